This is an optimization exercise on Yosys and OpenROAD, whose aim is small area, not a production implementation.
At most, simulation tests tie the RTL to the original design; equivalence was not proved.
Order is by start time. A run may have started before the one above it ended, and the first run may already hold edits.
The series may have gaps, and a smaller design here may also do less where the tests do not look.
No functional check of the RTL was part of runs 4 to 6 and 12.
In runs 10 to 22 the design's own scripts or RTL, not TritonCTS, make the clock network.
The flow treats the clock pin as an ideal source. Dropping or thinning the clock tree relies on that and would not hold on a real chip.
Power is estimated from default activity; no workload was simulated.

===== design.v =====
module stpm3x_crc8 (
    input  wire [31:0] data,
    output reg  [7:0]  crc
);
    integer i;
    reg [7:0] acc;
    always @* begin
        acc = 8'h00;
        for (i = 31; i >= 0; i = i - 1) begin
            if (data[i] ^ acc[7])
                acc = {acc[6:0], 1'b0} ^ 8'h07;
            else
                acc = {acc[6:0], 1'b0};
        end
        crc = acc;
    end
endmodule
module stpm3x_frame_codec (
    input  wire [2:0]  op,
    input  wire [7:0]  a,
    input  wire [39:0] d,
    output reg  [79:0] result
);
    localparam OP_CRC8 = 3'd1;
    localparam OP_ENCW = 3'd2;
    localparam OP_ENCR = 3'd3;
    localparam OP_DEC  = 3'd4;
    localparam OP_CHK  = 3'd5;
    wire [7:0] crc_op;
    stpm3x_crc8 u_crc_op (.data(d[39:8]), .crc(crc_op));
    wire [31:0] encw_body = {8'hFF, a, d[7:0], d[15:8]};
    wire [7:0]  encw_crc;
    stpm3x_crc8 u_crc_encw (.data(encw_body), .crc(encw_crc));
    wire [31:0] encr_body = {a, 24'hFFFFFF};
    wire [7:0]  encr_crc;
    stpm3x_crc8 u_crc_encr (.data(encr_body), .crc(encr_crc));
    wire [7:0] chk_crc;
    stpm3x_crc8 u_crc_chk (.data(d[39:8]), .crc(chk_crc));
    always @* begin
        result = 80'd0;
        case (op)
            OP_CRC8: result[7:0]  = crc_op;
            OP_ENCW: result[39:0] = {encw_body, encw_crc};
            OP_ENCR: result       = {encr_body, encr_crc, 40'hFFFFFFFFDE};
            OP_DEC:  result[31:0] = {d[15:8], d[23:16], d[31:24], d[39:32]};
            OP_CHK:  result[0]    = (chk_crc == d[7:0]);
            default: result       = 80'd0;
        endcase
    end
endmodule
module stpm3x_link (
    input  wire        clk,
    input  wire        rst,
    input  wire [7:0]  t_min,         
    input  wire        cmd_valid,
    output wire        cmd_ready,
    input  wire [2:0]  cmd_op,
    input  wire [7:0]  cmd_addr,
    input  wire [39:0] cmd_data,
    output reg         rsp_valid,
    output reg  [2:0]  rsp_code,
    output reg  [79:0] rsp_data,
    output reg  [1:0]  rsp_crc_err,   
    output reg         arb_req,
    input  wire        arb_ack,
    input  wire        arb_gnt,
    output reg         bus_held,
    output reg         spi_cs_n,
    output reg         spi_sclk,
    output wire        spi_mosi,
    input  wire        spi_miso
);
    localparam OP_RSVD  = 3'd0;
    localparam OP_WRREG = 3'd6;
    localparam OP_RDREG = 3'd7;
    localparam RC_OK       = 3'd0;
    localparam RC_OK_VALUE = 3'd1;
    localparam RC_OK_PURE  = 3'd2;
    localparam RC_ERR_ACQ  = 3'd3;
    localparam RC_ERR_ADDR = 3'd4;
    localparam RC_ERR_OP   = 3'd5;
    localparam [4:0] S_IDLE  = 5'd0,
                     S_CHECK = 5'd1,    
                     S_ACQ   = 5'd2,    
                     S_W2    = 5'd3,    
                     S_W3    = 5'd4,    
                     S_W4    = 5'd5,    
                     S_W5    = 5'd6,    
                     S_W6    = 5'd7,    
                     S_W7    = 5'd8,    
                     S_W8    = 5'd9,    
                     S_W9    = 5'd10,   
                     S_W10   = 5'd11,   
                     S_W11   = 5'd12,   
                     S_W12   = 5'd13,   
                     S_Q2    = 5'd14,   
                     S_Q3    = 5'd15,   
                     S_Q4    = 5'd16,   
                     S_Q5    = 5'd17,   
                     S_Q6    = 5'd18,   
                     S_Q7    = 5'd19,   
                     S_Q8    = 5'd20,   
                     S_Q9    = 5'd21;   
    reg [4:0]  phase;
    reg        op_is_rd;
    reg [7:0]  addr_r;      
    reg [31:0] wdata_r;     
    reg [39:0] txf;         
    reg [39:0] rx_shift;    
    reg [39:0] rxf0;        
    reg [39:0] rxf1;        
    reg [7:0]  dly_cnt;
    reg [5:0]  bit_cnt;
    assign cmd_ready = (phase == S_IDLE);
    assign spi_mosi  = txf[39];
    wire [79:0] pure_result;
    stpm3x_frame_codec u_codec (
        .op(cmd_op), .a(cmd_addr), .d(cmd_data), .result(pure_result)
    );
    wire [7:0]  addr_p1 = addr_r + 8'd1;
    wire [31:0] wr_lo_body = {8'hFF, addr_r,  wdata_r[7:0],   wdata_r[15:8]};
    wire [31:0] wr_hi_body = {8'hFF, addr_p1, wdata_r[23:16], wdata_r[31:24]};
    wire [31:0] rd_lo_body = {addr_r, 24'hFFFFFF};
    wire [7:0]  wr_lo_crc, wr_hi_crc, rd_lo_crc;
    stpm3x_crc8 u_crc_wlo (.data(wr_lo_body), .crc(wr_lo_crc));
    stpm3x_crc8 u_crc_whi (.data(wr_hi_body), .crc(wr_hi_crc));
    stpm3x_crc8 u_crc_rlo (.data(rd_lo_body), .crc(rd_lo_crc));
    localparam [39:0] FILL_FRAME = 40'hFFFFFFFFDE;
    wire [7:0] rx0_crc, rx1_crc;
    stpm3x_crc8 u_crc_rx0 (.data(rxf0[39:8]), .crc(rx0_crc));
    stpm3x_crc8 u_crc_rx1 (.data(rxf1[39:8]), .crc(rx1_crc));
    wire addr_legal = (addr_r[0] == 1'b0) && (addr_r <= 8'hFC);
    wire dly_done   = (dly_cnt >= t_min);
    wire xfer_last  = spi_sclk && (bit_cnt == 6'd39);
    always @(posedge clk) begin
        if (rst) begin
            phase     <= S_IDLE;
            rsp_valid <= 1'b0;
            arb_req   <= 1'b0;
            bus_held  <= 1'b0;
            spi_cs_n  <= 1'b1;
            spi_sclk  <= 1'b0;
        end else begin
            rsp_valid <= 1'b0;
            if (phase == S_W4 || phase == S_W9 || phase == S_Q4 || phase == S_Q6) begin
                if (!spi_sclk) begin
                    spi_sclk <= 1'b1;
                    rx_shift <= {rx_shift[38:0], spi_miso};
                end else begin
                    spi_sclk <= 1'b0;
                    txf      <= {txf[38:0], 1'b0};
                    bit_cnt  <= bit_cnt + 6'd1;
                end
            end
            case (phase)
                S_IDLE: begin
                    if (cmd_valid) begin
                        case (cmd_op)
                            OP_WRREG, OP_RDREG: begin
                                addr_r   <= cmd_addr;
                                op_is_rd <= (cmd_op == OP_RDREG);
                                if (cmd_op == OP_WRREG)
                                    wdata_r <= cmd_data[31:0];
                                phase    <= S_CHECK;
                            end
                            OP_RSVD: begin
                                rsp_valid <= 1'b1;
                                rsp_code  <= RC_ERR_OP;
                                rsp_data  <= 80'd0;
                                rsp_crc_err <= 2'b00;
                            end
                            default: begin
                                rsp_valid <= 1'b1;
                                rsp_code  <= RC_OK_PURE;
                                rsp_data  <= pure_result;
                                rsp_crc_err <= 2'b00;
                            end
                        endcase
                    end
                end
                S_CHECK: begin
                    if (addr_legal) begin
                        arb_req <= 1'b1;
                        phase   <= S_ACQ;
                    end else begin
                        rsp_valid   <= 1'b1;
                        rsp_code    <= RC_ERR_ADDR;
                        rsp_data    <= 80'd0;
                        rsp_crc_err <= 2'b00;
                        phase       <= S_IDLE;
                    end
                end
                S_ACQ: begin
                    if (arb_ack) begin
                        arb_req <= 1'b0;
                        if (arb_gnt) begin
                            bus_held <= 1'b1;
                            dly_cnt  <= 8'd0;
                            if (op_is_rd) begin
                                txf   <= {rd_lo_body, rd_lo_crc};
                                phase <= S_Q2;
                            end else begin
                                txf   <= {wr_lo_body, wr_lo_crc};
                                phase <= S_W2;
                            end
                        end else begin
                            rsp_valid   <= 1'b1;
                            rsp_code    <= RC_ERR_ACQ;
                            rsp_data    <= 80'd0;
                            rsp_crc_err <= 2'b00;
                            phase       <= S_IDLE;
                        end
                    end
                end
                S_W2: begin
                    dly_cnt <= dly_cnt + 8'd1;
                    if (dly_done) phase <= S_W3;
                end
                S_W3: begin
                    spi_cs_n <= 1'b0;
                    bit_cnt  <= 6'd0;
                    phase    <= S_W4;
                end
                S_W4: begin
                    if (xfer_last) begin
                        dly_cnt <= 8'd0;
                        phase   <= S_W5;
                    end
                end
                S_W5: begin
                    dly_cnt <= dly_cnt + 8'd1;
                    if (dly_done) phase <= S_W6;
                end
                S_W6: begin
                    spi_cs_n <= 1'b1;
                    dly_cnt  <= 8'd0;
                    phase    <= S_W7;
                end
                S_W7: begin
                    txf     <= {wr_hi_body, wr_hi_crc};
                    dly_cnt <= dly_cnt + 8'd1;
                    if (dly_done) phase <= S_W8;
                end
                S_W8: begin
                    spi_cs_n <= 1'b0;
                    bit_cnt  <= 6'd0;
                    phase    <= S_W9;
                end
                S_W9: begin
                    if (xfer_last) begin
                        dly_cnt <= 8'd0;
                        phase   <= S_W10;
                    end
                end
                S_W10: begin
                    dly_cnt <= dly_cnt + 8'd1;
                    if (dly_done) phase <= S_W11;
                end
                S_W11: begin
                    spi_cs_n <= 1'b1;
                    phase    <= S_W12;
                end
                S_W12: begin
                    bus_held    <= 1'b0;
                    rsp_valid   <= 1'b1;
                    rsp_code    <= RC_OK;
                    rsp_data    <= 80'd0;
                    rsp_crc_err <= 2'b00;
                    phase       <= S_IDLE;
                end
                S_Q2: begin
                    dly_cnt <= dly_cnt + 8'd1;
                    if (dly_done) phase <= S_Q3;
                end
                S_Q3: begin
                    spi_cs_n <= 1'b0;
                    bit_cnt  <= 6'd0;
                    phase    <= S_Q4;
                end
                S_Q4: begin
                    if (xfer_last) begin
                        rxf0    <= rx_shift;
                        dly_cnt <= 8'd0;
                        phase   <= S_Q5;
                    end
                end
                S_Q5: begin
                    txf     <= FILL_FRAME;
                    bit_cnt <= 6'd0;
                    dly_cnt <= dly_cnt + 8'd1;
                    if (dly_done) phase <= S_Q6;
                end
                S_Q6: begin
                    if (xfer_last) begin
                        rxf1    <= rx_shift;
                        dly_cnt <= 8'd0;
                        phase   <= S_Q7;
                    end
                end
                S_Q7: begin
                    dly_cnt <= dly_cnt + 8'd1;
                    if (dly_done) phase <= S_Q8;
                end
                S_Q8: begin
                    spi_cs_n <= 1'b1;
                    phase    <= S_Q9;
                end
                S_Q9: begin
                    bus_held    <= 1'b0;
                    rsp_valid   <= 1'b1;
                    rsp_code    <= RC_OK_VALUE;
                    rsp_data    <= {48'd0, rxf1[31:24], rxf1[39:32], rxf0[31:24], rxf0[39:32]};
                    rsp_crc_err <= {rx1_crc != rxf1[7:0], rx0_crc != rxf0[7:0]};
                    phase       <= S_IDLE;
                end
                default: phase <= S_IDLE;
            endcase
        end
    end
endmodule

===== run.sh =====
#!/bin/bash
# synth_recipe.tcl (not shown) runs the flow's synth.tcl, then flattens the netlist and writes it again
# the make line also repeats each setting of config.mk as NAME=value (left out here)
make -C /OpenROAD-flow-scripts/flow DESIGN_CONFIG=/design/flow/config.mk WORK_HOME=/design/flow/orfs CLKGATE_MAP_FILE= SYNTH_SCRIPT=/design/flow/synth_recipe.tcl finish

===== config.mk =====
export PLATFORM = sky130hd
export DESIGN_NAME = stpm3x_link
export DESIGN_NICKNAME = stpm3x_link
export VERILOG_FILES = /design/flow/design.v
export SDC_FILE = /design/flow/constraint.sdc
export NUM_CORES = 4
export LEC_CHECK = 0
export CAP_MARGIN = 20
export CORE_MARGIN = 2
export CORE_UTILIZATION = 40
export SLEW_MARGIN = 20

===== constraint.sdc =====
create_clock -name core_clock -period 8.0 [get_ports {clk}]
set_input_delay 1.6000 -clock core_clock [delete_from_list [all_inputs] [get_ports {clk}]]
set_output_delay 1.6000 -clock core_clock [all_outputs]
set_load 0.01 [all_outputs]

==> flow_metrics.env, run 1 <==
export IMPL_critPathArrivalTime_ns=2.77
export IMPL_min_path_type="flip-flop to flip-flop"
export IMPL_highest_layer="met5"
export IMPL_cp_required_ns=6.40
export IMPL_synth_top_cell_by_area="edfxtp_1"
export IMPL_cts_buffer_depth=3
export IMPL_status="no timing/DRC/antenna violations"
export IMPL_p_per_area_nw_per_um2=277
export IMPL_cts_setup_buffers=0
export IMPL_ys_flop_type="edfxtp_1"
export IMPL_cts_tree="built"
export IMPL_p_leak_nw=6.71
export IMPL_fin_cells=2123
export IMPL_viasPerCell=5.28
export IMPL_cpPeakStageDelay_ns=0.59
export IMPL_placed_area_um2=18500
export IMPL_vias=11199
export IMPL_grt_pass1_vias=11075
export IMPL_fin_crit_sh=0.546
export IMPL_max_freq_mhz=229
export IMPL_ios=157
export IMPL_yosys_cell_types_count=64
export IMPL_cap_violations=0
export IMPL_nNetsFinal=1649
export IMPL_place_inst=2066
export IMPL_core_um2=40900
export IMPL_synth_comb_area_leader="XOR/XNOR gates"
export IMPL_cp_end_kind="output pin"
export IMPL_dr_wl_met3_um=2870
export IMPL_synth_most_common_cell="xnor2_1"
export IMPL_holdWs_ns=0.463
export IMPL_dieArea_um2=43200
export IMPL_cp_max_fo=19
export IMPL_synth_edff_count=270
export IMPL_setup_tns_ns=0
export IMPL_max_vdd_ir_drop_mv=0.171
export IMPL_drt_initial_drc_count=995
export IMPL_track_usage=0.211
export IMPL_gp_congestion=0.875
export IMPL_n_fill_cell=3743
export IMPL_path_depth=5
export IMPL_antenna_found_initial=1
export IMPL_skew_ns=0.0243
export IMPL_synth_commonest_cells="323 x xnor2_1, 270 x edfxtp_1, 117 x xor2_1"
export IMPL_cp_cell_sequence="or2_2 > nor2_1 > nand2_1 > inv_1 > clkdlybuf4s50_1"
export IMPL_critPathTopFamily="simple AND/OR/NAND/NOR gates"
export IMPL_die_w_um=208
export IMPL_syn_avg_cell_area_um2=11.3
export IMPL_htreeDepth=1
export IMPL_finalSetupViolations=0
export IMPL_fin_util=0.476
export IMPL_ys_seq_area_frac=0.500
export IMPL_final_antenna_net_count=0
export IMPL_overflow=0
export IMPL_initial_core_util=0.406
export IMPL_worst_pin_slew_ns=1.08
export IMPL_firstDrtPassIters=7
export IMPL_cts_inserted_buffers=31
export IMPL_syn_to_final_growth_pct=17.2
export IMPL_final_area_um2=19500
export IMPL_worst_hold_path_num_cells=0
export IMPL_postCtsResizedCells=0
export IMPL_rsz0062_at_grt="no"
export IMPL_dp_hpwl_um=34200
export IMPL_wl_met1_um=20900
export IMPL_cts_sinks=280
export IMPL_drv_slew=0
export IMPL_synth_top_cell_area_share=0.488
export IMPL_cts_hold_buffers_added=0
export IMPL_synthCells=1465
export IMPL_ff2ff_path_depth=8
export IMPL_dieHeight_um=208
export IMPL_clockRootBuffer="clkbuf_16"
export IMPL_wl_um=46500
export IMPL_synthTopCellsByArea="edfxtp_1 49%, xnor2_1 17%, xor2_1 6.2%"
export IMPL_cp_num_buf_inv=2
export IMPL_synth_warnings=3
export IMPL_route_met2_wl_um=21600
export IMPL_diodes=0
export IMPL_synth_fa_ha_area_frac=0.0134
export IMPL_grt_max_degree=56
export IMPL_portBuffers=156
export IMPL_synthesis_area_um2=16600
export IMPL_slowest_stage="clkdlybuf4s50_1"
export IMPL_rows=74
export IMPL_crit_type="flip-flop to output pin"
export IMPL_synth_compound_area_share=0.0845
export IMPL_wl_per_cell_um=21.9
export IMPL_synth_xor_area_share=0.257
export IMPL_drive_above_1_share=0.0578
export IMPL_slew_headroom=0.281
export IMPL_synth_async_reset_ratio=0
export IMPL_startpoint_type="flip-flop"
export IMPL_hold_viol=0
export IMPL_drcViolationCount=0
export IMPL_synth_mux_area_frac=0.0266
export IMPL_grt_pass1_wl_um=69700
export IMPL_ys_seq_elements=280
export IMPL_synthSimpleGateAreaFrac=0.0845
export IMPL_post_route_min_period_ns=4.37
export IMPL_clk_latency_ns=0.61
export IMPL_path_clk_slew_ns=0.06
## report_power, final
part	switching [mW]	total, mW	internal [mW]	leakage, nW
sequential	0.152	2.05	1.90	2.57
clock	0.611	1.42	0.811	0.472
combinational	1.04	1.91	0.875	3.66
## flip-flops by register name (all words and copies together), names as in the netlist
register,flops
arb_req,1
rx_shift,40
rsp_data,50
bus_held,1
rxf1,40
bit_cnt,6
rsp_valid,1
rxf0,40
spi_sclk,1
txf,40
rsp_crc_err,2
spi_cs_n,1
rsp_code,3
op_is_rd,1
dly_cnt,8
phase,5
wdata_r,32
addr_r,8
## through the flow
step	worst slack, ns	power, mW
3_3_place_gp	3.25	3.96
3_5_place_dp	3.18	3.98
5_1_grt	3.46	5.67
4_1_cts	3.66	5.41
6_report	3.63	5.39
2_1_floorplan	0.177	3.41
## worst paths after layout
check,endpoint,slack (ns),start
max,cmd_ready,3.63,phase[2]
min,rxf0[37],0.46,rx_shift[37]
min reg2reg,rxf0[37],0.46,rx_shift[37]
max reg2reg,txf[4],4.03,phase[4]
## cell type report
cell class	instances	area, µm²	area share
clock buffer	38	802	0.0412
clock inverter	19	195	0.0100
inverter	19	71.3	0.00366
multi-input combinational	1065	7770	0.399
sequential	280	8310	0.426
tap	532	666	0.0342
timing repair buffer	170	1670	0.0855
## kinds of logic (layout without fill, tap and decap cells)
family / count (synthesis) / after routing
compound gates: 229 / 229
xor+xnor: 460 / 460
fa+ha+maj: 18 / 18
buf+inv: 120 / 246
flops: 280 / 280
mux: 43 / 43
simple gates: 315 / 315
## placed cells by master (no fill, tap or decap), types with 5 or more instances in the layout
cell type / netlist / layout
xnor2_1: 323 / 323
edfxtp_1: 270 / 270
clkdlybuf4s50_1: 0 / 156
xor2_1: 117 / 117
nand2_1: 107 / 106
nor2_1: 102 / 101
o21ai_0: 82 / 81
a21oi_1: 62 / 62
mux2i_1: 33 / 33
clkbuf_16: 0 / 31
nand3_1: 30 / 30
nor3_1: 22 / 22
inv_1: 19 / 19
ha_1: 17 / 17
buf_4: 30 / 14
and2_1: 12 / 12
a21o_1: 11 / 11
o22ai_1: 10 / 10
xnor3_1: 10 / 10
mux2_2: 10 / 10
a31oi_1: 10 / 10
dfxtp_1: 10 / 10
a32o_1: 9 / 9
nor2b_1: 7 / 7
and3_1: 8 / 7
nand2b_1: 7 / 7
clkbuf_1: 59 / 7
xnor2_2: 6 / 6
clkinv_1: 0 / 6
o221ai_1: 5 / 5
o31ai_1: 5 / 5
## layer usage
layer,up-vias,track usage
met1,5430,0.293
met3,70,0.0351
li1,5297,-
met5,-,0
met2,400,0.341
met4,2,0.0582
==> run 2: changes to the inputs <==
==> design.v (replaced) <==
module stpm3x_crc8 (
    input  wire [31:0] data,
    output reg  [7:0]  crc
);
    integer i;
    reg [7:0] acc;
    always @* begin
        acc = 8'h00;
        for (i = 31; i >= 0; i = i - 1) begin
            if (data[i] ^ acc[7])
                acc = {acc[6:0], 1'b0} ^ 8'h07;
            else
                acc = {acc[6:0], 1'b0};
        end
        crc = acc;
    end
endmodule
module stpm3x_frame_codec (
    input  wire [2:0]  op,
    input  wire [7:0]  a,
    input  wire [39:0] d,
    output reg  [79:0] result
);
    localparam OP_CRC8 = 3'd1;
    localparam OP_ENCW = 3'd2;
    localparam OP_ENCR = 3'd3;
    localparam OP_DEC  = 3'd4;
    localparam OP_CHK  = 3'd5;
    wire [7:0] crc_op;
    stpm3x_crc8 u_crc_op (.data(d[39:8]), .crc(crc_op));
    wire [31:0] encw_body = {8'hFF, a, d[7:0], d[15:8]};
    wire [7:0]  encw_crc;
    stpm3x_crc8 u_crc_encw (.data(encw_body), .crc(encw_crc));
    wire [31:0] encr_body = {a, 24'hFFFFFF};
    wire [7:0]  encr_crc;
    stpm3x_crc8 u_crc_encr (.data(encr_body), .crc(encr_crc));
    wire [7:0] chk_crc;
    stpm3x_crc8 u_crc_chk (.data(d[39:8]), .crc(chk_crc));
    always @* begin
        result = 80'd0;
        case (op)
            OP_CRC8: result[7:0]  = crc_op;
            OP_ENCW: result[39:0] = {encw_body, encw_crc};
            OP_ENCR: result       = {encr_body, encr_crc, 40'hFFFFFFFFDE};
            OP_DEC:  result[31:0] = {d[15:8], d[23:16], d[31:24], d[39:32]};
            OP_CHK:  result[0]    = (chk_crc == d[7:0]);
            default: result       = 80'd0;
        endcase
    end
endmodule
module stpm3x_link (
    input  wire        clk,
    input  wire        rst,
    input  wire [7:0]  t_min,         
    input  wire        cmd_valid,
    output wire        cmd_ready,
    input  wire [2:0]  cmd_op,
    input  wire [7:0]  cmd_addr,
    input  wire [39:0] cmd_data,
    output wire        rsp_valid,
    output wire [2:0]  rsp_code,
    output wire [79:0] rsp_data,
    output wire [1:0]  rsp_crc_err,   
    output reg         arb_req,
    input  wire        arb_ack,
    input  wire        arb_gnt,
    output reg         bus_held,
    output reg         spi_cs_n,
    output reg         spi_sclk,
    output wire        spi_mosi,
    input  wire        spi_miso
);
    localparam [3:0] ST_IDLE  = 4'd0,
                     ST_COMP  = 4'd1,    
                     ST_REQ   = 4'd2,    
                     ST_DLYCS = 4'd3,    
                     ST_FRAME = 4'd4,    
                     ST_DLYE  = 4'd5,    
                     ST_CSHI  = 4'd6,    
                     ST_GAP   = 4'd7,    
                     ST_FINAL = 4'd8,    
                     ST_CLOSE = 4'd9,    
                     ST_RES   = 4'd10;   
    localparam [2:0] D_ZERO = 3'd0, D_ONE = 3'd1, D_S39 = 3'd2, D_S31 = 3'd3,
                     D_S23  = 3'd4, D_S15 = 3'd5, D_C7 = 3'd6, D_DE = 3'd7;
    reg  [3:0]  st;
    reg  [2:0]  op;
    reg  [7:0]  cnt;
    reg         fr;        
    reg         err;       
    reg         eaddr;     
    reg         e0, e1;    
    reg  [39:0] S;
    reg  [7:0]  C;
    wire [2:0] bi = cnt[5:3];    
    wire [2:0] ki = cnt[2:0];    
    wire s_idle  = (st == ST_IDLE);
    wire s_comp  = (st == ST_COMP);
    wire s_frame = (st == ST_FRAME);
    wire s_final = (st == ST_FINAL);
    wire s_res   = (st == ST_RES);
    wire is_rd   = op[0];
    wire cnt_t   = (cnt == t_min);
    wire cnt_39  = (cnt[5:0] == 6'd39);
    reg        fullrot;    
    reg        ash, bsh;   
    reg        ain_one;    
    reg        bin_c7;     
    reg        c_lfsr, c_shift;
    reg        rx;         
    reg  [2:0] dsel;
    reg        force1;
    always @* begin
        fullrot = 1'b0; ash = 1'b0; bsh = 1'b0; ain_one = 1'b0; bin_c7 = 1'b0;
        c_lfsr = 1'b0; c_shift = 1'b0; rx = 1'b0; dsel = D_ZERO; force1 = 1'b0;
        if ((s_comp && op == 3'd2) || (s_frame && !is_rd)) begin
            case (bi)
                3'd0: begin c_lfsr = 1'b1; dsel = D_ONE; end
                3'd1: begin fullrot = 1'b1; c_lfsr = 1'b1; dsel = fr ? D_S23 : D_S39;
                            force1 = fr && (ki == 3'd7); end
                3'd2: begin fullrot = 1'b1; c_lfsr = 1'b1; dsel = D_S15; end
                3'd3: begin fullrot = 1'b1; c_lfsr = 1'b1; dsel = D_S31; end
                default: begin c_shift = s_frame; dsel = D_C7; end
            endcase
        end else if (s_comp && op[1:0] == 2'b11) begin
            case (bi)
                3'd0: begin fullrot = 1'b1; c_lfsr = 1'b1; dsel = D_S39; end
                3'd1, 3'd2, 3'd3: begin ash = 1'b1; ain_one = 1'b1; c_lfsr = 1'b1; dsel = D_ONE; end
                default: begin bsh = 1'b1; bin_c7 = 1'b1; c_shift = 1'b1; dsel = D_DE; end
            endcase
        end else if (s_comp && op == 3'd1) begin
            if (bi != 3'd4) begin fullrot = 1'b1; c_lfsr = 1'b1; dsel = D_S39; end
        end else if (s_comp && op == 3'd5) begin
            fullrot = 1'b1; c_lfsr = 1'b1; dsel = D_S39;
        end else if (s_comp && op == 3'd4) begin
            if (bi == 3'd0) begin fullrot = 1'b1; c_shift = 1'b1; dsel = D_S39; end
        end else if (s_frame) begin
            rx = 1'b1; c_lfsr = 1'b1; dsel = D_ONE;
            if (!fr) begin
                case (bi)
                    3'd0: begin bsh = 1'b1; dsel = D_S15; end
                    3'd1: ash = 1'b1;
                    3'd4: begin bsh = 1'b1; dsel = D_S15; end
                    default: ;
                endcase
            end else begin
                case (bi)
                    3'd0, 3'd1: ash = 1'b1;
                    3'd4: dsel = D_DE;
                    default: ;
                endcase
            end
        end else if (s_final) begin
            bsh = 1'b1; c_shift = 1'b1; dsel = D_S15;
        end
    end
    wire step = s_comp || s_final || (s_frame && spi_sclk);
    wire de_bit = !((ki == 3'd2) || (ki == 3'd7));
    reg  dsrc;
    always @* begin
        case (dsel)
            D_ONE:   dsrc = 1'b1;
            D_S39:   dsrc = S[39];
            D_S31:   dsrc = S[31];
            D_S23:   dsrc = S[23];
            D_S15:   dsrc = S[15];
            D_C7:    dsrc = C[7];
            D_DE:    dsrc = de_bit;
            default: dsrc = 1'b0;
        endcase
    end
    wire dbit = dsrc | force1;
    wire cin  = rx ? spi_miso : dbit;
    wire ain  = rx ? spi_miso : (ain_one ? 1'b1 : S[15]);
    wire bin  = rx ? spi_miso : (bin_c7 ? C[7] : S[39]);
    assign spi_mosi = dbit;
    wire load  = (s_idle || s_res) && cmd_valid;
    wire c_clr = load;
    wire cz    = (C == 8'd0);
    wire legal = !S[32] && (S[39:33] != 7'h7F);
    assign cmd_ready = s_comp && (cnt == 8'd0);
    reg [3:0] st_n;
    reg       cnt_clr;
    reg       c_clr2;
    always @* begin
        st_n = st; cnt_clr = 1'b0; c_clr2 = 1'b0;
        case (st)
            ST_IDLE:  if (cmd_valid) begin st_n = ST_COMP; cnt_clr = 1'b1; end
            ST_RES:   if (cmd_valid) begin st_n = ST_COMP; cnt_clr = 1'b1; end
                      else st_n = ST_IDLE;
            ST_COMP: begin
                if (cnt == 8'd0 && op == 3'd0) st_n = ST_RES;
                else if (cnt == 8'd0 && op[2:1] == 2'b11 && !legal) st_n = ST_RES;
                else if (cnt == 8'd0 && op == 3'd6) st_n = ST_REQ;
                else if (cnt_39) st_n = op[2:1] == 2'b11 ? ST_REQ : ST_RES;
            end
            ST_REQ: if (arb_ack) begin
                st_n = arb_gnt ? ST_DLYCS : ST_RES; cnt_clr = 1'b1;
            end
            ST_DLYCS: if (cnt_t) begin st_n = ST_FRAME; cnt_clr = 1'b1; c_clr2 = 1'b1; end
            ST_FRAME: if (spi_sclk && cnt_39) begin
                st_n = is_rd ? (fr ? ST_FINAL : ST_GAP) : ST_DLYE; cnt_clr = 1'b1;
            end
            ST_GAP:   if (cnt_t) begin st_n = ST_FRAME; cnt_clr = 1'b1; c_clr2 = 1'b1; end
            ST_FINAL: if (cnt[2:0] == 3'd7) begin st_n = ST_DLYE; cnt_clr = 1'b1; end
            ST_DLYE:  if (cnt_t) begin st_n = (!is_rd && !fr) ? ST_CSHI : ST_CLOSE; cnt_clr = 1'b1; end
            ST_CSHI:  if (cnt_t) begin st_n = ST_FRAME; cnt_clr = 1'b1; c_clr2 = 1'b1; end
            ST_CLOSE: st_n = ST_RES;
            default:  st_n = ST_IDLE;
        endcase
    end
    always @(posedge clk) begin
        if (rst) begin
            st       <= ST_IDLE;
            arb_req  <= 1'b0;
            bus_held <= 1'b0;
            spi_cs_n <= 1'b1;
            spi_sclk <= 1'b0;
        end else begin
            st <= st_n;
            if (s_comp && st_n == ST_REQ) arb_req <= 1'b1;
            if (st == ST_REQ && arb_ack) begin
                arb_req <= 1'b0;
                if (arb_gnt) bus_held <= 1'b1;
            end
            if ((st == ST_DLYCS || st == ST_CSHI) && cnt_t) spi_cs_n <= 1'b0;
            if (st == ST_DLYE && cnt_t) spi_cs_n <= 1'b1;
            if (st == ST_CLOSE) bus_held <= 1'b0;
            if (s_frame) spi_sclk <= !spi_sclk;
        end
    end
    always @(posedge clk) begin
        if (cnt_clr)
            cnt <= 8'd0;
        else if (step || !s_frame)
            cnt <= cnt + 8'd1;
        if (load) begin
            op  <= cmd_op;
            fr  <= 1'b0;
            err <= 1'b0;
        end
        if (s_comp && cnt == 8'd0 && op[2:1] == 2'b11 && !legal) begin
            err <= 1'b1; eaddr <= 1'b1;
        end
        if (st == ST_REQ && arb_ack && !arb_gnt) begin
            err <= 1'b1; eaddr <= 1'b0;
        end
        if ((st == ST_GAP || st == ST_CSHI) && cnt_t) fr <= 1'b1;
        if (st == ST_GAP && cnt_t) e0 <= !cz;
        if (s_final && cnt[2:0] == 3'd0) e1 <= !cz;
    end
    always @(posedge clk) begin
        if (c_clr || c_clr2)
            C <= 8'd0;
        else if (step && c_lfsr)
            C <= {C[6:0], 1'b0} ^ ({8{cin ^ C[7]}} & 8'h07);
        else if (step && c_shift)
            C <= {C[6:0], cin};
    end
    always @(posedge clk) begin
        if (load) begin
            S[39:32] <= cmd_op[1] ? cmd_addr : cmd_data[39:32];
            S[31:0]  <= cmd_data[31:0];
        end else if (step) begin
            if (fullrot || ash) S[39:16] <= {S[38:16], ain};
            if (fullrot || bsh) S[15:0]  <= {S[14:0], bin};
        end
    end
    assign rsp_valid = s_res;
    assign rsp_code  = err ? (eaddr ? 3'd4 : 3'd3)
                     : (op == 3'd0) ? 3'd5
                     : (op == 3'd6) ? 3'd0
                     : (op == 3'd7) ? 3'd1 : 3'd2;
    assign rsp_data  = {S[15:8], 24'hFFFFFF, S[7:0], 8'hFF,
                        S[23:16], S[31:24], S[39:32],
                        C[7:1], (op == 3'd5) ? cz : C[0]};
    assign rsp_crc_err = {e1, e0};
endmodule
==> run 2 against run 1 <==
Compared with the run above:
- still clean on timing, DRC and antenna
- critical path depth up 3
- worst setup slack lost 0.62 ns
- clock skew decreased by 0.015 ns
- clock power fell by 75%
- via count decreased by 64%
- count of clock-buffer cells in the layout fell by 26
- final area shrank 69%
- sequential cell count decreased by 208
- critical endpoint is now spi_mosi
- utilization up 5.2 points
- synthesized area fell by 72%
- cell count shrank 63%
- largest cell class is now multi-input gates
- largest power group is now combinational logic
==> flow_metrics.env, run 2 <==
export IMPL_status="no timing/DRC/antenna violations"
export IMPL_wl_um=12400
export IMPL_setup_tns_ns=0
export IMPL_synth_most_common_cell="nand2_1"
export IMPL_max_flop_register="S"
export IMPL_cts_setup_buffers=0
export IMPL_skew_ns=0.00954
export IMPL_largest_reg_flops=40
export IMPL_synth_mux_area_frac=0.0446
export IMPL_core_um2=11400
export IMPL_final_common_cell="nand2_1"
export IMPL_synthSimpleGateAreaFrac=0.240
export IMPL_max_vdd_ir_drop_mv=0.140
export IMPL_critPathTopFamily="compound AO/OA/AOI/OAI gates"
export IMPL_synthTopCellsByArea="edfxtp_1 29%, dfxtp_1 12%, nand2_1 11%"
export IMPL_layout_common_cells="130 x nand2_1, 124 x clkdlybuf4s50_1, 45 x edfxtp_1"
export IMPL_synth_top_cell_area_share=0.292
export IMPL_dieHeight_um=112
export IMPL_cp_max_fo=20
export IMPL_critPathArrivalTime_ns=3.39
export IMPL_clk_latency_ns=0.34
export IMPL_synth_async_reset_ratio=0
export IMPL_path_clk_slew_ns=0.06
export IMPL_synthesis_area_um2=4620
export IMPL_crit_start="st[2]"
export IMPL_cp_cell_sequence="nor4b_4 > o211ai_1 > a41oi_2 > o2111ai_1 > o2bb2ai_1 > a22o_4 > nand2_1 > clkdlybuf4s50_1"
export IMPL_synth_commonest_cells="130 x nand2_1, 45 x edfxtp_1, 44 x nor2_1"
export IMPL_min_from="spi_cs_n"
export IMPL_worst_pin_slew_ns=1.02
export IMPL_ys_flop_type="edfxtp_1"
export IMPL_path_depth=8
export IMPL_synth_edff_count=45
export IMPL_fin_util=0.528
export IMPL_synth_fa_ha_area_frac=0.0108
export IMPL_nNetsFinal=704
export IMPL_clockRootBuffer="clkbuf_16"
export IMPL_p_leak_nw=2.35
export IMPL_synth_warnings=1
export IMPL_initial_core_util=0.407
export IMPL_firstDrtPassIters=4
export IMPL_cts_tree="built"
export IMPL_cpPeakStageDelay_ns=0.75
export IMPL_min_path_type="flip-flop to flip-flop"
export IMPL_cts_inserted_buffers=9
export IMPL_yosys_cell_types_count=74
export IMPL_drv_slew=0
export IMPL_cts_hold_buffers_added=0
export IMPL_finalSetupViolations=0
export IMPL_final_antenna_net_count=0
export IMPL_portBuffers=124
export IMPL_ff2ff_path_depth=7
export IMPL_synth_comb_area_leader="simple AND/OR/NAND/NOR gates"
export IMPL_gp_congestion=0.911
export IMPL_r2r_start="st[0]"
export IMPL_diodes=0
export IMPL_fin_crit_sh=0.624
export IMPL_slowest_stage="dfxtp_1"
export IMPL_synth_top_cell_by_area="edfxtp_1"
export IMPL_htreeDepth=3
export IMPL_syn_to_final_growth_pct=29.7
export IMPL_ys_seq_area_frac=0.409
export IMPL_crit_type="flip-flop to output pin"
export IMPL_drt_initial_drc_count=183
export IMPL_rows=39
export IMPL_cp_required_ns=6.40
export IMPL_worst_hold_path_num_cells=2
export IMPL_dieArea_um2=12400
export IMPL_postCtsResizedCells=0
export IMPL_rsz0062_at_grt="no"
export IMPL_cts_buffer_depth=2
export IMPL_startpoint_type="flip-flop"
export IMPL_cp_num_buf_inv=1
export IMPL_grt_pass1_vias=3911
export IMPL_drcViolationCount=0
export IMPL_dp_hpwl_um=9210
export IMPL_hold_viol=0
export IMPL_post_route_min_period_ns=4.99
export IMPL_die_w_um=112
export IMPL_ys_seq_elements=72
export IMPL_cap_violations=0
export IMPL_syn_avg_cell_area_um2=8.56
export IMPL_p_per_area_nw_per_um2=304
export IMPL_drive_above_1_share=0.0547
export IMPL_vias=4038
export IMPL_overflow=0
export IMPL_antenna_found_initial=0
export IMPL_cts_sinks=72
export IMPL_slew_headroom=0.309
export IMPL_track_usage=0.200
export IMPL_synthCells=540
export IMPL_synth_compound_area_share=0.153
export IMPL_wl_per_cell_um=15.8
export IMPL_viasPerCell=5.16
export IMPL_grt_max_degree=55
export IMPL_max_freq_mhz=200
export IMPL_synth_xor_area_share=0.0360
export IMPL_top_regs="S (40), C (8), cnt (8)"
export IMPL_cp_end_kind="output pin"
export IMPL_ios=157
export IMPL_grt_pass1_wl_um=19900
-- run 2: changes by cell type in the layout (fill, tap and decap cells not counted), sizes merged, moves of 26 or more --
cell / before / now
a21oi: 62 / 24
clkbuf: 38 / 12
clkdlybuf4s50: 156 / 124
conb: 0 / 32
edfxtp: 270 / 45
nor2: 102 / 44
o21ai: 84 / 28
xnor2: 330 / 15
xor2: 118 / 4
-- run 2: layout make-up --
class / instances / area, µm²
clock inverter: 4 / 23.8
tap: 143 / 179
multi-input combinational: 416 / 2370
sequential: 72 / 1890
clock buffer: 12 / 236
timing repair buffer: 126 / 1260
inverter: 10 / 37.5
fill: 1089 / 5370
-- run 2: metal layers --
metal,vias to the layer above,part of all wire,routed length [µm],GRT usage
met3,16,0.061,757,0.0370
met2,159,0.48,5930,0.322
met5,-,0,0,0
li1,2008,-,-,-
met4,0,0.017,216,0.0905
met1,1855,0.44,5490,0.263
-- run 2: kinds of logic after synthesis --
kind of cell,after synthesis
AOI/OAI and AO/OA,101
xor gates and xnor gates,19
adders and majority gates,4
buffers and inverters,83
DFF,72
muxes,20
other,1
and+or+nand+nor,240
-- run 2: final timing paths --
path	endpoint	slack [ns]
max	spi_mosi	3.01
min reg2reg	spi_cs_n	0.47
max reg2reg	S[2]	4.35
min	spi_cs_n	0.47
-- run 2: power breakdown --
part / leakage, nW / switching (mW) / internal [mW]
Combinational: 1.57 / 0.408 / 0.370
Sequential: 0.644 / 0.122 / 0.562
Clock: 0.130 / 0.152 / 0.209
Total: 2.35 / 0.681 / 1.14
-- run 2: metrics by stage --
stage               total power, mW  setup WS [ns]  hold WS [ns]  instance area (µm²)  std cells
global route                   1.94           2.80         0.503                 6000        783
finish                         1.82           3.01         0.475                 6000        783
CTS                            1.84           3.02         0.483                 5990        783
global placement               1.46           3.43         0.448                 5730        767
detailed placement             1.47           3.35         0.476                 5730        767
floorplan                      1.14           4.26         0.464                 4740        571
-- run 2: worst min-delay path, stage by stage (launching register included) --
cell and delay [ns]:
dfxtp_1 0.31, o21ai_0 0.07, nand2_1 0.05
==> run 3: changes to the inputs <==
--- a/config.mk
+++ b/config.mk
@@ -7,2 +7,3 @@
 export LEC_CHECK = 0
+export ABC_AREA = 1
 export CAP_MARGIN = 20
@@ -10,2 +11,3 @@
 export CORE_UTILIZATION = 40
+export CTS_BUF_LIST = sky130_fd_sc_hd__clkbuf_4
 export SLEW_MARGIN = 20
==> run 3 against run 2 <==
Compared with the run above:
- cell count grew 11%
- critical path type unchanged
- power shrank 3.0%
- via count grew 5.4%
- final area shrank 2.7%
- synthesized cell count grew 13%
- worst setup slack gained 0.71 ns
- worst hold slack gained 0.0014 ns
- combinational power grew 12%
- critical path depth grew 5
- fmax grew 17%
- clock skew grew 0.0066 ns
==> flow_metrics.env, run 3 <==
export IMPL_cts_sinks=72
export IMPL_cp_required_ns=6.40
export IMPL_clk_latency_ns=0.44
export IMPL_path_clk_slew_ns=0.12
export IMPL_synthesis_area_um2=4540
export IMPL_clockRootBuffer="clkbuf_4"
export IMPL_comb_power_share=0.495
export IMPL_max_flop_register="S"
export IMPL_slowest_stage="dfxtp_1"
export IMPL_worst_hold_path_num_cells=2
export IMPL_drive_above_1_share=0.0713
export IMPL_synth_xor_area_share=0.0193
export IMPL_top_regs="S (40), C (8), cnt (8)"
export IMPL_cap_violations=0
export IMPL_switchingPower_uw=727
export IMPL_cp_end_kind="output pin"
export IMPL_critPathArrivalTime_ns=2.68
export IMPL_min_path_type="flip-flop to flip-flop"
export IMPL_max_vdd_ir_drop_mv=0.152
export IMPL_fin_cells=869
export IMPL_cp_max_fo=10
export IMPL_synthTopCellsByArea="edfxtp_1 30%, nand2_1 16%, dfxtp_1 12%"
export IMPL_layout_common_cells="190 x nand2_1, 124 x clkdlybuf4s50_1, 58 x inv_1"
export IMPL_hold_end="spi_cs_n"
export IMPL_rows=38
export IMPL_syn_to_final_growth_pct=28.5
export IMPL_max_freq_mhz=233
export IMPL_grt_pass1_vias=4150
export IMPL_drv_slew=0
export IMPL_dieArea_um2=12200
export IMPL_largest_reg_flops=40
export IMPL_antenna_found_initial=0
export IMPL_synth_mux_area_frac=0
export IMPL_final_area_um2=5840
export IMPL_synth_top_cell_by_area="edfxtp_1"
export IMPL_postCtsResizedCells=0
export IMPL_track_usage=0.201
export IMPL_status="no timing/DRC/antenna violations"
export IMPL_drt_initial_drc_count=272
export IMPL_p_total_mw=1.77
export IMPL_grt_max_degree=47
export IMPL_yosys_cell_types_count=43
export IMPL_die_w_um=111
export IMPL_pre_cts_slack_ns=4.21
export IMPL_synth_top_cell_area_share=0.298
export IMPL_internal_power_mw=1.04
export IMPL_worst_r2r_endpoint="S[32]"
export IMPL_final_common_cell="nand2_1"
export IMPL_r2r_start="st[1]"
export IMPL_synth_warnings=1
export IMPL_dieHeight_um=111
export IMPL_wl_per_cell_um=14.1
export IMPL_ios=157
export IMPL_diodes=0
export IMPL_skew_ns=0.0161
export IMPL_critPathMostFrequentCell="nand2_1"
export IMPL_synthCells=611
export IMPL_final_antenna_net_count=0
export IMPL_drcViolationCount=0
export IMPL_vias=4256
export IMPL_worst_pin_slew_ns=0.580
export IMPL_synth_most_common_cell="nand2_1"
export IMPL_fin_util=0.531
export IMPL_synthSimpleGateAreaFrac=0.313
export IMPL_ys_seq_area_frac=0.417
export IMPL_grt_pass1_wl_um=20200
export IMPL_synth_commonest_cells="190 x nand2_1, 58 x inv_1, 56 x nor2_1"
export IMPL_synth_fa_ha_area_frac=0.0110
export IMPL_ff2ff_setup_slack_ns=5.42
export IMPL_setup_tns_ns=0
export IMPL_portBuffers=124
export IMPL_cpPeakStageDelay_ns=0.62
export IMPL_share_clk_of_total_power=0.112
export IMPL_switching_share=0.411
export IMPL_dp_hpwl_um=9480
export IMPL_hold_viol=0
export IMPL_cts_tree="built"
export IMPL_wl_um=12300
export IMPL_p_leak_nw=2.51
export IMPL_place_inst=853
export IMPL_startpoint_type="flip-flop"
export IMPL_viasPerCell=4.90
export IMPL_p_seq_frac=0.393
export IMPL_synth_compound_area_share=0.101
export IMPL_cts_hold_buffers_added=0
export IMPL_crit_type="flip-flop to output pin"
export IMPL_p_per_area_nw_per_um2=303
export IMPL_gp_congestion=0.919
export IMPL_cts_setup_buffers=0
export IMPL_n_fill_cell=1121
export IMPL_firstDrtPassIters=5
export IMPL_rsz0062_at_grt="no"
export IMPL_ys_flop_type="edfxtp_1"
export IMPL_min_from="spi_cs_n"
export IMPL_finalSetupViolations=0
export IMPL_nNetsFinal=793
export IMPL_placed_area_um2=5730
export IMPL_ff2ff_path_depth=9
export IMPL_synth_async_reset_ratio=0
export IMPL_syn_avg_cell_area_um2=7.43
export IMPL_overflow=0
export IMPL_cts_buffer_depth=2
export IMPL_initial_core_util=0.414
export IMPL_slew_headroom=0.610
export IMPL_worst_slack_ns=3.72
export IMPL_cp_cell_sequence="inv_1 > nand2_1 > nand3_1 > nand2_1 > nand2_2 > nand2_4 > nand2_1 > nand3_1 > nand2_1 > nand2_1 > nand2_1 > nand2_2 > clkdlybuf4s50_1"
export IMPL_ys_seq_elements=72
export IMPL_htreeDepth=3
export IMPL_cts_inserted_buffers=9
export IMPL_core_um2=11000
export IMPL_synth_edff_count=45
export IMPL_synth_comb_area_leader="simple AND/OR/NAND/NOR gates"
export IMPL_post_route_min_period_ns=4.28
export IMPL_holdWs_ns=0.476
export IMPL_fin_crit_sh=0.535
[run 3: final cells by class]
type | instances | area [µm²] | share of cell area
clock inverters | 5 | 25.0 | 0.00429
clock buffers | 11 | 82.6 | 0.0141
well taps | 140 | 175 | 0.0300
inverters | 66 | 249 | 0.0427
flip-flops and latches | 72 | 1890 | 0.324
repair buffers | 128 | 1270 | 0.218
multi-input cells | 447 | 2140 | 0.367
[run 3: worst max-delay path by stage]
stage / start / end / cells past startpoint
global placement: cnt[5] / spi_mosi / 13
detailed placement: st[1] / spi_mosi / 15
global route: cnt[5] / spi_mosi / 13
CTS: cnt[5] / spi_mosi / 13
finish: cnt[5] / spi_mosi / 13
floorplan: cmd_valid / S[16] / 5
[run 3: critical path, delay by kind of cell, from the launching register on]
family | cells | cell delay (ns)
flip-flops | 1 | 0.62
AND/OR/NAND/NOR | 11 | 0.83
buffers and inverters | 2 | 0.77
[run 3: kinds of logic after synthesis]
logic type / after synthesis
buffers and inverters: 123
adder cells (fa/ha/maj): 4
AND/OR/NAND/NOR: 322
flip-flops: 72
other: 1
AO/OA/AOI/OAI: 79
XOR/XNOR: 10
[run 3: metal layers]
metal	GRT usage	wire length, µm
met2	0.330	5710
met1	0.261	5320
met3	0.0456	1000
met5	0	0
met4	0.0733	229
[run 3: power by group through the flow]
| stage | clock, mW | sequential [mW] | combinational (mW) |
|---|---|---|---|
| after floorplan | 0 | 0.721 | 0.470 |
| after global placement | 0 | 0.704 | 0.876 |
| after detailed placement | 0 | 0.698 | 0.887 |
| after CTS | 0.205 | 0.697 | 0.887 |
| after global routing | 0.220 | 0.716 | 0.979 |
| final | 0.198 | 0.695 | 0.875 |
==> run 4: changes to the inputs <==
==> design.v (replaced) <==
module stpm3x_crc8 (
    input  wire [31:0] data,
    output reg  [7:0]  crc
);
    integer i;
    reg [7:0] acc;
    always @* begin
        acc = 8'h00;
        for (i = 31; i >= 0; i = i - 1) begin
            if (data[i] ^ acc[7])
                acc = {acc[6:0], 1'b0} ^ 8'h07;
            else
                acc = {acc[6:0], 1'b0};
        end
        crc = acc;
    end
endmodule
module stpm3x_frame_codec (
    input  wire [2:0]  op,
    input  wire [7:0]  a,
    input  wire [39:0] d,
    output reg  [79:0] result
);
    localparam OP_CRC8 = 3'd1;
    localparam OP_ENCW = 3'd2;
    localparam OP_ENCR = 3'd3;
    localparam OP_DEC  = 3'd4;
    localparam OP_CHK  = 3'd5;
    wire [7:0] crc_op;
    stpm3x_crc8 u_crc_op (.data(d[39:8]), .crc(crc_op));
    wire [31:0] encw_body = {8'hFF, a, d[7:0], d[15:8]};
    wire [7:0]  encw_crc;
    stpm3x_crc8 u_crc_encw (.data(encw_body), .crc(encw_crc));
    wire [31:0] encr_body = {a, 24'hFFFFFF};
    wire [7:0]  encr_crc;
    stpm3x_crc8 u_crc_encr (.data(encr_body), .crc(encr_crc));
    wire [7:0] chk_crc;
    stpm3x_crc8 u_crc_chk (.data(d[39:8]), .crc(chk_crc));
    always @* begin
        result = 80'd0;
        case (op)
            OP_CRC8: result[7:0]  = crc_op;
            OP_ENCW: result[39:0] = {encw_body, encw_crc};
            OP_ENCR: result       = {encr_body, encr_crc, 40'hFFFFFFFFDE};
            OP_DEC:  result[31:0] = {d[15:8], d[23:16], d[31:24], d[39:32]};
            OP_CHK:  result[0]    = (chk_crc == d[7:0]);
            default: result       = 80'd0;
        endcase
    end
endmodule
module stpm3x_link (
    input  wire        clk,
    input  wire        rst,
    input  wire [7:0]  t_min,         
    input  wire        cmd_valid,
    output wire        cmd_ready,
    input  wire [2:0]  cmd_op,
    input  wire [7:0]  cmd_addr,
    input  wire [39:0] cmd_data,
    output wire        rsp_valid,
    output wire [2:0]  rsp_code,
    output wire [79:0] rsp_data,
    output wire [1:0]  rsp_crc_err,   
    output reg         arb_req,
    input  wire        arb_ack,
    input  wire        arb_gnt,
    output reg         bus_held,
    output reg         spi_cs_n,
    output reg         spi_sclk,
    output wire        spi_mosi,
    input  wire        spi_miso
);
    localparam [2:0] ST_IDLE  = 3'd0,
                     ST_COMP  = 3'd1,    
                     ST_REQ   = 3'd2,    
                     ST_DLYO  = 3'd3,    
                     ST_FRAME = 3'd4,    
                     ST_DLYE  = 3'd5,    
                     ST_CLOSE = 3'd6,    
                     ST_RES   = 3'd7;    
    localparam [2:0] D_ZERO = 3'd0, D_ONE = 3'd1, D_S39 = 3'd2, D_S31 = 3'd3,
                     D_S23  = 3'd4, D_S15 = 3'd5, D_C7 = 3'd6, D_DE = 3'd7;
    reg  [2:0]  st;
    reg  [2:0]  op;
    reg  [7:0]  cnt;       
    reg         fr;        
    reg         e0, e1;    
    reg  [39:0] S;
    reg  [7:0]  C;
    wire [2:0] bi = cnt[5:3];
    wire [2:0] ki = cnt[2:0];    
    wire s_idle  = (st == ST_IDLE);
    wire s_comp  = (st == ST_COMP);
    wire s_req   = (st == ST_REQ);
    wire s_dlyo  = (st == ST_DLYO);
    wire s_frame = (st == ST_FRAME);
    wire s_dlye  = (st == ST_DLYE);
    wire s_close = (st == ST_CLOSE);
    wire s_res   = (st == ST_RES);
    wire is_rd   = op[0];
    wire is_bus  = (op[2:1] == 2'b11);
    wire cnt0    = (cnt == 8'd0);
    reg        fullrot;    
    reg        ash, bsh;   
    reg        ain_one;    
    reg        bin_c7;     
    reg        c_lfsr, c_shift;
    reg        rx;         
    reg  [2:0] dsel;
    reg        force1;
    always @* begin
        fullrot = 1'b0; ash = 1'b0; bsh = 1'b0; ain_one = 1'b0; bin_c7 = 1'b0;
        c_lfsr = 1'b0; c_shift = 1'b0; rx = 1'b0; dsel = D_ZERO; force1 = 1'b0;
        if ((s_comp && op == 3'd2) || (s_frame && !is_rd)) begin
            case (bi)
                3'd4: begin c_lfsr = 1'b1; dsel = D_ONE; end
                3'd3: begin fullrot = 1'b1; c_lfsr = 1'b1; dsel = fr ? D_S23 : D_S39;
                            force1 = fr && (ki == 3'd0); end
                3'd2: begin fullrot = 1'b1; c_lfsr = 1'b1; dsel = D_S15; end
                3'd1: begin fullrot = 1'b1; c_lfsr = 1'b1; dsel = D_S31; end
                default: begin c_shift = s_frame; dsel = D_C7; end
            endcase
        end else if (s_comp && op[1:0] == 2'b11) begin
            case (bi)
                3'd4: begin fullrot = 1'b1; c_lfsr = 1'b1; dsel = D_S39; end
                3'd3, 3'd2, 3'd1: begin ash = 1'b1; ain_one = 1'b1; c_lfsr = 1'b1; dsel = D_ONE; end
                default: begin bsh = 1'b1; bin_c7 = 1'b1; c_shift = 1'b1; dsel = D_DE; end
            endcase
        end else if (s_comp && op == 3'd1) begin
            if (bi != 3'd0) begin fullrot = 1'b1; c_lfsr = 1'b1; dsel = D_S39; end
        end else if (s_comp && op == 3'd5) begin
            fullrot = 1'b1; c_lfsr = 1'b1; dsel = D_S39;
        end else if (s_comp && op == 3'd4) begin
            if (bi == 3'd4) begin fullrot = 1'b1; c_shift = 1'b1; dsel = D_S39; end
        end else if (s_frame) begin
            rx = 1'b1; c_lfsr = 1'b1; dsel = D_ONE;
            if (!fr) begin
                case (bi)
                    3'd4: begin bsh = 1'b1; dsel = D_S15; end
                    3'd3: ash = 1'b1;
                    3'd0: begin bsh = 1'b1; dsel = D_S15; end
                    default: ;
                endcase
            end else begin
                case (bi)
                    3'd4, 3'd3: ash = 1'b1;
                    3'd0: dsel = D_DE;
                    default: ;
                endcase
            end
        end else if (s_close) begin
            bsh = 1'b1; c_shift = 1'b1; dsel = D_S15;
        end
    end
    wire step = s_comp || s_close || (s_frame && spi_sclk);
    wire de_bit = !((ki == 3'd5) || (ki == 3'd0));
    reg  dsrc;
    always @* begin
        case (dsel)
            D_ONE:   dsrc = 1'b1;
            D_S39:   dsrc = S[39];
            D_S31:   dsrc = S[31];
            D_S23:   dsrc = S[23];
            D_S15:   dsrc = S[15];
            D_C7:    dsrc = C[7];
            D_DE:    dsrc = de_bit;
            default: dsrc = 1'b0;
        endcase
    end
    wire dbit = dsrc | force1;
    wire cin  = rx ? spi_miso : dbit;
    wire ain  = rx ? spi_miso : (ain_one ? 1'b1 : S[15]);
    wire bin  = rx ? spi_miso : (bin_c7 ? C[7] : S[39]);
    assign spi_mosi = dbit;
    wire load  = (s_idle || s_res) && cmd_valid;
    wire cz    = (C == 8'd0);
    wire legal = !S[32] && (S[39:33] != 7'h7F);
    wire first = (cnt[5:0] == 6'd39);
    assign cmd_ready = s_comp && first;
    reg [2:0] st_n;
    reg       ld_t, ld_39, ld_7;
    always @* begin
        st_n = st; ld_t = 1'b0; ld_39 = 1'b0; ld_7 = 1'b0;
        case (st)
            ST_IDLE, ST_RES: if (cmd_valid) begin st_n = ST_COMP; ld_39 = 1'b1; end
                             else st_n = ST_IDLE;
            ST_COMP: begin
                if (first && (op == 3'd0 || (is_bus && !legal))) st_n = ST_RES;
                else if (first && op == 3'd6) st_n = ST_REQ;
                else if (cnt0) st_n = is_bus ? ST_REQ : ST_RES;
            end
            ST_REQ: if (arb_ack) begin st_n = arb_gnt ? ST_DLYO : ST_RES; ld_t = 1'b1; end
            ST_DLYO: if (cnt0) begin st_n = ST_FRAME; ld_39 = 1'b1; end
            ST_FRAME: if (spi_sclk && cnt0) begin
                st_n = (is_rd && !fr) ? ST_DLYO : ST_DLYE; ld_t = 1'b1;
            end
            ST_DLYE: if (cnt0) begin
                if (!is_rd && !fr) begin st_n = ST_DLYO; ld_t = 1'b1; end
                else begin st_n = ST_CLOSE; ld_7 = 1'b1; end
            end
            default: if (cnt0) st_n = ST_RES;    
        endcase
    end
    always @(posedge clk) begin
        if (rst) begin
            st       <= ST_IDLE;
            arb_req  <= 1'b0;
            bus_held <= 1'b0;
            spi_cs_n <= 1'b1;
            spi_sclk <= 1'b0;
        end else begin
            st <= st_n;
            if (s_comp && st_n == ST_REQ) arb_req <= 1'b1;
            if (s_req && arb_ack) begin
                arb_req <= 1'b0;
                if (arb_gnt) bus_held <= 1'b1;
            end
            if (s_dlyo && cnt0) spi_cs_n <= 1'b0;
            if (s_dlye && cnt0) spi_cs_n <= 1'b1;
            if (s_close && cnt0) bus_held <= 1'b0;
            if (s_frame) spi_sclk <= !spi_sclk;
        end
    end
    always @(posedge clk) begin
        if (ld_t)
            cnt <= t_min;
        else if (ld_39 || ld_7)
            cnt <= {2'b00, ld_39, 2'b00, 3'b111};
        else if (step || !s_frame)
            cnt <= cnt - 8'd1;
        if (load) begin
            op <= cmd_op;
            fr <= 1'b0;
        end
        if ((s_frame || s_dlye) && st_n == ST_DLYO) fr <= 1'b1;
        if (s_comp && first) e0 <= 1'b1;              
        if (s_req) e0 <= 1'b0;                        
        if (s_dlyo && cnt0) e0 <= !cz;
        if (s_dlye && cnt0) e1 <= !cz;
    end
    always @(posedge clk) begin
        if (load || (s_dlyo && cnt0))
            C <= 8'd0;
        else if (step && c_lfsr)
            C <= {C[6:0], 1'b0} ^ ({8{cin ^ C[7]}} & 8'h07);
        else if (step && c_shift)
            C <= {C[6:0], cin};
    end
    always @(posedge clk) begin
        if (load) begin
            S[39:32] <= cmd_op[1] ? cmd_addr : cmd_data[39:32];
            S[31:0]  <= cmd_data[31:0];
        end else if (step) begin
            if (fullrot || ash) S[39:16] <= {S[38:16], ain};
            if (fullrot || bsh) S[15:0]  <= {S[14:0], bin};
        end
    end
    assign rsp_valid = s_res;
    assign rsp_code  = is_bus ? (fr ? {2'b00, is_rd} : (e0 ? 3'd4 : 3'd3))
                     : (op == 3'd0) ? 3'd5 : 3'd2;
    assign rsp_data  = {S[15:8], 24'hFFFFFF, S[7:0], 8'hFF,
                        S[23:16], S[31:24], S[39:32],
                        C[7:1], (op == 3'd5) ? cz : C[0]};
    assign rsp_crc_err = {e1, e0};
endmodule
==> flow/run.sh (new file) <==
#!/bin/bash
set -euo pipefail
export BUFFER_PORTS_ARGS="-buffer_cell sky130_fd_sc_hd__buf_1"
bash standard.sh synth > synth.log 2>&1
bash standard.sh finish > finish.log 2>&1
==> standard.sh (new file) <==
#!/bin/bash
# synth_recipe.tcl (not shown) runs the flow's synth.tcl, then flattens the netlist and writes it again
# the make line also repeats each setting of config.mk as NAME=value (left out here)
make -C /OpenROAD-flow-scripts/flow DESIGN_CONFIG=/design/flow/config.mk WORK_HOME=/design/flow/orfs CLKGATE_MAP_FILE= SYNTH_SCRIPT=/design/flow/synth_recipe.tcl "${@:-finish}"
--- a/config.mk
+++ b/config.mk
@@ -11,3 +11,3 @@
 export CORE_UTILIZATION = 40
-export CTS_BUF_LIST = sky130_fd_sc_hd__clkbuf_4
+export CTS_BUF_LIST = sky130_fd_sc_hd__clkbuf_4 sky130_fd_sc_hd__clkbuf_8
 export SLEW_MARGIN = 20
removed: run.sh
==> run 4 against run 3 <==
Compared with the run above:
- largest cell class is now flip-flops and latches
- critical endpoint unchanged
- register-to-register slack worse by 0.53 ns
- first-iteration DRC count is 8.5% lower
- count of clock-buffer cells in the layout is 2 lower
- still clean on timing, DRC and antenna
- clock power is 66% higher
- highest routed layer unchanged
- sequential cell count is 3 lower
==> flow_metrics.env, run 4 <==
export IMPL_grt_pass1_wl_um=17700
export IMPL_ys_seq_area_frac=0.446
export IMPL_drive_above_1_share=0.0869
export IMPL_cts_sinks=69
export IMPL_max_vdd_ir_drop_mv=0.127
export IMPL_fin_crit_sh=0.490
export IMPL_die_w_um=108
export IMPL_diodes=0
export IMPL_cts_buffer_depth=2
export IMPL_worst_hold_path_num_cells=2
export IMPL_layout_common_cells="166 x nand2_1, 124 x buf_1, 53 x edfxtp_1"
export IMPL_ys_flop_type="edfxtp_1"
export IMPL_fin_util=0.476
export IMPL_yosys_cell_types_count=40
export IMPL_min_path_type="flip-flop to flip-flop"
export IMPL_antenna_found_initial=0
export IMPL_synthCells=557
export IMPL_final_antenna_net_count=0
export IMPL_core_um2=10400
export IMPL_max_freq_mhz=255
export IMPL_track_usage=0.195
export IMPL_firstDrtPassIters=5
export IMPL_max_flop_register="S"
export IMPL_p_seq_frac=0.406
export IMPL_cts_hold_buffers_added=0
export IMPL_cp_required_ns=6.40
export IMPL_syn_to_final_growth_pct=15.1
export IMPL_largest_reg_flops=40
export IMPL_dieHeight_um=108
export IMPL_top_regs="S (40), C (8), cnt (8)"
export IMPL_drv_slew=0
export IMPL_post_route_min_period_ns=3.92
export IMPL_synth_async_reset_ratio=0
export IMPL_clk_latency_ns=0.36
export IMPL_ys_seq_elements=69
export IMPL_dp_hpwl_um=8240
export IMPL_synth_warnings=1
export IMPL_gp_congestion=0.902
export IMPL_internal_power_uw=908
export IMPL_switchingPower_uw=652
export IMPL_hold_viol=0
export IMPL_vias=3920
export IMPL_skew_ns=0.0113
export IMPL_cts_tree="built"
export IMPL_finalSetupViolations=0
export IMPL_synth_commonest_cells="166 x nand2_1, 53 x edfxtp_1, 52 x inv_1"
export IMPL_ios=157
export IMPL_wl_um=10900
export IMPL_wl_per_cell_um=13.4
export IMPL_synthesis_area_um2=4290
export IMPL_drcViolationCount=0
export IMPL_status="no timing/DRC/antenna violations"
export IMPL_dr_wl_met3_um=748
export IMPL_path_clk_slew_ns=0.08
export IMPL_crit_type="flip-flop to output pin"
export IMPL_initial_core_util=0.413
export IMPL_synth_top_cell_area_share=0.371
export IMPL_grt_pass1_vias=3672
export IMPL_slew_headroom=0.521
export IMPL_portBuffers=124
export IMPL_synth_edff_count=53
export IMPL_rows=37
export IMPL_final_common_cell="nand2_1"
export IMPL_ff2ff_path_depth=12
export IMPL_startpoint_type="flip-flop"
export IMPL_cts_inserted_buffers=9
export IMPL_worst_pin_slew_ns=0.716
export IMPL_synth_most_common_cell="nand2_1"
export IMPL_htreeDepth=3
export IMPL_share_clk_of_total_power=0.211
export IMPL_wl_met1_um=5100
export IMPL_postCtsResizedCells=0
export IMPL_cp_end_kind="output pin"
export IMPL_route_met2_wl_um=4780
export IMPL_p_per_area_nw_per_um2=316
export IMPL_overflow=0
export IMPL_synth_top_cell_by_area="edfxtp_1"
export IMPL_drt_initial_drc_count=249
export IMPL_cap_violations=0
export IMPL_syn_avg_cell_area_um2=7.70
export IMPL_cts_setup_buffers=0
export IMPL_dieArea_um2=11600
export IMPL_nNetsFinal=743
export IMPL_rsz0062_at_grt="no"
export IMPL_viasPerCell=4.81
export IMPL_cp_max_fo=11
export IMPL_highest_layer="met4"
export IMPL_grt_max_degree=46
export IMPL_comb_power_share=0.384
export IMPL_clockRootBuffer="clkbuf_8"
export IMPL_switching_share=0.418
export IMPL_critPathArrivalTime_ns=2.32
export IMPL_setup_tns_ns=0
export IMPL_p_leak_nw=2.16
export IMPL_synthTopCellsByArea="edfxtp_1 37%, nand2_1 15%, dfxtp_1 7.5%"
==> run 4: per-layer routing <==
| layer | vias up | GRT usage |
|---|---|---|
| li1 | 1980 | - |
| met1 | 1759 | 0.270 |
| met2 | 160 | 0.297 |
| met3 | 21 | 0.0327 |
| met4 | 0 | 0.0897 |
| met5 | - | 0 |
==> run 4: layout make-up <==
class | count | area (µm²)
Clock inverter | 7 | 97.6
Clock buffer | 9 | 124
Inverter | 61 | 231
Tap cell | 136 | 170
Multi-Input combinational cell | 405 | 1910
Fill cell | 1069 | 5430
Sequential cell | 69 | 1910
Timing Repair Buffer | 128 | 495
==> run 4: worst max-delay path, cell delays in order, from the launching register on <==
cell,delay [ns]
dfxtp_1,0.51
nand2_4,0.11
nor2_4,0.26
nand2_2,0.12
nand2_4,0.13
inv_4,0.07
nand2_2,0.07
nand2_2,0.09
o21ai_1,0.16
nand2_1,0.07
nand3_1,0.09
nand2_2,0.05
nand2_2,0.06
buf_1,0.17
==> run 4: path summary, 6_finish.rpt <==
path / startpoint / endpoint / slack, ns
min reg2reg: spi_cs_n / spi_cs_n / 0.48
min: spi_cs_n / spi_cs_n / 0.48
max reg2reg: cnt[0] / cnt[6] / 4.89
max: st[2] / spi_mosi / 4.08
==> run 4: per-stage QoR <==
step / setup slack [ns] / power [mW] / hold WS (ns) / std cells / area [µm²]
floorplan: 4.30 / 1.05 / 0.491 / 588 / 4400
global placement: 4.53 / 1.23 / 0.449 / 799 / 4710
detailed placement: 4.48 / 1.24 / 0.465 / 799 / 4710
CTS: 4.07 / 1.57 / 0.484 / 815 / 4940
global route: 3.90 / 1.68 / 0.511 / 815 / 4940
finish: 4.08 / 1.56 / 0.476 / 815 / 4940
==> run 4: cell families after synthesis <==
| family | synth area share |
|---|---|
| buffers and inverters | 0.138 |
| flip-flops | 0.446 |
| AND/OR/NAND/NOR | 0.290 |
| XOR/XNOR | 0.0102 |
| other | 0.000875 |
| adder cells (fa/ha/maj) | 0.0117 |
| AO/OA/AOI/OAI | 0.103 |
==> run 4: power groups by stage <==
stage | clock, mW | combinational [mW] | sequential [mW]
floorplan | 0 | 0.396 | 0.658
CTS | 0.335 | 0.602 | 0.633
global placement | 0 | 0.593 | 0.638
detailed placement | 0 | 0.597 | 0.639
finish | 0.329 | 0.599 | 0.633
global route | 0.350 | 0.678 | 0.649
==> run 5: changes to the inputs <==
--- a/design.v
+++ b/design.v
@@ -63,7 +63,7 @@
     output wire [1:0]  rsp_crc_err,   
-    output reg         arb_req,
+    output wire        arb_req,
     input  wire        arb_ack,
     input  wire        arb_gnt,
-    output reg         bus_held,
-    output reg         spi_cs_n,
+    output wire        bus_held,
+    output wire        spi_cs_n,
     output reg         spi_sclk,
@@ -75,7 +75,7 @@
                      ST_REQ   = 3'd2,    
-                     ST_DLYO  = 3'd3,    
-                     ST_FRAME = 3'd4,    
-                     ST_DLYE  = 3'd5,    
+                     ST_RES   = 3'd3,    
+                     ST_DLYO  = 3'd4,    
+                     ST_FRAME = 3'd5,    
                      ST_CLOSE = 3'd6,    
-                     ST_RES   = 3'd7;    
+                     ST_DLYE  = 3'd7;    
     localparam [2:0] D_ZERO = 3'd0, D_ONE = 3'd1, D_S39 = 3'd2, D_S31 = 3'd3,
@@ -206,5 +206,2 @@
             st       <= ST_IDLE;
-            arb_req  <= 1'b0;
-            bus_held <= 1'b0;
-            spi_cs_n <= 1'b1;
             spi_sclk <= 1'b0;
@@ -212,10 +209,2 @@
             st <= st_n;
-            if (s_comp && st_n == ST_REQ) arb_req <= 1'b1;
-            if (s_req && arb_ack) begin
-                arb_req <= 1'b0;
-                if (arb_gnt) bus_held <= 1'b1;
-            end
-            if (s_dlyo && cnt0) spi_cs_n <= 1'b0;
-            if (s_dlye && cnt0) spi_cs_n <= 1'b1;
-            if (s_close && cnt0) bus_held <= 1'b0;
             if (s_frame) spi_sclk <= !spi_sclk;
@@ -223,2 +212,5 @@
     end
+    assign arb_req  = s_req;
+    assign bus_held = st[2];
+    assign spi_cs_n = !(s_frame || s_dlye || (s_dlyo && is_rd && fr));
     always @(posedge clk) begin
--- a/flow/run.sh
+++ b/flow/run.sh
@@ -3,2 +3,3 @@
 export BUFFER_PORTS_ARGS="-buffer_cell sky130_fd_sc_hd__buf_1"
+export CTS_ARGS="-sink_clustering_enable -repair_clock_nets -dont_use_dummy_load -buf_list sky130_fd_sc_hd__clkbuf_8"
 bash standard.sh synth > synth.log 2>&1
--- a/config.mk
+++ b/config.mk
@@ -11,3 +11,2 @@
 export CORE_UTILIZATION = 40
-export CTS_BUF_LIST = sky130_fd_sc_hd__clkbuf_4 sky130_fd_sc_hd__clkbuf_8
 export SLEW_MARGIN = 20
==> run 5 against run 4 <==
Compared with the run above:
- critical path type unchanged
- worst setup slack worse by 0.0024 ns
- via count is 1.6% lower
- combinational power down 57%
- clock skew increased by 0.011 ns
- utilization decreased by 1.6 points
- largest power group unchanged
- cell count is 3.1% lower
==> flow_metrics.env, run 5 <==
export IMPL_die_w_um=106
export IMPL_portBuffers=124
export IMPL_synthSimpleGateAreaFrac=0.279
export IMPL_grt_pass1_wl_um=17600
export IMPL_synth_fa_ha_area_frac=0.0120
export IMPL_path_clk_slew_ns=0.07
export IMPL_slew_headroom=0.538
export IMPL_synth_compound_area_share=0.115
export IMPL_cts_tree="built"
export IMPL_internal_power_uw=616
export IMPL_ys_seq_area_frac=0.444
export IMPL_max_flop_register="S"
export IMPL_vias=3858
export IMPL_cts_sinks=66
export IMPL_wl_per_cell_um=13.5
export IMPL_setup_tns_ns=0
export IMPL_holdWs_ns=0.494
export IMPL_wl_um=10600
export IMPL_ff2ff_path_depth=11
export IMPL_final_antenna_net_count=0
export IMPL_cp_required_ns=6.40
export IMPL_synth_commonest_cells="175 x nand2_1, 53 x edfxtp_1, 47 x inv_1"
export IMPL_ys_seq_elements=66
export IMPL_synthesis_area_um2=4170
export IMPL_syn_to_final_growth_pct=13.1
export IMPL_synth_edff_count=53
export IMPL_htreeDepth=3
export IMPL_cap_violations=0
export IMPL_clockRootBuffer="clkbuf_8"
export IMPL_startpoint_type="flip-flop"
export IMPL_critPathArrivalTime_ns=2.32
export IMPL_postCtsResizedCells=0
export IMPL_antenna_found_initial=0
export IMPL_top_regs="S (40), C (8), cnt (8)"
export IMPL_post_route_min_period_ns=3.92
export IMPL_fin_crit_sh=0.490
export IMPL_final_area_um2=4710
export IMPL_rows=37
export IMPL_cts_buffer_depth=2
export IMPL_worst_r2r_endpoint="cnt[7]"
export IMPL_ys_flop_type="edfxtp_1"
export IMPL_dieHeight_um=106
export IMPL_synth_most_common_cell="nand2_1"
export IMPL_layout_common_cells="175 x nand2_1, 124 x buf_1, 53 x edfxtp_1"
export IMPL_synthCells=540
export IMPL_cts_setup_buffers=0
export IMPL_synth_async_reset_ratio=0
export IMPL_hold_end="C[3]"
export IMPL_largest_reg_flops=40
export IMPL_track_usage=0.195
export IMPL_final_common_cell="nand2_1"
export IMPL_synthTopCellsByArea="edfxtp_1 38%, nand2_1 16%, buf_4 7.4%"
export IMPL_synth_mux_area_frac=0
export IMPL_switching_share=0.349
export IMPL_skew_ns=0.0227
export IMPL_yosys_cell_types_count=41
export IMPL_ios=157
export IMPL_synth_top_cell_area_share=0.382
export IMPL_firstDrtPassIters=5
export IMPL_place_inst=781
export IMPL_diodes=0
export IMPL_worst_pin_slew_ns=0.691
export IMPL_cp_max_fo=7
export IMPL_gp_congestion=0.859
export IMPL_p_seq_frac=0.504
export IMPL_worst_hold_path_num_cells=2
export IMPL_dp_hpwl_um=8190
export IMPL_min_from="C[3]"
export IMPL_synth_top_cell_by_area="edfxtp_1"
export IMPL_initial_core_util=0.407
export IMPL_synth_xor_area_share=0.0105
export IMPL_synth_warnings=1
export IMPL_max_freq_mhz=255
export IMPL_p_per_area_nw_per_um2=201
export IMPL_cp_end_kind="output pin"
export IMPL_viasPerCell=4.88
export IMPL_switchingPower_uw=330
export IMPL_comb_power_share=0.270
export IMPL_placed_area_um2=4590
export IMPL_ff2ff_setup_slack_ns=5.38
export IMPL_r2r_start="cnt[0]"
export IMPL_crit_type="flip-flop to output pin"
export IMPL_cts_hold_buffers_added=0
export IMPL_dieArea_um2=11200
export IMPL_grt_pass1_vias=3694
export IMPL_cts_inserted_buffers=9
export IMPL_max_vdd_ir_drop_mv=0.0837
export IMPL_clk_latency_ns=0.35
export IMPL_drt_initial_drc_count=243
export IMPL_finalSetupViolations=0
export IMPL_core_um2=10200
export IMPL_fin_cells=790
export IMPL_nNetsFinal=725
export IMPL_min_path_type="flip-flop to flip-flop"
export IMPL_synth_comb_area_leader="simple AND/OR/NAND/NOR gates"
export IMPL_drv_slew=0
export IMPL_drive_above_1_share=0.0688
export IMPL_share_clk_of_total_power=0.226
export IMPL_hold_viol=0
export IMPL_drcViolationCount=0
export IMPL_rsz0062_at_grt="no"
export IMPL_p_leak_nw=2.07
export IMPL_grt_max_degree=51
export IMPL_syn_avg_cell_area_um2=7.72
export IMPL_overflow=0
export IMPL_status="no timing/DRC/antenna violations"
## run 5: logic make-up after synthesis
family          after synthesis
fa+ha+maj                     4
flops                        66
buf+inv                     112
xor+xnor                      5
compound gates               81
simple gates                271
other cells                   1
## run 5: worst max-delay path by stage
| stage | from | to | slack [ns] | depth (start not counted) |
|---|---|---|---|---|
| 5_1_grt | op[0] | spi_mosi | 3.86 | 13 |
| 4_1_cts | op[0] | spi_mosi | 4.06 | 13 |
| 2_1_floorplan | cmd_valid | S[16] | 4.31 | 4 |
| 3_3_place_gp | cmd_valid | S[0] | 3.98 | 6 |
| 6_report | op[0] | spi_mosi | 4.08 | 13 |
| 3_5_place_dp | cmd_valid | S[16] | 3.83 | 6 |
## run 5: through the flow
| stage | util | setup slack (ns) | total power, mW |
|---|---|---|---|
| finish | 0.460 | 4.08 | 0.946 |
| detailed placement | 0.448 | 3.83 | 0.739 |
| floorplan | - | 4.31 | 0.662 |
| global route | 0.460 | 3.86 | 1.01 |
| global placement | 0.448 | 3.98 | 0.735 |
| CTS | 0.460 | 4.06 | 0.955 |
## run 5: power groups by stage
stage	registers, mW	logic (mW)	clock network [mW]
global route	0.483	0.293	0.232
floorplan	0.486	0.177	0
detailed placement	0.483	0.257	0
finish	0.477	0.255	0.214
global placement	0.483	0.253	0
CTS	0.477	0.257	0.221
## run 5: cell type report
cell class	instances	area, µm²
Fill cell	1141	5520
Multi-Input combinational cell	393	1860
Sequential cell	66	1850
Timing Repair Buffer	126	480
Inverter	60	225
Tap cell	136	170
Clock buffer	9	124
## run 5: critical path: stages, from the launching register on
cell,delay [ns]
edfxtp_1,0.55
inv_2,0.12
nand3_1,0.19
nor2_1,0.08
nor2_2,0.21
nand2_1,0.13
nand2_2,0.10
nand2_1,0.05
o21ai_1,0.07
nand2_1,0.06
nand3_1,0.08
nand2_1,0.07
nand2_2,0.09
buf_1,0.18
## run 5: routing by layer
layer | track usage | up-vias | part of all wire
li1 | - | 1935 | -
met1 | 0.263 | 1747 | 0.45
met2 | 0.310 | 161 | 0.46
met3 | 0.0392 | 15 | 0.072
met4 | 0.0742 | 0 | 0.017
met5 | 0 | - | 0
==> run 6: changes to the inputs <==
==> flow/run.sh (replaced) <==
#!/bin/bash
set -euo pipefail
export BUFFER_PORTS_ARGS="-buffer_cell sky130_fd_sc_hd__buf_1"
export CTS_ARGS="-sink_clustering_enable -repair_clock_nets -dont_use_dummy_load -buf_list {sky130_fd_sc_hd__clkbuf_4 sky130_fd_sc_hd__clkbuf_8} -sink_clustering_size 16"
bash standard.sh synth > synth.log 2>&1
bash standard.sh finish > finish.log 2>&1
==> run 6 against run 5 <==
Compared with the run above:
- still clean on timing, DRC and antenna
- clock power about the same
- routed wire length is the same
- utilization stayed put
- worst setup slack stayed put
- sequential power about the same
- largest cell class unchanged
- largest power group unchanged
==> flow_metrics.env, run 6 <==
export IMPL_worst_pin_slew_ns=0.691
export IMPL_placed_area_um2=4590
export IMPL_synthesis_area_um2=4170
export IMPL_critPathArrivalTime_ns=2.32
export IMPL_final_area_um2=4710
export IMPL_ios=157
export IMPL_p_leak_nw=2.07
export IMPL_synth_top_cell_by_area="edfxtp_1"
export IMPL_cts_hold_buffers_added=0
export IMPL_largest_reg_flops=40
export IMPL_synth_top_cell_area_share=0.382
export IMPL_wl_per_cell_um=13.5
export IMPL_startpoint_type="flip-flop"
export IMPL_grt_pass1_wl_um=17600
export IMPL_overflow=0
export IMPL_ys_seq_area_frac=0.444
export IMPL_initial_core_util=0.407
export IMPL_synth_most_common_cell="nand2_1"
export IMPL_cts_buffer_depth=2
export IMPL_final_common_cell="nand2_1"
export IMPL_post_route_min_period_ns=3.92
export IMPL_drt_initial_drc_count=243
export IMPL_clockRootBuffer="clkbuf_8"
export IMPL_cts_sinks=66
export IMPL_path_clk_slew_ns=0.07
export IMPL_place_inst=781
export IMPL_grt_pass1_vias=3694
export IMPL_drive_above_1_share=0.0688
export IMPL_cap_violations=0
export IMPL_grt_max_degree=51
export IMPL_core_um2=10200
export IMPL_p_total_uw=946
export IMPL_dp_hpwl_um=8190
export IMPL_syn_avg_cell_area_um2=7.72
export IMPL_rsz0062_at_grt="no"
export IMPL_synth_warnings=1
export IMPL_finalSetupViolations=0
export IMPL_diodes=0
export IMPL_cts_setup_buffers=0
export IMPL_gp_congestion=0.859
export IMPL_status="no timing/DRC/antenna violations"
export IMPL_postCtsResizedCells=0
export IMPL_ys_seq_elements=66
export IMPL_firstDrtPassIters=5
export IMPL_crit_type="flip-flop to output pin"
export IMPL_die_w_um=106
export IMPL_layout_common_cells="175 x nand2_1, 124 x buf_1, 53 x edfxtp_1"
export IMPL_min_path_type="flip-flop to flip-flop"
export IMPL_cp_end_kind="output pin"
export IMPL_final_antenna_net_count=0
export IMPL_htreeDepth=3
export IMPL_clk_latency_ns=0.35
export IMPL_cts_tree="built"
export IMPL_viasPerCell=4.88
export IMPL_portBuffers=124
export IMPL_pre_cts_slack_ns=3.83
export IMPL_synth_edff_count=53
export IMPL_p_per_area_nw_per_um2=201
export IMPL_drcViolationCount=0
export IMPL_max_flop_register="S"
export IMPL_hold_viol=0
export IMPL_max_freq_mhz=255
export IMPL_n_fill_cell=1141
export IMPL_nNetsFinal=725
export IMPL_track_usage=0.195
export IMPL_dieArea_um2=11200
export IMPL_antenna_found_initial=0
export IMPL_rows=37
export IMPL_skew_ns=0.0227
export IMPL_worst_slack_ns=4.08
export IMPL_cp_max_fo=7
export IMPL_cp_required_ns=6.40
export IMPL_synth_commonest_cells="175 x nand2_1, 53 x edfxtp_1, 47 x inv_1"
export IMPL_drv_slew=0
export IMPL_synth_async_reset_ratio=0
export IMPL_synthCells=540
export IMPL_top_regs="S (40), C (8), cnt (8)"
export IMPL_synthTopCellsByArea="edfxtp_1 38%, nand2_1 16%, buf_4 7.4%"
export IMPL_vias=3858
export IMPL_fin_crit_sh=0.490
export IMPL_max_vdd_ir_drop_mv=0.0837
export IMPL_fin_cells=790
export IMPL_wl_um=10600
export IMPL_cts_inserted_buffers=9
export IMPL_setup_tns_ns=0
export IMPL_dieHeight_um=106
export IMPL_ys_flop_type="edfxtp_1"
export IMPL_syn_to_final_growth_pct=13.1
export IMPL_slew_headroom=0.538
export IMPL_yosys_cell_types_count=41
==> run 6: cell counts in the layout (fill, tap and decap cells not counted) <==
Identical to the previous run, type by type.
==> run 6: worst max-delay path, cell delays in order (launching register included) <==
cell and delay, ns:
edfxtp_1 0.55, inv_2 0.12, nand3_1 0.19, nor2_1 0.08, nor2_2 0.21, nand2_1 0.13, nand2_2 0.10, nand2_1 0.05
o21ai_1 0.07, nand2_1 0.06, nand3_1 0.08, nand2_1 0.07, nand2_2 0.09, buf_1 0.18
==> run 6: logic make-up after synthesis <==
group	count (synthesis)	share of synthesized area
DFF	66	0.444
and+or+nand+nor	271	0.279
other	1	0.000900
AOI/OAI and AO/OA	81	0.115
adders and majority gates	4	0.0120
buffers and inverters	112	0.138
xor gates and xnor gates	5	0.0105
==> run 6: per-layer routing <==
metal / vias up / track usage / share of wire
li1: 1935 / - / -
met1: 1747 / 0.263 / 0.45
met2: 161 / 0.310 / 0.46
met3: 15 / 0.0392 / 0.072
met4: 0 / 0.0742 / 0.017
met5: - / 0 / 0
==> run 6: power by group <==
group / switching, mW / leakage [nW] / internal [mW]
sequential: 0.0405 / 0.628 / 0.436
clock: 0.114 / 0.0647 / 0.100
combinational: 0.175 / 1.37 / 0.0798
total: 0.330 / 2.07 / 0.616
==> run 6: path summary, 6_finish.rpt <==
path / from / to / slack, ns / cells past startpoint
worst max register to register: cnt[0] / cnt[7] / 5.38 / 11
worst max-delay path: op[0] / spi_mosi / 4.08 / 13
worst min register to register: C[3] / C[3] / 0.49 / 2
worst min-delay path: C[3] / C[3] / 0.49 / 2
==> run 6: cell type report <==
class                   count  area [µm²]  area share
multi-input cells         393        1860       0.395
clock buffers               9         124      0.0263
inverters                  60         225      0.0478
well taps                 136         170      0.0361
flip-flops and latches     66        1850       0.393
repair buffers            126         480       0.102
==> run 6: metrics by stage <==
| step | util | hold WS [ns] |
|---|---|---|
| final | 0.460 | 0.494 |
| after global routing | 0.460 | 0.523 |
| after CTS | 0.460 | 0.497 |
| after detailed placement | 0.448 | 0.482 |
| after global placement | 0.448 | 0.480 |
| after floorplan | - | 0.457 |
==> run 7: changes to the inputs <==
--- a/design.v
+++ b/design.v
@@ -129,7 +129,8 @@
         end else if (s_comp && op == 3'd1) begin
-            if (bi != 3'd0) begin fullrot = 1'b1; c_lfsr = 1'b1; dsel = D_S39; end
+            if (bi == 3'd4) begin fullrot = 1'b1; c_lfsr = 1'b1; end
+            else if (bi != 3'd0) begin fullrot = 1'b1; c_lfsr = 1'b1; dsel = D_S39; end
         end else if (s_comp && op == 3'd5) begin
-            fullrot = 1'b1; c_lfsr = 1'b1; dsel = D_S39;
+            fullrot = 1'b1; c_lfsr = 1'b1; dsel = (bi == 3'd4) ? D_ZERO : D_S39;
         end else if (s_comp && op == 3'd4) begin
-            if (bi == 3'd4) begin fullrot = 1'b1; c_shift = 1'b1; dsel = D_S39; end
+            if (bi == 3'd4) fullrot = 1'b1;
         end else if (s_frame) begin
@@ -233,3 +234,5 @@
     always @(posedge clk) begin
-        if (load || (s_dlyo && cnt0))
+        if (load)
+            C <= cmd_op[1] ? 8'd0 : cmd_data[39:32];
+        else if (s_dlyo && cnt0)
             C <= 8'd0;
@@ -242,3 +245,3 @@
         if (load) begin
-            S[39:32] <= cmd_op[1] ? cmd_addr : cmd_data[39:32];
+            S[39:32] <= cmd_addr;
             S[31:0]  <= cmd_data[31:0];
==> flow/run.sh (replaced) <==
#!/bin/bash
set -euo pipefail
export BUFFER_PORTS_ARGS="-buffer_cell sky130_fd_sc_hd__buf_1"
export CTS_ARGS="-sink_clustering_enable -repair_clock_nets -dont_use_dummy_load -buf_list sky130_fd_sc_hd__clkbuf_8"
bash standard.sh synth > synth.log 2>&1
bash standard.sh finish > finish.log 2>&1
==> run 7 against run 6 <==
Compared with the run above:
- routed wire length fell by 1.1%
- via count fell by 3.2%
- critical path type unchanged
- fmax rose by 2.7%
- highest routed layer unchanged
- register-to-register slack got worse by 0.10 ns
- power rose by 6.7%
- worst hold slack improved by 0.044 ns
- non-clock buffer count did not move
- global-route usage barely moved
- critical endpoint unchanged
==> flow_metrics.env, run 7 <==
export IMPL_dp_hpwl_um=7960
export IMPL_p_per_area_nw_per_um2=215
export IMPL_antenna_found_initial=0
export IMPL_setup_tns_ns=0
export IMPL_portBuffers=124
export IMPL_overflow=0
export IMPL_drt_initial_drc_count=249
export IMPL_wl_um=10500
export IMPL_yosys_cell_types_count=40
export IMPL_dieHeight_um=106
export IMPL_track_usage=0.195
export IMPL_synth_edff_count=61
export IMPL_layout_common_cells="185 x nand2_1, 124 x buf_1, 61 x edfxtp_1"
export IMPL_synth_async_reset_ratio=0
export IMPL_grt_max_degree=46
export IMPL_clockRootBuffer="clkbuf_8"
export IMPL_gp_congestion=0.987
export IMPL_cts_tree="built"
export IMPL_synthesis_area_um2=4140
export IMPL_hold_viol=0
export IMPL_initial_core_util=0.407
export IMPL_fin_util=0.461
export IMPL_place_inst=762
export IMPL_cts_inserted_buffers=9
export IMPL_post_route_min_period_ns=3.82
export IMPL_max_freq_mhz=262
export IMPL_synthCells=520
export IMPL_cp_required_ns=6.40
export IMPL_skew_ns=0.0195
export IMPL_n_fill_cell=1079
export IMPL_fin_cells=771
export IMPL_synth_commonest_cells="186 x nand2_1, 61 x edfxtp_1, 42 x inv_1"
export IMPL_final_common_cell="nand2_1"
export IMPL_ys_seq_elements=66
export IMPL_ys_flop_type="edfxtp_1"
export IMPL_grt_pass1_vias=3511
export IMPL_viasPerCell=4.84
export IMPL_firstDrtPassIters=5
export IMPL_startpoint_type="flip-flop"
export IMPL_worst_pin_slew_ns=0.688
export IMPL_regArea_um2=1930
export IMPL_cts_setup_buffers=0
export IMPL_max_flop_register="S"
export IMPL_top_regs="S (40), C (8), cnt (8)"
export IMPL_synth_most_common_cell="nand2_1"
export IMPL_rows=37
export IMPL_syn_avg_cell_area_um2=7.97
export IMPL_slew_headroom=0.540
export IMPL_cp_max_fo=7
export IMPL_htreeDepth=3
export IMPL_diodes=0
export IMPL_dieArea_um2=11200
export IMPL_rsz0062_at_grt="no"
export IMPL_largest_reg_flops=40
export IMPL_crit_type="flip-flop to output pin"
export IMPL_cp_end_kind="output pin"
export IMPL_p_total_mw=1.01
export IMPL_final_antenna_net_count=0
export IMPL_wl_per_cell_um=13.6
export IMPL_grt_pass1_wl_um=16900
export IMPL_synth_top_cell_by_area="edfxtp_1"
export IMPL_cts_sinks=66
export IMPL_path_clk_slew_ns=0.06
export IMPL_status="no timing/DRC/antenna violations"
export IMPL_cts_buffer_depth=2
export IMPL_vias=3735
export IMPL_finalSetupViolations=0
export IMPL_drv_slew=0
export IMPL_synth_warnings=1
export IMPL_clk_latency_ns=0.35
export IMPL_syn_to_final_growth_pct=13.2
export IMPL_nNetsFinal=706
export IMPL_ff2ff_setup_slack_ns=5.28
export IMPL_fin_crit_sh=0.478
export IMPL_max_vdd_ir_drop_mv=0.110
export IMPL_synthTopCellsByArea="edfxtp_1 44%, nand2_1 17%, buf_4 7.4%"
export IMPL_cts_hold_buffers_added=0
export IMPL_postCtsResizedCells=0
export IMPL_ys_seq_area_frac=0.466
export IMPL_min_path_type="flip-flop to flip-flop"
export IMPL_drive_above_1_share=0.0693
export IMPL_synth_top_cell_area_share=0.442
export IMPL_drcViolationCount=0
export IMPL_core_um2=10200
export IMPL_cap_violations=0
export IMPL_die_w_um=106
export IMPL_multi_input_area_um2=1790
export IMPL_p_leak_nw=2.06
export IMPL_ios=157
export IMPL_critPathArrivalTime_ns=2.22
-- run 7: cell count changes after synthesis, moves of 5 or more --
cell and delta:
o21ai_0 -15, dfxtp_1 -8, edfxtp_1 +8, nand3_1 +8
nand2_1 +11, inv_1 -5, a21oi_1 -8
-- run 7: worst max-delay path, stage by stage (launching register included) --
cell and delay, ns:
dfxtp_1 0.52, nand2_2 0.15, nor2_4 0.19, o21ai_0 0.14, o21ai_0 0.27, nand3_1 0.12
nand2_1 0.10, nor2_1 0.05, nand2_1 0.05, nand2_1 0.06, nand2_1 0.06, buf_1 0.17
-- run 7: cell families after synthesis --
group	synth area share
adder cells (fa/ha/maj)	0.0121
AND/OR/NAND/NOR	0.298
buffers and inverters	0.131
XOR/XNOR	0.00634
flip-flops	0.466
other	0.000905
AO/OA/AOI/OAI	0.0836
multiplexers	0.00242
-- run 7: stage by stage --
step           area [µm²]  worst slack [ns]  hold WS, ns
2_1_floorplan        4260              4.88        0.503
3_3_place_gp         4560              4.49        0.499
3_5_place_dp         4560              4.47        0.521
5_1_grt              4690              3.98        0.546
6_report             4690              4.18        0.537
4_1_cts              4690              4.19        0.530
-- run 7: layer usage --
layer | global-route usage | wire [µm]
met1 | 0.255 | 4670
met2 | 0.300 | 4720
met3 | 0.0674 | 973
met4 | 0.0667 | 157
met5 | 0 | 0
-- run 7: path summary, 6_finish.rpt --
path,from,endpoint,cells past startpoint
max,st[2],spi_mosi,11
min,spi_sclk,spi_sclk,2
max reg2reg,cnt[0],C[1],10
min reg2reg,spi_sclk,spi_sclk,2
-- run 7: final cells by class --
class,count,area share
multi-input cells,382,0.381
inverters,52,0.0416
well taps,136,0.0363
repair buffers,126,0.102
clock buffers,9,0.0264
flip-flops and latches,66,0.412
-- run 7: power by group --
| part | switching [mW] | total (mW) | internal, mW |
|---|---|---|---|
| Combinational | 0.196 | 0.287 | 0.0909 |
| Clock | 0.112 | 0.213 | 0.100 |
| Sequential | 0.0490 | 0.510 | 0.461 |
| Total | 0.357 | 1.01 | 0.652 |
==> run 8: changes to the inputs <==
--- a/flow/run.sh
+++ b/flow/run.sh
@@ -5,2 +5,10 @@
 bash standard.sh synth > synth.log 2>&1
+R=orfs/results/sky130hd/stpm3x_link/base
+LIB=$FLOW_HOME/platforms/sky130hd/lib/sky130_fd_sc_hd__tt_025C_1v80.lib
+YOSYS=$FLOW_HOME/../tools/install/yosys/bin/yosys
+[[ -x $YOSYS ]] || YOSYS=yosys
+cp $R/1_2_yosys.v remap_in.v
+sed "s#LIBFILE#$LIB#g; s#INFILE#remap_in.v#; s#ABCSCRIPT#flow/area.abc#; s#STATFILE#remap_stat.txt#; s#OUTFILE#remap_out.v#" flow/remap.ys > remap_run.ys
+$YOSYS -s remap_run.ys > remap.log 2>&1
+cp remap_out.v $R/1_2_yosys.v
 bash standard.sh finish > finish.log 2>&1
==> flow/area.abc (new file) <==
strash
ifraig
scorr
dc2
strash
dch -f
amap
topo
==> flow/remap.ys (new file) <==
# Re-map the combinational logic of the standard synthesis for area.
# The flip-flops are kept as they are (same cells, same instance names).
read_liberty -ignore_miss_func LIBFILE
blackbox sky130_fd_sc_hd__dfxtp_1 sky130_fd_sc_hd__edfxtp_1 sky130_fd_sc_hd__dfrtp_1 sky130_fd_sc_hd__dfstp_1
read_verilog -sv INFILE
hierarchy -top stpm3x_link
flatten
opt_clean -purge
opt -fast
abc -liberty LIBFILE -dont_use *probe* -dont_use *lpflow* -script ABCSCRIPT
opt_clean -purge
hilomap -singleton -hicell sky130_fd_sc_hd__conb_1 HI -locell sky130_fd_sc_hd__conb_1 LO
insbuf -buf sky130_fd_sc_hd__buf_4 A X
splitnets
opt_clean -purge
hierarchy -top stpm3x_link
tee -o STATFILE stat -liberty LIBFILE
write_verilog -noattr -nohex -nodec OUTFILE
==> run 8 against run 7 <==
Compared with the run above:
- worst setup slack got worse by 1.5 ns
- routed wire length fell by 10%
- final area fell by 7.8%
- die area fell by 2.8%
- count of clock-buffer cells in the layout did not move
- utilization fell by 1.8 points
- non-clock buffer count rose by 2
- largest cell class unchanged
==> flow_metrics.env, run 8 <==
export IMPL_regArea_um2=1930
export IMPL_critPathTopFamily="compound AO/OA/AOI/OAI gates"
export IMPL_cp_end_kind="output pin"
export IMPL_syn_avg_cell_area_um2=9.40
export IMPL_cts_buffer_depth=2
export IMPL_diodes=0
export IMPL_synthCells=428
export IMPL_drv_slew=0
export IMPL_startpoint_type="flip-flop"
export IMPL_drive_above_1_share=0.0291
export IMPL_multi_input_area_um2=1410
export IMPL_min_path_type="flip-flop to flip-flop"
export IMPL_post_route_min_period_ns=5.28
export IMPL_synthesis_area_um2=4020
export IMPL_cp_max_fo=8
export IMPL_cts_hold_buffers_added=0
export IMPL_grt_max_degree=47
export IMPL_max_flop_register="S"
export IMPL_p_per_area_nw_per_um2=250
export IMPL_final_antenna_net_count=0
export IMPL_largest_reg_flops=40
export IMPL_cp_required_ns=6.40
export IMPL_p_leak_nw=1.49
export IMPL_n_fill_cell=980
export IMPL_syn_to_final_growth_pct=7.52
export IMPL_layout_common_cells="124 x buf_1, 61 x edfxtp_1, 54 x clkinv_1, 54 x nor2_1, 34 x a22o_1"
export IMPL_cts_sinks=66
export IMPL_path_clk_slew_ns=0.08
export IMPL_status="no timing/DRC/antenna violations"
export IMPL_viasPerCell=5.13
export IMPL_hold_viol=0
export IMPL_gp_congestion=0.881
export IMPL_track_usage=0.177
export IMPL_drcViolationCount=0
export IMPL_portBuffers=124
export IMPL_drt_initial_drc_count=266
export IMPL_skew_ns=0.0224
export IMPL_critPathMostFrequentCell="clkinv_1"
export IMPL_max_vdd_ir_drop_mv=0.0777
export IMPL_overflow=0
export IMPL_wl_per_cell_um=14.6
export IMPL_cp_cell_sequence="clkinv_1 > nor2_1 > nand2_1 > o21ai_0 > clkinv_1 > o21ai_0 > clkinv_1 > o31ai_1 > a21oi_1 > a21o_1 > o41ai_1 > buf_1"
export IMPL_wl_um=9440
export IMPL_setup_tns_ns=0
export IMPL_slowest_stage="o21ai_0"
export IMPL_ios=157
export IMPL_cts_setup_buffers=0
export IMPL_crit_type="flip-flop to output pin"
export IMPL_top_regs="S (40), C (8), cnt (8)"
export IMPL_htreeDepth=3
export IMPL_dp_hpwl_um=7060
export IMPL_firstDrtPassIters=4
export IMPL_critPathArrivalTime_ns=3.68
export IMPL_die_w_um=104
export IMPL_grt_pass1_wl_um=15200
export IMPL_nNetsFinal=582
export IMPL_postCtsResizedCells=0
export IMPL_vias=3321
export IMPL_synth_warnings=1
export IMPL_finalSetupViolations=0
export IMPL_core_um2=9770
export IMPL_clockRootBuffer="clkbuf_8"
export IMPL_cpPeakStageDelay_ns=0.60
export IMPL_fin_crit_sh=0.660
export IMPL_max_freq_mhz=189
export IMPL_rows=36
export IMPL_rsz0062_at_grt="no"
export IMPL_initial_core_util=0.412
export IMPL_slew_headroom=0.405
export IMPL_final_common_cell="buf_1"
export IMPL_dieArea_um2=10900
export IMPL_p_total_mw=1.08
export IMPL_antenna_found_initial=0
export IMPL_cts_inserted_buffers=9
export IMPL_grt_pass1_vias=3009
export IMPL_cap_violations=0
export IMPL_dieHeight_um=104
export IMPL_clk_latency_ns=0.35
export IMPL_cp_num_buf_inv=4
export IMPL_worst_pin_slew_ns=0.892
export IMPL_cts_tree="built"
[run 8: path summary, 6_finish.rpt]
path / endpoint / cells past startpoint / slack (ns) / startpoint
max: spi_mosi / 12 / 2.72 / st[2]
min: S[17] / 1 / 0.54 / S[16]
max reg2reg: C[2] / 18 / 3.50 / st[2]
min reg2reg: S[17] / 1 / 0.54 / S[16]
[run 8: power breakdown]
group / leakage (nW) / internal [mW] / switching (mW)
Combinational: 0.786 / 0.119 / 0.220
Sequential: 0.641 / 0.482 / 0.0501
Clock: 0.0647 / 0.100 / 0.109
[run 8: area by class of cell]
type | instances | share of cell area
clock buffers | 9 | 0.0286
inverters | 54 | 0.0468
multi-input cells | 258 | 0.325
flip-flops and latches | 66 | 0.447
well taps | 133 | 0.0385
repair buffers | 128 | 0.115
[run 8: metrics by stage]
stage	utilization	instances	worst slack [ns]	cell area (µm²)	hold slack (ns)
6_report	0.443	648	2.72	4330	0.541
2_1_floorplan	-	459	3.08	4140	0.536
5_1_grt	0.443	648	2.11	4330	0.568
4_1_cts	0.443	648	2.74	4330	0.552
3_5_place_dp	0.430	639	3.13	4200	0.549
3_3_place_gp	0.430	639	3.31	4200	0.542
[run 8: worst reg2reg max path: cells and delay by family, from the launching register on]
family / cells / cell delay, ns
AOI/OAI and AO/OA: 11 / 2.37
buffers and inverters: 4 / 0.80
DFF: 1 / 0.44
and+or+nand+nor: 3 / 0.64
[run 8: metal layers]
metal  wire, µm  global-route usage
met5          0                   0
met4        162              0.0666
met3        673              0.0432
met2       4370               0.272
met1       4230               0.240
==> run 9: changes to the inputs <==
--- a/design.v
+++ b/design.v
@@ -68,3 +68,3 @@
     output wire        spi_cs_n,
-    output reg         spi_sclk,
+    output wire        spi_sclk,
     output wire        spi_mosi,
@@ -89,4 +89,4 @@
     reg  [7:0]  C;
-    wire [2:0] bi = cnt[5:3];
-    wire [2:0] ki = cnt[2:0];    
+    wire [2:0] bi = cnt[6:4];
+    wire [2:0] ki = cnt[3:1];    
     wire s_idle  = (st == ST_IDLE);
@@ -101,38 +101,17 @@
     wire is_bus  = (op[2:1] == 2'b11);
-    wire cnt0    = (cnt == 8'd0);
+    wire cz7     = (cnt[7:1] == 7'd0);
+    wire cnt0    = cz7 && !cnt[0];
     reg        fullrot;    
     reg        ash, bsh;   
-    reg        ain_one;    
-    reg        bin_c7;     
-    reg        c_lfsr, c_shift;
-    reg        rx;         
+    reg        c_shift;    
     reg  [2:0] dsel;
     reg        force1;
-    always @* begin
-        fullrot = 1'b0; ash = 1'b0; bsh = 1'b0; ain_one = 1'b0; bin_c7 = 1'b0;
-        c_lfsr = 1'b0; c_shift = 1'b0; rx = 1'b0; dsel = D_ZERO; force1 = 1'b0;
-        if ((s_comp && op == 3'd2) || (s_frame && !is_rd)) begin
-            case (bi)
-                3'd4: begin c_lfsr = 1'b1; dsel = D_ONE; end
-                3'd3: begin fullrot = 1'b1; c_lfsr = 1'b1; dsel = fr ? D_S23 : D_S39;
-                            force1 = fr && (ki == 3'd0); end
-                3'd2: begin fullrot = 1'b1; c_lfsr = 1'b1; dsel = D_S15; end
-                3'd1: begin fullrot = 1'b1; c_lfsr = 1'b1; dsel = D_S31; end
-                default: begin c_shift = s_frame; dsel = D_C7; end
-            endcase
-        end else if (s_comp && op[1:0] == 2'b11) begin
-            case (bi)
-                3'd4: begin fullrot = 1'b1; c_lfsr = 1'b1; dsel = D_S39; end
-                3'd3, 3'd2, 3'd1: begin ash = 1'b1; ain_one = 1'b1; c_lfsr = 1'b1; dsel = D_ONE; end
-                default: begin bsh = 1'b1; bin_c7 = 1'b1; c_shift = 1'b1; dsel = D_DE; end
-            endcase
-        end else if (s_comp && op == 3'd1) begin
-            if (bi == 3'd4) begin fullrot = 1'b1; c_lfsr = 1'b1; end
-            else if (bi != 3'd0) begin fullrot = 1'b1; c_lfsr = 1'b1; dsel = D_S39; end
-        end else if (s_comp && op == 3'd5) begin
-            fullrot = 1'b1; c_lfsr = 1'b1; dsel = (bi == 3'd4) ? D_ZERO : D_S39;
-        end else if (s_comp && op == 3'd4) begin
-            if (bi == 3'd4) fullrot = 1'b1;
-        end else if (s_frame) begin
-            rx = 1'b1; c_lfsr = 1'b1; dsel = D_ONE;
+    wire       rx = s_frame && is_rd;    
+    always @* begin
+        fullrot = 1'b0; ash = 1'b0; bsh = 1'b0; c_shift = 1'b0;
+        dsel = D_S39; force1 = 1'b0;
+        if (s_close) begin
+            bsh = 1'b1; c_shift = 1'b1; dsel = D_S15;
+        end else if (s_frame && is_rd) begin
+            dsel = D_ONE;
             if (!fr) begin
@@ -151,7 +130,27 @@
             end
-        end else if (s_close) begin
-            bsh = 1'b1; c_shift = 1'b1; dsel = D_S15;
-        end
-    end
-    wire step = s_comp || s_close || (s_frame && spi_sclk);
+        end else if (s_frame || op == 3'd2) begin
+            case (bi)
+                3'd4: dsel = D_ONE;
+                3'd3: begin fullrot = 1'b1; dsel = fr ? D_S23 : D_S39;
+                            force1 = fr && (ki == 3'd0); end
+                3'd2: begin fullrot = 1'b1; dsel = D_S15; end
+                3'd1: begin fullrot = 1'b1; dsel = D_S31; end
+                default: begin c_shift = 1'b1; dsel = D_C7; end
+            endcase
+        end else if (op[1:0] == 2'b11) begin
+            case (bi)
+                3'd4: fullrot = 1'b1;
+                3'd3, 3'd2, 3'd1: begin ash = 1'b1; dsel = D_ONE; end
+                default: begin bsh = 1'b1; c_shift = 1'b1; dsel = D_DE; end
+            endcase
+        end else if (op == 3'd4) begin
+            if (bi == 3'd4) begin fullrot = 1'b1; c_shift = 1'b1; end
+            else begin c_shift = 1'b1; dsel = D_C7; end
+        end else if (op[1:0] == 2'b01) begin
+            fullrot = 1'b1;
+            if (bi == 3'd0 && !op[2]) begin c_shift = 1'b1; dsel = D_C7; end
+        end
+    end
+    assign spi_sclk = s_frame && !cnt[0];
+    wire step = s_comp || s_close || spi_sclk;
     wire de_bit = !((ki == 3'd5) || (ki == 3'd0));
@@ -172,4 +171,4 @@
     wire cin  = rx ? spi_miso : dbit;
-    wire ain  = rx ? spi_miso : (ain_one ? 1'b1 : S[15]);
-    wire bin  = rx ? spi_miso : (bin_c7 ? C[7] : S[39]);
+    wire ain  = rx ? spi_miso : (fullrot ? S[15] : dbit);
+    wire bin  = rx ? spi_miso : (fullrot ? S[39] : C[7]);
     assign spi_mosi = dbit;
@@ -178,3 +177,3 @@
     wire legal = !S[32] && (S[39:33] != 7'h7F);
-    wire first = (cnt[5:0] == 6'd39);
+    wire first = (cnt[6:0] == 7'd79);
     assign cmd_ready = s_comp && first;
@@ -190,3 +189,3 @@
                 else if (first && op == 3'd6) st_n = ST_REQ;
-                else if (cnt0) st_n = is_bus ? ST_REQ : ST_RES;
+                else if (cz7) st_n = is_bus ? ST_REQ : ST_RES;
             end
@@ -194,3 +193,3 @@
             ST_DLYO: if (cnt0) begin st_n = ST_FRAME; ld_39 = 1'b1; end
-            ST_FRAME: if (spi_sclk && cnt0) begin
+            ST_FRAME: if (cnt0) begin
                 st_n = (is_rd && !fr) ? ST_DLYO : ST_DLYE; ld_t = 1'b1;
@@ -201,3 +200,3 @@
             end
-            default: if (cnt0) st_n = ST_RES;    
+            default: if (cz7) st_n = ST_RES;     
         endcase
@@ -205,9 +204,6 @@
     always @(posedge clk) begin
-        if (rst) begin
-            st       <= ST_IDLE;
-            spi_sclk <= 1'b0;
-        end else begin
+        if (rst)
+            st <= ST_IDLE;
+        else
             st <= st_n;
-            if (s_frame) spi_sclk <= !spi_sclk;
-        end
     end
@@ -220,4 +216,6 @@
         else if (ld_39 || ld_7)
-            cnt <= {2'b00, ld_39, 2'b00, 3'b111};
-        else if (step || !s_frame)
+            cnt <= {1'b0, ld_39, 2'b00, 4'b1111};
+        else if (s_comp || s_close)
+            cnt <= {cnt[7:1] - 7'd1, cnt[0]};
+        else
             cnt <= cnt - 8'd1;
@@ -234,9 +232,7 @@
     always @(posedge clk) begin
-        if (load)
-            C <= cmd_op[1] ? 8'd0 : cmd_data[39:32];
-        else if (s_dlyo && cnt0)
+        if (load || (s_dlyo && cnt0))
             C <= 8'd0;
-        else if (step && c_lfsr)
+        else if (step && !c_shift)
             C <= {C[6:0], 1'b0} ^ ({8{cin ^ C[7]}} & 8'h07);
-        else if (step && c_shift)
+        else if (step)
             C <= {C[6:0], cin};
@@ -245,3 +241,3 @@
         if (load) begin
-            S[39:32] <= cmd_addr;
+            S[39:32] <= cmd_op[1] ? cmd_addr : cmd_data[39:32];
             S[31:0]  <= cmd_data[31:0];
--- a/flow/run.sh
+++ b/flow/run.sh
@@ -3,2 +3,3 @@
 export BUFFER_PORTS_ARGS="-buffer_cell sky130_fd_sc_hd__buf_1"
+export SKIP_REPAIR_TIE_FANOUT=1
 export CTS_ARGS="-sink_clustering_enable -repair_clock_nets -dont_use_dummy_load -buf_list sky130_fd_sc_hd__clkbuf_8"
==> run 9 against run 8 <==
Compared with the run above:
- global-route usage down 0.22 points
- clock skew is 0.0028 ns higher
- worst setup slack better by 0.32 ns
- power down 4.5%
- sequential cell count decreased by 1
- first-iteration DRC count is 15% lower
- sequential share of layout area shrank 1.6 points
- largest cell class unchanged
- highest routed layer unchanged
==> flow_metrics.env, run 9 <==
export IMPL_status="no timing/DRC/antenna violations"
export IMPL_final_common_cell="buf_1"
export IMPL_cp_cell_sequence="clkinv_1 > nor2_1 > clkinv_1 > o21ai_0 > clkinv_1 > nand2_1 > nor3_1 > nor2_1 > o221ai_1 > clkinv_1 > o22ai_1 > o221a_1 > o21ai_0 > buf_1"
export IMPL_synthCells=440
export IMPL_syn_avg_cell_area_um2=8.88
export IMPL_dp_hpwl_um=6890
export IMPL_post_route_min_period_ns=4.96
export IMPL_clockRootBuffer="clkbuf_8"
export IMPL_layout_common_cells="124 x buf_1, 63 x nor2_1, 51 x clkinv_1"
export IMPL_cp_end_kind="output pin"
export IMPL_initial_core_util=0.406
export IMPL_grt_pass1_vias=3011
export IMPL_grt_pass1_wl_um=14100
export IMPL_postCtsResizedCells=0
export IMPL_firstDrtPassIters=6
export IMPL_min_path_type="flip-flop to flip-flop"
export IMPL_gp_congestion=1.03
export IMPL_slew_headroom=0.401
export IMPL_fin_crit_sh=0.620
export IMPL_grt_max_degree=52
export IMPL_cp_num_buf_inv=5
export IMPL_slowest_stage="dfxtp_1"
export IMPL_finalSetupViolations=0
export IMPL_syn_to_final_growth_pct=4.64
export IMPL_antenna_found_initial=0
export IMPL_setup_tns_ns=0
export IMPL_final_antenna_net_count=0
export IMPL_die_w_um=103
export IMPL_cp_required_ns=6.40
export IMPL_clk_latency_ns=0.35
export IMPL_cts_buffer_depth=2
export IMPL_portBuffers=124
export IMPL_max_freq_mhz=202
export IMPL_cts_setup_buffers=0
export IMPL_wl_per_cell_um=14.6
export IMPL_track_usage=0.174
export IMPL_dieArea_um2=10600
export IMPL_comb_power_share=0.304
export IMPL_skew_ns=0.0252
export IMPL_synth_warnings=1
export IMPL_vias=3332
export IMPL_max_flop_register="S"
export IMPL_synthesis_area_um2=3910
export IMPL_hold_viol=0
export IMPL_cpPeakStageDelay_ns=0.41
export IMPL_cts_hold_buffers_added=0
export IMPL_htreeDepth=3
export IMPL_worst_slack_ns=3.04
export IMPL_cp_max_fo=7
export IMPL_ios=157
export IMPL_worst_pin_slew_ns=0.895
export IMPL_drv_slew=0
export IMPL_critPathArrivalTime_ns=3.36
export IMPL_top_regs="S (40), C (8), cnt (8)"
export IMPL_largest_reg_flops=40
export IMPL_p_per_area_nw_per_um2=252
export IMPL_drcViolationCount=0
export IMPL_p_seq_frac=0.493
export IMPL_core_um2=9640
export IMPL_drive_above_1_share=0.0282
export IMPL_crit_type="flip-flop to output pin"
export IMPL_startpoint_type="flip-flop"
export IMPL_wl_um=9210
export IMPL_switching_share=0.352
export IMPL_dieHeight_um=103
export IMPL_n_fill_cell=983
export IMPL_share_clk_of_total_power=0.203
export IMPL_internal_power_uw=668
export IMPL_critPathMostFrequentCell="clkinv_1"
export IMPL_overflow=0
export IMPL_nNetsFinal=563
export IMPL_rsz0062_at_grt="no"
export IMPL_path_clk_slew_ns=0.06
export IMPL_viasPerCell=5.30
export IMPL_pre_cts_slack_ns=3.50
export IMPL_cts_tree="built"
export IMPL_p_leak_nw=1.40
export IMPL_drt_initial_drc_count=225
export IMPL_max_vdd_ir_drop_mv=0.0824
export IMPL_cts_inserted_buffers=9
export IMPL_critPathTopFamily="compound AO/OA/AOI/OAI gates"
export IMPL_diodes=0
export IMPL_multi_input_area_um2=1350
export IMPL_cap_violations=0
export IMPL_rows=36
export IMPL_switchingPower_uw=363
export IMPL_cts_sinks=65
export IMPL_regArea_um2=1760
[run 9: final cells by class]
type	count	area share
Clock buffer	9	0.0303
Sequential cell	65	0.431
Multi-Input combinational cell	243	0.330
Inverter	51	0.0468
Timing Repair Buffer	128	0.121
Tap cell	133	0.0407
[run 9: final timing paths]
path | cells after the start | slack [ns] | end | start
setup reg to reg | 18 | 4.11 | C[2] | st[2]
setup / recovery | 14 | 3.04 | spi_mosi | st[2]
hold reg to reg | 2 | 0.49 | C[5] | C[4]
hold / removal | 2 | 0.49 | C[5] | C[4]
[run 9: stage by stage]
step / cell area, µm² / utilization / hold slack, ns / total power [mW] / instances
floorplan: 3910 / - / 0.462 / 0.789 / 440
global placement: 3970 / 0.411 / 0.485 / 0.821 / 620
detailed placement: 3970 / 0.411 / 0.483 / 0.828 / 620
CTS: 4090 / 0.424 / 0.491 / 1.04 / 629
global route: 4090 / 0.424 / 0.518 / 1.10 / 629
finish: 4090 / 0.424 / 0.487 / 1.03 / 629
[run 9: worst min-delay path: cells and delay by family, from the launching register on]
| kind | cells | cell delay [ns] |
|---|---|---|
| compound gates | 1 | 0.06 |
| buf+inv | 1 | 0.05 |
| flops | 1 | 0.32 |
[run 9: power groups by stage]
| stage | Clock [mW] | Sequential [mW] | Combinational, mW |
|---|---|---|---|
| after floorplan | 0 | 0.499 | 0.290 |
| after global placement | 0 | 0.514 | 0.308 |
| after detailed placement | 0 | 0.514 | 0.314 |
| after CTS | 0.218 | 0.508 | 0.316 |
| after global routing | 0.229 | 0.518 | 0.353 |
| final | 0.210 | 0.508 | 0.313 |
[run 9: routing by layer]
layer / track usage / up-vias / part of all wire
li1: - / 1613 / -
met2: 0.265 / 178 / 0.43
met4: 0.0941 / 0 / 0.040
met3: 0.0569 / 42 / 0.090
met1: 0.221 / 1499 / 0.44
met5: 0 / - / 0
==> run 10: changes to the inputs <==
--- a/flow/run.sh
+++ b/flow/run.sh
@@ -4,3 +4,3 @@
 export SKIP_REPAIR_TIE_FANOUT=1
-export CTS_ARGS="-sink_clustering_enable -repair_clock_nets -dont_use_dummy_load -buf_list sky130_fd_sc_hd__clkbuf_8"
+export PRE_CTS_TCL=$PWD/flow/manual_cts.tcl
 bash standard.sh synth > synth.log 2>&1
==> flow/manual_cts.tcl (new file) <==
# Sourced by ORFS's cts.tcl before its clock tree synthesis (PRE_CTS_TCL).
# Replaces clock_tree_synthesis with a small two-level tree: one root buffer
# driven by the clock port, feeding NX x NY leaf buffers, each driving the
# flip-flops of one region of the placement.
proc clock_tree_synthesis { args } {
  set nx 3
  set ny 2
  set leaf_cell sky130_fd_sc_hd__clkbuf_8
  set root_cell sky130_fd_sc_hd__clkbuf_4
  set db [ord::get_db]
  set block [ord::get_db_block]
  set clknet [$block findNet clk]
  set sinks {}
  foreach it [$clknet getITerms] {
    if { [$it isInputSignal] } { lappend sinks $it }
  }
  proc ::mcts_x { it } { set b [[$it getInst] getBBox]; return [expr { ([$b xMin] + [$b xMax]) / 2 }] }
  proc ::mcts_y { it } { set b [[$it getInst] getBBox]; return [expr { ([$b yMin] + [$b yMax]) / 2 }] }
  set srt [lsort -command { apply { { a b } { expr { [::mcts_x $a] - [::mcts_x $b] } } } } $sinks]
  set groups {}
  set per [expr { int(ceil([llength $srt] / double($nx))) }]
  for { set c 0 } { $c < $nx } { incr c } {
    set col [lrange $srt [expr { $c * $per }] [expr { ($c + 1) * $per - 1 }]]
    set col [lsort -command { apply { { a b } { expr { [::mcts_y $a] - [::mcts_y $b] } } } } $col]
    set per2 [expr { int(ceil([llength $col] / double($ny))) }]
    for { set r 0 } { $r < $ny } { incr r } {
      set grp [lrange $col [expr { $r * $per2 }] [expr { ($r + 1) * $per2 - 1 }]]
      if { [llength $grp] } { lappend groups $grp }
    }
  }
  set rinst [odb::dbInst_create $block [$db findMaster $root_cell] "clkbuf_root"]
  set rootnet [odb::dbNet_create $block "clknet_root"]
  $rootnet setSigType CLOCK
  [$rinst findITerm A] connect $clknet
  [$rinst findITerm X] connect $rootnet
  set rx 0
  set ry 0
  foreach it $sinks {
    set rx [expr { $rx + [::mcts_x $it] }]
    set ry [expr { $ry + [::mcts_y $it] }]
  }
  $rinst setLocation [expr { $rx / [llength $sinks] }] [expr { $ry / [llength $sinks] }]
  $rinst setPlacementStatus PLACED
  set g 0
  foreach grp $groups {
    set inst [odb::dbInst_create $block [$db findMaster $leaf_cell] "clkbuf_leaf_$g"]
    set net [odb::dbNet_create $block "clknet_leaf_$g"]
    $net setSigType CLOCK
    set sx 0
    set sy 0
    foreach it $grp {
      $it disconnect
      $it connect $net
      set sx [expr { $sx + [::mcts_x $it] }]
      set sy [expr { $sy + [::mcts_y $it] }]
    }
    [$inst findITerm A] connect $rootnet
    [$inst findITerm X] connect $net
    $inst setLocation [expr { $sx / [llength $grp] }] [expr { $sy / [llength $grp] }]
    $inst setPlacementStatus PLACED
    incr g
  }
  puts "manual clock tree: 1 root, $g leaves, [llength $sinks] sinks"
  set_propagated_clock [all_clocks]
}
==> run 10 against run 9 <==
Compared with the run above:
- sequential cell count unchanged
- fmax decreased by 0.93%
- global-route usage fell by 0.79 points
- clock power is 14% lower
- clock skew is 0.012 ns lower
- synthesized cell count is the same
- final area down 0.83%
- utilization is 0.35 points lower
- cell count is 0.32% lower
- worst hold slack better by 0.0044 ns
- worst setup slack lost 0.047 ns
- sequential power barely moved
- critical path type unchanged
- largest cell class unchanged
- largest power group unchanged
==> flow_metrics.env, run 10 <==
export IMPL_status="no timing/DRC/antenna violations"
export IMPL_max_vdd_ir_drop_mv=0.114
export IMPL_critPathMostFrequentCell="clkinv_1"
export IMPL_rows=36
export IMPL_worst_pin_slew_ns=0.876
export IMPL_min_from="C[4]"
export IMPL_cp_num_buf_inv=5
export IMPL_n_fill_cell=983
export IMPL_p_seq_frac=0.507
export IMPL_cp_cell_sequence="clkinv_1 > nor2_1 > clkinv_1 > o21ai_0 > clkinv_1 > nand2_1 > nor3_1 > nor2_1 > o221ai_1 > clkinv_1 > o22ai_1 > o221a_1 > o21ai_0 > buf_1"
export IMPL_firstDrtPassIters=5
export IMPL_core_um2=9640
export IMPL_vias=3275
export IMPL_comb_power_share=0.313
export IMPL_hold_viol=0
export IMPL_cap_violations=0
export IMPL_cts_setup_buffers=0
export IMPL_overflow=0
export IMPL_worst_r2r_endpoint="C[2]"
export IMPL_grt_max_degree=52
export IMPL_ios=157
export IMPL_antenna_found_initial=0
export IMPL_ff2ff_setup_slack_ns=4.16
export IMPL_critPathTopFamily="compound AO/OA/AOI/OAI gates"
export IMPL_max_freq_mhz=200
export IMPL_r2r_start="st[2]"
export IMPL_rsz0062_at_grt="no"
export IMPL_layout_common_cells="124 x buf_1, 63 x nor2_1, 51 x clkinv_1"
export IMPL_slowest_stage="dfxtp_1"
export IMPL_max_flop_register="S"
export IMPL_grt_pass1_wl_um=14200
export IMPL_p_leak_nw=1.38
export IMPL_diodes=0
export IMPL_gp_congestion=1.03
export IMPL_drv_slew=0
export IMPL_share_clk_of_total_power=0.180
export IMPL_dp_hpwl_um=6890
export IMPL_skew_ns=0.0136
export IMPL_p_per_area_nw_per_um2=247
export IMPL_postCtsResizedCells=0
export IMPL_largest_reg_flops=40
export IMPL_drive_above_1_share=0.0243
export IMPL_fin_crit_sh=0.625
export IMPL_internal_power_uw=640
export IMPL_finalSetupViolations=0
export IMPL_cts_hold_buffers_added=0
export IMPL_synthCells=440
export IMPL_syn_to_final_growth_pct=3.78
export IMPL_hold_end="C[5]"
export IMPL_synth_warnings=1
export IMPL_worst_hold_path_num_cells=2
export IMPL_crit_type="flip-flop to output pin"
export IMPL_die_w_um=103
export IMPL_initial_core_util=0.406
export IMPL_startpoint_type="flip-flop"
export IMPL_grt_pass1_vias=2936
export IMPL_fin_util=0.421
export IMPL_post_route_min_period_ns=5.00
export IMPL_switchingPower_uw=360
export IMPL_critPathArrivalTime_ns=3.40
export IMPL_cp_end_kind="output pin"
export IMPL_drcViolationCount=0
export IMPL_clk_latency_ns=0.41
export IMPL_ff2ff_path_depth=18
export IMPL_nNetsFinal=561
export IMPL_cp_max_fo=7
export IMPL_cpPeakStageDelay_ns=0.42
export IMPL_synthesis_area_um2=3910
export IMPL_dieArea_um2=10600
export IMPL_cp_required_ns=6.40
export IMPL_setup_tns_ns=0
export IMPL_drt_initial_drc_count=219
export IMPL_wl_um=9190
export IMPL_switching_share=0.360
export IMPL_top_regs="S (40), C (8), cnt (8)"
export IMPL_path_clk_slew_ns=0.08
export IMPL_viasPerCell=5.22
export IMPL_min_path_type="flip-flop to flip-flop"
export IMPL_final_common_cell="buf_1"
export IMPL_track_usage=0.167
export IMPL_portBuffers=124
export IMPL_syn_avg_cell_area_um2=8.88
export IMPL_final_antenna_net_count=0
export IMPL_wl_per_cell_um=14.7
export IMPL_slew_headroom=0.414
export IMPL_dieHeight_um=103
## run 10: through the flow
| stage | setup slack, ns | hold WS (ns) | cell area, µm² | cells | power, mW |
|---|---|---|---|---|---|
| final | 3.00 | 0.491 | 4060 | 627 | 1.00 |
| after global routing | 2.61 | 0.527 | 4060 | 627 | 1.07 |
| after CTS | 3.02 | 0.495 | 4060 | 627 | 1.01 |
| after detailed placement | 3.50 | 0.483 | 3970 | 620 | 0.828 |
| after global placement | 3.64 | 0.485 | 3970 | 620 | 0.821 |
| after floorplan | 3.14 | 0.462 | 3910 | 440 | 0.789 |
## run 10: worst register-to-register path, delay by kind of cell (launching register included)
kind	cells	cell delay, ns
DFF	1	0.42
AOI/OAI and AO/OA	8	1.66
and+or+nand+nor	5	0.71
buffers and inverters	5	0.88
## run 10: layout make-up
cell class                      instances  area (µm²)  share of cell area
Buffer                                  7        90.1              0.0222
Timing Repair Buffer                  128         495               0.122
Inverter                               51         191              0.0472
Sequential cell                        65        1760               0.434
Multi-Input combinational cell        243        1350               0.333
Tap cell                              133         166              0.0410
## run 10: power by group through the flow
| stage | registers [mW] | logic, mW | clock network [mW] |
|---|---|---|---|
| floorplan | 0.499 | 0.290 | 0 |
| global placement | 0.514 | 0.308 | 0 |
| detailed placement | 0.514 | 0.314 | 0 |
| CTS | 0.507 | 0.315 | 0.191 |
| global route | 0.518 | 0.353 | 0.201 |
| finish | 0.507 | 0.313 | 0.180 |
## run 10: per-layer routing
layer,wire length (µm),share of wire,GRT usage
met5,0,0,0
met4,223,0.024,0.0344
met3,775,0.084,0.0312
met2,4040,0.44,0.276
met1,4150,0.45,0.229
## run 10: worst max-delay path by stage
stage / from / to / slack, ns / cells past startpoint
after global routing: st[2] / spi_mosi / 2.61 / 14
after floorplan: cmd_valid / fr / 3.14 / 8
after CTS: st[2] / spi_mosi / 3.02 / 14
after global placement: st[2] / spi_mosi / 3.64 / 10
after detailed placement: st[2] / spi_mosi / 3.50 / 14
final: st[2] / spi_mosi / 3.00 / 14
==> run 11: changes to the inputs <==
--- a/flow/run.sh
+++ b/flow/run.sh
@@ -11,5 +11,21 @@
 cp $R/1_2_yosys.v remap_in.v
-sed "s#LIBFILE#$LIB#g; s#INFILE#remap_in.v#; s#ABCSCRIPT#flow/area.abc#; s#STATFILE#remap_stat.txt#; s#OUTFILE#remap_out.v#" flow/remap.ys > remap_run.ys
-$YOSYS -s remap_run.ys > remap.log 2>&1
-cp remap_out.v $R/1_2_yosys.v
+# three re-mappings in parallel (one plain, two with ABC's deepsyn from
+# different seeds); the smallest netlist is used
+for i in 0 1 2; do
+  sed "s#LIBFILE#$LIB#g; s#INFILE#remap_in.v#; s#ABCSCRIPT#flow/area$i.abc#; s#STATFILE#remap_stat$i.txt#; s#OUTFILE#remap_out$i.v#" flow/remap.ys > remap_run$i.ys
+  $YOSYS -s remap_run$i.ys > remap$i.log 2>&1 &
+done
+wait
+best=""
+bestarea=""
+for i in 0 1 2; do
+  a=$(awk '/Chip area/ {print $NF}' remap_stat$i.txt 2>/dev/null || true)
+  [[ -n "$a" && -s remap_out$i.v ]] || continue
+  if [[ -z "$best" ]] || awk -v x="$a" -v y="$bestarea" 'BEGIN { exit !(x < y) }'; then
+    best=$i
+    bestarea=$a
+  fi
+done
+echo "remap: using variant $best, area $bestarea" > remap_choice.txt
+cp remap_out$best.v $R/1_2_yosys.v
 bash standard.sh finish > finish.log 2>&1
==> flow/area0.abc (new file) <==
strash
ifraig
scorr
dc2
strash
dch -f
amap
topo
==> flow/area1.abc (new file) <==
strash
&get -n
&deepsyn -T 60 -S 1
&put
dch -f
amap
topo
==> flow/area2.abc (new file) <==
strash
&get -n
&deepsyn -T 60 -S 2
&put
dch -f
amap
topo
removed: flow/area.abc
==> run 11 against run 10 <==
Compared with the run above:
- sequential cell count unchanged
- first-iteration DRC count down 0.46%
- routed wire length down 3.9%
- worst setup slack better by 0.15 ns
- critical path depth down 3
- cell count down 9.4%
- sequential power up 6.5%
- largest cell class unchanged
- clock skew down 0.0011 ns
- combinational power up 18%
- worst hold slack better by 0.0038 ns
==> flow_metrics.env, run 11 <==
export IMPL_status="no timing/DRC/antenna violations"
export IMPL_dp_hpwl_um=6720
export IMPL_r2r_start="st[2]"
export IMPL_grt_pass1_wl_um=13600
export IMPL_finalSetupViolations=0
export IMPL_dieArea_um2=10200
export IMPL_post_route_min_period_ns=4.85
export IMPL_skew_ns=0.0125
export IMPL_place_inst=560
export IMPL_track_usage=0.163
export IMPL_grt_busiest_layer="met2"
export IMPL_top_regs="S (40), C (8), cnt (8)"
export IMPL_grt_pass1_vias=2815
export IMPL_syn_avg_cell_area_um2=9.32
export IMPL_p_per_area_nw_per_um2=280
export IMPL_drt_initial_drc_count=218
export IMPL_grt_met1_usage=0.216
export IMPL_slowest_stage="a222oi_1"
export IMPL_critPathTopFamily="compound AO/OA/AOI/OAI gates"
export IMPL_max_vdd_ir_drop_mv=0.118
export IMPL_viasPerCell=5.35
export IMPL_diodes=0
export IMPL_wl_um=8830
export IMPL_min_path_type="flip-flop to flip-flop"
export IMPL_die_w_um=101
export IMPL_drive_above_1_share=0.0263
export IMPL_ios=157
export IMPL_use_met3=0.0243
export IMPL_initial_core_util=0.409
export IMPL_firstDrtPassIters=5
export IMPL_critPathMostFrequentCell="nor2_1"
export IMPL_synthesis_area_um2=3760
export IMPL_overflow=0
export IMPL_cts_hold_buffers_added=0
export IMPL_nNetsFinal=524
export IMPL_fin_crit_sh=0.607
export IMPL_groute_layer_met2_usage=0.282
export IMPL_antenna_found_initial=0
export IMPL_drcViolationCount=0
export IMPL_largest_reg_flops=40
export IMPL_cp_cell_sequence="clkinv_1 > nor2_1 > a21oi_1 > a222oi_1 > nor2_1 > o22ai_1 > nor2_1 > a21oi_1 > nor2_1 > a21oi_1 > buf_1"
export IMPL_slew_headroom=0.354
export IMPL_gp_congestion=0.906
export IMPL_rows=35
export IMPL_cts_setup_buffers=0
export IMPL_critPathArrivalTime_ns=3.25
export IMPL_startpoint_type="flip-flop"
export IMPL_cpPeakStageDelay_ns=0.58
export IMPL_synthCells=404
export IMPL_cp_end_kind="output pin"
export IMPL_p_total_mw=1.09
export IMPL_layout_common_cells="124 x buf_1, 64 x nor2_1, 50 x clkinv_1"
export IMPL_final_antenna_net_count=0
export IMPL_rsz0062_at_grt="no"
export IMPL_max_freq_mhz=206
export IMPL_hold_viol=0
export IMPL_core_um2=9200
export IMPL_syn_to_final_growth_pct=3.39
export IMPL_fin_cells=568
export IMPL_portBuffers=124
export IMPL_dieHeight_um=101
export IMPL_final_common_cell="buf_1"
export IMPL_postCtsResizedCells=0
export IMPL_path_clk_slew_ns=0.08
export IMPL_grt_max_degree=49
export IMPL_clk_latency_ns=0.41
export IMPL_crit_start="st[2]"
export IMPL_vias=3037
export IMPL_cp_required_ns=6.40
export IMPL_max_flop_register="S"
export IMPL_crit_type="flip-flop to output pin"
export IMPL_p_leak_nw=1.33
export IMPL_synth_warnings=1
export IMPL_cap_violations=0
export IMPL_setup_tns_ns=0
export IMPL_wl_per_cell_um=15.5
export IMPL_cp_max_fo=9
export IMPL_worst_pin_slew_ns=0.966
export IMPL_drv_slew=0
export IMPL_min_from="C[6]"
export IMPL_cp_num_buf_inv=2
run 11: worst register-to-register path: stages, from the launching register on:
cell and delay [ns]:
dfxtp_1 0.47, clkinv_1 0.26, nor2_1 0.21, a21oi_1 0.08
a222oi_1 0.58, nor2_1 0.16, o22ai_1 0.25, nor2_1 0.09
a21oi_1 0.30, nor2_1 0.07, a21oi_1 0.18, o22ai_1 0.16
nor2_1 0.14, a21oi_1 0.06, nor2_1 0.20, clkinv_1 0.12
nor2_1 0.10, o32ai_1 0.08
run 11: metal layers:
metal	wire (µm)	vias to the layer above
met1	3720	1399
li1	-	1489
met3	642	21
met4	230	0
met5	0	-
met2	4240	128
run 11: through the flow:
| stage | setup slack, ns | util | instance area, µm² | hold slack (ns) |
|---|---|---|---|---|
| finish | 3.15 | 0.423 | 3890 | 0.495 |
| global route | 2.74 | 0.423 | 3890 | 0.529 |
| detailed placement | 3.67 | 0.412 | 3790 | 0.488 |
| floorplan | 2.81 | - | 3760 | 0.465 |
| CTS | 3.20 | 0.421 | 3880 | 0.500 |
| global placement | 3.86 | 0.412 | 3790 | 0.484 |
run 11: path summary, 6_finish.rpt:
check        endpoint  slack (ns)  depth (start not counted)
min              C[7]        0.49                          2
max reg2reg      C[2]        4.36                         17
max          spi_mosi        3.15                         11
min reg2reg      C[7]        0.49                          2
run 11: layout make-up:
cell class	count	area, µm²
repair buffers	127	495
inverters	50	188
flip-flops and latches	65	1760
multi-input cells	208	1220
fillers	952	5310
plain buffers	7	90.1
well taps	111	139
run 11: where the power goes:
group          internal, mW  switching (mW)
Combinational         0.135           0.235
Sequential            0.477          0.0637
Clock                0.0725           0.106
==> run 12: changes to the inputs <==
--- a/design.v
+++ b/design.v
@@ -239,11 +239,12 @@
     end
-    always @(posedge clk) begin
-        if (load) begin
-            S[39:32] <= cmd_op[1] ? cmd_addr : cmd_data[39:32];
-            S[31:0]  <= cmd_data[31:0];
-        end else if (step) begin
-            if (fullrot || ash) S[39:16] <= {S[38:16], ain};
-            if (fullrot || bsh) S[15:0]  <= {S[14:0], bin};
-        end
-    end
+    wire        sh_a  = step && (fullrot || ash) && !load;
+    wire        sh_b  = step && (fullrot || bsh) && !load;
+    wire        hd_a  = !load && !sh_a;
+    wire        hd_b  = !load && !sh_b;
+    wire [39:0] s_ld  = {cmd_op[1] ? cmd_addr : cmd_data[39:32], cmd_data[31:0]};
+    wire [39:0] s_sh  = {S[38:16], ain, S[14:0], bin};
+    wire [39:0] s_sel = {{24{sh_a}}, {16{sh_b}}};
+    wire [39:0] s_hd  = {{24{hd_a}}, {16{hd_b}}};
+    always @(posedge clk)
+        S <= ({40{load}} & s_ld) | (s_sel & s_sh) | (s_hd & S);
     assign rsp_valid = s_res;
--- a/flow/run.sh
+++ b/flow/run.sh
@@ -11,5 +11,5 @@
 cp $R/1_2_yosys.v remap_in.v
-# three re-mappings in parallel (one plain, two with ABC's deepsyn from
+# four re-mappings in parallel (one plain, three with ABC's deepsyn from
 # different seeds); the smallest netlist is used
-for i in 0 1 2; do
+for i in 0 1 2 3; do
   sed "s#LIBFILE#$LIB#g; s#INFILE#remap_in.v#; s#ABCSCRIPT#flow/area$i.abc#; s#STATFILE#remap_stat$i.txt#; s#OUTFILE#remap_out$i.v#" flow/remap.ys > remap_run$i.ys
@@ -20,3 +20,3 @@
 bestarea=""
-for i in 0 1 2; do
+for i in 0 1 2 3; do
   a=$(awk '/Chip area/ {print $NF}' remap_stat$i.txt 2>/dev/null || true)
==> flow/area3.abc (new file) <==
strash
&get -n
&deepsyn -T 60 -S 3
&put
dch -f
amap
topo
==> run 12 against run 11 <==
Compared with the run above:
- sequential cell count did not move
- combinational power shrank 8.1%
- first-iteration DRC count rose by 27%
- final area fell by 5.6%
- sequential power decreased by 11%
- critical path depth rose by 2
- synthesized area shrank 5.0%
- still clean on timing, DRC and antenna
- routed wire length up 5.8%
- cell count up 6.0%
- sequential share of layout area shrank 8.2 points
- via count is 7.0% higher
- clock power is essentially flat
- largest cell class unchanged
==> flow_metrics.env, run 12 <==
export IMPL_final_common_cell="buf_1"
export IMPL_rsz0062_at_grt="no"
export IMPL_firstDrtPassIters=5
export IMPL_worst_hold_path_num_cells=2
export IMPL_share_clk_of_total_power=0.180
export IMPL_drv_slew=0
export IMPL_hold_viol=0
export IMPL_layout_common_cells="124 x buf_1, 78 x clkinv_1, 59 x dfxtp_1"
export IMPL_regArea_um2=1360
export IMPL_r2r_start="st[2]"
export IMPL_critPathArrivalTime_ns=3.52
export IMPL_drive_above_1_share=0.0182
export IMPL_cp_cell_sequence="clkinv_1 > nor2_1 > clkinv_1 > nor2_1 > clkinv_1 > o21ai_0 > nand2_1 > a31oi_1 > a31oi_1 > nor3_1 > nor2_1 > a21oi_1 > buf_1"
export IMPL_syn_avg_cell_area_um2=8.09
export IMPL_initial_core_util=0.412
export IMPL_fin_crit_sh=0.640
export IMPL_slowest_stage="a31oi_1"
export IMPL_holdWs_ns=0.493
export IMPL_fin_cells=602
export IMPL_synthCells=442
export IMPL_crit_type="flip-flop to output pin"
export IMPL_dieArea_um2=9710
export IMPL_status="no timing/DRC/antenna violations"
export IMPL_switchingPower_uw=389
export IMPL_worst_r2r_endpoint="S[34]"
export IMPL_die_w_um=98.5
export IMPL_slew_headroom=0.305
export IMPL_skew_ns=0.0107
export IMPL_top_regs="S (40), C (8), cnt (8)"
export IMPL_portBuffers=124
export IMPL_path_clk_slew_ns=0.08
export IMPL_internal_power_uw=614
export IMPL_p_per_area_nw_per_um2=273
export IMPL_fin_util=0.423
export IMPL_nNetsFinal=561
export IMPL_wl_per_cell_um=15.5
export IMPL_final_antenna_net_count=0
export IMPL_hold_end="S[5]"
export IMPL_diodes=0
export IMPL_ff2ff_path_depth=13
export IMPL_syn_to_final_growth_pct=2.73
export IMPL_pre_cts_slack_ns=3.37
export IMPL_max_flop_register="S"
export IMPL_cap_violations=0
export IMPL_track_usage=0.184
export IMPL_wl_um=9350
export IMPL_startpoint_type="flip-flop"
export IMPL_ff2ff_setup_slack_ns=3.90
export IMPL_min_path_type="flip-flop to flip-flop"
export IMPL_p_leak_nw=1.25
export IMPL_viasPerCell=5.40
export IMPL_grt_max_degree=39
export IMPL_antenna_found_initial=0
export IMPL_grt_pass1_wl_um=15300
export IMPL_post_route_min_period_ns=5.12
export IMPL_finalSetupViolations=0
export IMPL_core_um2=8680
export IMPL_vias=3250
export IMPL_cts_hold_buffers_added=0
export IMPL_comb_power_share=0.339
export IMPL_cp_end_kind="output pin"
export IMPL_min_from="S[4]"
export IMPL_cp_required_ns=6.40
export IMPL_grt_pass1_vias=3152
export IMPL_worst_pin_slew_ns=1.04
export IMPL_rows=34
export IMPL_multi_input_area_um2=1310
export IMPL_clk_latency_ns=0.41
export IMPL_dieHeight_um=98.5
export IMPL_postCtsResizedCells=0
export IMPL_overflow=0
export IMPL_p_seq_frac=0.482
export IMPL_cts_setup_buffers=0
export IMPL_gp_congestion=0.945
export IMPL_largest_reg_flops=40
export IMPL_setup_tns_ns=0
export IMPL_ios=157
export IMPL_switching_share=0.388
export IMPL_drt_initial_drc_count=277
export IMPL_worst_slack_ns=2.88
export IMPL_dp_hpwl_um=7170
export IMPL_cpPeakStageDelay_ns=0.51
export IMPL_n_fill_cell=953
export IMPL_synth_warnings=1
export IMPL_drcViolationCount=0
export IMPL_place_inst=595
export IMPL_max_freq_mhz=195
export IMPL_synthesis_area_um2=3570
export IMPL_cp_max_fo=7
export IMPL_max_vdd_ir_drop_mv=0.127
[run 12: power by group through the flow]
stage / Clock, mW / Combinational (mW) / Sequential (mW)
2_1_floorplan: 0 / 0.332 / 0.468
3_3_place_gp: 0 / 0.337 / 0.486
3_5_place_dp: 0 / 0.341 / 0.488
4_1_cts: 0.189 / 0.342 / 0.482
5_1_grt: 0.200 / 0.382 / 0.493
6_report: 0.180 / 0.340 / 0.483
[run 12: metal layers]
metal | up-vias | global-route usage | wire (µm)
met5 | - | 0 | 0
met4 | 0 | 0.0126 | 27
met3 | 2 | 0.0305 | 632
met2 | 142 | 0.319 | 4490
met1 | 1505 | 0.254 | 4200
li1 | 1601 | - | -
[run 12: worst max-delay path by stage]
stage	endpoint	slack, ns	from	cells after the start
floorplan	spi_mosi	4.04	st[2]	12
global placement	spi_mosi	3.49	st[2]	13
detailed placement	spi_mosi	3.37	st[2]	13
CTS	spi_mosi	2.88	st[2]	13
global route	spi_mosi	2.45	st[2]	13
finish	spi_mosi	2.88	st[2]	13
[run 12: cell type report]
type | count | share of cell area
multi-input combinational | 218 | 0.357
buffer | 7 | 0.0245
tap | 108 | 0.0368
timing repair buffer | 126 | 0.131
sequential | 65 | 0.371
inverter | 78 | 0.0797
[run 12: critical path, delay by kind of cell (launching register included)]
kind	cells	cell delay, ns
buffers and inverters	4	0.74
AOI/OAI and AO/OA	4	1.12
and+or+nand+nor	5	0.85
DFF	1	0.40
[run 12: per-stage QoR]
| step | area (µm²) | total power, mW |
|---|---|---|
| final | 3670 | 1.00 |
| after global routing | 3670 | 1.08 |
| after detailed placement | 3580 | 0.829 |
| after global placement | 3580 | 0.824 |
| after floorplan | 3570 | 0.800 |
| after CTS | 3670 | 1.01 |
==> run 13: changes to the inputs <==
--- a/design.v
+++ b/design.v
@@ -214,3 +214,3 @@
         if (ld_t)
-            cnt <= t_min;
+            cnt <= {t_min[7:5], 5'b11111};
         else if (ld_39 || ld_7)
--- a/flow/manual_cts.tcl
+++ b/flow/manual_cts.tcl
@@ -6,4 +6,4 @@
   set nx 3
-  set ny 2
-  set leaf_cell sky130_fd_sc_hd__clkbuf_8
+  set ny 3
+  set leaf_cell sky130_fd_sc_hd__clkbuf_4
   set root_cell sky130_fd_sc_hd__clkbuf_4
==> run 13 against run 12 <==
Compared with the run above:
- first-iteration DRC count shrank 5.1%
- still clean
- synthesized area grew 1.0%
- combinational power increased by 79%
- global-route usage down 0.77 points
- largest power group is now combinational logic
==> flow_metrics.env, run 13 <==
export IMPL_status="no timing/DRC/antenna violations"
export IMPL_cts_hold_buffers_added=0
export IMPL_cp_end_kind="output pin"
export IMPL_critPathArrivalTime_ns=3.87
export IMPL_setup_tns_ns=0
export IMPL_cts_setup_buffers=0
export IMPL_worst_pin_slew_ns=0.945
export IMPL_wl_per_cell_um=14.7
export IMPL_critPathMostFrequentCell="clkinv_1"
export IMPL_syn_to_final_growth_pct=1.94
export IMPL_critPathTopFamily="simple AND/OR/NAND/NOR gates"
export IMPL_drv_slew=0
export IMPL_clk_latency_ns=0.45
export IMPL_wl_um=9160
export IMPL_synthesis_area_um2=3610
export IMPL_fin_cells=623
export IMPL_rows=34
export IMPL_drt_initial_drc_count=263
export IMPL_gp_congestion=0.883
export IMPL_cpPeakStageDelay_ns=0.57
export IMPL_dp_hpwl_um=6850
export IMPL_min_path_type="flip-flop to flip-flop"
export IMPL_cap_violations=0
export IMPL_portBuffers=119
export IMPL_drive_above_1_share=0.0233
export IMPL_postCtsResizedCells=0
export IMPL_slew_headroom=0.370
export IMPL_p_per_area_nw_per_um2=363
export IMPL_syn_avg_cell_area_um2=7.75
export IMPL_finalSetupViolations=0
export IMPL_startpoint_type="flip-flop"
export IMPL_initial_core_util=0.414
export IMPL_antenna_found_initial=0
export IMPL_firstDrtPassIters=6
export IMPL_ios=157
export IMPL_top_regs="S (40), C (8), cnt (8)"
export IMPL_overflow=0
export IMPL_nNetsFinal=582
export IMPL_grt_busiest_layer="met2"
export IMPL_crit_type="flip-flop to output pin"
export IMPL_final_antenna_net_count=0
export IMPL_slowest_stage="dfxtp_1"
export IMPL_drcViolationCount=0
export IMPL_place_inst=612
export IMPL_post_route_min_period_ns=5.47
export IMPL_diodes=0
export IMPL_skew_ns=0.0272
export IMPL_synthCells=466
export IMPL_max_vdd_ir_drop_mv=0.157
export IMPL_grt_pass1_wl_um=14800
export IMPL_max_flop_register="S"
export IMPL_grt_met1_usage=0.251
export IMPL_dieArea_um2=9800
export IMPL_p_leak_nw=1.26
export IMPL_groute_layer_met2_usage=0.275
export IMPL_layout_common_cells="119 x buf_1, 76 x clkinv_1, 60 x dfxtp_1"
export IMPL_cp_required_ns=6.40
export IMPL_grt_pass1_vias=3035
export IMPL_hold_viol=0
export IMPL_cp_num_buf_inv=4
export IMPL_dieHeight_um=99.0
export IMPL_vias=3334
export IMPL_path_clk_slew_ns=0.08
export IMPL_rsz0062_at_grt="no"
export IMPL_core_um2=8720
export IMPL_use_met3=0.0348
export IMPL_track_usage=0.176
export IMPL_cp_max_fo=11
export IMPL_largest_reg_flops=40
export IMPL_cp_cell_sequence="clkinv_1 > nor2_1 > clkinv_1 > nor2_1 > clkinv_1 > nand2_1 > o32ai_1 > o22a_1 > or3_1 > o21ai_0 > buf_1"
export IMPL_viasPerCell=5.35
export IMPL_ff2ff_setup_slack_ns=3.39
export IMPL_synth_warnings=1
export IMPL_die_w_um=99.0
export IMPL_fin_crit_sh=0.684
export IMPL_final_common_cell="buf_1"
export IMPL_grt_max_degree=37
export IMPL_max_freq_mhz=183
==> run 13: per-stage QoR <==
stage / cell area, µm² / power [mW] / worst slack, ns / hold WS, ns / util
floorplan: 3610 / 1.11 / 3.89 / 0.456 / -
global placement: 3590 / 1.16 / 3.12 / 0.472 / 0.412
detailed placement: 3590 / 1.17 / 3.13 / 0.478 / 0.412
CTS: 3670 / 1.34 / 2.62 / 0.495 / 0.420
global route: 3680 / 1.45 / 2.20 / 0.522 / 0.422
finish: 3680 / 1.34 / 2.53 / 0.494 / 0.422
==> run 13: power by group <==
| group | internal, mW | total [mW] | switching [mW] |
|---|---|---|---|
| combinational | 0.208 | 0.609 | 0.401 |
| clock | 0.0576 | 0.168 | 0.111 |
| sequential | 0.466 | 0.561 | 0.0953 |
| total | 0.731 | 1.34 | 0.607 |
==> run 13: final cells by class <==
| type | instances | area, µm² |
|---|---|---|
| fill | 930 | 5040 |
| multi-input combinational | 244 | 1370 |
| sequential | 65 | 1350 |
| timing repair buffer | 120 | 462 |
| inverter | 76 | 285 |
| tap | 108 | 135 |
| buffer | 10 | 75.1 |
==> run 13: final timing paths <==
check	start	endpoint	cells past startpoint
setup / recovery	st[2]	spi_mosi	11
hold / removal	C[3]	C[3]	2
setup reg to reg	st[2]	S[27]	10
hold reg to reg	C[3]	C[3]	2
==> run 13: worst min-delay path, stage by stage (launching register included) <==
cell and delay [ns]:
dfxtp_1 0.33, clkinv_1 0.06, o22ai_1 0.06
==> run 13: metal layers <==
layer	share of wire	wire [µm]
met5	0	0
met4	0.027	249
met3	0.078	718
met2	0.44	4000
met1	0.46	4190
==> run 14: changes to the inputs <==
==> flow/run.sh (replaced) <==
#!/bin/bash
set -euo pipefail
export BUFFER_PORTS_ARGS="-buffer_cell sky130_fd_sc_hd__buf_1"
export SKIP_REPAIR_TIE_FANOUT=1
export PRE_CTS_TCL=$PWD/flow/manual_cts.tcl
bash standard.sh synth > synth.log 2>&1
R=orfs/results/sky130hd/stpm3x_link/base
LIB=$FLOW_HOME/platforms/sky130hd/lib/sky130_fd_sc_hd__tt_025C_1v80.lib
YOSYS=$FLOW_HOME/../tools/install/yosys/bin/yosys
[[ -x $YOSYS ]] || YOSYS=yosys
cp $R/1_2_yosys.v remap_in.v
# Thirteen re-mappings, four at a time: one plain, twelve with ABC's deepsyn
# from different seeds. The smallest netlist is used.
variants="plain"
for seed in 1 2 3 4 5 6 7 8 9 10 11 12; do variants="$variants $seed"; done
n=0
for v in $variants; do
  if [[ $v == plain ]]; then
    cp flow/area_plain.abc remap_$v.abc
  else
    sed "s#SEED#$v#" flow/area_deep.abc > remap_$v.abc
  fi
  sed "s#LIBFILE#$LIB#g; s#INFILE#remap_in.v#; s#ABCSCRIPT#remap_$v.abc#; s#STATFILE#remap_stat_$v.txt#; s#OUTFILE#remap_out_$v.v#" flow/remap.ys > remap_run_$v.ys
  timeout 900 $YOSYS -s remap_run_$v.ys > remap_$v.log 2>&1 &
  n=$((n + 1))
  if (( n % 4 == 0 )); then wait || true; fi
done
wait || true
best=""
bestarea=""
for v in $variants; do
  a=$(awk '/Chip area/ {print $NF}' remap_stat_$v.txt 2>/dev/null || true)
  [[ -n "$a" && -s remap_out_$v.v ]] || continue
  if [[ -z "$best" ]] || awk -v x="$a" -v y="$bestarea" 'BEGIN { exit !(x < y) }'; then
    best=$v
    bestarea=$a
  fi
done
echo "remap: using variant $best, area $bestarea" > remap_choice.txt
cp remap_out_$best.v $R/1_2_yosys.v
bash standard.sh finish > finish.log 2>&1
==> flow/area_deep.abc (new file) <==
strash
&get -n
&deepsyn -J 100 -S SEED
&put
dch -f
amap
topo
==> flow/area_plain.abc (new file) <==
strash
ifraig
scorr
dc2
strash
dch -f
amap
topo
removed: flow/area0.abc
removed: flow/area1.abc
removed: flow/area2.abc
removed: flow/area3.abc
==> run 14 against run 13 <==
Compared with the run above:
- cell count decreased by 4.3%
- clock power about the same
- worst setup slack improved by 0.42 ns
- power decreased by 13%
==> flow_metrics.env, run 14 <==
export IMPL_status="no timing/DRC/antenna violations"
export IMPL_synthCells=438
export IMPL_p_leak_nw=1.24
export IMPL_vias=3214
export IMPL_hold_viol=0
export IMPL_largest_reg_flops=40
export IMPL_cts_setup_buffers=0
export IMPL_initial_core_util=0.409
export IMPL_dieArea_um2=9600
export IMPL_holdWs_ns=0.495
export IMPL_postCtsResizedCells=0
export IMPL_hold_end="C[4]"
export IMPL_setup_tns_ns=0
export IMPL_rows=34
export IMPL_comb_power_share=0.394
export IMPL_final_area_um2=3600
export IMPL_firstDrtPassIters=5
export IMPL_grt_max_degree=37
export IMPL_r2r_start="st[2]"
export IMPL_drcViolationCount=0
export IMPL_crit_type="flip-flop to output pin"
export IMPL_cp_cell_sequence="clkinv_1 > nor2_1 > clkinv_1 > nor2_1 > clkinv_1 > nand2_1 > nor2_1 > o21ai_0 > clkinv_1 > a221o_1 > a31o_1 > buf_1"
export IMPL_top_regs="S (40), C (8), cnt (8)"
export IMPL_cp_end_kind="output pin"
export IMPL_syn_to_final_growth_pct=1.81
export IMPL_antenna_found_initial=0
export IMPL_slew_headroom=0.284
export IMPL_share_clk_of_total_power=0.143
export IMPL_wl_um=8580
export IMPL_nNetsFinal=555
export IMPL_portBuffers=119
export IMPL_die_w_um=98.0
export IMPL_cp_required_ns=6.40
export IMPL_n_fill_cell=941
export IMPL_ios=157
export IMPL_place_inst=586
export IMPL_cp_num_buf_inv=5
export IMPL_cpPeakStageDelay_ns=0.49
export IMPL_critPathMostFrequentCell="clkinv_1"
export IMPL_cap_violations=0
export IMPL_finalSetupViolations=0
export IMPL_critPathArrivalTime_ns=3.45
export IMPL_grt_pass1_vias=3014
export IMPL_switching_share=0.419
export IMPL_fin_cells=596
export IMPL_min_from="C[3]"
export IMPL_worst_slack_ns=2.95
export IMPL_p_seq_frac=0.463
export IMPL_startpoint_type="flip-flop"
export IMPL_worst_r2r_endpoint="S[35]"
export IMPL_cp_max_fo=8
export IMPL_worst_pin_slew_ns=1.07
export IMPL_gp_congestion=0.905
export IMPL_diodes=0
export IMPL_worst_hold_path_num_cells=2
export IMPL_final_antenna_net_count=0
export IMPL_placed_area_um2=3520
export IMPL_track_usage=0.169
export IMPL_layout_common_cells="119 x buf_1, 74 x clkinv_1, 60 x dfxtp_1"
export IMPL_rsz0062_at_grt="no"
export IMPL_wl_per_cell_um=14.4
export IMPL_dieHeight_um=98.0
export IMPL_slowest_stage="dfxtp_1"
export IMPL_internal_power_uw=679
export IMPL_fin_util=0.417
export IMPL_drv_slew=0
export IMPL_final_common_cell="buf_1"
export IMPL_p_per_area_nw_per_um2=325
export IMPL_ff2ff_setup_slack_ns=3.06
export IMPL_synth_warnings=1
export IMPL_dp_hpwl_um=6490
export IMPL_p_total_mw=1.17
export IMPL_max_flop_register="S"
export IMPL_pre_cts_slack_ns=3.13
export IMPL_core_um2=8640
export IMPL_viasPerCell=5.39
export IMPL_path_clk_slew_ns=0.08
export IMPL_switchingPower_uw=490
export IMPL_synthesis_area_um2=3530
export IMPL_overflow=0
export IMPL_drt_initial_drc_count=226
export IMPL_drive_above_1_share=0.0246
export IMPL_clk_latency_ns=0.45
export IMPL_max_freq_mhz=198
export IMPL_cts_hold_buffers_added=0
export IMPL_syn_avg_cell_area_um2=8.07
export IMPL_max_vdd_ir_drop_mv=0.152
export IMPL_post_route_min_period_ns=5.05
export IMPL_fin_crit_sh=0.631
export IMPL_min_path_type="flip-flop to flip-flop"
export IMPL_skew_ns=0.0224
export IMPL_critPathTopFamily="buffers and inverters"
export IMPL_ff2ff_path_depth=12
export IMPL_grt_pass1_wl_um=14000
-- run 14: cell types whose count changed in the layout (fill, tap and decap cells not counted), sizes merged, moves of 6 or more --
cell,previous run,this run
nand2,51,19
o221ai,36,5
a222oi,3,33
nor2,52,58
o21ai,16,22
-- run 14: layer usage --
metal,share of wire,up-vias,track usage
met5,0,-,0
met4,0.024,0,0.0427
met3,0.088,18,0.0336
met2,0.45,136,0.276
met1,0.44,1479,0.229
li1,-,1581,-
-- run 14: cell type report --
cell class                 instances  area, µm²  area share
timing repair buffer             121        462       0.128
inverter                          74        278      0.0772
multi-input combinational        218       1300       0.360
tap                              108        135      0.0376
sequential                        65       1350       0.376
buffer                            10       75.1      0.0209
-- run 14: worst min-delay path, cell delays in order, from the launching register on --
cell and delay, ns:
dfxtp_1 0.33, clkinv_1 0.06, o22ai_1 0.06
-- run 14: power groups by stage --
| stage | Sequential, mW | Combinational, mW | Clock [mW] |
|---|---|---|---|
| 6_report | 0.541 | 0.461 | 0.167 |
| 4_1_cts | 0.540 | 0.465 | 0.176 |
| 5_1_grt | 0.558 | 0.519 | 0.187 |
| 3_3_place_gp | 0.543 | 0.455 | 0 |
| 2_1_floorplan | 0.520 | 0.460 | 0 |
| 3_5_place_dp | 0.546 | 0.463 | 0 |
-- run 14: worst max-delay path by stage --
stage / end / from / slack (ns) / cells past startpoint
after floorplan: spi_mosi / st[2] / 4.03 / 9
after global placement: S[35] / st[2] / 3.20 / 12
after detailed placement: S[35] / st[2] / 3.13 / 12
after CTS: spi_mosi / st[2] / 2.98 / 12
after global routing: S[37] / st[2] / 2.47 / 12
final: spi_mosi / st[2] / 2.95 / 12
==> run 15: changes to the inputs <==
--- a/design.v
+++ b/design.v
@@ -78,3 +78,2 @@
                      ST_FRAME = 3'd5,    
-                     ST_CLOSE = 3'd6,    
                      ST_DLYE  = 3'd7;    
@@ -97,3 +96,3 @@
     wire s_dlye  = (st == ST_DLYE);
-    wire s_close = (st == ST_CLOSE);
+    wire s_close = s_dlye && fr && (cnt[7:3] == 5'd0);
     wire s_res   = (st == ST_RES);
@@ -180,5 +179,5 @@
     reg [2:0] st_n;
-    reg       ld_t, ld_39, ld_7;
-    always @* begin
-        st_n = st; ld_t = 1'b0; ld_39 = 1'b0; ld_7 = 1'b0;
+    reg       ld_t, ld_39;
+    always @* begin
+        st_n = st; ld_t = 1'b0; ld_39 = 1'b0;
         case (st)
@@ -198,5 +197,5 @@
                 if (!is_rd && !fr) begin st_n = ST_DLYO; ld_t = 1'b1; end
-                else begin st_n = ST_CLOSE; ld_7 = 1'b1; end
-            end
-            default: if (cz7) st_n = ST_RES;     
+                else st_n = ST_RES;
+            end
+            default: st_n = ST_IDLE;
         endcase
@@ -211,3 +210,3 @@
     assign bus_held = st[2];
-    assign spi_cs_n = !(s_frame || s_dlye || (s_dlyo && is_rd && fr));
+    assign spi_cs_n = !(s_frame || (s_dlye && !cnt0) || (s_dlyo && is_rd && fr));
     always @(posedge clk) begin
@@ -215,5 +214,5 @@
             cnt <= {t_min[7:5], 5'b11111};
-        else if (ld_39 || ld_7)
-            cnt <= {1'b0, ld_39, 2'b00, 4'b1111};
-        else if (s_comp || s_close)
+        else if (ld_39)
+            cnt <= 8'd79;
+        else if (s_comp)
             cnt <= {cnt[7:1] - 7'd1, cnt[0]};
@@ -229,3 +228,3 @@
         if (s_dlyo && cnt0) e0 <= !cz;
-        if (s_dlye && cnt0) e1 <= !cz;
+        if (s_dlye && cnt[7:3] != 5'd0) e1 <= !cz;
     end
==> run 15 against run 14 <==
Compared with the run above:
- still clean on timing, DRC and antenna
- synthesized area rose by 0.32%
- first-iteration DRC count fell by 7.5%
- cell count rose by 0.50%
- sequential share of layout area fell by 0.22 points
- die area rose by 0.31%
- critical path depth rose by 1
- final area rose by 0.59%
- sequential power rose by 3%
- power rose by 4.2%
==> flow_metrics.env, run 15 <==
export IMPL_min_from="S[21]"
export IMPL_n_fill_cell=926
export IMPL_drcViolationCount=0
export IMPL_p_leak_nw=1.21
export IMPL_synthesis_area_um2=3540
export IMPL_drt_initial_drc_count=209
export IMPL_cp_end_kind="output pin"
export IMPL_wl_per_cell_um=14.3
export IMPL_diodes=0
export IMPL_top_regs="S (40), C (8), cnt (8)"
export IMPL_dieHeight_um=98.1
export IMPL_post_route_min_period_ns=5.25
export IMPL_worst_pin_slew_ns=0.964
export IMPL_clk_latency_ns=0.45
export IMPL_r2r_start="op[0]"
export IMPL_nNetsFinal=558
export IMPL_status="no timing/DRC/antenna violations"
export IMPL_cap_violations=0
export IMPL_cp_required_ns=6.40
export IMPL_firstDrtPassIters=5
export IMPL_viasPerCell=5.38
export IMPL_cts_setup_buffers=0
export IMPL_drive_above_1_share=0.0285
export IMPL_grt_pass1_vias=2929
export IMPL_critPathArrivalTime_ns=3.65
export IMPL_holdWs_ns=0.473
export IMPL_ff2ff_setup_slack_ns=3.24
export IMPL_layout_common_cells="119 x buf_1, 79 x clkinv_1, 60 x dfxtp_1"
export IMPL_largest_reg_flops=40
export IMPL_synth_warnings=1
export IMPL_vias=3224
export IMPL_wl_um=8560
export IMPL_core_um2=8640
export IMPL_cts_hold_buffers_added=0
export IMPL_die_w_um=98.1
export IMPL_ff2ff_path_depth=10
export IMPL_final_area_um2=3620
export IMPL_fin_crit_sh=0.656
export IMPL_rsz0062_at_grt="no"
export IMPL_overflow=0
export IMPL_crit_type="flip-flop to output pin"
export IMPL_p_total_mw=1.22
export IMPL_p_per_area_nw_per_um2=337
export IMPL_placed_area_um2=3540
export IMPL_initial_core_util=0.410
export IMPL_worst_hold_path_num_cells=2
export IMPL_max_flop_register="S"
export IMPL_dieArea_um2=9630
export IMPL_gp_congestion=0.899
export IMPL_startpoint_type="flip-flop"
export IMPL_max_freq_mhz=191
export IMPL_grt_max_degree=33
export IMPL_ios=157
export IMPL_portBuffers=119
export IMPL_hold_end="S[22]"
export IMPL_drv_slew=0
export IMPL_worst_r2r_endpoint="S[34]"
export IMPL_finalSetupViolations=0
export IMPL_slew_headroom=0.355
export IMPL_fin_util=0.419
export IMPL_synthCells=440
export IMPL_final_common_cell="buf_1"
export IMPL_path_clk_slew_ns=0.10
export IMPL_syn_avg_cell_area_um2=8.06
export IMPL_dp_hpwl_um=6560
export IMPL_track_usage=0.167
export IMPL_grt_pass1_wl_um=13800
export IMPL_max_vdd_ir_drop_mv=0.160
export IMPL_rows=34
export IMPL_skew_ns=0.0316
export IMPL_hold_viol=0
export IMPL_postCtsResizedCells=0
export IMPL_final_antenna_net_count=0
export IMPL_setup_tns_ns=0
export IMPL_cp_max_fo=9
export IMPL_antenna_found_initial=0
export IMPL_syn_to_final_growth_pct=2.08
export IMPL_min_path_type="flip-flop to flip-flop"
-- run 15: routing by layer --
layer / part of all wire / vias to the layer above / GRT usage
met1: 0.44 / 1474 / 0.218
met3: 0.068 / 16 / 0.0251
met2: 0.46 / 136 / 0.290
li1: - / 1598 / -
met4: 0.026 / 0 / 0.0432
met5: 0 / - / 0
-- run 15: stage by stage --
step | std cells | setup WS (ns)
CTS | 599 | 2.41
finish | 599 | 2.75
global route | 599 | 2.39
global placement | 589 | 2.52
detailed placement | 589 | 2.42
floorplan | 440 | 3.92
-- run 15: power by group --
| group | switching [mW] | internal [mW] |
|---|---|---|
| clock network | 0.109 | 0.0576 |
| registers | 0.100 | 0.456 |
| logic | 0.313 | 0.182 |
| total | 0.522 | 0.696 |
-- run 15: cell type report --
class / count / area [µm²] / share of cell area
Buffer: 10 / 75.1 / 0.0207
Inverter: 79 / 297 / 0.0820
Multi-Input combinational cell: 215 / 1290 / 0.357
Sequential cell: 65 / 1350 / 0.373
Tap cell: 108 / 135 / 0.0373
Timing Repair Buffer: 122 / 469 / 0.130
-- run 15: worst max-delay path by stage --
| stage | start | endpoint | slack (ns) | depth (start not counted) |
|---|---|---|---|---|
| final | st[2] | spi_mosi | 2.75 | 13 |
| after global routing | st[2] | spi_mosi | 2.39 | 13 |
| after CTS | op[0] | S[34] | 2.41 | 10 |
| after detailed placement | op[0] | S[34] | 2.42 | 10 |
| after global placement | op[0] | S[34] | 2.52 | 10 |
| after floorplan | st[2] | spi_mosi | 3.92 | 12 |
-- run 15: worst max-delay path: stages, from the launching register on --
cell,delay [ns]
dfxtp_1,0.42
clkinv_1,0.16
nor2_1,0.28
clkinv_1,0.14
nor2_1,0.27
clkinv_1,0.32
a31oi_1,0.26
o32ai_1,0.13
o21ai_0,0.34
nor3_1,0.08
a22oi_1,0.17
nor2_1,0.06
o31ai_1,0.34
buf_1,0.23
==> run 16: changes to the inputs <==
--- a/flow/run.sh
+++ b/flow/run.sh
@@ -11,6 +11,6 @@
 cp $R/1_2_yosys.v remap_in.v
-# Thirteen re-mappings, four at a time: one plain, twelve with ABC's deepsyn
+# Seventeen re-mappings, four at a time: one plain, sixteen with ABC's deepsyn
 # from different seeds. The smallest netlist is used.
 variants="plain"
-for seed in 1 2 3 4 5 6 7 8 9 10 11 12; do variants="$variants $seed"; done
+for seed in 1 2 3 4 5 6 7 8 9 10 11 12 13 14 15 16; do variants="$variants $seed"; done
 n=0
==> flow/area_deep.abc (replaced) <==
strash
&get -n
&deepsyn -J 300 -S SEED
&put
dch -f
amap
topo
==> run 16 against run 15 <==
Compared with the run above:
- first-iteration DRC count increased by 68%
- fmax shrank 2.4%
- utilization down 0.22 points
- via count fell by 0.34%
- power is 4.3% lower
- routed wire length grew 3.6%
- clock skew decreased by 0.0044 ns
- synthesized area shrank 0.92%
==> flow_metrics.env, run 16 <==
export IMPL_drcViolationCount=0
export IMPL_antenna_found_initial=0
export IMPL_dieArea_um2=9550
export IMPL_dp_hpwl_um=6640
export IMPL_n_fill_cell=947
export IMPL_cts_hold_buffers_added=0
export IMPL_synth_warnings=1
export IMPL_wl_um=8870
export IMPL_viasPerCell=5.41
export IMPL_synthesis_area_um2=3510
export IMPL_core_um2=8640
export IMPL_grt_max_degree=41
export IMPL_syn_to_final_growth_pct=2.49
export IMPL_cap_violations=0
export IMPL_hold_viol=0
export IMPL_status="no timing/DRC/antenna violations"
export IMPL_worst_pin_slew_ns=1.03
export IMPL_drt_initial_drc_count=352
export IMPL_startpoint_type="flip-flop"
export IMPL_p_seq_frac=0.465
export IMPL_rows=34
export IMPL_slew_headroom=0.312
export IMPL_fin_crit_sh=0.672
export IMPL_internal_power_uw=672
export IMPL_final_common_cell="buf_1"
export IMPL_path_clk_slew_ns=0.10
export IMPL_post_route_min_period_ns=5.37
export IMPL_top_regs="S (40), C (8), cnt (8)"
export IMPL_vias=3213
export IMPL_cp_end_kind="output pin"
export IMPL_final_area_um2=3600
export IMPL_finalSetupViolations=0
export IMPL_dieHeight_um=97.7
export IMPL_critPathArrivalTime_ns=3.77
export IMPL_ios=157
export IMPL_final_antenna_net_count=0
export IMPL_grt_pass1_wl_um=14400
export IMPL_placed_area_um2=3510
export IMPL_switching_share=0.424
export IMPL_cp_required_ns=6.40
export IMPL_track_usage=0.177
export IMPL_clk_latency_ns=0.46
export IMPL_switchingPower_uw=494
export IMPL_diodes=0
export IMPL_drv_slew=0
export IMPL_die_w_um=97.7
export IMPL_gp_congestion=0.898
export IMPL_min_path_type="flip-flop to flip-flop"
export IMPL_initial_core_util=0.407
export IMPL_largest_reg_flops=40
export IMPL_syn_avg_cell_area_um2=8.07
export IMPL_grt_pass1_vias=2987
export IMPL_rsz0062_at_grt="no"
export IMPL_p_total_mw=1.17
export IMPL_max_freq_mhz=186
export IMPL_layout_common_cells="119 x buf_1, 76 x clkinv_1, 60 x dfxtp_1"
export IMPL_cp_max_fo=7
export IMPL_max_flop_register="S"
export IMPL_drive_above_1_share=0.0350
export IMPL_portBuffers=119
export IMPL_synthCells=435
export IMPL_skew_ns=0.0272
export IMPL_crit_type="flip-flop to output pin"
export IMPL_max_vdd_ir_drop_mv=0.136
export IMPL_share_clk_of_total_power=0.143
export IMPL_wl_per_cell_um=14.9
export IMPL_comb_power_share=0.392
export IMPL_postCtsResizedCells=0
export IMPL_nNetsFinal=553
export IMPL_p_per_area_nw_per_um2=324
export IMPL_setup_tns_ns=0
export IMPL_overflow=0
export IMPL_p_leak_nw=1.22
export IMPL_firstDrtPassIters=7
export IMPL_pre_cts_slack_ns=3.26
export IMPL_cts_setup_buffers=0
export IMPL_worst_slack_ns=2.63
==> run 16: metrics by stage <==
stage	util	std cells	hold WS [ns]
after detailed placement	0.407	583	0.483
after global placement	0.407	583	0.473
after floorplan	-	435	0.444
after CTS	0.415	593	0.476
after global routing	0.417	594	0.517
final	0.417	594	0.480
==> run 16: routing by layer <==
metal,GRT usage,up-vias,part of all wire
li1,-,1577,-
met4,0.0353,0,0.022
met3,0.0266,16,0.087
met1,0.239,1460,0.44
met5,0,-,0
met2,0.302,160,0.45
==> run 16: worst paths after layout <==
kind / start / end / slack, ns / depth (start not counted)
setup / recovery: cnt[4] / spi_mosi / 2.63 / 13
hold / removal: S[22] / S[23] / 0.48 / 2
setup reg to reg: cnt[4] / S[26] / 3.82 / 11
hold reg to reg: S[22] / S[23] / 0.48 / 2
==> run 16: area by class of cell <==
class	instances	area [µm²]	area share
sequential	65	1350	0.375
multi-input combinational	213	1280	0.357
timing repair buffer	122	469	0.130
inverter	76	285	0.0792
tap	108	135	0.0375
buffer	10	75.1	0.0209
==> run 16: worst max-delay path: stages, from the launching register on <==
cell	delay, ns
dfxtp_1	0.40
nor2_1	0.34
clkinv_1	0.27
nor4_1	0.54
and3_1	0.29
a31oi_1	0.07
o21ai_0	0.17
nor2_1	0.13
nand3_1	0.12
o21ai_0	0.09
o22ai_1	0.17
a2111oi_0	0.10
nor3_1	0.40
buf_1	0.22
==> run 16: power by group through the flow <==
stage	Sequential (mW)	Clock, mW	Combinational (mW)
after floorplan	0.518	0	0.450
after global placement	0.545	0	0.449
after detailed placement	0.547	0	0.456
after CTS	0.541	0.177	0.458
after global routing	0.559	0.186	0.518
final	0.542	0.167	0.457
==> run 17: changes to the inputs <==
--- a/flow/run.sh
+++ b/flow/run.sh
@@ -14,3 +14,3 @@
 variants="plain"
-for seed in 1 2 3 4 5 6 7 8 9 10 11 12 13 14 15 16; do variants="$variants $seed"; done
+for seed in 3; do variants="$variants $seed"; done
 n=0
==> flow/area_deep.abc (replaced) <==
strash
&get -n
&deepsyn -J 100 -S SEED
&put
dch -f
amap
topo
--- a/flow/manual_cts.tcl
+++ b/flow/manual_cts.tcl
@@ -5,5 +5,5 @@
 proc clock_tree_synthesis { args } {
-  set nx 3
-  set ny 3
-  set leaf_cell sky130_fd_sc_hd__clkbuf_4
+  set nx 2
+  set ny 2
+  set leaf_cell sky130_fd_sc_hd__clkbuf_8
   set root_cell sky130_fd_sc_hd__clkbuf_4
--- a/config.mk
+++ b/config.mk
@@ -10,3 +10,4 @@
 export CORE_MARGIN = 2
-export CORE_UTILIZATION = 40
+export CORE_UTILIZATION = 65
+export PLACE_DENSITY = 0.75
 export SLEW_MARGIN = 20
==> run 17 against run 16 <==
Compared with the run above:
- still clean
- global-route usage increased by 7.8 points
- via count fell by 0.19%
- sequential cell count stayed put
- first-iteration DRC count shrank 53%
- power shrank 5.1%
- clock skew shrank 0.014 ns
- utilization up 27 points
- synthesized area rose by 1.7%
- critical path depth fell by 1
- routed wire length shrank 9.0%
- fmax grew 10%
- cell count fell by 3.7%
- largest cell class unchanged
- largest power group unchanged
==> flow_metrics.env, run 17 <==
export IMPL_cap_violations=0
export IMPL_vias=3207
export IMPL_cp_num_buf_inv=6
export IMPL_synth_warnings=1
export IMPL_viasPerCell=5.61
export IMPL_cp_cell_sequence="clkinv_1 > nor2_1 > clkinv_1 > nor2_1 > clkinv_1 > nor2_1 > clkinv_1 > a221o_1 > o221ai_1 > clkinv_1 > o22ai_1 > buf_1"
export IMPL_worst_r2r_endpoint="S[35]"
export IMPL_drive_above_1_share=0.0179
export IMPL_grt_max_degree=39
export IMPL_synthCells=456
export IMPL_ff2ff_path_depth=15
export IMPL_fin_cells=572
export IMPL_cp_end_kind="output pin"
export IMPL_firstDrtPassIters=5
export IMPL_post_route_min_period_ns=4.88
export IMPL_top_regs="S (40), C (8), cnt (8)"
export IMPL_grt_pass1_wl_um=13200
export IMPL_max_vdd_ir_drop_mv=0.169
export IMPL_critPathMostFrequentCell="clkinv_1"
export IMPL_n_fill_cell=512
export IMPL_max_freq_mhz=205
export IMPL_largest_reg_flops=40
export IMPL_dp_hpwl_um=6250
export IMPL_hold_end="S[6]"
export IMPL_gp_congestion=0.954
export IMPL_syn_to_final_growth_pct=0.455
export IMPL_die_w_um=78.1
export IMPL_wl_um=8070
export IMPL_hold_viol=0
export IMPL_ff2ff_setup_slack_ns=3.73
export IMPL_final_antenna_net_count=0
export IMPL_syn_avg_cell_area_um2=7.83
export IMPL_pre_cts_slack_ns=3.62
export IMPL_path_clk_slew_ns=0.11
export IMPL_p_per_area_nw_per_um2=308
export IMPL_max_flop_register="S"
export IMPL_grt_pass1_vias=2863
export IMPL_final_common_cell="buf_1"
export IMPL_critPathArrivalTime_ns=3.28
export IMPL_nNetsFinal=569
export IMPL_finalSetupViolations=0
export IMPL_clk_latency_ns=0.38
export IMPL_drt_initial_drc_count=165
export IMPL_setup_tns_ns=0
export IMPL_drcViolationCount=0
export IMPL_dieHeight_um=78.1
export IMPL_critPathTopFamily="buffers and inverters"
export IMPL_fin_util=0.689
export IMPL_worst_slack_ns=3.12
export IMPL_place_inst=567
export IMPL_layout_common_cells="119 x buf_1, 86 x clkinv_1, 60 x dfxtp_1"
export IMPL_final_area_um2=3590
export IMPL_rsz0062_at_grt="no"
export IMPL_postCtsResizedCells=0
export IMPL_dieArea_um2=6100
export IMPL_track_usage=0.255
export IMPL_slowest_stage="dfxtp_1"
export IMPL_slew_headroom=0.340
export IMPL_cts_hold_buffers_added=0
export IMPL_overflow=0
export IMPL_wl_per_cell_um=14.1
export IMPL_cpPeakStageDelay_ns=0.44
export IMPL_cp_max_fo=6
export IMPL_worst_hold_path_num_cells=2
export IMPL_cp_required_ns=6.40
export IMPL_min_from="S[5]"
export IMPL_initial_core_util=0.686
export IMPL_ios=157
export IMPL_diodes=0
export IMPL_placed_area_um2=3520
export IMPL_crit_type="flip-flop to output pin"
export IMPL_rows=26
export IMPL_antenna_found_initial=0
export IMPL_skew_ns=0.0135
export IMPL_synthesis_area_um2=3570
export IMPL_worst_pin_slew_ns=0.986
export IMPL_r2r_start="st[2]"
export IMPL_min_path_type="flip-flop to flip-flop"
export IMPL_startpoint_type="flip-flop"
export IMPL_portBuffers=119
export IMPL_p_leak_nw=1.23
export IMPL_cts_setup_buffers=0
export IMPL_fin_crit_sh=0.610
export IMPL_status="no timing/DRC/antenna violations"
export IMPL_core_um2=5200
export IMPL_drv_slew=0
-- run 17: final cells by class --
cell class | instances | area (µm²) | area share
plain buffers | 5 | 62.6 | 0.0174
flip-flops and latches | 65 | 1350 | 0.377
repair buffers | 122 | 469 | 0.131
well taps | 70 | 87.6 | 0.0244
inverters | 86 | 323 | 0.0900
multi-input cells | 224 | 1290 | 0.361
-- run 17: where the power goes --
group	switching (mW)	internal, mW	total, mW
clock	0.0951	0.0512	0.146
combinational	0.280	0.159	0.439
sequential	0.0827	0.438	0.521
-- run 17: tightest hold or removal path: stages (launching register included) --
cell and delay [ns]:
dfxtp_1 0.35, a222oi_1 0.07, clkinv_1 0.05
-- run 17: worst max path at each step --
| stage | startpoint | endpoint | slack [ns] | cells after the start |
|---|---|---|---|---|
| 3_5_place_dp | st[2] | spi_mosi | 3.62 | 12 |
| 4_1_cts | st[2] | spi_mosi | 3.17 | 12 |
| 3_3_place_gp | st[2] | spi_mosi | 3.61 | 12 |
| 2_1_floorplan | cmd_valid | S[32] | 2.83 | 4 |
| 6_report | st[2] | spi_mosi | 3.12 | 12 |
| 5_1_grt | st[2] | spi_mosi | 2.82 | 12 |
-- run 17: per-layer routing --
layer	vias up	wire (µm)	GRT usage
met3	12	674	0.0299
met5	-	0	0
li1	1599	-	-
met1	1445	3490	0.356
met2	151	3820	0.438
met4	0	85	0.0333
-- run 17: through the flow --
stage,power (mW),hold slack [ns]
after global routing,1.19,0.524
after detailed placement,0.966,0.470
after global placement,0.953,0.468
after floorplan,0.939,0.456
final,1.11,0.488
after CTS,1.11,0.493
==> run 18: changes to the inputs <==
--- a/flow/run.sh
+++ b/flow/run.sh
@@ -14,3 +14,3 @@
 variants="plain"
-for seed in 3; do variants="$variants $seed"; done
+for seed in 1 2 3 4 5 6 7 8 9 10 11 12 13 14 15 16; do variants="$variants $seed"; done
 n=0
==> flow/area_deep.abc (replaced) <==
strash
&get -n
&deepsyn -J 300 -S SEED
&put
dch -f
amap
topo
==> run 18 against run 17 <==
Compared with the run above:
- sequential power is 3% higher
- fmax is 5.0% lower
- largest cell class unchanged
- global-route usage is 0.19 points lower
- sequential share of layout area is 0.63 points higher
- first-iteration DRC count grew to 2.6 times the previous value
- cell count is 3.8% lower
- sequential cell count stayed put
- power is 2.8% higher
- clock skew is 0.0029 ns lower
- largest power group unchanged
- worst setup slack worse by 0.26 ns
==> flow_metrics.env, run 18 <==
export IMPL_skew_ns=0.0106
export IMPL_status="no timing/DRC/antenna violations"
export IMPL_diodes=0
export IMPL_cts_hold_buffers_added=0
export IMPL_fin_crit_sh=0.643
export IMPL_r2r_start="cnt[4]"
export IMPL_track_usage=0.253
export IMPL_rows=26
export IMPL_clk_latency_ns=0.38
export IMPL_postCtsResizedCells=0
export IMPL_ff2ff_path_depth=13
export IMPL_dieHeight_um=77.5
export IMPL_grt_pass1_vias=2846
export IMPL_drv_slew=0
export IMPL_p_leak_nw=1.21
export IMPL_drcViolationCount=0
export IMPL_nNetsFinal=547
export IMPL_setup_tns_ns=0
export IMPL_gp_congestion=0.952
export IMPL_max_vdd_ir_drop_mv=0.198
export IMPL_highest_layer="met4"
export IMPL_die_w_um=77.5
export IMPL_crit_path_end="spi_mosi"
export IMPL_worst_pin_slew_ns=1.05
export IMPL_regArea_um2=1350
export IMPL_cp_required_ns=6.40
export IMPL_critPathArrivalTime_ns=3.54
export IMPL_core_um2=5170
export IMPL_viasPerCell=5.77
export IMPL_antenna_found_initial=0
export IMPL_cap_violations=0
export IMPL_largest_reg_flops=40
export IMPL_synthesis_area_um2=3510
export IMPL_hold_viol=0
export IMPL_top_regs="S (40), C (8), cnt (8)"
export IMPL_crit_start="cnt[4]"
export IMPL_cts_setup_buffers=0
export IMPL_worst_hold_path_num_cells=2
export IMPL_overflow=0
export IMPL_synth_warnings=1
export IMPL_syn_to_final_growth_pct=0.463
export IMPL_place_inst=545
export IMPL_cp_end_kind="output pin"
export IMPL_layout_common_cells="119 x buf_1, 76 x clkinv_1, 60 x dfxtp_1"
export IMPL_ios=157
export IMPL_post_route_min_period_ns=5.14
export IMPL_dieArea_um2=6010
export IMPL_max_flop_register="S"
export IMPL_dp_hpwl_um=5990
export IMPL_dr_wl_met3_um=742
export IMPL_initial_core_util=0.679
export IMPL_slew_headroom=0.297
export IMPL_crit_type="flip-flop to output pin"
export IMPL_final_antenna_net_count=0
export IMPL_rsz0062_at_grt="no"
export IMPL_fin_cells=550
export IMPL_cp_max_fo=7
export IMPL_vias=3173
export IMPL_drive_above_1_share=0.0208
export IMPL_ff2ff_setup_slack_ns=3.71
export IMPL_grt_pass1_wl_um=13000
export IMPL_p_per_area_nw_per_um2=322
export IMPL_worst_r2r_endpoint="S[34]"
export IMPL_syn_avg_cell_area_um2=8.07
export IMPL_grt_max_degree=41
export IMPL_startpoint_type="flip-flop"
export IMPL_firstDrtPassIters=7
export IMPL_min_path_type="flip-flop to flip-flop"
export IMPL_wl_um=7790
export IMPL_n_fill_cell=472
export IMPL_finalSetupViolations=0
export IMPL_wl_met1_um=3200
export IMPL_drt_initial_drc_count=437
export IMPL_path_clk_slew_ns=0.10
export IMPL_portBuffers=119
export IMPL_final_common_cell="buf_1"
export IMPL_route_met2_wl_um=3710
export IMPL_max_freq_mhz=195
export IMPL_synthCells=435
export IMPL_wl_per_cell_um=14.2
export IMPL_multi_input_area_um2=1280
## run 18: cell count changes in the layout (fill, tap and decap cells not counted), sizes merged, moves of 2 or more
cell    change
o221ai     -17
nand2      -15
a222oi     +12
clkinv     -10
a22oi       +3
a31oi       +3
a21oi       -2
o32ai       +2
or3         +2
## run 18: metrics by stage
step                 util  total power [mW]  hold slack (ns)  worst slack, ns  instance area (µm²)
floorplan               -             0.968            0.444             2.68                 3510
global placement    0.669             0.984            0.470             3.46                 3460
detailed placement  0.670             0.996            0.477             3.39                 3460
CTS                 0.682              1.14            0.494             2.95                 3530
global route        0.682              1.22            0.513             2.58                 3530
finish              0.682              1.14            0.490             2.86                 3530
## run 18: worst max-delay path: stages, from the launching register on
cell and delay, ns:
dfxtp_1 0.39, nor2_1 0.36, clkinv_1 0.26, nor4_1 0.51, and3_1 0.30, a31oi_1 0.08, o21ai_0 0.16, nor2_1 0.12
nand3_1 0.11, o21ai_0 0.09, o22ai_1 0.17, a2111oi_0 0.10, nor3_1 0.30, buf_1 0.22
## run 18: worst min-delay path by stage
stage                     slack [ns]     to  startpoint
final                           0.49  S[36]       S[36]
after global routing            0.51  S[36]       S[36]
after CTS                       0.49  S[36]       S[36]
after detailed placement        0.48  S[28]       S[27]
after global placement          0.47  S[29]       S[28]
after floorplan                 0.44  S[36]       S[36]
## run 18: report_power, final
group	leakage (nW)	switching (mW)	total (mW)	internal [mW]
clock network	0.0334	0.0942	0.145	0.0511
logic	0.630	0.285	0.454	0.169
registers	0.545	0.0946	0.538	0.443
total	1.21	0.474	1.14	0.664
## run 18: area by class of cell
type / count / share of cell area
flip-flops and latches: 65 / 0.383
plain buffers: 5 / 0.0177
repair buffers: 121 / 0.131
well taps: 70 / 0.0248
inverters: 76 / 0.0809
multi-input cells: 213 / 0.363
## run 18: metal layers
layer	vias to the layer above	track usage
li1	1561	-
met1	1439	0.334
met2	155	0.438
met3	18	0.0465
met4	0	0.0429
met5	-	0
==> run 19: changes to the inputs <==
--- a/flow/run.sh
+++ b/flow/run.sh
@@ -14,3 +14,3 @@
 variants="plain"
-for seed in 1 2 3 4 5 6 7 8 9 10 11 12 13 14 15 16; do variants="$variants $seed"; done
+for seed in 11; do variants="$variants $seed"; done
 n=0
--- a/config.mk
+++ b/config.mk
@@ -8,3 +8,3 @@
 export ABC_AREA = 1
-export CAP_MARGIN = 20
+export CAP_MARGIN = 5
 export CORE_MARGIN = 2
@@ -12,2 +12,2 @@
 export PLACE_DENSITY = 0.75
-export SLEW_MARGIN = 20
+export SLEW_MARGIN = 5
==> run 19 against run 18 <==
Compared with the run above:
- largest power group unchanged
- still clean on timing, DRC and antenna
- cell count stayed put
- synthesized area unchanged
- die area unchanged
- final area is 0.21% lower
==> flow_metrics.env, run 19 <==
export IMPL_viasPerCell=5.82
export IMPL_cp_num_buf_inv=2
export IMPL_drcViolationCount=0
export IMPL_p_per_area_nw_per_um2=323
export IMPL_dieHeight_um=77.5
export IMPL_overflow=0
export IMPL_synthesis_area_um2=3510
export IMPL_p_leak_nw=1.21
export IMPL_cp_end_kind="output pin"
export IMPL_ios=157
export IMPL_top_regs="S (40), C (8), cnt (8)"
export IMPL_postCtsResizedCells=0
export IMPL_cap_violations=0
export IMPL_cpPeakStageDelay_ns=0.45
export IMPL_hold_viol=0
export IMPL_die_w_um=77.5
export IMPL_grt_busiest_layer="met2"
export IMPL_finalSetupViolations=0
export IMPL_drt_initial_drc_count=535
export IMPL_synthCells=435
export IMPL_portBuffers=119
export IMPL_holdWs_ns=0.498
export IMPL_rsz0062_at_grt="no"
export IMPL_track_usage=0.256
export IMPL_crit_type="flip-flop to output pin"
export IMPL_use_met3=0.0407
export IMPL_largest_reg_flops=40
export IMPL_final_antenna_net_count=0
export IMPL_setup_tns_ns=0
export IMPL_syn_avg_cell_area_um2=8.07
export IMPL_fin_crit_sh=0.636
export IMPL_dp_hpwl_um=6000
export IMPL_firstDrtPassIters=8
export IMPL_drive_above_1_share=0.0167
export IMPL_cts_setup_buffers=0
export IMPL_path_clk_slew_ns=0.10
export IMPL_gp_congestion=0.952
export IMPL_cp_required_ns=6.40
export IMPL_grt_pass1_wl_um=13100
export IMPL_cp_max_fo=7
export IMPL_drv_slew=0
export IMPL_vias=3201
export IMPL_slew_headroom=0.212
export IMPL_critPathArrivalTime_ns=3.49
export IMPL_rows=26
export IMPL_wl_um=7790
export IMPL_nNetsFinal=547
export IMPL_skew_ns=0.0110
export IMPL_post_route_min_period_ns=5.09
export IMPL_clk_latency_ns=0.38
export IMPL_grt_met1_usage=0.337
export IMPL_groute_layer_met2_usage=0.442
export IMPL_grt_pass1_vias=2921
export IMPL_synth_warnings=1
export IMPL_antenna_found_initial=0
export IMPL_max_freq_mhz=197
export IMPL_grt_max_degree=41
export IMPL_core_um2=5170
export IMPL_worst_pin_slew_ns=1.17
export IMPL_critPathTopFamily="simple AND/OR/NAND/NOR gates"
export IMPL_min_path_type="flip-flop to flip-flop"
export IMPL_final_common_cell="buf_1"
export IMPL_max_vdd_ir_drop_mv=0.202
export IMPL_cp_cell_sequence="nor2_1 > clkinv_1 > nor4_1 > and3_1 > a31oi_1 > o21ai_0 > nor2_1 > nand3_1 > o21ai_0 > o22ai_1 > a2111oi_0 > nor3_1 > buf_1"
export IMPL_cts_hold_buffers_added=0
export IMPL_wl_per_cell_um=14.2
export IMPL_syn_to_final_growth_pct=0.249
export IMPL_diodes=0
export IMPL_initial_core_util=0.679
export IMPL_dieArea_um2=6010
export IMPL_layout_common_cells="119 x buf_1, 76 x clkinv_1, 60 x dfxtp_1"
export IMPL_max_flop_register="S"
export IMPL_slowest_stage="nor4_1"
export IMPL_startpoint_type="flip-flop"
export IMPL_status="no timing/DRC/antenna violations"
==> run 19: area by class of cell <==
class / count / area, µm²
multi-input combinational: 213 / 1270
timing repair buffer: 121 / 462
inverter: 76 / 285
buffer: 5 / 62.6
fill: 487 / 1650
tap: 70 / 87.6
sequential: 65 / 1350
==> run 19: per-layer routing <==
metal,part of all wire,vias to the layer above
met5,0,-
met4,0.027,0
li1,-,1562
met3,0.077,24
met2,0.47,138
met1,0.43,1477
==> run 19: final timing paths <==
path           from       end  slack [ns]  depth (start not counted)
max          cnt[4]  spi_mosi        2.91                         13
min           S[36]     S[36]        0.50                          2
max reg2reg  cnt[4]     S[35]        3.81                         13
min reg2reg   S[36]     S[36]        0.50                          2
==> run 19: report_power, final <==
part	total [mW]	leakage (nW)	switching, mW	internal [mW]
sequential	0.539	0.545	0.0956	0.443
combinational	0.452	0.629	0.283	0.169
clock	0.145	0.0334	0.0937	0.0512
==> run 19: per-stage QoR <==
| stage | util | power, mW | std cells | setup WS [ns] | area (µm²) |
|---|---|---|---|---|---|
| 6_report | 0.681 | 1.14 | 550 | 2.91 | 3520 |
| 5_1_grt | 0.681 | 1.22 | 550 | 2.57 | 3520 |
| 4_1_cts | 0.681 | 1.14 | 550 | 2.96 | 3520 |
| 3_5_place_dp | 0.669 | 0.995 | 545 | 3.43 | 3460 |
| 3_3_place_gp | 0.669 | 0.984 | 545 | 3.46 | 3460 |
| 2_1_floorplan | - | 0.968 | 435 | 2.68 | 3510 |
==> run 19: worst min-delay path: stages, from the launching register on <==
cell and delay, ns:
dfxtp_1 0.36, nand2_1 0.07, nand2_1 0.04
==> run 20: changes to the inputs <==
--- a/flow/run.sh
+++ b/flow/run.sh
@@ -14,3 +14,3 @@
 variants="plain"
-for seed in 11; do variants="$variants $seed"; done
+for seed in 1 2 3 4 5 6 7 8 9 10 11 12 13 14 15 16; do variants="$variants $seed"; done
 n=0
==> flow/area_deep.abc (replaced) <==
strash
&get -n
&deepsyn -J 300 -S SEED
&put
dch -f
amap -F 4 -A 10
topo
==> flow/area_plain.abc (replaced) <==
strash
ifraig
scorr
dc2
strash
dch -f
amap -F 4 -A 10
topo
==> run 20 against run 19 <==
Compared with the run above:
- sequential cell count is the same
- clock skew shrank 0.0066 ns
- sequential share of layout area grew 0.15 points
- worst setup slack lost 0.040 ns
- synthesized area shrank 0.85%
- fmax shrank 0.79%
- via count shrank 1.1%
- critical path type unchanged
- global-route usage shrank 0.096 points
- still clean on timing, DRC and antenna
==> flow_metrics.env, run 20 <==
export IMPL_setup_tns_ns=0
export IMPL_rsz0062_at_grt="no"
export IMPL_final_antenna_net_count=0
export IMPL_final_common_cell="buf_1"
export IMPL_share_clk_of_total_power=0.127
export IMPL_gp_congestion=0.923
export IMPL_rows=26
export IMPL_dieArea_um2=5960
export IMPL_layout_common_cells="119 x buf_1, 73 x clkinv_1, 60 x dfxtp_1"
export IMPL_cp_num_buf_inv=3
export IMPL_synthCells=430
export IMPL_wl_per_cell_um=14.6
export IMPL_drt_initial_drc_count=341
export IMPL_max_flop_register="S"
export IMPL_critPathArrivalTime_ns=3.53
export IMPL_final_area_um2=3510
export IMPL_portBuffers=119
export IMPL_grt_max_degree=41
export IMPL_largest_reg_flops=40
export IMPL_ff2ff_path_depth=13
export IMPL_switching_share=0.415
export IMPL_skew_ns=0.00438
export IMPL_overflow=0
export IMPL_wl_um=8010
export IMPL_status="no timing/DRC/antenna violations"
export IMPL_post_route_min_period_ns=5.13
export IMPL_core_um2=5140
export IMPL_path_clk_slew_ns=0.10
export IMPL_nNetsFinal=544
export IMPL_initial_core_util=0.677
export IMPL_postCtsResizedCells=0
export IMPL_finalSetupViolations=0
export IMPL_path_depth=13
export IMPL_worst_slack_ns=2.87
export IMPL_crit_type="flip-flop to output pin"
export IMPL_internal_power_uw=670
export IMPL_slowest_stage="nor4_1"
export IMPL_comb_power_share=0.398
export IMPL_fin_crit_sh=0.641
export IMPL_ios=157
export IMPL_vias=3167
export IMPL_p_leak_nw=1.22
export IMPL_critPathMostFrequentCell="a31oi_1"
export IMPL_hold_viol=0
export IMPL_cpPeakStageDelay_ns=0.54
export IMPL_cp_end_kind="output pin"
export IMPL_firstDrtPassIters=8
export IMPL_grt_pass1_vias=2896
export IMPL_p_total_mw=1.15
export IMPL_startpoint_type="flip-flop"
export IMPL_max_freq_mhz=195
export IMPL_cp_cell_sequence="nor2_1 > clkinv_1 > nor4_1 > and3_1 > a31oi_1 > nor2_1 > a31oi_1 > o31ai_1 > clkinv_1 > o22ai_1 > o32ai_1 > a31oi_1 > buf_1"
export IMPL_antenna_found_initial=0
export IMPL_slew_headroom=0.249
export IMPL_viasPerCell=5.79
export IMPL_worst_pin_slew_ns=1.13
export IMPL_synthesis_area_um2=3480
export IMPL_cp_max_fo=7
export IMPL_drcViolationCount=0
export IMPL_drv_slew=0
export IMPL_clk_latency_ns=0.37
export IMPL_pre_cts_slack_ns=3.43
export IMPL_cts_setup_buffers=0
export IMPL_cp_required_ns=6.40
export IMPL_critPathTopFamily="simple AND/OR/NAND/NOR gates"
export IMPL_grt_pass1_wl_um=13000
export IMPL_drive_above_1_share=0.0231
export IMPL_track_usage=0.255
export IMPL_placed_area_um2=3440
export IMPL_dieHeight_um=77.2
export IMPL_diodes=0
export IMPL_syn_avg_cell_area_um2=8.10
export IMPL_die_w_um=77.2
export IMPL_p_seq_frac=0.475
export IMPL_synth_warnings=1
export IMPL_min_path_type="flip-flop to flip-flop"
export IMPL_cts_hold_buffers_added=0
export IMPL_dp_hpwl_um=5910
export IMPL_switchingPower_uw=476
export IMPL_max_vdd_ir_drop_mv=0.211
export IMPL_syn_to_final_growth_pct=0.719
export IMPL_worst_hold_path_num_cells=2
export IMPL_p_per_area_nw_per_um2=327
export IMPL_top_regs="S (40), C (8), cnt (8)"
export IMPL_cap_violations=0
## run 20: cell count changes in the layout (fill, tap and decap cells not counted), sizes merged, moves of 4 or more
cell / delta
a21oi: +4
a222oi: +8
a22oi: -6
nand2: +5
nor2: -8
o21ai: +4
o221ai: -6
## run 20: final timing paths
path              startpoint  slack, ns  endpoint
hold reg to reg         C[5]       0.50      C[5]
setup reg to reg      cnt[4]       3.89     S[30]
setup / recovery      cnt[4]       2.87  spi_mosi
hold / removal          C[5]       0.50      C[5]
## run 20: cell type report
type                       count  area, µm²
buffer                         5       62.6
fill                         481       1630
inverter                      73        274
multi-input combinational    211       1250
sequential                    65       1350
tap                           70       87.6
timing repair buffer         123        477
## run 20: power groups by stage
| stage | clock (mW) | sequential, mW | combinational, mW |
|---|---|---|---|
| final | 0.146 | 0.544 | 0.456 |
| after CTS | 0.150 | 0.542 | 0.458 |
| after floorplan | 0 | 0.521 | 0.451 |
| after global routing | 0.161 | 0.559 | 0.512 |
| after detailed placement | 0 | 0.547 | 0.456 |
| after global placement | 0 | 0.546 | 0.446 |
## run 20: worst min-delay path, stage by stage (launching register included)
cell      delay (ns)
dfxtp_1         0.34
clkinv_1        0.06
o22ai_1         0.06
## run 20: per-stage QoR
step,hold slack [ns],cells,util
after global placement,0.461,542,0.670
final,0.496,547,0.682
after global routing,0.524,547,0.682
after CTS,0.498,547,0.682
after detailed placement,0.473,542,0.670
after floorplan,0.456,430,-
## run 20: per-layer routing
metal  wire, µm  global-route usage  vias to the layer above
met3        713              0.0588                       12
li1           -                   -                     1566
met5          0                   0                        -
met4        112              0.0393                        0
met2       3890               0.450                      141
met1       3290               0.323                     1448
==> run 21: changes to the inputs <==
--- a/design.v
+++ b/design.v
@@ -85,3 +85,3 @@
     reg         fr;        
-    reg         e0, e1;    
+    reg         e0;        
     reg  [39:0] S;
@@ -228,3 +228,2 @@
         if (s_dlyo && cnt0) e0 <= !cz;
-        if (s_dlye && cnt[7:3] != 5'd0) e1 <= !cz;
     end
@@ -254,3 +253,3 @@
                         C[7:1], (op == 3'd5) ? cz : C[0]};
-    assign rsp_crc_err = {e1, e0};
+    assign rsp_crc_err = {S[7:0] != 8'd0, e0};
 endmodule
==> run 21 against run 20 <==
Compared with the run above:
- still clean
- global-route usage shrank 0.074 points
- critical path depth grew 1
- clock power is essentially flat
- via count grew 0.38%
- combinational power shrank 13%
- critical endpoint unchanged
- largest cell class unchanged
==> flow_metrics.env, run 21 <==
export IMPL_status="no timing/DRC/antenna violations"
export IMPL_post_route_min_period_ns=5.12
export IMPL_synthCells=429
export IMPL_grt_max_degree=37
export IMPL_finalSetupViolations=0
export IMPL_hold_end="C[5]"
export IMPL_crit_type="flip-flop to output pin"
export IMPL_gp_congestion=0.890
export IMPL_holdWs_ns=0.504
export IMPL_firstDrtPassIters=6
export IMPL_syn_avg_cell_area_um2=8.08
export IMPL_grt_pass1_wl_um=12900
export IMPL_final_antenna_net_count=0
export IMPL_cp_max_fo=8
export IMPL_skew_ns=0.00591
export IMPL_worst_pin_slew_ns=1.14
export IMPL_ios=157
export IMPL_min_path_type="flip-flop to flip-flop"
export IMPL_hold_viol=0
export IMPL_portBuffers=119
export IMPL_overflow=0
export IMPL_syn_to_final_growth_pct=1.08
export IMPL_drcViolationCount=0
export IMPL_viasPerCell=5.80
export IMPL_grt_busiest_layer="met2"
export IMPL_rows=26
export IMPL_core_um2=5140
export IMPL_final_common_cell="buf_1"
export IMPL_path_clk_slew_ns=0.10
export IMPL_use_met3=0.0329
export IMPL_die_w_um=77.0
export IMPL_wl_um=7920
export IMPL_drv_slew=0
export IMPL_max_freq_mhz=195
export IMPL_r2r_start="st[2]"
export IMPL_wl_per_cell_um=14.5
export IMPL_worst_hold_path_num_cells=2
export IMPL_min_from="C[4]"
export IMPL_worst_r2r_endpoint="S[31]"
export IMPL_dp_hpwl_um=6000
export IMPL_dieArea_um2=5930
export IMPL_drt_initial_drc_count=362
export IMPL_worst_slack_ns=2.88
export IMPL_pre_cts_slack_ns=3.31
export IMPL_postCtsResizedCells=0
export IMPL_synthesis_area_um2=3460
export IMPL_fin_crit_sh=0.640
export IMPL_cts_hold_buffers_added=0
export IMPL_drive_above_1_share=0.0230
export IMPL_ff2ff_path_depth=12
export IMPL_p_per_area_nw_per_um2=299
export IMPL_layout_common_cells="119 x buf_1, 80 x clkinv_1, 60 x dfxtp_1"
export IMPL_track_usage=0.254
export IMPL_initial_core_util=0.674
export IMPL_diodes=0
export IMPL_rsz0062_at_grt="no"
export IMPL_clk_latency_ns=0.36
export IMPL_max_flop_register="S"
export IMPL_ff2ff_setup_slack_ns=3.92
export IMPL_cts_setup_buffers=0
export IMPL_slew_headroom=0.241
export IMPL_largest_reg_flops=40
export IMPL_synth_warnings=1
export IMPL_grt_pass1_vias=2829
export IMPL_max_vdd_ir_drop_mv=0.188
export IMPL_cap_violations=0
export IMPL_antenna_found_initial=0
export IMPL_startpoint_type="flip-flop"
export IMPL_fin_util=0.681
export IMPL_top_regs="S (40), C (8), cnt (8)"
export IMPL_vias=3179
export IMPL_dieHeight_um=77.0
export IMPL_critPathArrivalTime_ns=3.52
export IMPL_cp_required_ns=6.40
export IMPL_grt_met1_usage=0.346
export IMPL_nNetsFinal=545
export IMPL_cp_end_kind="output pin"
export IMPL_groute_layer_met2_usage=0.425
export IMPL_setup_tns_ns=0
export IMPL_p_leak_nw=1.19
## run 21: cell count changes in the layout (fill, tap and decap cells not counted), sizes merged, moves of 3 or more
cell,previous run,this run
a21oi,18,14
o211ai,1,4
nor2,47,40
nor3,8,14
clkinv,73,80
## run 21: through the flow
stage / cells / cell area [µm²] / power, mW
after CTS: 548 / 3500 / 1.05
after detailed placement: 543 / 3440 / 0.907
after global routing: 548 / 3500 / 1.12
after global placement: 543 / 3440 / 0.898
final: 548 / 3500 / 1.05
after floorplan: 429 / 3460 / 0.877
## run 21: where the power goes
group	switching [mW]	internal, mW
registers	0.0878	0.419
clock network	0.0915	0.0512
logic	0.245	0.153
## run 21: area by class of cell
| type | instances | area (µm²) |
|---|---|---|
| sequential | 64 | 1320 |
| tap | 70 | 87.6 |
| inverter | 80 | 300 |
| buffer | 5 | 62.6 |
| fill | 476 | 1640 |
| multi-input combinational | 205 | 1250 |
| timing repair buffer | 124 | 484 |
## run 21: critical path: stages, from the launching register on
cell	delay (ns)
dfxtp_1	0.46
nand2_1	0.12
nor2_1	0.39
clkinv_1	0.27
nor2_1	0.36
a21oi_1	0.09
o211ai_1	0.17
nor2_1	0.09
a21oi_1	0.19
nand2_1	0.10
nor2_1	0.09
nor3_1	0.06
o221a_1	0.14
o32ai_1	0.42
buf_1	0.20
## run 21: layer usage
metal / share of wire / wire length [µm]
met5: 0 / 0
met4: 0.030 / 240
met3: 0.076 / 606
met2: 0.47 / 3730
met1: 0.42 / 3350
## run 21: how the worst max path moves through the flow
stage               startpoint       end  slack [ns]  cells after the start
finish                   st[2]  spi_mosi        2.88                     14
global route             st[2]  spi_mosi        2.57                     14
detailed placement       st[2]  spi_mosi        3.31                     14
global placement         st[2]  spi_mosi        3.31                     14
CTS                      st[2]  spi_mosi        2.89                     14
floorplan                st[2]  spi_mosi        3.89                     13
==> run 22: changes to the inputs <==
--- a/flow/run.sh
+++ b/flow/run.sh
@@ -11,6 +11,6 @@
 cp $R/1_2_yosys.v remap_in.v
-# Seventeen re-mappings, four at a time: one plain, sixteen with ABC's deepsyn
+# Twenty-nine re-mappings, four at a time: one plain, twenty-eight with ABC's deepsyn
 # from different seeds. The smallest netlist is used.
 variants="plain"
-for seed in 1 2 3 4 5 6 7 8 9 10 11 12 13 14 15 16; do variants="$variants $seed"; done
+for seed in $(seq 1 28); do variants="$variants $seed"; done
 n=0
--- a/flow/manual_cts.tcl
+++ b/flow/manual_cts.tcl
@@ -8,3 +8,3 @@
   set leaf_cell sky130_fd_sc_hd__clkbuf_8
-  set root_cell sky130_fd_sc_hd__clkbuf_4
+  set root_cell sky130_fd_sc_hd__clkbuf_2
   set db [ord::get_db]
==> run 22 against run 21 <==
Compared with the run above:
- synthesized area is the same
- die area unchanged
- via count about the same
- utilization is essentially flat
- synthesized cell count did not move
- routed wire length down 0.16%
- cell count unchanged
- combinational power hardly changed
- worst setup slack lost 0.053 ns
- sequential cell count unchanged
- global-route usage is the same
- critical endpoint unchanged
- largest cell class unchanged
- highest routed layer unchanged
==> flow_metrics.env, run 22 <==
export IMPL_place_inst=543
export IMPL_initial_core_util=0.674
export IMPL_cpPeakStageDelay_ns=0.46
export IMPL_fin_cells=548
export IMPL_slowest_stage="dfxtp_1"
export IMPL_viasPerCell=5.80
export IMPL_nNetsFinal=545
export IMPL_skew_ns=0.00568
export IMPL_critPathMostFrequentCell="nor2_1"
export IMPL_max_freq_mhz=193
export IMPL_antenna_found_initial=0
export IMPL_ios=157
export IMPL_switchingPower_uw=425
export IMPL_grt_busiest_layer="met2"
export IMPL_wl_um=7910
export IMPL_cp_cell_sequence="nand2_1 > nor2_1 > clkinv_1 > nor2_1 > a21oi_1 > o211ai_1 > nor2_1 > a21oi_1 > nand2_1 > nor2_1 > nor3_1 > o221a_1 > o32ai_1 > buf_1"
export IMPL_synthCells=429
export IMPL_dieHeight_um=77.0
export IMPL_core_um2=5140
export IMPL_n_fill_cell=477
export IMPL_cp_end_kind="output pin"
export IMPL_grt_met1_usage=0.346
export IMPL_die_w_um=77.0
export IMPL_holdWs_ns=0.504
export IMPL_setup_tns_ns=0
export IMPL_worst_r2r_endpoint="S[31]"
export IMPL_cp_num_buf_inv=2
export IMPL_layout_common_cells="119 x buf_1, 80 x clkinv_1, 60 x dfxtp_1"
export IMPL_comb_power_share=0.381
export IMPL_p_leak_nw=1.19
export IMPL_synthesis_area_um2=3460
export IMPL_track_usage=0.254
export IMPL_path_clk_slew_ns=0.10
export IMPL_worst_hold_path_num_cells=2
export IMPL_drive_above_1_share=0.0230
export IMPL_grt_pass1_wl_um=12900
export IMPL_rows=26
export IMPL_drcViolationCount=0
export IMPL_regArea_um2=1320
export IMPL_placed_area_um2=3440
export IMPL_ff2ff_setup_slack_ns=3.93
export IMPL_worst_pin_slew_ns=1.13
export IMPL_largest_reg_flops=40
export IMPL_r2r_start="st[2]"
export IMPL_p_seq_frac=0.485
export IMPL_grt_max_degree=37
export IMPL_drv_slew=0
export IMPL_fin_crit_sh=0.646
export IMPL_critPathArrivalTime_ns=3.57
export IMPL_firstDrtPassIters=5
export IMPL_use_met3=0.0329
export IMPL_final_common_cell="buf_1"
export IMPL_critPathTopFamily="simple AND/OR/NAND/NOR gates"
export IMPL_portBuffers=119
export IMPL_status="no timing/DRC/antenna violations"
export IMPL_internal_power_uw=620
export IMPL_crit_type="flip-flop to output pin"
export IMPL_cts_setup_buffers=0
export IMPL_synth_warnings=1
export IMPL_p_per_area_nw_per_um2=299
export IMPL_finalSetupViolations=0
export IMPL_final_antenna_net_count=0
export IMPL_top_regs="S (40), C (8), cnt (8)"
export IMPL_slew_headroom=0.246
export IMPL_overflow=0
export IMPL_min_path_type="flip-flop to flip-flop"
export IMPL_cts_hold_buffers_added=0
export IMPL_cp_required_ns=6.40
export IMPL_final_area_um2=3500
export IMPL_switching_share=0.407
export IMPL_multi_input_area_um2=1250
export IMPL_max_flop_register="S"
export IMPL_rsz0062_at_grt="no"
export IMPL_min_from="S[27]"
export IMPL_groute_layer_met2_usage=0.425
export IMPL_syn_avg_cell_area_um2=8.08
export IMPL_ff2ff_path_depth=12
export IMPL_postCtsResizedCells=0
export IMPL_dp_hpwl_um=6000
export IMPL_drt_initial_drc_count=362
export IMPL_vias=3178
export IMPL_diodes=0
export IMPL_gp_congestion=0.890
export IMPL_cp_max_fo=8
export IMPL_startpoint_type="flip-flop"
export IMPL_share_clk_of_total_power=0.134
export IMPL_grt_pass1_vias=2829
export IMPL_max_vdd_ir_drop_mv=0.188
export IMPL_cap_violations=0
export IMPL_hold_end="S[28]"
export IMPL_syn_to_final_growth_pct=1.01
export IMPL_hold_viol=0
export IMPL_post_route_min_period_ns=5.17
export IMPL_p_total_mw=1.05
export IMPL_wl_per_cell_um=14.4
export IMPL_dieArea_um2=5930
export IMPL_clk_latency_ns=0.41
## run 22: cell type report
class                   instances  area share
flip-flops and latches         64       0.378
well taps                      70      0.0250
multi-input cells             205       0.356
repair buffers                124       0.138
plain buffers                   5      0.0172
inverters                      80      0.0858
## run 22: worst reg2reg max path, cell delays in order (launching register included)
cell	delay, ns
dfxtp_1	0.46
nand2_1	0.13
nor2_1	0.39
o211ai_1	0.19
o21ai_0	0.10
o21ai_0	0.09
a21boi_0	0.17
or3_1	0.47
a21oi_2	0.91
nor2_1	0.30
buf_4	0.29
a222oi_1	0.38
clkinv_1	0.10
## run 22: how the worst max path moves through the flow
stage          startpoint        to  depth (start not counted)
2_1_floorplan       st[2]  spi_mosi                         13
3_3_place_gp        st[2]  spi_mosi                         14
3_5_place_dp        st[2]  spi_mosi                         14
4_1_cts             st[2]  spi_mosi                         14
5_1_grt             st[2]  spi_mosi                         14
6_report            st[2]  spi_mosi                         14
## run 22: power by group through the flow
stage | sequential, mW | clock, mW | combinational, mW
floorplan | 0.487 | 0 | 0.391
global placement | 0.508 | 0 | 0.390
detailed placement | 0.511 | 0 | 0.397
CTS | 0.505 | 0.143 | 0.399
global route | 0.521 | 0.154 | 0.445
finish | 0.507 | 0.140 | 0.398
## run 22: layer usage
| metal | vias to the layer above | wire (µm) |
|---|---|---|
| li1 | 1568 | - |
| met1 | 1424 | 3340 |
| met2 | 161 | 3710 |
| met3 | 25 | 620 |
| met4 | 0 | 240 |
| met5 | - | 0 |
## run 22: stage by stage
stage,util,worst slack (ns)
floorplan,-,3.89
detailed placement,0.669,3.31
CTS,0.681,2.84
finish,0.681,2.83
global route,0.681,2.52
global placement,0.669,3.31

==> static timing again, ports no longer ideal <==
Ports are ideal in the flow. The routed layouts listed here were re-timed in OpenROAD. Step 1 sets driving cells, clkbuf_16 on the clock port and buf_2 on the other inputs (assumed; they add their load-dependent delay and slew). Step 2 moves the port delays by t, midway between the first and last clock arrival at a register: inputs arrive t later, outputs are due t later. That takes back most of the time a late clock gives input paths. Three values: ideal, step 1, step 2; two values: the first two.
run | t (ns) | setup slack, ns | hold WS [ns] | worst setup path after step 2 | cell pins on the clock port's net
run 1 | 0.649 | 3.631 / 3.578 / 3.106 | 0.463 / 0.463 / 0.463 | input to register | 1
run 2 | 0.374 | 3.009 / 2.972 / 3.346 | 0.475 / 0.475 / 0.475 | register to output | 1
run 3 | 0.460 | 3.716 / 3.685 / 4.145 | 0.476 / 0.476 / 0.476 | register to output | 1
run 4 | 0.389 | 4.080 / 4.044 / 4.433 | 0.476 / 0.476 / 0.476 | register to output | 1
run 5 | 0.371 | 4.077 / 4.043 / 4.357 | 0.494 / 0.494 / 0.494 | input to register | 1
run 6 | 0.371 | 4.077 / 4.043 / 4.357 | 0.494 / 0.494 / 0.494 | input to register | 1
run 7 | 0.373 | 4.179 / 4.143 / 4.475 | 0.537 / 0.537 / 0.537 | input to register | 1
run 8 | 0.370 | 2.719 / 2.685 / 3.055 | 0.541 / 0.541 / 0.541 | register to output | 1
run 9 | 0.368 | 3.043 / 3.012 / 3.380 | 0.487 / 0.487 / 0.487 | register to output | 1
run 10 | 0.435 | 2.996 / 2.968 / 3.403 | 0.491 / 0.491 / 0.491 | register to output | 1
run 11 | 0.430 | 3.146 / 3.118 / 3.548 | 0.495 / 0.495 / 0.495 | register to output | 1
run 12 | 0.431 | 2.882 / 2.855 / 3.286 | 0.493 / 0.493 / 0.493 | register to output | 1
run 13 | 0.470 | 2.530 / 2.501 / 2.971 | 0.494 / 0.494 / 0.494 | register to output | 1
run 14 | 0.471 | 2.955 / 2.926 / 3.060 | 0.495 / 0.495 / 0.495 | register to register | 1
run 15 | 0.468 | 2.754 / 2.724 / 3.192 | 0.473 / 0.473 / 0.473 | register to output | 1
run 16 | 0.476 | 2.627 / 2.596 / 3.072 | 0.480 / 0.480 / 0.480 | register to output | 1
run 17 | 0.407 | 3.117 / 3.087 / 3.494 | 0.488 / 0.488 / 0.488 | register to output | 1
run 18 | 0.401 | 2.860 / 2.834 / 3.234 | 0.490 / 0.490 / 0.490 | register to output | 1
run 19 | 0.398 | 2.913 / 2.886 / 3.284 | 0.498 / 0.498 / 0.498 | register to output | 1
run 20 | 0.396 | 2.873 / 2.847 / 3.242 | 0.496 / 0.496 / 0.496 | register to output | 1
run 21 | 0.383 | 2.884 / 2.858 / 3.241 | 0.504 / 0.504 / 0.504 | register to output | 1
run 22 | 0.428 | 2.831 / 2.805 / 3.233 | 0.504 / 0.504 / 0.504 | register to output | 1
After both steps every run listed still meets setup and hold. The setup slack of run 1, which loses most, moves by -0.053 ns with the drivers and by -0.525 ns with both steps.
